Source: an optimization exercise on an open RTL-to-GDS flow (aim: small area, a short achievable clock period and few clock cycles per item). Production flows keep margins and buffers that such runs may drop. At most, simulation tests tie the RTL to the original design; equivalence was not proved. The runs stand in the order in which they began. Some may have run side by side, so a run need not build on the results above it, and the first need not be the original design. The series may have gaps, and a smaller design here may also do less where the tests do not look. Function not checked in runs 2 to 5 and 9: the RTL went through the layout flow alone. Power and IR drop assume default switching activity.

File: run.sh
#!/bin/bash
# synth_recipe.tcl (not shown) runs the flow's synth.tcl, then flattens the netlist and writes it again
# the make line also repeats each setting of config.mk as NAME=value (left out here)
make -C /OpenROAD-flow-scripts/flow DESIGN_CONFIG=/design/flow/config.mk WORK_HOME=/design/flow/orfs CLKGATE_MAP_FILE= SYNTH_SCRIPT=/design/flow/synth_recipe.tcl finish
File: config.mk
export PLATFORM = sky130hd
export DESIGN_NAME = simpleeq_chain
export DESIGN_NICKNAME = simpleeq_chain
export VERILOG_FILES = /design/flow/design.v
export SDC_FILE = /design/flow/constraint.sdc
export NUM_CORES = 8
export LEC_CHECK = 0
export CAP_MARGIN = 20
export CORE_MARGIN = 2
export CORE_UTILIZATION = 40
export SLEW_MARGIN = 20
File: constraint.sdc
create_clock -name core_clock -period 20.0 [get_ports {clk}]
set_input_delay 4.0000 -clock core_clock [delete_from_list [all_inputs] [get_ports {clk}]]
set_output_delay 4.0000 -clock core_clock [all_outputs]
set_load 0.01 [all_outputs]
File: design.v
module eq_fmul (
    input  wire [31:0] a,
    input  wire [31:0] b,
    output reg  [31:0] y
);
    wire        sa = a[31];
    wire        sb = b[31];
    wire [7:0]  ea = a[30:23];
    wire [7:0]  eb = b[30:23];
    wire [22:0] fa = a[22:0];
    wire [22:0] fb = b[22:0];
    wire a_nan  = (ea == 8'hFF) && (fa != 0);
    wire b_nan  = (eb == 8'hFF) && (fb != 0);
    wire a_inf  = (ea == 8'hFF) && (fa == 0);
    wire b_inf  = (eb == 8'hFF) && (fb == 0);
    wire a_zero = (ea == 8'h00) && (fa == 0);
    wire b_zero = (eb == 8'h00) && (fb == 0);
    wire sy     = sa ^ sb;
    wire [23:0] ma = {ea != 8'h00, fa};
    wire [23:0] mb = {eb != 8'h00, fb};
    wire [9:0]  ea_e = (ea == 8'h00) ? 10'd1 : {2'b00, ea};
    wire [9:0]  eb_e = (eb == 8'h00) ? 10'd1 : {2'b00, eb};
    wire [47:0] prod = ma * mb;
    reg  [5:0]  lz;
    reg  [47:0] pn;
    reg  signed [11:0] e;
    reg  [5:0]  rsh;
    reg  [47:0] ps;
    reg         lost;
    reg  [23:0] mant;
    reg         rnd, sticky, inc;
    reg  [30:0] mag;
    integer i;
    always @* begin
        lz = 6'd0;
        for (i = 0; i < 48; i = i + 1)
            if (prod[i]) lz = 6'd47 - i[5:0];
        pn = prod << lz;
        e = $signed({2'b00, ea_e}) + $signed({2'b00, eb_e}) - 12'sd126 - $signed({6'b0, lz});
        if (e < 12'sd1) begin
            rsh = (e < -12'sd48) ? 6'd50 : 6'd1 - e[5:0];
            e   = 12'sd1;
        end else begin
            rsh = 6'd0;
        end
        ps   = pn >> rsh;
        lost = 1'b0;
        for (i = 0; i < 48; i = i + 1)
            if (i < rsh && pn[i]) lost = 1'b1;
        mant   = ps[47:24];
        rnd    = ps[23];
        sticky = (ps[22:0] != 0) || lost;
        inc    = rnd && (sticky || mant[0]);
        mag    = ({e[7:0] - 8'd1, 23'b0} + {7'b0, mant}) + {30'b0, inc};
        if (a_nan || b_nan || (a_inf && b_zero) || (a_zero && b_inf))
            y = 32'h7FC00000;
        else if (a_inf || b_inf)
            y = {sy, 8'hFF, 23'b0};
        else if (a_zero || b_zero)
            y = {sy, 31'b0};
        else if (e > 12'sd254)
            y = {sy, 8'hFF, 23'b0};
        else if (mag[30:23] == 8'hFF)
            y = {sy, 8'hFF, 23'b0};
        else
            y = {sy, mag[30:0]};
    end
endmodule
module eq_fadd (
    input  wire [31:0] a,
    input  wire [31:0] b,
    input  wire        sub,
    output reg  [31:0] y
);
    wire [31:0] bb = {b[31] ^ sub, b[30:0]};
    wire a_nan = (a[30:23] == 8'hFF) && (a[22:0] != 0);
    wire b_nan = (bb[30:23] == 8'hFF) && (bb[22:0] != 0);
    wire a_inf = (a[30:23] == 8'hFF) && (a[22:0] == 0);
    wire b_inf = (bb[30:23] == 8'hFF) && (bb[22:0] == 0);
    wire        swap = bb[30:0] > a[30:0];
    wire [31:0] x = swap ? bb : a;
    wire [31:0] z = swap ? a : bb;
    wire [23:0] mx = {x[30:23] != 8'h00, x[22:0]};
    wire [23:0] mz = {z[30:23] != 8'h00, z[22:0]};
    wire [7:0]  ex = (x[30:23] == 8'h00) ? 8'd1 : x[30:23];
    wire [7:0]  ez = (z[30:23] == 8'h00) ? 8'd1 : z[30:23];
    wire [7:0]  d  = ex - ez;
    wire        eff_sub = x[31] ^ z[31];
    wire [26:0] mzx = {mz, 3'b000};
    wire [7:0]  emax = ex - 8'd1;   
    reg  [26:0] zx;       
    reg         lost;
    reg  [27:0] s;
    reg  [4:0]  lz;
    reg  [4:0]  lsh;
    reg  [26:0] sn;
    reg  [9:0]  e;
    reg  [23:0] mant;
    reg         g, st, inc;
    reg  [30:0] mag;
    integer i;
    always @* begin
        lz   = 5'd0;
        lsh  = 5'd0;
        zx   = mzx >> ((d > 8'd27) ? 8'd27 : d);
        lost = 1'b0;
        for (i = 0; i < 27; i = i + 1)
            if (i < d && mzx[i]) lost = 1'b1;
        zx[0] = zx[0] | lost;
        if (eff_sub)
            s = {1'b0, mx, 3'b000} - {1'b0, zx};
        else
            s = {1'b0, mx, 3'b000} + {1'b0, zx};
        if (s[27]) begin
            sn = s[27:1];
            sn[0] = s[1] | s[0];
            e  = {2'b00, ex} + 10'd1;
        end else begin
            for (i = 0; i < 27; i = i + 1)
                if (s[i]) lz = 5'd26 - i[4:0];
            lsh = ({3'b000, lz} <= emax) ? lz : emax[4:0];
            sn = s[26:0] << lsh;
            e  = {2'b00, ex} - {5'b0, lsh};
        end
        mant = sn[26:3];
        g    = sn[2];
        st   = sn[1] | sn[0];
        inc  = g && (st || mant[0]);
        mag  = ({e[7:0] - 8'd1, 23'b0} + {7'b0, mant}) + {30'b0, inc};
        if (a_nan || b_nan || (a_inf && b_inf && (a[31] != bb[31])))
            y = 32'h7FC00000;
        else if (a_inf)
            y = a;
        else if (b_inf)
            y = bb;
        else if (s == 28'd0)
            y = {x[31] & z[31], 31'b0};
        else if (e > 10'd254 || mag[30:23] == 8'hFF)
            y = {x[31], 8'hFF, 23'b0};
        else
            y = {x[31], mag[30:0]};
    end
endmodule
module simpleeq_chain (
    input  wire        clk,
    input  wire        rst_n,         
    input  wire        s_valid,
    output wire        s_ready,
    input  wire [63:0] s_data,
    input  wire        s_last,
    output wire        m_valid,
    input  wire        m_ready,
    output wire [63:0] m_data,
    output wire        m_last,
    input  wire        cfg_we,
    input  wire [6:0]  cfg_addr,      
    input  wire [31:0] cfg_wdata,
    input  wire        commit,
    input  wire        clear_state,
    output wire        commit_pending
);
    localparam NCOEF = 45;
    localparam [31:0] ONE = 32'h3F800000;
    reg [NCOEF*32-1:0] sh_coef;       
    reg [NCOEF*32-1:0] lv_coef;       
    reg [6:0]          sh_cfg;        
    reg [6:0]          lv_cfg;
    reg [18*32-1:0]    st1;           
    reg [18*32-1:0]    st2;           
    reg        pend;                  
    reg        atb;                   
    reg        clr_pend;              
    reg        out_full;
    reg [31:0] out_y0, out_y1;
    reg        out_last;
    localparam S_IDLE = 1'b0, S_RUN = 1'b1;
    reg        state;
    reg [3:0]  sec;
    reg [3:0]  ph;
    reg        ch;
    reg [31:0] xr;                    
    reg [31:0] yr;                    
    reg [31:0] pr, qr, tr;            
    reg [31:0] xin1;                  
    reg [31:0] y0r;                   
    reg        last_r;
    wire [3:0] wsec = cfg_addr[6:3];
    wire [2:0] wtap = cfg_addr[2:0];
    wire       wr_coef = cfg_we && !pend && wsec <= 4'd8 && wtap <= 3'd4;
    wire       wr_cfg  = cfg_we && !pend && cfg_addr == 7'h48;
    wire [5:0] widx    = {2'b00, wsec} * 6'd5 + {3'b000, wtap};
    wire lc_byp = lv_cfg[0];
    wire pk_byp = lv_cfg[1];
    wire hc_byp = lv_cfg[2];
    wire [1:0] lc_slope = lv_cfg[4:3];
    wire [1:0] hc_slope = lv_cfg[6:5];
    reg active;
    always @* begin
        if (sec <= 4'd3)
            active = !lc_byp && (sec[1:0] <= lc_slope);
        else if (sec == 4'd4)
            active = !pk_byp;
        else
            active = !hc_byp && ((sec - 4'd5) <= {2'b00, hc_slope});
    end
    wire apply_now = (state == S_IDLE) && pend && atb;
    assign s_ready = (state == S_IDLE) && !out_full && !(pend && atb) && !clr_pend;
    wire accept = s_valid && s_ready;
    reg  [2:0]  tap;
    always @* begin
        case (ph)
            4'd0:    tap = 3'd0;      
            4'd2:    tap = 3'd1;      
            4'd3:    tap = 3'd3;      
            4'd6:    tap = 3'd2;      
            4'd7:    tap = 3'd4;      
            default: tap = 3'd0;
        endcase
    end
    wire [5:0]  cidx = {2'b00, sec} * 6'd5 + {3'b000, tap};
    wire [4:0]  sidx = {sec, ch};
    wire [31:0] coef = lv_coef[cidx*32 +: 32];
    wire [31:0] s1   = st1[sidx*32 +: 32];
    wire [31:0] s2   = st2[sidx*32 +: 32];
    wire [31:0] mul_b = (ph == 4'd3 || ph == 4'd7) ? yr : xr;
    wire [31:0] mul_y;
    eq_fmul u_mul (.a(coef), .b(mul_b), .y(mul_y));
    reg  [31:0] add_a, add_b;
    reg         add_sub;
    always @* begin
        case (ph)
            4'd1:    begin add_a = pr; add_b = s1; add_sub = 1'b0; end   
            4'd4:    begin add_a = pr; add_b = qr; add_sub = 1'b1; end   
            4'd5:    begin add_a = tr; add_b = s2; add_sub = 1'b0; end   
            default: begin add_a = pr; add_b = qr; add_sub = 1'b1; end   
        endcase
    end
    wire [31:0] add_y;
    eq_fadd u_add (.a(add_a), .b(add_b), .sub(add_sub), .y(add_y));
    integer i;
    always @(posedge clk) begin
        if (!rst_n) begin
            for (i = 0; i < NCOEF; i = i + 1) begin
                sh_coef[i*32 +: 32] <= (i % 5 == 0) ? ONE : 32'h0;
                lv_coef[i*32 +: 32] <= (i % 5 == 0) ? ONE : 32'h0;
            end
            sh_cfg   <= 7'h07;
            lv_cfg   <= 7'h07;
            st1      <= {18*32{1'b0}};
            st2      <= {18*32{1'b0}};
            pend     <= 1'b0;
            atb      <= 1'b1;
            clr_pend <= 1'b0;
            out_full <= 1'b0;
            out_y0   <= 32'h0;
            out_y1   <= 32'h0;
            out_last <= 1'b0;
            state    <= S_IDLE;
            sec      <= 4'd0;
            ph       <= 4'd0;
            ch       <= 1'b0;
            xr       <= 32'h0;
            yr       <= 32'h0;
            pr       <= 32'h0;
            qr       <= 32'h0;
            tr       <= 32'h0;
            xin1     <= 32'h0;
            y0r      <= 32'h0;
            last_r   <= 1'b0;
        end else begin
            if (wr_coef)
                sh_coef[widx*32 +: 32] <= cfg_wdata;
            if (wr_cfg)
                sh_cfg <= {cfg_wdata[9:8], cfg_wdata[5:4], cfg_wdata[2:0]};
            if (commit && !pend)
                pend <= 1'b1;
            if (clear_state)
                clr_pend <= 1'b1;
            if (m_valid && m_ready)
                out_full <= 1'b0;
            case (state)
                S_IDLE: begin
                    if (apply_now) begin
                        lv_coef <= sh_coef;
                        lv_cfg  <= sh_cfg;
                        pend    <= 1'b0;
                    end else if (clr_pend) begin
                        st1      <= {18*32{1'b0}};
                        st2      <= {18*32{1'b0}};
                        clr_pend <= clear_state;
                    end else if (accept) begin
                        xr     <= s_data[31:0];
                        xin1   <= s_data[63:32];
                        last_r <= s_last;
                        atb    <= s_last;
                        ch     <= 1'b0;
                        sec    <= 4'd0;
                        ph     <= 4'd0;
                        state  <= S_RUN;
                    end
                end
                S_RUN: begin
                    if (ph == 4'd0 && !active) begin
                        if (sec == 4'd8) begin
                            if (ch == 1'b0) begin
                                y0r <= xr;
                                xr  <= xin1;
                                ch  <= 1'b1;
                                sec <= 4'd0;
                            end else begin
                                out_y0   <= y0r;
                                out_y1   <= xr;
                                out_last <= last_r;
                                out_full <= 1'b1;
                                state    <= S_IDLE;
                            end
                        end else begin
                            sec <= sec + 4'd1;
                        end
                    end else begin
                        case (ph)
                            4'd0: pr <= mul_y;                          
                            4'd1: yr <= add_y;                          
                            4'd2: pr <= mul_y;                          
                            4'd3: qr <= mul_y;                          
                            4'd4: tr <= add_y;                          
                            4'd5: st1[sidx*32 +: 32] <= add_y;          
                            4'd6: pr <= mul_y;                          
                            4'd7: qr <= mul_y;                          
                            default: begin
                                st2[sidx*32 +: 32] <= add_y;            
                                xr <= yr;
                            end
                        endcase
                        if (ph == 4'd8) begin
                            ph <= 4'd0;
                            if (sec == 4'd8) begin
                                if (ch == 1'b0) begin
                                    y0r <= yr;
                                    xr  <= xin1;
                                    ch  <= 1'b1;
                                    sec <= 4'd0;
                                end else begin
                                    out_y0   <= y0r;
                                    out_y1   <= yr;
                                    out_last <= last_r;
                                    out_full <= 1'b1;
                                    state    <= S_IDLE;
                                end
                            end else begin
                                sec <= sec + 4'd1;
                            end
                        end else begin
                            ph <= ph + 4'd1;
                        end
                    end
                end
            endcase
        end
    end
    assign m_valid        = out_full;
    assign m_data         = {out_y1, out_y0};
    assign m_last         = out_last;
    assign commit_pending = pend;
endmodule
==> results of run 1 <==
-- sequential cells by signal (all words and copies together) (netlist names), 4 cells and up --
signal,flops
st2,576
out_y0,32
yr,32
qr,32
st1,576
pr,32
out_y1,32
y0r,32
lv_cfg,7
tr,32
sh_cfg,7
xr,32
xin1,32
ph,4
sh_coef,1440
sec,4
lv_coef,1440
-- layout make-up --
class	count	area, sq um
Tap cell	7234	9050
Antenna cell	40	100
Inverter	716	2690
Timing Repair Buffer	1624	14500
Clock buffer	682	13500
Clock inverter	139	2060
Multi-Input combinational cell	17300	122000
Sequential cell	4350	87100
Fill cell	52400	294000
-- stage by stage --
step	instance area [sq um]	hold WS [ps]	setup slack [ps]	std cells	utilization
5_1_grt	251000	242	-74.4	32100	0.461
6_report	251000	214	685	32100	0.461
2_1_floorplan	219000	412	49.6	24500	-
3_3_place_gp	234000	421	-509	31200	0.430
4_1_cts	250000	212	3.76	32000	0.459
3_5_place_dp	234000	434	-391	31200	0.430
-- how the worst max path moves through the flow --
stage	slack, ps	cells past startpoint	end	from
after CTS	4	99	st1[11]	ph[1]
after detailed placement	-390	87	st1[405]	ph[1]
after global routing	-70	106	st2[33]	ph[1]
after floorplan	50	73	pr[21]	ph[2]
after global placement	-510	86	st2[431]	sec[1]
final	680	68	qr[5]	ph[0]
-- kinds of logic after synthesis --
kind of cell	Yosys count	synth area share
buffers and inverters	2865	0.0523
multiplexers	1194	0.0833
flip-flops	4350	0.398
adder cells (fa/ha/maj)	831	0.0644
XOR/XNOR	191	0.00765
AO/OA/AOI/OAI	6365	0.217
AND/OR/NAND/NOR	8708	0.177
-- routing by layer --
metal,vias to the layer above,GRT usage,part of all wire
li1,86000,-,-
met1,95900,0.402,0.40
met2,9163,0.481,0.44
met3,2053,0.0579,0.086
met4,10,0.200,0.074
met5,-,0,0.000069
-- worst reg2reg max path, delay by kind of cell (launching register included) --
kind	cells	cell delay, ps
fa+ha+maj	16	6440
compound gates	21	6440
flops	1	420
simple gates	13	2510
buf+inv	15	2700
mux	2	440
xor+xnor	1	220
-- what timing repair did --
item | CTS | global route
pin swaps | 0 | 22
setup buffers | 4 | 30
cloned | 1 | 2
endpoints found under the setup margin | 990 | 1240
gates resized for setup | 13 | 120
-- cells in the final DEF, fill, tap and decap left out, drive strengths merged, types with 73 or more instances in the layout --
cell type / n
nand2: 4818
dfxtp: 4350
a21boi: 1685
buf: 1453
a22oi: 1404
nor2b: 1342
nor2: 1285
o21ai: 731
inv: 720
clkbuf: 684
mux2i: 649
a32o: 550
a21oi: 501
mux4: 495
fa: 489
ha: 341
nand3: 336
nor3: 217
clkdlybuf4s50: 169
and2: 161
o31ai: 131
xnor2: 119
o211a: 115
a31oi: 108
a211oi: 106
o211ai: 104
nand4: 100
o221ai: 96
or2: 96
clkinv: 93
a22o: 91
a21o: 84
o22ai: 82
and3: 75
a221oi: 74
nand2b: 73
==> results by group, run 1 <==
Worst setup path
  • Crit path max fanout: 35
  • Critical path type: flip-flop to flip-flop
  • Flop-to-flop setup slack: 680 ps
  • Type of destination of the critical path: flip-flop
  • CP required: 20950 ps
  • Family with the most delay on the worst path: adder cells
  • Critical Path AT: 20270 ps
  • FF-to-FF Start: ph[0]
  • Crit path buf inv count: 15
  • Slowest cell on crit path: fa_4
  • Reg2Reg Capture Point: qr[5]
  • R2R cell count: 68
  • Setup crit start kind: flip-flop
  • CP max stage delay: 800 ps

Clock network
  • Total CTS buffers: 456
  • Worst skew pair latency: 1190 ps
  • CTS H-tree lvls: 5
  • Clock sink count: 4350
  • Max clock buf depth: 4
  • Hold-fix buffers, CTS: 0
  • Clock transition at path regs: 60 ps
  • CTS tree: done
  • Root buffer cell: clkbuf_16

Detailed routing
  • DR DRC count: 0
  • DRT Wirelength: 899 mm
  • Initial DRC count: 23300
  • Vias/cell: 6.02
  • DR vias: 193000
  • Routed Antenna Nets: 0
  • 1st-pass router iterations: 8
  • DR WL/cell: 28.0 um

Min path
  • Min-Delay Endpoint: lv_coef[848]
  • Worst Hold Class: flip-flop to flip-flop
  • Worst Hold Depth: 2
  • Hold Crit Start: sh_coef[848]

Floorplan
  • Die width: 743 um
  • Io pins: 179
  • Die Area: 552000 sq um
  • Initial Utilization: 0.401
  • Die Ht: 743 um
  • Rows: 271
  • Core ar.: 545000 sq um

Synth
  • Most frequent cell after synthesis: nand2_1
  • Synth Cell Area: 219000 sq um
  • Synth top area cells: dfxtp_1 (40%), nand2_1 (8.3%), a21boi_0 (5.8%)
  • Yosys reg bits: 4350
  • Seq/Total Area, Yosys: 0.398
  • Synthesized instance count: 24500
  • Syn avg cell area: 8.92 sq um
  • Synth Flop Type: dfxtp_1
  • Area leader, netlist: dfxtp_1
  • Post-synth EDFFs: 0
  • Yosys top cell area share: 0.398
  • Distinct cells, synth: 122
  • Synth cell count leaders: nand2_1 (4817), dfxtp_1 (4350), clkbuf_1 (1803)
  • Post-synth ARST share: 0
  • Yosys Warn Count: 3

STA
  • Peak Freq: 51.8 MHz
  • Sum Neg Setup Slack: 0 ps
  • Final setup viols: 0
  • Max_slew headroom: 0.170
  • Layout Skew: 256 ps
  • Period minus WS final: 19320 ps
  • Part of the cycle the worst path needs: 0.966
  • Worst Tran Pin Value: 1240 ps
  • Fin. Hold Viols: 0
  • Max Slew Vio Count: 0

Run status
  • Status: timing/DRC/antenna clean

Finish
  • Area grow syn2layout: 14.8%
  • Share of cells above drive strength 1: 0.130
  • Final nets: 25400

Global routing
  • Initial antenna violation count: 65
  • GRT overflow: 0
  • First-pass GRT wire length: 1290 mm
  • GRT Total Usage: 0.312
  • Pin count of the biggest net entering global routing: 262
  • Vias in the first global route: 182000

Placement
  • IO buf count: 178
  • DP HPWL: 605 mm
  • Gpl congestion: 0.997

Run
  • Maximum capacitance violations: 0
Testbench counts, summed over its fixed seeds: cycles 241,664, frames 2,048.
Power of run 1 is not shown: default switching activity piles up to over one toggle a cycle in this logic, so the estimate is an artifact.
==> inputs of run 2 (changes only) <==
==> design.v (replaced) <==
module eq_fnorm (
    input  wire [31:0] a,
    output wire [37:0] n
);
    wire        eh = |a[30:23];
    wire        e1 = &a[30:23];
    wire        fz = ~|a[22:0];
    wire [23:0] m  = {eh, a[22:0]};
    reg  [4:0]  lz;
    integer i;
    always @* begin
        lz = 5'd0;
        for (i = 0; i < 24; i = i + 1)
            if (m[i]) lz = 5'd23 - i[4:0];
    end
    wire [23:0] mn = m << lz;
    wire [9:0]  en = {2'b00, a[30:24], a[23] | ~eh} - {5'b0, lz};
    assign n = {a[31], e1 & ~fz, e1 & fz, ~eh & fz, en, mn};
endmodule
module eq_fmul_p (
    input  wire [37:0] an,
    input  wire [37:0] bn,
    output wire [42:0] q         
);
    wire [47:0] p = an[23:0] * bn[23:0];
    wire [10:0] e0 = {an[33], an[33:24]} + {bn[33], bn[33:24]} - 11'd127;
    wire nan  = an[36] | bn[36] | (an[35] & bn[34]) | (an[34] & bn[35]);
    wire inf  = an[35] | bn[35];
    wire zero = an[34] | bn[34];
    assign q = {an[37] ^ bn[37], nan, inf, zero, e0, p[47:21], |p[20:0]};
endmodule
module eq_fmul_r (
    input  wire [42:0] q,
    output wire [31:0] y
);
    wire sy = q[42], nan = q[41], inf = q[40], zero = q[39];
    wire signed [10:0] e0 = q[38:28];
    wire [27:0] p  = q[27:0];            
    wire        p47 = p[27];
    wire signed [10:0] e = e0 + {10'b0, p47};
    wire [25:0] mt  = p47 ? p[27:2] : p[26:1];
    wire        st0 = p47 ? (p[1] | p[0]) : p[0];
    wire [26:0] v = {mt, st0};
    wire        uf = (e < 11'sd1);
    wire signed [10:0] r0 = 11'sd1 - e;
    wire [4:0]  r = !uf ? 5'd0 : (r0 > 11'sd26) ? 5'd26 : r0[4:0];
    reg  [26:0] vs;
    reg         lost;
    integer i;
    always @* begin
        vs = v >> r;
        lost = 1'b0;
        for (i = 0; i < 27; i = i + 1)
            if (i < r && v[i]) lost = 1'b1;
        vs[0] = vs[0] | lost;
    end
    wire        g   = vs[2];
    wire        st  = vs[1] | vs[0];
    wire        inc = g & (st | vs[3]);
    wire [7:0]  ef  = vs[26] ? e[7:0] : 8'd0;
    wire [30:0] mag = {ef, vs[25:3]} + {30'b0, inc};
    wire        ovf = (e > 11'sd254);
    assign y = nan  ? 32'h7FC00000 :
               inf  ? {sy, 8'hFF, 23'b0} :
               zero ? {sy, 31'b0} :
               ovf  ? {sy, 8'hFF, 23'b0} :
                      {sy, mag};
endmodule
module eq_fadd_a (
    input  wire [31:0] a,
    input  wire [31:0] b,
    input  wire        sub,
    output wire [40:0] q         
);
    wire [31:0] bb = {b[31] ^ sub, b[30:0]};
    wire a_e1 = &a[30:23];
    wire b_e1 = &bb[30:23];
    wire a_fz = ~|a[22:0];
    wire b_fz = ~|bb[22:0];
    wire a_nan = a_e1 & ~a_fz;
    wire b_nan = b_e1 & ~b_fz;
    wire a_inf = a_e1 & a_fz;
    wire b_inf = b_e1 & b_fz;
    wire nan = a_nan | b_nan | (a_inf & b_inf & (a[31] ^ bb[31]));
    wire inf = a_inf | b_inf;
    wire inf_s = a_inf ? a[31] : bb[31];
    wire        swap = bb[30:0] > a[30:0];
    wire [31:0] x = swap ? bb : a;
    wire [31:0] z = swap ? a : bb;
    wire        xh = |x[30:23];
    wire        zh = |z[30:23];
    wire [7:0]  ex = {x[30:24], x[23] | ~xh};
    wire [7:0]  ez = {z[30:24], z[23] | ~zh};
    wire [7:0]  d  = ex - ez;
    wire        eff_sub = x[31] ^ z[31];
    wire [4:0]  sh = (d > 8'd26) ? 5'd27 : d[4:0];
    wire [26:0] mz = {zh, z[22:0], 3'b000};
    reg  [26:0] zs;
    reg         lost;
    integer i;
    always @* begin
        zs = mz >> sh;
        lost = 1'b0;
        for (i = 0; i < 27; i = i + 1)
            if (i < sh && mz[i]) lost = 1'b1;
        zs[0] = zs[0] | lost;
    end
    wire [27:0] mx = {1'b0, xh, x[22:0], 3'b000};
    wire [27:0] s  = eff_sub ? (mx - {1'b0, zs}) : (mx + {1'b0, zs});
    assign q = {nan, inf, inf_s, x[31] & z[31], x[31], ex, s};
endmodule
module eq_fadd_n (
    input  wire [40:0] q,
    output wire [31:0] y
);
    wire        nan = q[40], inf = q[39], inf_s = q[38], zs = q[37], xs = q[36];
    wire [7:0]  ex = q[35:28];
    wire [27:0] s  = q[27:0];
    reg  [4:0]  lz;
    integer i;
    always @* begin
        lz = 5'd27;
        for (i = 0; i < 27; i = i + 1)
            if (s[i]) lz = 5'd26 - i[4:0];
    end
    wire [7:0]  emax = ex - 8'd1;
    wire [4:0]  lsh = ({3'b000, lz} <= emax) ? lz : emax[4:0];
    wire [26:0] sl = s[26:0] << lsh;
    wire [26:0] sn = s[27] ? {s[27:2], s[1] | s[0]} : sl;
    wire [8:0]  e  = s[27] ? {1'b0, ex} + 9'd1 : {1'b0, ex} - {4'b0, lsh};
    wire        g   = sn[2];
    wire        st  = sn[1] | sn[0];
    wire        inc = g & (st | sn[3]);
    wire [7:0]  ef  = sn[26] ? e[7:0] : 8'd0;
    wire [30:0] mag = {ef, sn[25:3]} + {30'b0, inc};
    wire        zero = ~|s;
    wire        ovf = e[8] | (&e[7:0]);
    assign y = nan  ? 32'h7FC00000 :
               inf  ? {inf_s, 8'hFF, 23'b0} :
               zero ? {zs, 31'b0} :
               ovf  ? {xs, 8'hFF, 23'b0} :
                      {xs, mag};
endmodule
module simpleeq_chain (
    input  wire        clk,
    input  wire        rst_n,         
    input  wire        s_valid,
    output wire        s_ready,
    input  wire [63:0] s_data,
    input  wire        s_last,
    output wire        m_valid,
    input  wire        m_ready,
    output wire [63:0] m_data,
    output wire        m_last,
    input  wire        cfg_we,
    input  wire [6:0]  cfg_addr,      
    input  wire [31:0] cfg_wdata,
    input  wire        commit,
    input  wire        clear_state,
    output wire        commit_pending
);
    localparam [31:0] ONE = 32'h3F800000;
    genvar gi, gl;
    integer i;
    reg        pend;                  
    reg        atb;                   
    reg        clr_pend;              
    reg        we_q;
    reg [6:0]  wa_q;
    reg [31:0] wd_q;
    always @(posedge clk) begin
        we_q <= rst_n & cfg_we & ~pend;
        wa_q <= cfg_addr;
        wd_q <= cfg_wdata;
    end
    reg [45*32-1:0] sh;               
    reg [6:0]       sh_cfg;           
    generate
        for (gi = 0; gi < 45; gi = gi + 1) begin : g_sh
            always @(posedge clk) begin
                if (!rst_n)
                    sh[gi*32 +: 32] <= (gi % 5 == 0) ? ONE : 32'h0;
                else if (we_q && wa_q[6:3] == gi / 5 && wa_q[2:0] == gi % 5)
                    sh[gi*32 +: 32] <= wd_q;
            end
        end
    endgenerate
    always @(posedge clk) begin
        if (!rst_n)
            sh_cfg <= 7'h07;
        else if (we_q && wa_q == 7'h48)
            sh_cfg <= {wd_q[9:8], wd_q[5:4], wd_q[2:0]};
    end
    reg [6:0] lv_cfg;
    reg [3:0] lv_a;                   
    reg [3:0] lv_r;                   
    reg [3:0] act [0:8];              
    function [8:0] act_mask(input [6:0] c);
        integer s;
        begin
            for (s = 0; s < 4; s = s + 1)
                act_mask[s] = !c[0] && (s <= c[4:3]);
            act_mask[4] = !c[1];
            for (s = 5; s < 9; s = s + 1)
                act_mask[s] = !c[2] && (s - 5 <= c[6:5]);
        end
    endfunction
    function [3:0] act_count(input [6:0] c);
        act_count = (c[0] ? 4'd0 : {2'b00, c[4:3]} + 4'd1) + {3'b000, !c[1]} +
                    (c[2] ? 4'd0 : {2'b00, c[6:5]} + 4'd1);
    endfunction
    wire [8:0] sh_mask = act_mask(sh_cfg);
    wire [3:0] sh_a    = act_count(sh_cfg);
    wire [8:0] lv_mask = act_mask(lv_cfg);
    reg  [2:0] slot;                  
    reg  [3:0] step;                  
    wire       frame_start = (slot == 3'd0) && (step == 4'd0);
    reg        s_rdy;
    reg        in_v;
    reg [63:0] in_d;
    reg        in_l;
    wire       accept = s_valid & s_rdy;
    wire       take;
    always @(posedge clk) begin
        if (s_rdy) begin
            in_d <= s_data;
            in_l <= s_last;
        end
    end
    reg        o_v, k_v;
    reg [63:0] o_d, k_d;
    reg        o_l, k_l;
    wire       push;
    wire [63:0] push_d;
    wire       push_l;
    always @(posedge clk) begin
        if (!rst_n) begin
            o_v <= 1'b0;
            k_v <= 1'b0;
        end else if (!o_v || m_ready) begin
            if (k_v) begin
                o_d <= k_d;
                o_l <= k_l;
                o_v <= 1'b1;
                k_v <= push;
                if (push) begin
                    k_d <= push_d;
                    k_l <= push_l;
                end
            end else if (push) begin
                o_d <= push_d;
                o_l <= push_l;
                o_v <= 1'b1;
            end else begin
                o_v <= 1'b0;
            end
        end else if (push) begin
            k_d <= push_d;
            k_l <= push_l;
            k_v <= 1'b1;
        end
    end
    reg        fv, fl;                
    reg [6:0]  sv0, sv1, sv2;         
    wire       push_y = sv0[6] & sv0[5] & (slot == 3'd0);
    wire       fifo_ok = ({1'b0, o_v} + {1'b0, k_v} + {1'b0, push_y}) <= 2'd1;
    reg        filling;
    wire       start = frame_start & in_v & fifo_ok & ~filling;
    assign     take = start;
    wire       push_x = start & (lv_a == 4'd0);
    wire       cur_v = (step == 4'd0) ? start : fv;
    wire       cur_l = (step == 4'd0) ? in_l : fl;
    wire [6:0] sv_new = {cur_v & (step < lv_a), step == lv_a - 4'd1, cur_l, act[step]};
    always @(posedge clk) begin
        if (!rst_n) begin
            sv0 <= 7'd0;
            sv1 <= 7'd0;
            sv2 <= 7'd0;
            fv  <= 1'b0;
        end else if (slot == 3'd0) begin
            sv0 <= sv_new;
            sv1 <= sv0;
            sv2 <= sv1;
            if (step == 4'd0) begin
                fv <= start;
                fl <= in_l;
            end
        end
    end
    reg  [5:0] qcnt;
    always @(posedge clk) begin
        if (!rst_n)
            qcnt <= 6'd0;
        else if (start)
            qcnt <= 6'd56;
        else if (qcnt != 6'd0)
            qcnt <= qcnt - 6'd1;
    end
    wire idle = (qcnt == 6'd0) && !in_v;
    reg  [45*32-1:0] ring;
    reg  [31:0] tap;
    always @* begin
        case (lv_r)
            4'd3:    tap = ring[14*32 +: 32];
            4'd4:    tap = ring[19*32 +: 32];
            4'd5:    tap = ring[24*32 +: 32];
            4'd6:    tap = ring[29*32 +: 32];
            4'd7:    tap = ring[34*32 +: 32];
            4'd8:    tap = ring[39*32 +: 32];
            default: tap = ring[44*32 +: 32];
        endcase
    end
    reg  [2:0] f_slot;
    reg  [3:0] f_step, f_cur, f_prev;
    wire       fill_go = !filling && pend && atb && idle && !we_q;
    wire       fill_end = filling && (f_slot == 3'd4) && (f_step == lv_r - 4'd1);
    wire       clr_do = clr_pend && idle && !filling && !fill_go;
    reg  [2:0] f_tap;
    always @* begin
        case (f_slot)
            3'd0:    f_tap = 3'd0;    
            3'd1:    f_tap = 3'd3;    
            3'd2:    f_tap = 3'd4;    
            3'd3:    f_tap = 3'd1;    
            default: f_tap = 3'd2;    
        endcase
    end
    wire [3:0]  f_sec = (f_slot == 3'd1 || f_slot == 3'd2) ? f_prev : f_cur;
    wire [5:0]  f_idx = {2'b00, f_sec} * 6'd5 + {3'b000, f_tap};
    wire [31:0] f_word = sh[f_idx*32 +: 32];
    reg [3:0] f_next;
    always @* begin
        f_next = f_cur;
        for (i = 8; i >= 0; i = i - 1)
            if (lv_mask[i] && i > f_cur) f_next = i[3:0];
    end
    reg [3:0] sh_first, sh_lastact;
    always @* begin
        sh_first = 4'd0;
        sh_lastact = 4'd0;
        for (i = 8; i >= 0; i = i - 1)
            if (sh_mask[i]) sh_first = i[3:0];
        for (i = 0; i < 9; i = i + 1)
            if (sh_mask[i]) sh_lastact = i[3:0];
    end
    always @(posedge clk) begin
        ring <= {ring[44*32-1:0], filling ? f_word : tap};
    end
    always @(posedge clk) begin
        if (!rst_n) begin
            filling <= 1'b0;
            lv_cfg  <= 7'h07;
            lv_a    <= 4'd0;
            lv_r    <= 4'd3;
            f_slot  <= 3'd0;
            f_step  <= 4'd0;
        end else if (fill_go) begin
            filling <= 1'b1;
            lv_cfg  <= sh_cfg;
            lv_a    <= sh_a;
            lv_r    <= (sh_a < 4'd3) ? 4'd3 : sh_a;
            f_slot  <= 3'd0;
            f_step  <= 4'd0;
            f_cur   <= sh_first;
            f_prev  <= sh_lastact;
        end else if (filling) begin
            if (f_slot == 3'd0)
                act[f_step] <= f_cur;
            if (f_slot == 3'd4) begin
                f_slot <= 3'd0;
                f_step <= f_step + 4'd1;
                f_prev <= f_cur;
                f_cur  <= f_next;
                if (f_step == lv_r - 4'd1)
                    filling <= 1'b0;
            end else begin
                f_slot <= f_slot + 3'd1;
            end
        end
    end
    wire pend_n = pend ? !fill_end : commit;
    wire atb_n  = accept ? s_last : atb;
    wire clr_n  = clr_do ? clear_state : (clr_pend | clear_state);
    wire in_v_n = accept | (in_v & ~take);
    always @(posedge clk) begin
        if (!rst_n) begin
            pend     <= 1'b0;
            atb      <= 1'b1;
            clr_pend <= 1'b0;
            in_v     <= 1'b0;
            s_rdy    <= 1'b1;
            slot     <= 3'd0;
            step     <= 4'd0;
        end else begin
            pend     <= pend_n;
            atb      <= atb_n;
            clr_pend <= clr_n;
            in_v     <= in_v_n;
            s_rdy    <= !in_v_n && !clr_n && !(pend_n && atb_n);
            if (fill_end) begin
                slot <= 3'd4;
                step <= lv_r - 4'd1;
            end else if (slot == 3'd4) begin
                slot <= 3'd0;
                step <= (step == lv_r - 4'd1) ? 4'd0 : step + 4'd1;
            end else begin
                slot <= slot + 3'd1;
            end
        end
    end
    wire [37:0] tap_n;
    eq_fnorm u_cn (.a(tap), .n(tap_n));
    reg  [37:0] coef_q, an_q;
    always @(posedge clk) begin
        coef_q <= tap_n;
        an_q   <= coef_q;
    end
    wire [63:0] y_out;
    generate
        for (gl = 0; gl < 2; gl = gl + 1) begin : g_lane
            wire [31:0] inx = in_d[gl*32 +: 32];
            reg  [31:0] x_cur, y_prev, p1r, p2r, srd;
            reg  [37:0] bn_q;
            reg  [42:0] pq;
            reg  [31:0] mo;
            reg  [40:0] aq;
            reg  [31:0] ao;
            reg  [9*32-1:0] st1, st2;
            wire [31:0] mb = (slot == 3'd0) ? ((step == 4'd0) ? inx : ao) :
                             (slot == 3'd1 || slot == 3'd2) ? y_prev : x_cur;
            wire [37:0] mbn;
            wire [42:0] pw;
            wire [31:0] mw;
            eq_fnorm  u_bn (.a(mb), .n(mbn));
            eq_fmul_p u_mp (.an(an_q), .bn(bn_q), .q(pw));
            eq_fmul_r u_mr (.q(pq), .y(mw));
            reg  [31:0] aa, ab;
            reg         asub;
            always @* begin
                case (slot)
                    3'd4:    begin aa = p1r; ab = mo;  asub = 1'b1; end   
                    3'd0:    begin aa = p2r; ab = mo;  asub = 1'b1; end   
                    3'd1:    begin aa = ao;  ab = srd; asub = 1'b0; end   
                    default: begin aa = mo;  ab = srd; asub = 1'b0; end   
                endcase
            end
            wire [40:0] aw;
            wire [31:0] anw;
            eq_fadd_a u_aa (.a(aa), .b(ab), .sub(asub), .q(aw));
            eq_fadd_n u_an (.q(aq), .y(anw));
            always @(posedge clk) begin
                bn_q <= mbn;
                pq   <= pw;
                mo   <= mw;
                aq   <= aw;
                ao   <= anw;
                if (slot == 3'd0) begin
                    y_prev <= ao;
                    x_cur  <= (step == 4'd0) ? inx : ao;
                end
                if (slot == 3'd1) p1r <= mo;
                if (slot == 3'd2) p2r <= mo;
                if (slot == 3'd2) srd <= st1[sv0[3:0]*32 +: 32];
                if (slot == 3'd0) srd <= st2[sv1[3:0]*32 +: 32];
            end
            for (gi = 0; gi < 9; gi = gi + 1) begin : g_st
                always @(posedge clk) begin
                    if (!rst_n || clr_do) begin
                        st1[gi*32 +: 32] <= 32'h0;
                        st2[gi*32 +: 32] <= 32'h0;
                    end else begin
                        if (slot == 3'd3 && sv2[6] && sv2[3:0] == gi)
                            st1[gi*32 +: 32] <= ao;
                        if (slot == 3'd2 && sv2[6] && sv2[3:0] == gi)
                            st2[gi*32 +: 32] <= ao;
                    end
                end
            end
            assign y_out[gl*32 +: 32] = ao;
        end
    endgenerate
    assign push   = push_y | push_x;
    assign push_d = push_x ? in_d : y_out;
    assign push_l = push_x ? in_l : sv0[4];
    assign s_ready        = s_rdy;
    assign m_valid        = o_v;
    assign m_data         = o_d;
    assign m_last         = o_l;
    assign commit_pending = pend;
endmodule
==> run 2 against run 1 <==
Against the previous run:
- still clean
- hold slack better by 83 ps
- global-route usage down 4.8 points
- synthesized area up 12%
- utilization down 1.2 points
- sequential share of layout area up 5.2 points
- clock-buffer cell count up 110
- clock skew down 180 ps
- first-iteration DRC count down 7.6%
- cell count up 7.1%
- critical endpoint is now g_lane[0].aq[25]
- largest cell class unchanged
==> results by group, run 2 <==
Clock network
  • CTS tree: done
  • Worst skew pair latency: 1110 ps
  • Max clock buf depth: 4
  • Total setup buffers inserted after CTS: 0
  • Total CTS buffers: 546
  • Clock sink count: 5144
  • CTS H-tree lvls: 6
  • Clock transition at path regs: 60 ps
  • Root buffer cell: clkbuf_16
  • Post-CTS resize count: 0
  • Hold-fix buffers, CTS: 0

Finish
  • Top Registers: ring x1440, sh x1440
  • Final nets: 27600
  • Commonest non-fill, non-tap cell in the layout: nand2_1
  • Leading cell types in the layout, fill and taps excluded: nand2_1 (7083), dfxtp_1 (4511), a21oi_1 (3253)
  • Area grow syn2layout: 11.6%
  • Share of cells above drive strength 1: 0.105
  • FILL cells: 57600

Worst setup path
  • Crit path buf inv count: 9
  • Family with the most delay on the worst path: compound AO/OA/AOI/OAI gates
  • Flop-to-flop setup slack: 3310 ps
  • Slowest cell on crit path: a21oi_4
  • Reg2Reg Capture Point: g_lane[0].aq[25]
  • Crit path max fanout: 95
  • Critical Path AT: 17680 ps
  • Type of destination of the critical path: flip-flop
  • Critical path type: flip-flop to flip-flop
  • CP required: 20990 ps
  • Setup crit start kind: flip-flop
  • FF-to-FF Start: slot[1]
  • R2R cell count: 63
  • CP max stage delay: 820 ps

Floorplan
  • Initial Utilization: 0.402
  • Die Ht: 785 um
  • Io pins: 179
  • Die width: 785 um
  • Rows: 286
  • Core ar.: 607000 sq um
  • Die Area: 617000 sq um

Min path
  • Worst Hold Class: flip-flop to flip-flop
  • Min-Delay Endpoint: ring[57]
  • Worst Hold Depth: 0
  • Hold Crit Start: ring[25]

Placement
  • IO buf count: 178
  • DP HPWL: 543 mm
  • Gpl congestion: 0.920

Detailed routing
  • DR vias: 193000
  • DRT Wirelength: 841 mm
  • Vias/cell: 5.61
  • Initial DRC count: 21500
  • DR WL/cell: 24.5 um
  • Routed Antenna Nets: 0
  • 1st-pass router iterations: 8
  • DR DRC count: 0

Synth
  • Synthesized instance count: 26500
  • Synth Flop Type: dfxtp_1
  • Yosys Warn Count: 5
  • Area leader, netlist: dfxtp_1
  • Mux share of post-synthesis cell area: 0.0986
  • Distinct cells, synth: 128
  • Post-synthesis simple-gate area fraction: 0.160
  • Yosys reg bits: 5144
  • Synth Cell Area: 244000 sq um
  • Post-synthesis compound-gate area fraction: 0.119
  • Adder-cell share of the synthesized area: 0.113
  • Post-synthesis xor/xnor area fraction: 0.0128
  • Most frequent cell after synthesis: nand2_1
  • Seq/Total Area, Yosys: 0.445
  • Post-synth EDFFs: 560
  • Largest family of logic cells by synthesized area: simple AND/OR/NAND/NOR gates
  • Yosys top cell area share: 0.376
  • Synth top area cells: dfxtp_1 (38%), nand2_1 (11%), fa_1 (8.0%)
  • Synth cell count leaders: nand2_1 (7106), dfxtp_1 (4584), a21oi_1 (3255)
  • Post-synth ARST share: 0
  • Syn avg cell area: 9.22 sq um

Global routing
  • First-pass GRT wire length: 1240 mm
  • GRT Total Usage: 0.264
  • Met3 Track Usage GR: 0.0433
  • GRT overflow: 0
  • Vias in the first global route: 187000
  • GRT met1 Usage: 0.368
  • Busiest metal layer after global routing: met2
  • Pin count of the biggest net entering global routing: 216
  • Initial antenna violation count: 49
  • Met2 Use GR: 0.410

STA
  • Layout Skew: 73.9 ps
  • Worst Tran Pin Value: 1220 ps
  • Part of the cycle the worst path needs: 0.835
  • Max_slew headroom: 0.180
  • RSZ-0062 raised after global routing: false
  • Max Slew Vio Count: 0
  • Fin. Hold Viols: 0
  • Sum Neg Setup Slack: 0 ps
  • Peak Freq: 59.9 MHz
  • Period minus WS final: 16690 ps
  • Final setup viols: 0

Run
  • Maximum capacitance violations: 0

Run status
  • Status: timing/DRC/antenna clean
==> run 2: changes by cell type in the layout (fill, tap and decap cells not counted), moves of 265 or more <==
cell,change
buf_4,-727
a22oi_1,-1194
nor2b_1,-1279
fa_1,+487
a21boi_0,-1650
nor2_1,-381
edfxtp_1,+560
inv_1,+603
ha_1,+305
a21oi_1,+2768
and2_1,+356
a32o_1,-545
mux2_2,+265
nand2_1,+2288
==> run 2: layout make-up <==
cell class	instances	area (sq um)	share of cell area
tap	8064	10100	0.0370
inverter	1325	4990	0.0183
clock buffer	792	16000	0.0586
timing repair buffer	761	6320	0.0232
antenna	26	65.1	0.000239
sequential	5144	109000	0.399
clock inverter	191	2320	0.00851
multi-input combinational	18100	124000	0.455
==> run 2: layer usage <==
metal | routed length, um | share of wire
met1 | 357000 | 0.42
met2 | 373000 | 0.44
met3 | 72500 | 0.086
met4 | 38100 | 0.045
met5 | 69 | 0.000082
==> run 2: stage by stage <==
stage	cell area [sq um]	instances	worst slack [ps]	hold WS (ps)	utilization
floorplan	244000	26500	5760	310	-
global placement	254000	33400	3550	310	0.418
detailed placement	254000	33400	3700	312	0.418
CTS	272000	34300	3640	293	0.448
global route	272000	34300	2370	308	0.449
finish	272000	34400	3310	297	0.449
==> run 2: cell families (layout without fill, tap and decap cells) <==
kind of cell | Yosys count | count (layout)
simple gates | 9505 | 9505
buf+inv | 3287 | 3069
mux | 1503 | 1503
xor+xnor | 353 | 353
fa+ha+maj | 1623 | 1623
flops | 5144 | 5144
compound gates | 5075 | 5075
other cells | 2 | 29
==> run 2: how the worst max path moves through the flow <==
| stage | from | endpoint | slack (ps) | cells past startpoint |
|---|---|---|---|---|
| 6_report | slot[1] | g_lane[0].aq[25] | 3310 | 63 |
| 5_1_grt | slot[1] | g_lane[1].aq[25] | 2370 | 62 |
| 4_1_cts | slot[1] | g_lane[0].aq[25] | 3640 | 63 |
| 3_5_place_dp | slot[1] | g_lane[0].aq[25] | 3700 | 63 |
| 3_3_place_gp | slot[1] | g_lane[0].aq[25] | 3550 | 65 |
| 2_1_floorplan | slot[1] | g_lane[1].aq[25] | 5760 | 73 |
Power of run 2 is not shown: the default activity estimate is doubtful for this run.
## Run 3: large edit since run 2, in outline
design.v: 490 -> 2294 lines; modules unchanged: 0
  eq_fnorm: edited, 19 -> 15 lines
  eq_fmul_1: new, 14 lines
  eq_fmul_2: new, 18 lines
  eq_fmul_3: new, 28 lines
  eq_mul_cs: new, 1691 lines, shown in part
  eq_lzc32: new, 34 lines
  eq_fadd_1: new, 50 lines
  eq_fadd_2: new, 35 lines
  simpleeq_chain: edited, 347 -> 409 lines
  removed: eq_fmul_p, eq_fmul_r, eq_fadd_a, eq_fadd_n
==> module eq_fnorm as of run 3 <==
module eq_fnorm (
    input  wire [31:0] a,
    output wire [37:0] n
);
    wire        eh = |a[30:23];
    wire        e1 = &a[30:23];
    wire        fz = ~|a[22:0];
    wire [23:0] m  = {eh, a[22:0]};
    wire [5:0]  lz6;
    eq_lzc32 u_lz (.x({m, 8'hFF}), .n(lz6));
    wire [4:0]  lz = lz6[4:0];
    wire [23:0] mn = m << lz;
    wire [9:0]  en = {2'b00, a[30:24], a[23] | ~eh} - {5'b0, lz};
    assign n = {a[31], e1 & ~fz, e1 & fz, ~eh & fz, en, mn};
endmodule
==> module eq_fmul_1 as of run 3 <==
module eq_fmul_1 (
    input  wire [37:0] an,
    input  wire [37:0] bn,
    output wire [47:0] px,
    output wire [47:0] py,
    output wire [14:0] q         
);
    eq_mul_cs u_cs (.a(an[23:0]), .b(bn[23:0]), .x(px), .y(py));
    wire [10:0] e0 = {an[33], an[33:24]} + {bn[33], bn[33:24]} - 11'd127;
    wire nan  = an[36] | bn[36] | (an[35] & bn[34]) | (an[34] & bn[35]);
    wire inf  = an[35] | bn[35];
    wire zero = an[34] | bn[34];
    assign q = {an[37] ^ bn[37], nan, inf, zero, e0};
endmodule
==> module eq_fmul_2 as of run 3 <==
module eq_fmul_2 (
    input  wire [47:0] px,
    input  wire [47:0] py,
    input  wire [14:0] q,
    output wire [44:0] r         
);
    wire [47:0] p   = px + py;
    wire        p47 = p[47];
    wire signed [10:0] e0 = q[10:0];
    wire signed [10:0] e  = e0 + {10'b0, p47};
    wire [25:0] mt  = p47 ? p[47:22] : p[46:21];
    wire        st0 = p47 ? |p[21:0] : |p[20:0];
    wire        uf  = e[10] | (e == 11'sd0);
    wire [10:0] r0  = 11'd1 - e;
    wire [4:0]  sh  = !uf ? 5'd0 : (r0 > 11'd26) ? 5'd26 : r0[4:0];
    wire        ovf = ~e[10] & (e > 11'sd254);
    assign r = {q[14:11], ovf, e[7:0], sh, mt, st0};
endmodule
==> module eq_fmul_3 as of run 3 <==
module eq_fmul_3 (
    input  wire [44:0] r,
    output wire [31:0] y
);
    wire        sy = r[44], nan = r[43], inf = r[42], zero = r[41], ovf = r[40];
    wire [7:0]  e  = r[39:32];
    wire [4:0]  sh = r[31:27];
    wire [26:0] v  = r[26:0];
    wire [26:0] vr = v >> sh;
    reg         lost;
    integer i;
    always @* begin
        lost = 1'b0;
        for (i = 0; i < 26; i = i + 1)
            lost = lost | (v[i] & (i < sh));
    end
    wire [26:0] vs  = {vr[26:1], vr[0] | lost};
    wire        g   = vs[2];
    wire        st  = vs[1] | vs[0];
    wire        inc = g & (st | vs[3]);
    wire [7:0]  ef  = vs[26] ? e : 8'd0;
    wire [30:0] mag = {ef, vs[25:3]} + {30'b0, inc};
    assign y = nan  ? 32'h7FC00000 :
               inf  ? {sy, 8'hFF, 23'b0} :
               zero ? {sy, 31'b0} :
               ovf  ? {sy, 8'hFF, 23'b0} :
                      {sy, mag};
endmodule
==> module eq_mul_cs as of run 3, first 58 of 1691 lines <==
module eq_mul_cs (
    input  wire [23:0] a,
    input  wire [23:0] b,
    output wire [47:0] x,
    output wire [47:0] y
);
    wire pp_0_0 = a[0] & b[0];
    wire pp_0_1 = a[0] & b[1];
    wire pp_0_2 = a[0] & b[2];
    wire pp_0_3 = a[0] & b[3];
    wire pp_0_4 = a[0] & b[4];
    wire pp_0_5 = a[0] & b[5];
    wire pp_0_6 = a[0] & b[6];
    wire pp_0_7 = a[0] & b[7];
    wire pp_0_8 = a[0] & b[8];
    wire pp_0_9 = a[0] & b[9];
    wire pp_0_10 = a[0] & b[10];
    wire pp_0_11 = a[0] & b[11];
    wire pp_0_12 = a[0] & b[12];
    wire pp_0_13 = a[0] & b[13];
    wire pp_0_14 = a[0] & b[14];
    wire pp_0_15 = a[0] & b[15];
    wire pp_0_16 = a[0] & b[16];
    wire pp_0_17 = a[0] & b[17];
    wire pp_0_18 = a[0] & b[18];
    wire pp_0_19 = a[0] & b[19];
    wire pp_0_20 = a[0] & b[20];
    wire pp_0_21 = a[0] & b[21];
    wire pp_0_22 = a[0] & b[22];
    wire pp_0_23 = a[0] & b[23];
    wire pp_1_0 = a[1] & b[0];
    wire pp_1_1 = a[1] & b[1];
    wire pp_1_2 = a[1] & b[2];
    wire pp_1_3 = a[1] & b[3];
    wire pp_1_4 = a[1] & b[4];
    wire pp_1_5 = a[1] & b[5];
    wire pp_1_6 = a[1] & b[6];
    wire pp_1_7 = a[1] & b[7];
    wire pp_1_8 = a[1] & b[8];
    wire pp_1_9 = a[1] & b[9];
    wire pp_1_10 = a[1] & b[10];
    wire pp_1_11 = a[1] & b[11];
    wire pp_1_12 = a[1] & b[12];
    wire pp_1_13 = a[1] & b[13];
    wire pp_1_14 = a[1] & b[14];
    wire pp_1_15 = a[1] & b[15];
    wire pp_1_16 = a[1] & b[16];
    wire pp_1_17 = a[1] & b[17];
    wire pp_1_18 = a[1] & b[18];
    wire pp_1_19 = a[1] & b[19];
    wire pp_1_20 = a[1] & b[20];
    wire pp_1_21 = a[1] & b[21];
    wire pp_1_22 = a[1] & b[22];
    wire pp_1_23 = a[1] & b[23];
    wire pp_2_0 = a[2] & b[0];
    wire pp_2_1 = a[2] & b[1];
    wire pp_2_2 = a[2] & b[2];
    wire pp_2_3 = a[2] & b[3];
==> module eq_lzc32 as of run 3 <==
module eq_lzc32 (
    input  wire [31:0] x,
    output wire [5:0]  n
);
    wire [15:0] z1;
    wire [15:0] c1;
    wire [7:0]  z2;
    wire [15:0] c2;
    wire [3:0]  z3;
    wire [11:0] c3;
    wire [1:0]  z4;
    wire [7:0]  c4;
    genvar i;
    generate
        for (i = 0; i < 16; i = i + 1) begin : l1
            assign z1[i] = ~(x[2*i+1] | x[2*i]);
            assign c1[i] = ~x[2*i+1] & x[2*i];
        end
        for (i = 0; i < 8; i = i + 1) begin : l2
            assign z2[i] = z1[2*i+1] & z1[2*i];
            assign c2[2*i+1:2*i] = z1[2*i+1] ? {1'b1, c1[2*i]} : {1'b0, c1[2*i+1]};
        end
        for (i = 0; i < 4; i = i + 1) begin : l3
            assign z3[i] = z2[2*i+1] & z2[2*i];
            assign c3[3*i+2:3*i] = z2[2*i+1] ? {1'b1, c2[4*i+1:4*i]} : {1'b0, c2[4*i+3:4*i+2]};
        end
        for (i = 0; i < 2; i = i + 1) begin : l4
            assign z4[i] = z3[2*i+1] & z3[2*i];
            assign c4[4*i+3:4*i] = z3[2*i+1] ? {1'b1, c3[6*i+2:6*i]} : {1'b0, c3[6*i+5:6*i+3]};
        end
    endgenerate
    assign n = (z4[1] & z4[0]) ? 6'd32 :
               z4[1] ? {2'b01, c4[3:0]} : {2'b00, c4[7:4]};
endmodule
==> module eq_fadd_1 as of run 3 <==
module eq_fadd_1 (
    input  wire [31:0] a,
    input  wire [31:0] b,
    input  wire        sub,
    output wire [40:0] q         
);
    wire [31:0] bb = {b[31] ^ sub, b[30:0]};
    wire a_e1 = &a[30:23];
    wire b_e1 = &bb[30:23];
    wire a_fz = ~|a[22:0];
    wire b_fz = ~|bb[22:0];
    wire a_nan = a_e1 & ~a_fz;
    wire b_nan = b_e1 & ~b_fz;
    wire a_inf = a_e1 & a_fz;
    wire b_inf = b_e1 & b_fz;
    wire nan = a_nan | b_nan | (a_inf & b_inf & (a[31] ^ bb[31]));
    wire inf = a_inf | b_inf;
    wire inf_s = a_inf ? a[31] : bb[31];
    wire        ah = |a[30:23];
    wire        bh = |bb[30:23];
    wire [7:0]  ea = {a[30:24], a[23] | ~ah};
    wire [7:0]  eb = {bb[30:24], bb[23] | ~bh};
    wire [8:0]  dab = {1'b0, ea} - {1'b0, eb};
    wire [7:0]  dba = eb - ea;
    wire        swap = dab[8];                
    wire [7:0]  d  = swap ? dba : dab[7:0];
    wire [7:0]  ex = swap ? eb : ea;
    wire [23:0] mx = swap ? {bh, bb[22:0]} : {ah, a[22:0]};
    wire [23:0] mz = swap ? {ah, a[22:0]} : {bh, bb[22:0]};
    wire        xs = swap ? bb[31] : a[31];
    wire        zsg = swap ? a[31] : bb[31];
    wire        eff_sub = a[31] ^ bb[31];
    wire [4:0]  sh = (d > 8'd26) ? 5'd27 : d[4:0];
    wire [26:0] mze = {mz, 3'b000};
    wire [26:0] zr = mze >> sh;
    reg         lost;
    integer i;
    always @* begin
        lost = 1'b0;
        for (i = 3; i < 27; i = i + 1)
            lost = lost | (mze[i] & (i < sh));
    end
    wire [26:0] zal = {zr[26:1], zr[0] | lost};
    wire [28:0] sm = {2'b00, mx, 3'b000} + ({2'b00, zal} ^ {29{eff_sub}}) + {28'b0, eff_sub};
    wire [23:0] rv = mz - mx;
    wire        neg = eff_sub & sm[28];
    wire [27:0] s  = neg ? {1'b0, rv, 3'b000} : sm[27:0];
    wire        rs = neg ? zsg : xs;
    assign q = {nan, inf, inf_s, xs & zsg, rs, ex, s};
endmodule
==> module eq_fadd_2 as of run 3 <==
module eq_fadd_2 (
    input  wire [40:0] q,
    output wire [31:0] y,
    output wire [37:0] yn
);
    wire        nan = q[40], inf = q[39], inf_s = q[38], zs = q[37], rs = q[36];
    wire [7:0]  ex = q[35:28];
    wire [27:0] s  = q[27:0];
    wire [5:0]  lz6;
    eq_lzc32 u_lz (.x({s[26:0], 5'b11111}), .n(lz6));
    wire [4:0]  lz = lz6[4:0];                
    wire [7:0]  emax = ex - 8'd1;
    wire        subn = ~s[27] & ({3'b000, lz} > emax);
    wire        zero = ~|s;
    wire [26:0] sl = s[26:0] << lz;           
    wire [26:0] ss = s[26:0] << emax[4:0];    
    wire [26:0] sn = s[27] ? {s[27:2], s[1] | s[0]} : sl;
    wire [7:0]  e  = s[27] ? ex + 8'd1 : ex - {3'b000, lz};
    wire        ovf = s[27] & (&ex[7:1]) & ~ex[0];    
    wire        g   = sn[2];
    wire        st  = sn[1] | sn[0];
    wire        inc = g & (st | sn[3]);
    wire [30:0] mag = {e, sn[25:3]} + {30'b0, inc};
    wire        big = ovf | (&mag[30:23]);
    assign y = nan  ? 32'h7FC00000 :
               inf  ? {inf_s, 8'hFF, 23'b0} :
               zero ? {zs, 31'b0} :
               ovf  ? {rs, 8'hFF, 23'b0} :
               subn ? {rs, 8'h00, ss[25:3]} :
                      {rs, mag};
    wire [9:0] en = subn ? {2'b00, ex} - {5'b0, lz} : {2'b00, mag[30:23]};
    wire [23:0] mn = subn ? sl[26:3] : {1'b1, mag[22:0]};
    assign yn = {nan ? 1'b0 : inf ? inf_s : zero ? zs : rs,
                 nan, ~nan & (inf | (~zero & ~subn & big)), ~nan & ~inf & zero, en, mn};
endmodule
==> module simpleeq_chain as of run 3 <==
module simpleeq_chain (
    input  wire        clk,
    input  wire        rst_n,         
    input  wire        s_valid,
    output wire        s_ready,
    input  wire [63:0] s_data,
    input  wire        s_last,
    output wire        m_valid,
    input  wire        m_ready,
    output wire [63:0] m_data,
    output wire        m_last,
    input  wire        cfg_we,
    input  wire [6:0]  cfg_addr,      
    input  wire [31:0] cfg_wdata,
    input  wire        commit,
    input  wire        clear_state,
    output wire        commit_pending
);
    localparam [31:0] ONE = 32'h3F800000;
    genvar gi, ge, gc;
    integer i;
    reg        pend;                  
    reg        atb;                   
    reg        clr_pend;              
    reg        we_q;
    reg [6:0]  wa_q;
    reg [31:0] wd_q;
    always @(posedge clk) begin
        we_q <= rst_n & cfg_we & ~pend;
        wa_q <= cfg_addr;
        wd_q <= cfg_wdata;
    end
    reg [45*32-1:0] sh;
    reg [44:0]      sh_w;
    reg [6:0]       sh_cfg;           
    generate
        for (gi = 0; gi < 45; gi = gi + 1) begin : g_sh
            wire hit = we_q && wa_q[6:3] == gi / 5 && wa_q[2:0] == gi % 5;
            always @(posedge clk) begin
                if (hit)
                    sh[gi*32 +: 32] <= wd_q;
                if (!rst_n)
                    sh_w[gi] <= 1'b0;
                else if (hit)
                    sh_w[gi] <= 1'b1;
            end
        end
    endgenerate
    always @(posedge clk) begin
        if (!rst_n)
            sh_cfg <= 7'h07;
        else if (we_q && wa_q == 7'h48)
            sh_cfg <= {wd_q[9:8], wd_q[5:4], wd_q[2:0]};
    end
    reg [3:0] lv_a;                   
    reg [3:0] lv_r;                   
    reg [3:0] lv_rm1;                 
    reg [8:0] lv_mask;
    reg [3:0] act [0:8];              
    function [8:0] act_mask(input [6:0] c);
        integer s;
        begin
            for (s = 0; s < 4; s = s + 1)
                act_mask[s] = !c[0] && (s <= c[4:3]);
            act_mask[4] = !c[1];
            for (s = 5; s < 9; s = s + 1)
                act_mask[s] = !c[2] && (s - 5 <= c[6:5]);
        end
    endfunction
    function [3:0] act_count(input [6:0] c);
        act_count = (c[0] ? 4'd0 : {2'b00, c[4:3]} + 4'd1) + {3'b000, !c[1]} +
                    (c[2] ? 4'd0 : {2'b00, c[6:5]} + 4'd1);
    endfunction
    wire [8:0] sh_mask = act_mask(sh_cfg);
    wire [3:0] sh_a    = act_count(sh_cfg);
    wire [3:0] sh_r    = (sh_a < 4'd5) ? 4'd5 : sh_a;
    reg        s_rdy;
    reg        in_v, in_nv;           
    reg [63:0] in_d;
    reg        in_l;
    reg [75:0] in_n;                  
    wire       accept = s_valid & s_rdy;
    wire       take;
    wire [37:0] in_n0, in_n1;
    eq_fnorm u_in0 (.a(in_d[31:0]),  .n(in_n0));
    eq_fnorm u_in1 (.a(in_d[63:32]), .n(in_n1));
    always @(posedge clk) begin
        if (s_rdy) begin
            in_d <= s_data;
            in_l <= s_last;
        end
        in_n <= {in_n1, in_n0};
    end
    reg        f_act, fill_d;
    reg  [2:0] f_slot;
    reg  [3:0] f_step, f_cur, f_prev;
    reg [31:0] f_word;
    wire       fill_end = fill_d & ~f_act;
    wire       busy_fill = f_act | fill_d;
    reg        o_v, q0_v, q1_v;
    reg [64:0] o_d, q0_d, q1_d;       
    reg  [1:0] pcnt;                  
    wire       push_y;
    wire [64:0] y_d;
    wire       push_x;
    wire       push = push_y | push_x;
    wire [64:0] push_d = push_x ? {in_l, in_d} : y_d;
    wire       pop = o_v & m_ready;
    wire       fifo_ok = ({1'b0, o_v} + {1'b0, q0_v} + {1'b0, q1_v} + {1'b0, pcnt}) <= 3'd2;
    always @(posedge clk) begin
        if (!rst_n) begin
            o_v  <= 1'b0;
            q0_v <= 1'b0;
            q1_v <= 1'b0;
        end else if (pop || !o_v) begin
            o_v  <= q0_v | push;
            o_d  <= q0_v ? q0_d : push_d;
            q0_v <= q1_v | (q0_v & push);
            q0_d <= q1_v ? q1_d : push_d;
            q1_v <= q1_v & push;
            q1_d <= push_d;
        end else begin
            if (push && !q0_v) begin
                q0_v <= 1'b1;
                q0_d <= push_d;
            end
            if (push && q0_v) begin
                q1_v <= 1'b1;
                q1_d <= push_d;
            end
        end
    end
    reg [4:0]  soh  [0:1];            
    reg [3:0]  step [0:1];
    reg        fv   [0:1];            
    reg        fl   [0:1];            
    reg [6:0]  sv0  [0:1];            
    reg [6:0]  sv1  [0:1];            
    reg [6:0]  sv2  [0:1];
    wire       go   [0:1];
    wire [1:0] push_e;
    wire [64:0] y_e [0:1];
    reg  [5:0] qcnt;                  
    wire idle = (qcnt == 6'd0) && !in_v && !in_nv;
    wire fill_go = !busy_fill && pend && atb && idle && !we_q;
    wire clr_do  = clr_pend && idle && !busy_fill && !fill_go;
    generate
        for (ge = 0; ge < 2; ge = ge + 1) begin : g_eng
            wire last_step = (step[ge] == lv_rm1);
            wire win = soh[ge][4] && last_step;
            assign go[ge] = win && in_nv && fifo_ok && !busy_fill;
            wire [6:0] sv_new = {fv[ge] && (step[ge] < lv_a), step[ge] == lv_a - 4'd1,
                                 fl[ge], act[step[ge]]};
            always @(posedge clk) begin
                if (!rst_n) begin
                    soh[ge]  <= (ge == 0) ? 5'b00001 : 5'b00100;
                    step[ge] <= 4'd0;
                    fv[ge]   <= 1'b0;
                    sv0[ge]  <= 7'd0;
                    sv1[ge]  <= 7'd0;
                    sv2[ge]  <= 7'd0;
                end else begin
                    if (fill_end) begin
                        soh[ge]  <= (ge == 0) ? 5'b10000 : 5'b00100;
                        step[ge] <= (ge == 0) ? lv_rm1 : lv_r - 4'd3;
                    end else begin
                        soh[ge] <= {soh[ge][3:0], soh[ge][4]};
                        if (soh[ge][4])
                            step[ge] <= last_step ? 4'd0 : step[ge] + 4'd1;
                    end
                    if (win) begin
                        fv[ge] <= go[ge];
                        fl[ge] <= in_l;
                    end
                    if (soh[ge][0]) begin
                        sv0[ge] <= sv_new;
                        sv1[ge] <= sv0[ge];
                        sv2[ge] <= sv1[ge];
                    end
                end
            end
            assign push_e[ge] = soh[ge][0] && sv0[ge][6] && sv0[ge][5];
        end
    endgenerate
    assign take   = go[0] | go[1];
    assign push_x = take && (lv_a == 4'd0);
    assign push_y = push_e[0] | push_e[1];
    assign y_d    = push_e[1] ? y_e[1] : y_e[0];
    reg  [45*32-1:0] ring;
    reg  [31:0] tap;
    always @* begin
        case (lv_r)
            4'd5:    tap = ring[24*32 +: 32];
            4'd6:    tap = ring[29*32 +: 32];
            4'd7:    tap = ring[34*32 +: 32];
            4'd8:    tap = ring[39*32 +: 32];
            default: tap = ring[44*32 +: 32];
        endcase
    end
    always @(posedge clk)
        ring <= {ring[44*32-1:0], fill_d ? f_word : tap};
    wire [37:0] tap_na, tap_nb;
    eq_fnorm u_ca (.a(tap),              .n(tap_na));
    eq_fnorm u_cb (.a(ring[11*32 +: 32]), .n(tap_nb));
    reg  [37:0] coef [0:1];
    always @(posedge clk) begin
        coef[0] <= tap_na;
        coef[1] <= tap_nb;
    end
    reg  [2:0] f_tap;
    always @* begin
        case (f_slot)
            3'd0:    f_tap = 3'd0;
            3'd1:    f_tap = 3'd3;
            3'd2:    f_tap = 3'd4;
            3'd3:    f_tap = 3'd1;
            default: f_tap = 3'd2;
        endcase
    end
    wire [3:0]  f_sec = (f_slot == 3'd1 || f_slot == 3'd2) ? f_prev : f_cur;
    wire [5:0]  f_idx = {f_sec, 2'b00} + {2'b00, f_sec} + {3'b000, f_tap};
    wire [31:0] f_raw = sh[f_idx*32 +: 32];
    wire [31:0] f_val = sh_w[f_idx] ? f_raw : ((f_tap == 3'd0) ? ONE : 32'h0);
    reg [3:0] f_next;
    always @* begin
        f_next = f_cur;
        for (i = 8; i >= 0; i = i - 1)
            if (lv_mask[i] && i > f_cur) f_next = i[3:0];
    end
    reg [3:0] sh_first, sh_lastact;
    always @* begin
        sh_first = 4'd0;
        sh_lastact = 4'd0;
        for (i = 8; i >= 0; i = i - 1)
            if (sh_mask[i]) sh_first = i[3:0];
        for (i = 0; i < 9; i = i + 1)
            if (sh_mask[i]) sh_lastact = i[3:0];
    end
    always @(posedge clk) begin
        f_word <= f_val;
        if (!rst_n) begin
            f_act   <= 1'b0;
            fill_d  <= 1'b0;
            lv_a    <= 4'd0;
            lv_r    <= 4'd5;
            lv_rm1  <= 4'd4;
            lv_mask <= 9'd0;
        end else begin
            fill_d <= f_act;
            if (fill_go) begin
                f_act   <= 1'b1;
                lv_a    <= sh_a;
                lv_r    <= sh_r;
                lv_rm1  <= sh_r - 4'd1;
                lv_mask <= sh_mask;
                f_slot  <= 3'd0;
                f_step  <= 4'd0;
                f_cur   <= sh_first;
                f_prev  <= sh_lastact;
            end else if (f_act) begin
                if (f_slot == 3'd0)
                    act[f_step] <= f_cur;
                if (f_slot == 3'd4) begin
                    f_slot <= 3'd0;
                    f_step <= f_step + 4'd1;
                    f_prev <= f_cur;
                    f_cur  <= f_next;
                    if (f_step == lv_rm1)
                        f_act <= 1'b0;
                end else begin
                    f_slot <= f_slot + 3'd1;
                end
            end
        end
    end
    wire pend_n = pend ? !fill_end : commit;
    wire atb_n  = accept ? s_last : atb;
    wire clr_n  = clr_do ? clear_state : (clr_pend | clear_state);
    wire in_v_n = accept | (in_v & ~take);
    always @(posedge clk) begin
        if (!rst_n) begin
            pend     <= 1'b0;
            atb      <= 1'b1;
            clr_pend <= 1'b0;
            in_v     <= 1'b0;
            in_nv    <= 1'b0;
            s_rdy    <= 1'b1;
            qcnt     <= 6'd0;
            pcnt     <= 2'd0;
        end else begin
            pend     <= pend_n;
            atb      <= atb_n;
            clr_pend <= clr_n;
            in_v     <= in_v_n;
            in_nv    <= in_v & ~take;
            s_rdy    <= !in_v_n && !clr_n && !(pend_n && atb_n);
            if (take)
                qcnt <= 6'd63;
            else if (qcnt != 6'd0)
                qcnt <= qcnt - 6'd1;
            pcnt <= pcnt + {1'b0, take && (lv_a != 4'd0)} - {1'b0, push_y};
        end
    end
    reg  [3:0] rd1_sec, rd2_sec;      
    reg  [8:0] wen1, wen2;            
    reg        wsel1, wsel2;          
    always @(posedge clk) begin
        rd1_sec <= soh[1][1] ? sv0[1][3:0] : sv0[0][3:0];
        rd2_sec <= soh[1][4] ? sv1[1][3:0] : sv1[0][3:0];
        wsel2 <= soh[1][1];
        wsel1 <= soh[1][2];
        for (i = 0; i < 9; i = i + 1) begin
            wen2[i] <= rst_n && ((soh[0][1] && sv2[0][6] && sv2[0][3:0] == i) ||
                       (soh[1][1] && sv2[1][6] && sv2[1][3:0] == i));
            wen1[i] <= rst_n && ((soh[0][2] && sv2[0][6] && sv2[0][3:0] == i) ||
                       (soh[1][2] && sv2[1][6] && sv2[1][3:0] == i));
        end
    end
    wire [31:0] ao   [0:3];           
    wire [37:0] ao_n [0:3];
    wire [31:0] anw  [0:3];
    wire [37:0] anw_n [0:3];
    wire [31:0] rd1  [0:1];
    wire [31:0] rd2  [0:1];
    generate
        for (gc = 0; gc < 2; gc = gc + 1) begin : g_st
            reg [9*32-1:0] st1, st2;
            reg [8:0]      f1, f2;
            wire [31:0] wd1 = wsel1 ? ao[2 + gc] : ao[gc];
            wire [31:0] wd2 = wsel2 ? ao[2 + gc] : ao[gc];
            for (gi = 0; gi < 9; gi = gi + 1) begin : g_w
                always @(posedge clk) begin
                    if (wen1[gi]) st1[gi*32 +: 32] <= wd1;
                    if (wen2[gi]) st2[gi*32 +: 32] <= wd2;
                    if (!rst_n || clr_do) begin
                        f1[gi] <= 1'b0;
                        f2[gi] <= 1'b0;
                    end else begin
                        if (wen1[gi]) f1[gi] <= 1'b1;
                        if (wen2[gi]) f2[gi] <= 1'b1;
                    end
                end
            end
            assign rd1[gc] = f1[rd1_sec] ? st1[rd1_sec*32 +: 32] : 32'h0;
            assign rd2[gc] = f2[rd2_sec] ? st2[rd2_sec*32 +: 32] : 32'h0;
        end
    endgenerate
    generate
        for (ge = 0; ge < 2; ge = ge + 1) begin : g_le
            for (gc = 0; gc < 2; gc = gc + 1) begin : g_lc
                localparam L = 2 * ge + gc;
                wire [4:0]  sl = soh[ge];
                reg  [37:0] bq;               
                reg  [37:0] xc;               
                reg  [47:0] px, py;
                reg  [14:0] q1;
                reg  [44:0] q2;
                reg  [31:0] mo, p1r, p2r;
                reg  [31:0] opa, opb;
                reg         osub;
                reg  [40:0] aq;
                reg  [31:0] aor;
                reg  [37:0] aon;
                wire [47:0] pxw, pyw;
                wire [14:0] q1w;
                wire [44:0] q2w;
                wire [31:0] mw;
                wire [40:0] aqw;
                eq_fmul_1 u_m1 (.an(coef[ge]), .bn(bq), .px(pxw), .py(pyw), .q(q1w));
                eq_fmul_2 u_m2 (.px(px), .py(py), .q(q1), .r(q2w));
                eq_fmul_3 u_m3 (.r(q2), .y(mw));
                eq_fadd_1 u_a1 (.a(opa), .b(opb), .sub(osub), .q(aqw));
                eq_fadd_2 u_a2 (.q(aq), .y(anw[L]), .yn(anw_n[L]));
                always @(posedge clk) begin
                    px  <= pxw;
                    py  <= pyw;
                    q1  <= q1w;
                    q2  <= q2w;
                    mo  <= mw;
                    aq  <= aqw;
                    aor <= anw[L];
                    aon <= anw_n[L];
                    if (sl[4])
                        bq <= (step[ge] == lv_rm1) ? in_n[38*gc +: 38] : anw_n[L];
                    else if (sl[0])
                        bq <= aon;
                    else if (sl[2])
                        bq <= xc;
                    if (sl[0])
                        xc <= bq;
                    if (sl[1]) p1r <= mo;
                    if (sl[2]) p2r <= mo;
                    if (sl[2]) begin opa <= mw;     opb <= rd1[gc]; osub <= 1'b0; end
                    if (sl[3]) begin opa <= p1r;    opb <= mw;      osub <= 1'b1; end
                    if (sl[4]) begin opa <= p2r;    opb <= mw;      osub <= 1'b1; end
                    if (sl[0]) begin opa <= anw[L]; opb <= rd2[gc]; osub <= 1'b0; end
                end
                assign ao[L]   = aor;
                assign ao_n[L] = aon;
            end
            assign y_e[ge] = {sv0[ge][4], ao[2 * ge + 1], ao[2 * ge]};
        end
    endgenerate
    assign s_ready        = s_rdy;
    assign m_valid        = o_v;
    assign m_data         = o_d[63:0];
    assign m_last         = o_d[64];
    assign commit_pending = pend;
endmodule
==> run 3 against run 2 <==
Against the previous run:
- final area increased by 45%
- critical path depth decreased by 20
- sequential share of layout area increased by 3.8 points
- global-route usage increased by 0.65 points
- hold slack got worse by 91 ps
- highest routed layer unchanged
- synthesized area increased by 45%
- utilization decreased by 0.31 points
- die area increased by 45%
- routed wire length increased by 48%
- flip-flop and latch count increased by 1605
- critical endpoint is now g_le[1].g_lc[1].aq[9]
- via count increased by 29%
==> results by group, run 3 <==
Synth
  • Area leader, netlist: edfxtp_1
  • Seq/Total Area, Yosys: 0.486
  • Post-synth EDFFs: 3721
  • Syn avg cell area: 11.3 sq um
  • Synthesized instance count: 31300
  • Yosys top cell area share: 0.315
  • Synth Flop Type: edfxtp_1
  • Synth top area cells: edfxtp_1 (31%), dfxtp_1 (17%), fa_1 (11%)
  • Synth cell count leaders: edfxtp_1 (3721), dfxtp_1 (3028), inv_1 (2780)
  • Post-synth ARST share: 0
  • Yosys reg bits: 6749
  • Most frequent cell after synthesis: edfxtp_1
  • Distinct cells, synth: 144
  • Yosys Warn Count: 19
  • Synth Cell Area: 355000 sq um

Detailed routing
  • 1st-pass router iterations: 6
  • Vias/cell: 5.73
  • Initial DRC count: 29900
  • DR vias: 250000
  • Routed Antenna Nets: 0
  • DRT Wirelength: 1240 mm
  • DR WL/cell: 28.6 um
  • DR DRC count: 0

Clock network
  • Clock sink count: 6749
  • Post-CTS resize count: 0
  • CTS H-tree lvls: 6
  • Root buffer cell: clkbuf_16
  • Max clock buf depth: 5
  • Clock transition at path regs: 60 ps
  • Total CTS buffers: 724
  • Total setup buffers inserted after CTS: 0
  • CTS tree: done
  • Hold-fix buffers, CTS: 0
  • Worst skew pair latency: 1160 ps

STA
  • Fin. Hold Viols: 0
  • Max Slew Vio Count: 0
  • RSZ-0062 raised after global routing: false
  • Part of the cycle the worst path needs: 0.568
  • Final setup viols: 0
  • Period minus WS final: 11350 ps
  • Final hold slack: 206 ps
  • Layout Skew: 133 ps
  • Peak Freq: 88.1 MHz
  • Max_slew headroom: 0.0501
  • Sum Neg Setup Slack: 0 ps
  • Worst Tran Pin Value: 1410 ps

Run
  • Maximum capacitance violations: 0

Worst setup path
  • Crit path buf inv count: 4
  • Family with the most delay on the worst path: compound AO/OA/AOI/OAI gates
  • Type of destination of the critical path: flip-flop
  • CP max stage delay: 810 ps
  • Flop-to-flop setup slack: 8650 ps
  • Setup crit start kind: flip-flop
  • Critical path type: flip-flop to flip-flop
  • CP required: 21010 ps
  • Critical Path AT: 12360 ps
  • Crit path max fanout: 40
  • Slowest cell on crit path: a211oi_1

Finish
  • Share of cells above drive strength 1: 0.107
  • Leading cell types in the layout, fill and taps excluded: edfxtp_1 (3721), dfxtp_1 (2953), inv_1 (2778)
  • FILL cells: 81600
  • Area grow syn2layout: 11.3%
  • Area of the multi-input gates: 166000 sq um
  • Final nets: 33800
  • Top Registers: ring x1440, sh x1440
  • Reg area: 173000 sq um
  • Commonest non-fill, non-tap cell in the layout: edfxtp_1
  • Fin cells: 43500

Floorplan
  • Die Area: 895000 sq um
  • Initial Utilization: 0.400
  • Io pins: 179
  • Core ar.: 886000 sq um
  • Die Ht: 946 um
  • Die width: 946 um
  • Rows: 346

Global routing
  • Pin count of the biggest net entering global routing: 186
  • Vias in the first global route: 245000
  • First-pass GRT wire length: 1770 mm
  • GRT Total Usage: 0.271
  • GRT overflow: 0
  • Initial antenna violation count: 141

Placement
  • IO buf count: 178
  • DP HPWL: 882 mm
  • Gpl congestion: 0.966
  • Placed insts: 42200

Min path
  • Worst Hold Class: flip-flop to flip-flop

Run status
  • Status: timing/DRC/antenna clean
[run 3: cell count changes after synthesis, sizes merged, moves of 348 or more]
cell	delta
a21oi	-1718
and2	+1571
clkbuf	-348
dfxtp	-1556
edfxtp	+3161
fa	+990
inv	+1484
mux2i	+459
nand2	-4328
nor2	+1047
o21ai	+810
[run 3: worst register-to-register path, delay by kind of cell (launching register included)]
family / cells / cell delay (ps)
AOI/OAI and AO/OA: 19 / 4290
adders and majority gates: 3 / 880
and+or+nand+nor: 15 / 4260
xor gates and xnor gates: 1 / 100
DFF: 1 / 500
buffers and inverters: 4 / 830
muxes: 1 / 410
[run 3: area by class of cell]
| cell class | instances | area share |
|---|---|---|
| diodes | 64 | 0.000406 |
| clock buffers | 964 | 0.0517 |
| clock inverters | 333 | 0.00894 |
| inverters | 2820 | 0.0268 |
| multi-input cells | 19900 | 0.420 |
| flip-flops and latches | 6749 | 0.437 |
| well taps | 11800 | 0.0375 |
| repair buffers | 860 | 0.0179 |
[run 3: path summary, 6_finish.rpt]
kind / start / end / cells after the start
worst max-delay path: g_le[1].g_lc[1].opb[24] / g_le[1].g_lc[1].aq[9] / 43
worst min-delay path: ring[266] / ring[298] / 0
worst max register to register: g_le[1].g_lc[1].opb[24] / g_le[1].g_lc[1].aq[9] / 43
worst min register to register: ring[266] / ring[298] / 0
[run 3: metal layers]
layer | vias to the layer above | GRT usage | part of all wire
li1 | 108000 | - | -
met5 | - | 0 | 0.00014
met3 | 1996 | 0.0758 | 0.11
met1 | 127000 | 0.386 | 0.43
met4 | 28 | 0.0920 | 0.037
met2 | 12500 | 0.397 | 0.42
[run 3: logic make-up after synthesis]
kind of cell	share of synthesized area
simple gates	0.122
compound gates	0.0944
buf+inv	0.0500
mux	0.0899
flops	0.486
xor+xnor	0.0216
fa+ha+maj	0.137
[run 3: per-stage QoR]
stage          utilization  area, sq um  worst slack, ps
3_3_place_gp         0.418       371000             8540
6_report             0.446       395000             8650
2_1_floorplan            -       355000            11680
3_5_place_dp         0.418       371000             8760
4_1_cts              0.445       395000             8700
5_1_grt              0.445       395000             7890
Power of run 3 is not shown: the default activity estimate is doubtful for this run.
==> inputs of run 4 (changes only) <==
==> flow/run.sh (new file) <==
#!/bin/bash
# Standard ORFS layout (standard.sh, unchanged synthesis), with the
# timing repair steps asked to leave extra setup slack so that they shorten
# the long paths even though the 20 ns clock is met without them.
set -euo pipefail
export SETUP_SLACK_MARGIN=13.5
bash standard.sh > standard_flow.log 2>&1
==> standard.sh (new file) <==
#!/bin/bash
# synth_recipe.tcl (not shown) runs the flow's synth.tcl, then flattens the netlist and writes it again
# the make line also repeats each setting of config.mk as NAME=value (left out here)
make -C /OpenROAD-flow-scripts/flow DESIGN_CONFIG=/design/flow/config.mk WORK_HOME=/design/flow/orfs CLKGATE_MAP_FILE= SYNTH_SCRIPT=/design/flow/synth_recipe.tcl "${@:-finish}"
removed: run.sh
==> run 4 against run 3 <==
Against the previous run:
- clock-buffer cell count decreased by 85
- clock skew decreased by 3.4 ps
- die area unchanged
- final area increased by 2.8%
- highest routed layer unchanged
==> results by group, run 4 <==
Finish
  • Share of cells above drive strength 1: 0.146
  • Commonest non-fill, non-tap cell in the layout: edfxtp_1
  • Leading cell types in the layout, fill and taps excluded: edfxtp_1 (3721), dfxtp_1 (2920), inv_1 (2757)
  • Area grow syn2layout: 14.4%
  • Top Registers: ring x1440, sh x1440
  • Final nets: 34300

STA
  • RSZ-0062 raised after global routing: true
  • Fin. Hold Viols: 0
  • Worst Tran Pin Value: 1260 ps
  • Max_slew headroom: 0.148
  • Max Slew Vio Count: 0
  • Layout Skew: 130 ps
  • Period minus WS final: 8050 ps
  • Sum Neg Setup Slack: 0 ps
  • Part of the cycle the worst path needs: 0.403
  • Peak Freq: 124 MHz
  • Final setup viols: 0

Floorplan
  • Rows: 346
  • Die width: 946 um
  • Core ar.: 886000 sq um
  • Die Ht: 946 um
  • Initial Utilization: 0.400
  • Io pins: 179
  • Die Area: 895000 sq um

Worst setup path
  • Reg2Reg Capture Point: g_le[1].g_lc[1].aq[7]
  • CP max stage delay: 560 ps
  • Type of destination of the critical path: flip-flop
  • FF-to-FF Start: g_le[1].g_lc[1].opb[30]
  • Crit path max fanout: 7
  • Slowest cell on crit path: or4_4
  • Top cell by count, worst path: a21o_1
  • Critical Path AT: 9100 ps
  • CP required: 21050 ps
  • Flop-to-flop setup slack: 11950 ps
  • Setup crit start kind: flip-flop
  • R2R cell count: 37
  • Critical path type: flip-flop to flip-flop

Clock network
  • Clock transition at path regs: 60 ps
  • CTS tree: done
  • Root buffer cell: clkbuf_16
  • Worst skew pair latency: 1190 ps
  • Clock sink count: 6749
  • Total CTS buffers: 677
  • Max clock buf depth: 4
  • CTS H-tree lvls: 6
  • Hold-fix buffers, CTS: 0

Run status
  • Status: timing/DRC/antenna clean

Global routing
  • Vias in the first global route: 249000
  • GRT overflow: 0
  • Initial antenna violation count: 123
  • Pin count of the biggest net entering global routing: 190
  • GRT Total Usage: 0.266
  • First-pass GRT wire length: 1760 mm

Placement
  • DP HPWL: 856 mm
  • IO buf count: 178
  • Gpl congestion: 0.966

Detailed routing
  • DRT Wirelength: 1230 mm
  • Vias/cell: 5.66
  • DR DRC count: 0
  • DR vias: 250000
  • DR WL/cell: 27.9 um
  • Initial DRC count: 26800
  • Routed Antenna Nets: 0
  • 1st-pass router iterations: 8

Min path
  • Worst Hold Class: flip-flop to flip-flop
  • Worst Hold Depth: 0
  • Min-Delay Endpoint: ring[1384]
  • Hold Crit Start: ring[1352]

Synth
  • Syn avg cell area: 11.3 sq um
  • Distinct cells, synth: 144
  • Yosys Warn Count: 19
  • Synth top area cells: edfxtp_1 (31%), dfxtp_1 (17%), fa_1 (11%)
  • Seq/Total Area, Yosys: 0.486
  • Most frequent cell after synthesis: edfxtp_1
  • Post-synth ARST share: 0
  • Yosys top cell area share: 0.315
  • Synth Cell Area: 355000 sq um
  • Area leader, netlist: edfxtp_1
  • Synth Flop Type: edfxtp_1
  • Synthesized instance count: 31300
  • Synth cell count leaders: edfxtp_1 (3721), dfxtp_1 (3028), inv_1 (2780)
  • Post-synth EDFFs: 3721
  • Yosys reg bits: 6749

Run
  • Maximum capacitance violations: 0
-- run 4: worst max-delay path: cells and delay by family (launching register included) --
kind	cells	cell delay, ps
AOI/OAI and AO/OA	14	3350
and+or+nand+nor	6	1300
buffers and inverters	9	1050
adders and majority gates	3	880
muxes	3	670
DFF	1	400
xor gates and xnor gates	2	260
-- run 4: what timing repair did --
item | 4_1_cts | 5_1_grt
endpoints found under the hold margin | 0 | 0
pin swaps | 268 | 281
setup buffers | 349 | 158
cloned | 60 | 6
resized for setup | 759 | 520
setup endpoints to repair | 465 | 302
-- run 4: cells by family (layout without fill, tap and decap cells) --
kind of cell,count (synthesis),in the layout,share of synthesized area
compound gates,5302,5306,0.0944
xor+xnor,876,876,0.0216
fa+ha+maj,2711,2711,0.137
buf+inv,4637,5447,0.0500
flops,6749,6749,0.486
mux,2129,2129,0.0899
other cells,0,134,0
simple gates,8879,8902,0.122
-- run 4: cell type report --
type | instances | area, sq um
antenna | 134 | 335
multi-input combinational | 19900 | 171000
fill | 80600 | 480000
clock inverter | 388 | 4890
inverter | 2820 | 10600
timing repair buffer | 1360 | 12500
sequential | 6749 | 173000
clock buffer | 879 | 18600
tap | 11800 | 14800
-- run 4: worst max-delay path by stage --
stage	start	endpoint	slack (ps)	cells after the start
3_5_place_dp	g_le[1].g_lc[1].opb[25]	g_le[1].g_lc[1].aq[36]	9540	35
6_report	g_le[1].g_lc[1].opb[30]	g_le[1].g_lc[1].aq[7]	11950	37
3_3_place_gp	g_le[1].g_lc[1].opb[25]	g_le[1].g_lc[1].aq[36]	9340	39
4_1_cts	g_le[1].g_lc[1].opb[25]	g_le[1].g_lc[1].aq[36]	11950	46
5_1_grt	g_le[1].g_lc[1].opb[30]	g_le[1].g_lc[1].aq[7]	11640	48
2_1_floorplan	g_le[1].g_lc[1].opb[25]	g_le[1].g_lc[1].aq[36]	12480	42
-- run 4: through the flow --
step	util	hold slack (ps)	cell area [sq um]	cells	setup slack [ps]
after floorplan	-	310	356000	31300	12480
after global routing	0.458	261	406000	44000	11640
after detailed placement	0.419	312	371000	42100	9540
final	0.458	253	406000	44100	11950
after global placement	0.418	310	371000	42100	9340
after CTS	0.453	239	402000	43800	11950
-- run 4: layer usage --
metal,wire length (um),share of wire,track usage,vias to the layer above
met2,555000,0.45,0.419,11000
li1,-,-,-,109000
met3,104000,0.085,0.0520,2473
met5,249,0.00020,0,-
met1,502000,0.41,0.356,127000
met4,68300,0.056,0.126,36
Power of run 4 is not shown: the default activity estimate is doubtful for this run.
==> inputs of run 5 (changes only) <==
--- a/design.v
+++ b/design.v
@@ -16,52 +16,55 @@
 module eq_fmul_1 (
     input  wire [37:0] an,
     input  wire [37:0] bn,
-    output wire [47:0] px,
-    output wire [47:0] py,
-    output wire [14:0] q         
+    output wire [27:0] px,       
+    output wire [27:0] py,
+    output wire [16:0] q         
 );
-    eq_mul_cs u_cs (.a(an[23:0]), .b(bn[23:0]), .x(px), .y(py));
+    wire [47:0] x, y;
+    eq_mul_cs u_cs (.a(an[23:0]), .b(bn[23:0]), .x(x), .y(y));
+    wire [20:0] lo = {1'b0, x[19:0]} + {1'b0, y[19:0]};
     wire [10:0] e0 = {an[33], an[33:24]} + {bn[33], bn[33:24]} - 11'd127;
     wire nan  = an[36] | bn[36] | (an[35] & bn[34]) | (an[34] & bn[35]);
     wire inf  = an[35] | bn[35];
     wire zero = an[34] | bn[34];
-    assign q = {an[37] ^ bn[37], nan, inf, zero, e0};
+    assign px = x[47:20];
+    assign py = y[47:20];
+    assign q  = {an[37] ^ bn[37], nan, inf, zero, e0, lo[20], |lo[19:0]};
 endmodule
 module eq_fmul_2 (
-    input  wire [47:0] px,
-    input  wire [47:0] py,
-    input  wire [14:0] q,
-    output wire [44:0] r         
+    input  wire [27:0] px,
+    input  wire [27:0] py,
+    input  wire [16:0] q,
+    output wire [39:0] r         
 );
-    wire [47:0] p   = px + py;
-    wire        p47 = p[47];
-    wire signed [10:0] e0 = q[10:0];
-    wire signed [10:0] e  = e0 + {10'b0, p47};
-    wire [25:0] mt  = p47 ? p[47:22] : p[46:21];
-    wire        st0 = p47 ? |p[21:0] : |p[20:0];
-    wire        uf  = e[10] | (e == 11'sd0);
-    wire [10:0] r0  = 11'd1 - e;
-    wire [4:0]  sh  = !uf ? 5'd0 : (r0 > 11'd26) ? 5'd26 : r0[4:0];
-    wire        ovf = ~e[10] & (e > 11'sd254);
-    assign r = {q[14:11], ovf, e[7:0], sh, mt, st0};
-endmodule
-module eq_fmul_3 (
-    input  wire [44:0] r,
-    output wire [31:0] y
-);
-    wire        sy = r[44], nan = r[43], inf = r[42], zero = r[41], ovf = r[40];
-    wire [7:0]  e  = r[39:32];
-    wire [4:0]  sh = r[31:27];
-    wire [26:0] v  = r[26:0];
-    wire [26:0] vr = v >> sh;
+    wire [27:0] w   = px + py + {27'b0, q[1]};
+    wire [28:0] u   = {w, q[0]};
+    wire        p47 = w[27];
+    wire [10:0] e0  = q[12:2];
+    wire        nrm = ~e0[10] & (|e0);                   
+    wire [10:0] t0  = 11'd2 - e0;
+    wire [4:0]  tb  = (|t0[10:5]) ? 5'd31 : t0[4:0];     
+    wire [4:0]  t   = nrm ? {3'b000, p47, ~p47} : tb;
+    wire [28:0] ur  = u >> t;
     reg         lost;
     integer i;
     always @* begin
         lost = 1'b0;
-        for (i = 0; i < 26; i = i + 1)
-            lost = lost | (v[i] & (i < sh));
+        for (i = 0; i < 29; i = i + 1)
+            lost = lost | (u[i] & (i < t));
     end
-    wire [26:0] vs  = {vr[26:1], vr[0] | lost};
+    wire [26:0] v   = {ur[26:1], ur[0] | lost};
+    wire [7:0]  e   = e0[7:0] + {7'b0, p47};
+    wire        ovf = ~e0[10] & ((e0 > 11'd254) | ((e0 == 11'd254) & p47));
+    assign r = {q[16:13], ovf, e, v};
+endmodule
+module eq_fmul_3 (
+    input  wire [39:0] r,
+    output wire [31:0] y
+);
+    wire        sy = r[39], nan = r[38], inf = r[37], zero = r[36], ovf = r[35];
+    wire [7:0]  e  = r[34:27];
+    wire [26:0] vs = r[26:0];
     wire        g   = vs[2];
     wire        st  = vs[1] | vs[0];
     wire        inc = g & (st | vs[3]);
@@ -1798,10 +1801,34 @@
     assign n = (z4[1] & z4[0]) ? 6'd32 :
                z4[1] ? {2'b01, c4[3:0]} : {2'b00, c4[7:4]};
 endmodule
+module eq_ash (
+    input  wire [26:0] m,
+    input  wire [4:0]  d,
+    input  wire        big,
+    output wire [26:0] z
+);
+    wire [26:0] r = m >> d;
+    reg         lost;
+    integer i;
+    always @* begin
+        lost = 1'b0;
+        for (i = 3; i < 27; i = i + 1)
+            lost = lost | (m[i] & (big | (i < d)));
+    end
+    assign z = {r[26:1] & {26{~big}}, (r[0] & ~big) | lost};
+endmodule
+module eq_aexp (
+    input  wire [31:0] a,
+    output wire [7:0]  e
+);
+    assign e = {a[30:24], a[23] | ~|a[30:23]};
+endmodule
 module eq_fadd_1 (
     input  wire [31:0] a,
     input  wire [31:0] b,
     input  wire        sub,
+    input  wire [7:0]  dab,
+    input  wire [7:0]  dba,
     output wire [40:0] q         
 );
     wire [31:0] bb = {b[31] ^ sub, b[30:0]};
@@ -1820,33 +1847,19 @@
     wire        bh = |bb[30:23];
     wire [7:0]  ea = {a[30:24], a[23] | ~ah};
     wire [7:0]  eb = {bb[30:24], bb[23] | ~bh};
-    wire [8:0]  dab = {1'b0, ea} - {1'b0, eb};
-    wire [7:0]  dba = eb - ea;
-    wire        swap = dab[8];                
-    wire [7:0]  d  = swap ? dba : dab[7:0];
-    wire [7:0]  ex = swap ? eb : ea;
-    wire [23:0] mx = swap ? {bh, bb[22:0]} : {ah, a[22:0]};
-    wire [23:0] mz = swap ? {ah, a[22:0]} : {bh, bb[22:0]};
-    wire        xs = swap ? bb[31] : a[31];
-    wire        zsg = swap ? a[31] : bb[31];
+    wire        swap = bb[30:0] > a[30:0];
+    wire [26:0] ma = {ah, a[22:0], 3'b000};
+    wire [26:0] mb = {bh, bb[22:0], 3'b000};
+    wire [26:0] za, zb;
+    eq_ash u_sa (.m(ma), .d(dba[4:0]), .big(|dba[7:5]), .z(za));
+    eq_ash u_sb (.m(mb), .d(dab[4:0]), .big(|dab[7:5]), .z(zb));
+    wire [26:0] mx  = swap ? mb : ma;
+    wire [26:0] zal = swap ? za : zb;
+    wire [7:0]  ex  = swap ? eb : ea;
+    wire        xs  = swap ? bb[31] : a[31];
     wire        eff_sub = a[31] ^ bb[31];
-    wire [4:0]  sh = (d > 8'd26) ? 5'd27 : d[4:0];
-    wire [26:0] mze = {mz, 3'b000};
-    wire [26:0] zr = mze >> sh;
-    reg         lost;
-    integer i;
-    always @* begin
-        lost = 1'b0;
-        for (i = 3; i < 27; i = i + 1)
-            lost = lost | (mze[i] & (i < sh));
-    end
-    wire [26:0] zal = {zr[26:1], zr[0] | lost};
-    wire [28:0] sm = {2'b00, mx, 3'b000} + ({2'b00, zal} ^ {29{eff_sub}}) + {28'b0, eff_sub};
-    wire [23:0] rv = mz - mx;
-    wire        neg = eff_sub & sm[28];
-    wire [27:0] s  = neg ? {1'b0, rv, 3'b000} : sm[27:0];
-    wire        rs = neg ? zsg : xs;
-    assign q = {nan, inf, inf_s, xs & zsg, rs, ex, s};
+    wire [27:0] s = {1'b0, mx} + ({1'b0, zal} ^ {28{eff_sub}}) + {27'b0, eff_sub};
+    assign q = {nan, inf, inf_s, a[31] & bb[31], xs, ex, s};
 endmodule
 module eq_fadd_2 (
     input  wire [40:0] q,
@@ -1960,21 +1973,20 @@
     wire [3:0] sh_a    = act_count(sh_cfg);
     wire [3:0] sh_r    = (sh_a < 4'd5) ? 4'd5 : sh_a;
     reg        s_rdy;
-    reg        in_v, in_nv;           
+    reg        in_v;                  
     reg [63:0] in_d;
     reg        in_l;
-    reg [75:0] in_n;                  
     wire       accept = s_valid & s_rdy;
     wire       take;
     wire [37:0] in_n0, in_n1;
     eq_fnorm u_in0 (.a(in_d[31:0]),  .n(in_n0));
     eq_fnorm u_in1 (.a(in_d[63:32]), .n(in_n1));
+    wire [75:0] in_n = {in_n1, in_n0};    
     always @(posedge clk) begin
         if (s_rdy) begin
             in_d <= s_data;
             in_l <= s_last;
         end
-        in_n <= {in_n1, in_n0};
     end
     reg        f_act, fill_d;
     reg  [2:0] f_slot;
@@ -1982,8 +1994,11 @@
     reg [31:0] f_word;
     wire       fill_end = fill_d & ~f_act;
     wire       busy_fill = f_act | fill_d;
-    reg        o_v, q0_v, q1_v;
-    reg [64:0] o_d, q0_d, q1_d;       
+    reg        o_v;
+    reg [64:0] o_d;                   
+    reg [64:0] e0_d, e1_d;            
+    reg        wp, rp;                
+    reg  [1:0] qn;                    
     reg  [1:0] pcnt;                  
     wire       push_y;
     wire [64:0] y_d;
@@ -1991,28 +2006,29 @@
     wire       push = push_y | push_x;
     wire [64:0] push_d = push_x ? {in_l, in_d} : y_d;
     wire       pop = o_v & m_ready;
-    wire       fifo_ok = ({1'b0, o_v} + {1'b0, q0_v} + {1'b0, q1_v} + {1'b0, pcnt}) <= 3'd2;
+    wire       fifo_ok = ({1'b0, o_v} + {1'b0, qn} + {1'b0, pcnt}) <= 3'd2;
+    wire       o_ld = !o_v || pop;               
+    wire       q_hd = (qn != 2'd0);
+    wire       thru = o_ld && !q_hd;             
+    wire [64:0] head = rp ? e1_d : e0_d;
     always @(posedge clk) begin
+        if (push && !wp) e0_d <= push_d;
+        if (push && wp)  e1_d <= push_d;
+        if (o_ld)
+            o_d <= q_hd ? head : push_d;
         if (!rst_n) begin
-            o_v  <= 1'b0;
-            q0_v <= 1'b0;
-            q1_v <= 1'b0;
-        end else if (pop || !o_v) begin
-            o_v  <= q0_v | push;
-            o_d  <= q0_v ? q0_d : push_d;
-            q0_v <= q1_v | (q0_v & push);
-            q0_d <= q1_v ? q1_d : push_d;
-            q1_v <= q1_v & push;
-            q1_d <= push_d;
+            o_v <= 1'b0;
+            wp  <= 1'b0;
+            rp  <= 1'b0;
+            qn  <= 2'd0;
         end else begin
-            if (push && !q0_v) begin
-                q0_v <= 1'b1;
-                q0_d <= push_d;
-            end
-            if (push && q0_v) begin
-                q1_v <= 1'b1;
-                q1_d <= push_d;
-            end
+            if (o_ld)
+                o_v <= q_hd | push;
+            if (push && !thru)
+                wp <= ~wp;
+            if (o_ld && q_hd)
+                rp <= ~rp;
+            qn <= qn + {1'b0, push && !thru} - {1'b0, o_ld && q_hd};
         end
     end
     reg [4:0]  soh  [0:1];            
@@ -2026,14 +2042,14 @@
     wire [1:0] push_e;
     wire [64:0] y_e [0:1];
     reg  [5:0] qcnt;                  
-    wire idle = (qcnt == 6'd0) && !in_v && !in_nv;
+    wire idle = (qcnt == 6'd0) && !in_v;
     wire fill_go = !busy_fill && pend && atb && idle && !we_q;
     wire clr_do  = clr_pend && idle && !busy_fill && !fill_go;
     generate
         for (ge = 0; ge < 2; ge = ge + 1) begin : g_eng
             wire last_step = (step[ge] == lv_rm1);
             wire win = soh[ge][4] && last_step;
-            assign go[ge] = win && in_nv && fifo_ok && !busy_fill;
+            assign go[ge] = win && in_v && fifo_ok && !busy_fill;
             wire [6:0] sv_new = {fv[ge] && (step[ge] < lv_a), step[ge] == lv_a - 4'd1,
                                  fl[ge], act[step[ge]]};
             always @(posedge clk) begin
@@ -2168,7 +2184,6 @@
             atb      <= 1'b1;
             clr_pend <= 1'b0;
             in_v     <= 1'b0;
-            in_nv    <= 1'b0;
             s_rdy    <= 1'b1;
             qcnt     <= 6'd0;
             pcnt     <= 2'd0;
@@ -2177,7 +2192,6 @@
             atb      <= atb_n;
             clr_pend <= clr_n;
             in_v     <= in_v_n;
-            in_nv    <= in_v & ~take;
             s_rdy    <= !in_v_n && !clr_n && !(pend_n && atb_n);
             if (take)
                 qcnt <= 6'd63;
@@ -2191,14 +2205,14 @@
     reg        wsel1, wsel2;          
     always @(posedge clk) begin
         rd1_sec <= soh[1][1] ? sv0[1][3:0] : sv0[0][3:0];
-        rd2_sec <= soh[1][4] ? sv1[1][3:0] : sv1[0][3:0];
+        rd2_sec <= soh[1][0] ? sv1[1][3:0] : sv1[0][3:0];
         wsel2 <= soh[1][1];
-        wsel1 <= soh[1][2];
+        wsel1 <= soh[1][3];
         for (i = 0; i < 9; i = i + 1) begin
             wen2[i] <= rst_n && ((soh[0][1] && sv2[0][6] && sv2[0][3:0] == i) ||
                        (soh[1][1] && sv2[1][6] && sv2[1][3:0] == i));
-            wen1[i] <= rst_n && ((soh[0][2] && sv2[0][6] && sv2[0][3:0] == i) ||
-                       (soh[1][2] && sv2[1][6] && sv2[1][3:0] == i));
+            wen1[i] <= rst_n && ((soh[0][3] && sv2[0][6] && sv2[0][3:0] == i) ||
+                       (soh[1][3] && sv2[1][6] && sv2[1][3:0] == i));
         end
     end
     wire [31:0] ao   [0:3];           
@@ -2226,7 +2240,7 @@
                     end
                 end
             end
-            assign rd1[gc] = f1[rd1_sec] ? st1[rd1_sec*32 +: 32] : 32'h0;
+            assign rd1[gc] = wen1[rd1_sec] ? wd1 : f1[rd1_sec] ? st1[rd1_sec*32 +: 32] : 32'h0;
             assign rd2[gc] = f2[rd2_sec] ? st2[rd2_sec*32 +: 32] : 32'h0;
         end
     endgenerate
@@ -2237,31 +2251,36 @@
                 wire [4:0]  sl = soh[ge];
                 reg  [37:0] bq;               
                 reg  [37:0] xc;               
-                reg  [47:0] px, py;
-                reg  [14:0] q1;
-                reg  [44:0] q2;
-                reg  [31:0] mo, p1r, p2r;
+                reg  [27:0] px, py;
+                reg  [16:0] q1;
+                reg  [39:0] q2;
+                reg  [31:0] p1r, p2r;
                 reg  [31:0] opa, opb;
                 reg         osub;
+                reg  [7:0]  odab, odba;
                 reg  [40:0] aq;
                 reg  [31:0] aor;
                 reg  [37:0] aon;
-                wire [47:0] pxw, pyw;
-                wire [14:0] q1w;
-                wire [44:0] q2w;
+                wire [27:0] pxw, pyw;
+                wire [16:0] q1w;
+                wire [39:0] q2w;
                 wire [31:0] mw;
                 wire [40:0] aqw;
                 eq_fmul_1 u_m1 (.an(coef[ge]), .bn(bq), .px(pxw), .py(pyw), .q(q1w));
                 eq_fmul_2 u_m2 (.px(px), .py(py), .q(q1), .r(q2w));
                 eq_fmul_3 u_m3 (.r(q2), .y(mw));
-                eq_fadd_1 u_a1 (.a(opa), .b(opb), .sub(osub), .q(aqw));
+                eq_fadd_1 u_a1 (.a(opa), .b(opb), .sub(osub), .dab(odab), .dba(odba), .q(aqw));
+                wire [31:0] na = sl[2] ? mw : sl[3] ? p1r : sl[4] ? p2r : aor;
+                wire [31:0] nb = sl[2] ? rd1[gc] : (sl[3] | sl[4]) ? mw : rd2[gc];
+                wire [7:0]  ea, eb;
+                eq_aexp u_ea (.a(na), .e(ea));
+                eq_aexp u_eb (.a(nb), .e(eb));
                 eq_fadd_2 u_a2 (.q(aq), .y(anw[L]), .yn(anw_n[L]));
                 always @(posedge clk) begin
                     px  <= pxw;
                     py  <= pyw;
                     q1  <= q1w;
                     q2  <= q2w;
-                    mo  <= mw;
                     aq  <= aqw;
                     aor <= anw[L];
                     aon <= anw_n[L];
@@ -2273,12 +2292,13 @@
                         bq <= xc;
                     if (sl[0])
                         xc <= bq;
-                    if (sl[1]) p1r <= mo;
-                    if (sl[2]) p2r <= mo;
-                    if (sl[2]) begin opa <= mw;     opb <= rd1[gc]; osub <= 1'b0; end
-                    if (sl[3]) begin opa <= p1r;    opb <= mw;      osub <= 1'b1; end
-                    if (sl[4]) begin opa <= p2r;    opb <= mw;      osub <= 1'b1; end
-                    if (sl[0]) begin opa <= anw[L]; opb <= rd2[gc]; osub <= 1'b0; end
+                    if (sl[0]) p1r <= mw;     
+                    if (sl[1]) p2r <= mw;     
+                    opa  <= na;
+                    opb  <= nb;
+                    osub <= sl[3] | sl[4];
+                    odab <= ea - eb;
+                    odba <= eb - ea;
                 end
                 assign ao[L]   = aor;
                 assign ao_n[L] = aon;
==> flow/run.sh (replaced) <==
#!/bin/bash
# Standard ORFS layout (standard.sh, unchanged synthesis), with
#  - the timing repair steps asked to leave extra setup slack, so that they
#    shorten the long paths even though the 20 ns clock is met without them;
#  - every port buffered with buf_4 instead of the default delay buffer.
set -euo pipefail
export SETUP_SLACK_MARGIN=14.5
export BUFFER_PORTS_ARGS="-buffer_cell sky130_fd_sc_hd__buf_4"
bash standard.sh > standard_flow.log 2>&1
==> run 5 against run 4 <==
Against the previous run:
- still clean on timing, DRC and antenna
- maximum frequency grew 29%
- synthesized cell count shrank 1.6%
- global-route usage grew 2.0 points
- flip-flop and latch count shrank 305
- critical endpoint is now m_last
==> results by group, run 5 <==
Run status
  • Status: timing/DRC/antenna clean

STA
  • Peak Freq: 160 MHz
  • Max_slew headroom: 0.134
  • Period minus WS final: 6260 ps
  • Layout Skew: 93.3 ps
  • Max Slew Vio Count: 0
  • Final setup viols: 0
  • Sum Neg Setup Slack: 0 ps
  • RSZ-0062 raised after global routing: true
  • Worst Tran Pin Value: 1290 ps
  • Part of the cycle the worst path needs: 0.313
  • Fin. Hold Viols: 0

Min path
  • Min-Delay Endpoint: ring[1013]
  • Hold Crit Start: ring[981]
  • Worst Hold Depth: 0
  • Worst Hold Class: flip-flop to flip-flop

Clock network
  • CTS H-tree lvls: 6
  • Clock sink count: 6444
  • Hold-fix buffers, CTS: 0
  • Total CTS buffers: 663
  • Clock transition at path regs: 70 ps
  • CTS tree: done
  • Root buffer cell: clkbuf_16
  • Worst skew pair latency: 1160 ps
  • Max clock buf depth: 4

Synth
  • Synthesized instance count: 30800
  • Post-synth EDFFs: 3465
  • Seq/Total Area, Yosys: 0.473
  • Synth cell count leaders: edfxtp_1 (3465), dfxtp_1 (2979), inv_1 (2918)
  • Syn avg cell area: 11.2 sq um
  • Area leader, netlist: edfxtp_1
  • Yosys reg bits: 6444
  • Synth top area cells: edfxtp_1 (30%), dfxtp_1 (17%), fa_1 (11%)
  • Distinct cells, synth: 107
  • Post-synth ARST share: 0
  • Synth Flop Type: edfxtp_1
  • Yosys top cell area share: 0.301
  • Most frequent cell after synthesis: edfxtp_1
  • Yosys Warn Count: 19
  • Synth Cell Area: 346000 sq um

Floorplan
  • Io pins: 179
  • Die width: 934 um
  • Core ar.: 862000 sq um
  • Die Area: 873000 sq um
  • Die Ht: 934 um
  • Initial Utilization: 0.401
  • Rows: 341

Finish
  • Area grow syn2layout: 14.0%
  • Commonest non-fill, non-tap cell in the layout: edfxtp_1
  • Share of cells above drive strength 1: 0.149
  • Top Registers: ring x1440, sh x1440
  • Leading cell types in the layout, fill and taps excluded: edfxtp_1 (3465), inv_1 (2886), dfxtp_1 (2759)
  • FILL cells: 78700
  • Final nets: 33900

Global routing
  • Pin count of the biggest net entering global routing: 162
  • GRT overflow: 0
  • GRT Total Usage: 0.286
  • First-pass GRT wire length: 1820 mm
  • Initial antenna violation count: 144
  • Vias in the first global route: 245000

Worst setup path
  • Critical path type: flip-flop to output pin
  • Family with the most delay on the worst path: flip-flops
  • FF-to-FF Start: g_le[0].g_lc[1].bq[14]
  • Crit path max fanout: 1
  • Crit path buf inv count: 1
  • Critical Path AT: 2260 ps
  • CP required: 16000 ps
  • Slowest cell on crit path: edfxtp_1
  • Flop-to-flop setup slack: 14430 ps
  • CP max stage delay: 920 ps
  • Type of destination of the critical path: output pin
  • Reg2Reg Capture Point: g_le[0].g_lc[1].q1[0]
  • R2R cell count: 19
  • Critical path, cell by cell: buf_6
  • Critical Path Stages: 1
  • Setup crit start kind: flip-flop

Detailed routing
  • Vias/cell: 5.79
  • DR WL/cell: 30.0 um
  • 1st-pass router iterations: 6
  • DR DRC count: 0
  • Routed Antenna Nets: 0
  • Initial DRC count: 30200
  • DRT Wirelength: 1290 mm
  • DR vias: 250000

Placement
  • Gpl congestion: 1.02
  • IO buf count: 178
  • DP HPWL: 909 mm

Run
  • Maximum capacitance violations: 0
run 5: changes by cell type after synthesis, sizes merged, moves of 107 or more:
cell    delta
nand2    -199
inv      +125
buf      -107
ha       +117
mux2i    +135
edfxtp   -256
run 5: final cells by class:
class	count	area (sq um)	share of cell area
well taps	11500	14400	0.0364
diodes	150	375	0.000951
flip-flops and latches	6444	164000	0.416
clock inverters	319	3770	0.00955
clock buffers	913	18900	0.0478
multi-input cells	19600	169000	0.428
repair inverters	5	32.5	0.0000825
inverters	2952	11200	0.0284
repair buffers	1313	12800	0.0324
run 5: timing repair:
action	in CTS	in global routing
setup buffers	172	151
pin swaps	143	164
setup endpoints to repair	653	381
gates resized for setup	802	622
hold endpoints to repair	0	0
cloned	35	20
run 5: through the flow:
step	util	cells	hold WS (ps)	worst slack, ps	cell area [sq um]
finish	0.458	43200	270	13740	395000
global route	0.457	43100	287	13780	394000
CTS	0.452	42900	271	13760	390000
detailed placement	0.420	41400	312	12710	362000
global placement	0.420	41400	310	12610	362000
floorplan	-	30800	310	13730	346000
run 5: logic make-up after synthesis:
family	Yosys count	synth area share
and+or+nand+nor	8396	0.118
DFF	6444	0.473
AOI/OAI and AO/OA	5313	0.0961
buffers and inverters	4746	0.0517
adders and majority gates	2780	0.143
muxes	2298	0.0974
xor gates and xnor gates	815	0.0206
run 5: worst max path at each step:
stage | from | to | slack (ps)
global route | o_d[3] | m_data[3] | 13780
floorplan | m_ready | qn[1] | 13730
global placement | lv_r[0] | coef[0][31] | 12610
detailed placement | lv_r[0] | coef[0][31] | 12710
CTS | o_d[3] | m_data[3] | 13760
finish | o_d[64] | m_last | 13740
run 5: routing by layer:
metal	global-route usage	vias to the layer above	part of all wire
met3	0.0597	2582	0.096
li1	-	107000	-
met5	0	-	0.00011
met2	0.434	12900	0.44
met1	0.388	127000	0.40
met4	0.145	22	0.062
Power of run 5 is not shown: the default activity estimate is doubtful for this run.
==> inputs of run 6 (changes only) <==
--- a/design.v
+++ b/design.v
@@ -1973,20 +1973,21 @@
     wire [3:0] sh_a    = act_count(sh_cfg);
     wire [3:0] sh_r    = (sh_a < 4'd5) ? 4'd5 : sh_a;
     reg        s_rdy;
-    reg        in_v;                  
+    reg        in_v, in_nv;           
     reg [63:0] in_d;
     reg        in_l;
+    reg [75:0] in_n;                  
     wire       accept = s_valid & s_rdy;
     wire       take;
     wire [37:0] in_n0, in_n1;
     eq_fnorm u_in0 (.a(in_d[31:0]),  .n(in_n0));
     eq_fnorm u_in1 (.a(in_d[63:32]), .n(in_n1));
-    wire [75:0] in_n = {in_n1, in_n0};    
     always @(posedge clk) begin
         if (s_rdy) begin
             in_d <= s_data;
             in_l <= s_last;
         end
+        in_n <= {in_n1, in_n0};
     end
     reg        f_act, fill_d;
     reg  [2:0] f_slot;
@@ -1994,11 +1995,8 @@
     reg [31:0] f_word;
     wire       fill_end = fill_d & ~f_act;
     wire       busy_fill = f_act | fill_d;
-    reg        o_v;
-    reg [64:0] o_d;                   
-    reg [64:0] e0_d, e1_d;            
-    reg        wp, rp;                
-    reg  [1:0] qn;                    
+    reg        o_v, q0_v, q1_v;
+    reg [64:0] o_d, q0_d, q1_d;       
     reg  [1:0] pcnt;                  
     wire       push_y;
     wire [64:0] y_d;
@@ -2006,29 +2004,28 @@
     wire       push = push_y | push_x;
     wire [64:0] push_d = push_x ? {in_l, in_d} : y_d;
     wire       pop = o_v & m_ready;
-    wire       fifo_ok = ({1'b0, o_v} + {1'b0, qn} + {1'b0, pcnt}) <= 3'd2;
-    wire       o_ld = !o_v || pop;               
-    wire       q_hd = (qn != 2'd0);
-    wire       thru = o_ld && !q_hd;             
-    wire [64:0] head = rp ? e1_d : e0_d;
+    wire       fifo_ok = ({1'b0, o_v} + {1'b0, q0_v} + {1'b0, q1_v} + {1'b0, pcnt}) <= 3'd2;
     always @(posedge clk) begin
-        if (push && !wp) e0_d <= push_d;
-        if (push && wp)  e1_d <= push_d;
-        if (o_ld)
-            o_d <= q_hd ? head : push_d;
         if (!rst_n) begin
-            o_v <= 1'b0;
-            wp  <= 1'b0;
-            rp  <= 1'b0;
-            qn  <= 2'd0;
+            o_v  <= 1'b0;
+            q0_v <= 1'b0;
+            q1_v <= 1'b0;
+        end else if (pop || !o_v) begin
+            o_v  <= q0_v | push;
+            o_d  <= q0_v ? q0_d : push_d;
+            q0_v <= q1_v | (q0_v & push);
+            q0_d <= q1_v ? q1_d : push_d;
+            q1_v <= q1_v & push;
+            q1_d <= push_d;
         end else begin
-            if (o_ld)
-                o_v <= q_hd | push;
-            if (push && !thru)
-                wp <= ~wp;
-            if (o_ld && q_hd)
-                rp <= ~rp;
-            qn <= qn + {1'b0, push && !thru} - {1'b0, o_ld && q_hd};
+            if (push && !q0_v) begin
+                q0_v <= 1'b1;
+                q0_d <= push_d;
+            end
+            if (push && q0_v) begin
+                q1_v <= 1'b1;
+                q1_d <= push_d;
+            end
         end
     end
     reg [4:0]  soh  [0:1];            
@@ -2042,14 +2039,14 @@
     wire [1:0] push_e;
     wire [64:0] y_e [0:1];
     reg  [5:0] qcnt;                  
-    wire idle = (qcnt == 6'd0) && !in_v;
+    wire idle = (qcnt == 6'd0) && !in_v && !in_nv;
     wire fill_go = !busy_fill && pend && atb && idle && !we_q;
     wire clr_do  = clr_pend && idle && !busy_fill && !fill_go;
     generate
         for (ge = 0; ge < 2; ge = ge + 1) begin : g_eng
             wire last_step = (step[ge] == lv_rm1);
             wire win = soh[ge][4] && last_step;
-            assign go[ge] = win && in_v && fifo_ok && !busy_fill;
+            assign go[ge] = win && in_nv && fifo_ok && !busy_fill;
             wire [6:0] sv_new = {fv[ge] && (step[ge] < lv_a), step[ge] == lv_a - 4'd1,
                                  fl[ge], act[step[ge]]};
             always @(posedge clk) begin
@@ -2184,6 +2181,7 @@
             atb      <= 1'b1;
             clr_pend <= 1'b0;
             in_v     <= 1'b0;
+            in_nv    <= 1'b0;
             s_rdy    <= 1'b1;
             qcnt     <= 6'd0;
             pcnt     <= 2'd0;
@@ -2192,6 +2190,7 @@
             atb      <= atb_n;
             clr_pend <= clr_n;
             in_v     <= in_v_n;
+            in_nv    <= in_v & ~take;
             s_rdy    <= !in_v_n && !clr_n && !(pend_n && atb_n);
             if (take)
                 qcnt <= 6'd63;
==> flow/run.sh (replaced) <==
#!/bin/bash
# Standard ORFS layout (standard.sh, unchanged synthesis), with the
# timing repair steps asked to leave extra setup slack so that they shorten
# the long paths even though the 20 ns clock is met without them.
set -euo pipefail
export SETUP_SLACK_MARGIN=13.5
bash standard.sh > standard_flow.log 2>&1
==> run 6 against run 5 <==
Against the previous run:
- die area grew 0.77%
- first-iteration DRC count down 12%
- clock-buffer cell count increased by 5
- largest cell class unchanged
- synthesized cell count is 0.81% higher
- global-route usage shrank 1.6 points
- routed wire length fell by 6.0%
- flip-flop and latch count rose by 73
- register-to-register slack got worse by 770 ps
- critical endpoint is now g_le[0].g_lc[0].odab[6]
- synthesized area up 0.78%
==> results by group, run 6 <==
Run status
  • Status: timing/DRC/antenna clean

STA
  • Part of the cycle the worst path needs: 0.317
  • RSZ-0062 raised after global routing: true
  • Layout Skew: 141 ps
  • Period minus WS final: 6340 ps
  • Worst Tran Pin Value: 1240 ps
  • Setup slack after layout: 13660 ps
  • Peak Freq: 158 MHz
  • Sum Neg Setup Slack: 0 ps
  • Final setup viols: 0
  • Fin. Hold Viols: 0
  • Max_slew headroom: 0.148
  • Max Slew Vio Count: 0

Clock network
  • CTS tree: done
  • CTS H-tree lvls: 6
  • Root buffer cell: clkbuf_16
  • Max clock buf depth: 4
  • Worst skew pair latency: 1230 ps
  • Clock sink count: 6517
  • Total CTS buffers: 676
  • Clock transition at path regs: 70 ps

Floorplan
  • Io pins: 179
  • Rows: 343
  • Core ar.: 871000 sq um
  • Die Area: 879000 sq um
  • Die Ht: 938 um
  • Initial Utilization: 0.401
  • Die width: 938 um

Finish
  • Area grow syn2layout: 11.3%
  • Leading cell types in the layout, fill and taps excluded: edfxtp_1 (3465), inv_1 (3003), dfxtp_1 (2980)
  • Commonest non-fill, non-tap cell in the layout: edfxtp_1
  • Fin cells: 43000
  • Top Registers: ring x1440, sh x1440
  • Share of cells above drive strength 1: 0.107
  • Final nets: 33700

Placement
  • Gpl congestion: 1.01
  • Placed insts: 41600
  • IO buf count: 178
  • DP HPWL: 862 mm
  • Post-Place Worst Slack: 12710 ps

Global routing
  • GRT overflow: 0
  • Vias in the first global route: 245000
  • GRT Total Usage: 0.270
  • GRT met1 Usage: 0.368
  • Met2 Use GR: 0.418
  • Busiest metal layer after global routing: met2
  • Met3 Track Usage GR: 0.0503
  • First-pass GRT wire length: 1740 mm
  • Pin count of the biggest net entering global routing: 115
  • Initial antenna violation count: 150

Pwr
  • P_sw: 29.8 mW
  • Sequential Power Share: 0.293
  • Internal power: 36.7 mW
  • Sw frac: 0.448
  • Tot Pwr: 66.4 mW
  • Logic pwr share: 0.510
  • Clock network fraction of design power: 0.197
  • PwrDens: 171 nW/um^2
  • Max VDD drop: 0.118 mV
  • Leakage: 150 nW

Min path
  • Worst Hold Class: flip-flop to flip-flop
  • Hold Crit Start: ring[1135]
  • Worst Hold Depth: 0
  • Min-Delay Endpoint: ring[1167]

Synth
  • Synthesized instance count: 31000
  • Synth Cell Area: 349000 sq um
  • Syn avg cell area: 11.2 sq um
  • Area leader, netlist: edfxtp_1
  • Synth cell count leaders: edfxtp_1 (3465), dfxtp_1 (3052), inv_1 (3008)
  • Post-synth ARST share: 0
  • Yosys Warn Count: 19
  • Distinct cells, synth: 134
  • Post-synth EDFFs: 3465
  • Yosys top cell area share: 0.298
  • Seq/Total Area, Yosys: 0.474
  • Synth top area cells: edfxtp_1 (30%), dfxtp_1 (18%), fa_1 (11%)
  • Yosys reg bits: 6517
  • Most frequent cell after synthesis: edfxtp_1
  • Synth Flop Type: edfxtp_1

Detailed routing
  • DR WL/cell: 28.3 um
  • Routed Antenna Nets: 0
  • 1st-pass router iterations: 7
  • DR DRC count: 0
  • DRT Wirelength: 1220 mm
  • DR vias: 246000
  • Initial DRC count: 26700
  • Vias/cell: 5.72

Worst setup path
  • Reg2Reg Capture Point: g_le[0].g_lc[0].odab[6]
  • Flop-to-flop setup slack: 13660 ps
  • Crit path max fanout: 36
  • CP max stage delay: 550 ps
  • Slowest cell on crit path: dfxtp_4
  • Top cell by count, worst path: buf_4
  • CP required: 21010 ps
  • Setup crit start kind: flip-flop
  • Type of destination of the critical path: flip-flop
  • Critical path type: flip-flop to flip-flop
  • Critical path, cell by cell: nor4b_2, buf_4, buf_4, nand2_1, o21ai_0, nor2b_4, buf_4, a22oi_1, nand2_1, o21ai_0, nand3_1, nor4_1, or2_2, ha_1, fa_1, inv_1, a21o_1, a21oi_1, o21bai_1, a21oi_1, xnor2_1
  • R2R cell count: 21
  • Critical Path AT: 7350 ps
  • FF-to-FF Start: rd1_sec[0]

Run
  • Maximum capacitance violations: 0
## run 6: logic make-up (layout without fill, tap and decap cells)
family,after synthesis,after routing,share of synthesized area
simple gates,8498,8499,0.119
flops,6517,6517,0.474
mux,2336,2336,0.0982
compound gates,5296,5296,0.0951
xor+xnor,783,783,0.0197
buf+inv,4830,5145,0.0527
fa+ha+maj,2780,2780,0.142
other cells,0,105,0
## run 6: what timing repair did
action,in CTS,in global routing
setup buffers,3,8
gates resized for setup,23,69
hold buffers,0,0
cloned,1,2
setup endpoints to repair,72,132
pin swaps,2,6
## run 6: area by class of cell
cell class,count,area [sq um]
fillers,80000,483000
multi-input cells,19700,166000
well taps,11600,14500
flip-flops and latches,6517,165000
clock buffers,918,18900
clock inverters,343,4390
repair buffers,836,6970
repair inverters,1,5.00
diodes,105,263
inverters,3047,11500
## run 6: routing by layer
metal,vias to the layer above,routed length [um],share of wire
li1,107000,-,-
met1,125000,508000,0.42
met2,11400,544000,0.45
met3,2389,102000,0.084
met4,46,62900,0.052
met5,-,288,0.00024
## run 6: power by group through the flow
stage          Combinational (mW)  Sequential [mW]  Clock, mW
4_1_cts                      33.4             19.4       13.3
3_5_place_dp                 33.1             19.6          0
6_report                     33.9             19.5       13.1
2_1_floorplan                22.6             18.0          0
5_1_grt                      37.0             19.6       13.8
3_3_place_gp                 33.0             19.6          0
## run 6: metrics by stage
stage,utilization,hold WS (ps),cell area [sq um]
2_1_floorplan,-,310,349000
5_1_grt,0.446,285,388000
4_1_cts,0.445,267,387000
3_3_place_gp,0.418,310,364000
3_5_place_dp,0.418,312,364000
6_report,0.446,262,388000
## run 6: worst max path at each step
| stage | from | end | cells past startpoint |
|---|---|---|---|
| after floorplan | rst_n | q0_d[0] | 4 |
| after global placement | f_slot[0] | f_word[29] | 16 |
| after detailed placement | f_slot[0] | f_word[10] | 16 |
| after CTS | g_le[0].g_lc[0].opa[22] | g_le[0].g_lc[0].aq[27] | 21 |
| after global routing | g_le[1].g_lc[0].px[0] | g_le[1].g_lc[0].q2[9] | 18 |
| final | rd1_sec[0] | g_le[0].g_lc[0].odab[6] | 21 |
## run 6: worst max-delay path: cells and delay by family, from the launching register on
kind	cells	cell delay, ps
compound gates	7	1400
fa+ha+maj	2	640
flops	1	550
simple gates	7	1800
xor+xnor	1	150
buf+inv	4	1610
Testbench counts for the RTL of run 6, summed over its fixed seeds: cycles 32,261, frames 2,048.
==> inputs of run 7 (changes only) <==
==> design.v (replaced) <==
module eq_fnorm (
    input  wire [31:0] a,
    output wire [37:0] n
);
    wire        eh = |a[30:23];
    wire        e1 = &a[30:23];
    wire        fz = ~|a[22:0];
    wire [23:0] m  = {eh, a[22:0]};
    wire [5:0]  lz6;
    eq_lzc32 u_lz (.x({m, 8'hFF}), .n(lz6));
    wire [4:0]  lz = lz6[4:0];
    wire [23:0] mn = m << lz;
    wire [9:0]  en = {2'b00, a[30:24], a[23] | ~eh} - {5'b0, lz};
    assign n = {a[31], e1 & ~fz, e1 & fz, ~eh & fz, en, mn};
endmodule
module eq_booth (
    input  wire [23:0] a,
    output wire [38:0] bd
);
    wire [26:0] ax = {2'b00, a, 1'b0};
    genvar j;
    generate
        for (j = 0; j < 13; j = j + 1) begin : g_d
            wire a2 = ax[2*j+2], a1 = ax[2*j+1], a0 = ax[2*j];
            assign bd[3*j +: 3] = {a2, (a2 & ~a1 & ~a0) | (~a2 & a1 & a0), a1 ^ a0};
        end
    endgenerate
endmodule
module eq_fmul_1 (
    input  wire [37:0] an,
    input  wire [38:0] abd,
    input  wire [37:0] bn,
    output wire [27:0] px,       
    output wire [27:0] py,
    output wire [16:0] q         
);
    wire [47:0] x, y;
    eq_mul_cs u_cs (.bd(abd), .b(bn[23:0]), .x(x), .y(y));
    wire [20:0] lo = {1'b0, x[19:0]} + {1'b0, y[19:0]};
    wire [10:0] e0 = {an[33], an[33:24]} + {bn[33], bn[33:24]} - 11'd127;
    wire nan  = an[36] | bn[36] | (an[35] & bn[34]) | (an[34] & bn[35]);
    wire inf  = an[35] | bn[35];
    wire zero = an[34] | bn[34];
    assign px = x[47:20];
    assign py = y[47:20];
    assign q  = {an[37] ^ bn[37], nan, inf, zero, e0, lo[20], |lo[19:0]};
endmodule
module eq_fmul_2 (
    input  wire [27:0] px,
    input  wire [27:0] py,
    input  wire [16:0] q,
    output wire [39:0] r         
);
    wire [27:0] w   = px + py + {27'b0, q[1]};
    wire [28:0] u   = {w, q[0]};
    wire        p47 = w[27];
    wire [10:0] e0  = q[12:2];
    wire        nrm = ~e0[10] & (|e0);                   
    wire [10:0] t0  = 11'd2 - e0;
    wire [4:0]  tb  = (|t0[10:5]) ? 5'd31 : t0[4:0];     
    wire [4:0]  t   = nrm ? {3'b000, p47, ~p47} : tb;
    wire [28:0] ur  = u >> t;
    reg         lost;
    integer i;
    always @* begin
        lost = 1'b0;
        for (i = 0; i < 29; i = i + 1)
            lost = lost | (u[i] & (i < t));
    end
    wire [26:0] v   = {ur[26:1], ur[0] | lost};
    wire [7:0]  e   = e0[7:0] + {7'b0, p47};
    wire        ovf = ~e0[10] & ((e0 > 11'd254) | ((e0 == 11'd254) & p47));
    assign r = {q[16:13], ovf, e, v};
endmodule
module eq_fmul_3 (
    input  wire [39:0] r,
    output wire [31:0] y
);
    wire        sy = r[39], nan = r[38], inf = r[37], zero = r[36], ovf = r[35];
    wire [7:0]  e  = r[34:27];
    wire [26:0] vs = r[26:0];
    wire        g   = vs[2];
    wire        st  = vs[1] | vs[0];
    wire        inc = g & (st | vs[3]);
    wire [7:0]  ef  = vs[26] ? e : 8'd0;
    wire [30:0] mag = {ef, vs[25:3]} + {30'b0, inc};
    assign y = nan  ? 32'h7FC00000 :
               inf  ? {sy, 8'hFF, 23'b0} :
               zero ? {sy, 31'b0} :
               ovf  ? {sy, 8'hFF, 23'b0} :
                      {sy, mag};
endmodule
module eq_mul_cs (
    input  wire [38:0] bd,
    input  wire [23:0] b,
    output wire [47:0] x,
    output wire [47:0] y
);
    wire [12:0] one, two, neg;
    assign {neg[0], two[0], one[0]} = bd[2:0];
    assign {neg[1], two[1], one[1]} = bd[5:3];
    assign {neg[2], two[2], one[2]} = bd[8:6];
    assign {neg[3], two[3], one[3]} = bd[11:9];
    assign {neg[4], two[4], one[4]} = bd[14:12];
    assign {neg[5], two[5], one[5]} = bd[17:15];
    assign {neg[6], two[6], one[6]} = bd[20:18];
    assign {neg[7], two[7], one[7]} = bd[23:21];
    assign {neg[8], two[8], one[8]} = bd[26:24];
    assign {neg[9], two[9], one[9]} = bd[29:27];
    assign {neg[10], two[10], one[10]} = bd[32:30];
    assign {neg[11], two[11], one[11]} = bd[35:33];
    assign {neg[12], two[12], one[12]} = bd[38:36];
    wire r0_0 = ((one[0] & b[0])) ^ neg[0];
    wire r0_1 = ((one[0] & b[1]) | (two[0] & b[0])) ^ neg[0];
    wire r0_2 = ((one[0] & b[2]) | (two[0] & b[1])) ^ neg[0];
    wire r0_3 = ((one[0] & b[3]) | (two[0] & b[2])) ^ neg[0];
    wire r0_4 = ((one[0] & b[4]) | (two[0] & b[3])) ^ neg[0];
    wire r0_5 = ((one[0] & b[5]) | (two[0] & b[4])) ^ neg[0];
    wire r0_6 = ((one[0] & b[6]) | (two[0] & b[5])) ^ neg[0];
    wire r0_7 = ((one[0] & b[7]) | (two[0] & b[6])) ^ neg[0];
    wire r0_8 = ((one[0] & b[8]) | (two[0] & b[7])) ^ neg[0];
    wire r0_9 = ((one[0] & b[9]) | (two[0] & b[8])) ^ neg[0];
    wire r0_10 = ((one[0] & b[10]) | (two[0] & b[9])) ^ neg[0];
    wire r0_11 = ((one[0] & b[11]) | (two[0] & b[10])) ^ neg[0];
    wire r0_12 = ((one[0] & b[12]) | (two[0] & b[11])) ^ neg[0];
    wire r0_13 = ((one[0] & b[13]) | (two[0] & b[12])) ^ neg[0];
    wire r0_14 = ((one[0] & b[14]) | (two[0] & b[13])) ^ neg[0];
    wire r0_15 = ((one[0] & b[15]) | (two[0] & b[14])) ^ neg[0];
    wire r0_16 = ((one[0] & b[16]) | (two[0] & b[15])) ^ neg[0];
    wire r0_17 = ((one[0] & b[17]) | (two[0] & b[16])) ^ neg[0];
    wire r0_18 = ((one[0] & b[18]) | (two[0] & b[17])) ^ neg[0];
    wire r0_19 = ((one[0] & b[19]) | (two[0] & b[18])) ^ neg[0];
    wire r0_20 = ((one[0] & b[20]) | (two[0] & b[19])) ^ neg[0];
    wire r0_21 = ((one[0] & b[21]) | (two[0] & b[20])) ^ neg[0];
    wire r0_22 = ((one[0] & b[22]) | (two[0] & b[21])) ^ neg[0];
    wire r0_23 = ((one[0] & b[23]) | (two[0] & b[22])) ^ neg[0];
    wire r0_24 = ((two[0] & b[23])) ^ neg[0];
    wire nn0 = ~neg[0];
    wire r1_0 = ((one[1] & b[0])) ^ neg[1];
    wire r1_1 = ((one[1] & b[1]) | (two[1] & b[0])) ^ neg[1];
    wire r1_2 = ((one[1] & b[2]) | (two[1] & b[1])) ^ neg[1];
    wire r1_3 = ((one[1] & b[3]) | (two[1] & b[2])) ^ neg[1];
    wire r1_4 = ((one[1] & b[4]) | (two[1] & b[3])) ^ neg[1];
    wire r1_5 = ((one[1] & b[5]) | (two[1] & b[4])) ^ neg[1];
    wire r1_6 = ((one[1] & b[6]) | (two[1] & b[5])) ^ neg[1];
    wire r1_7 = ((one[1] & b[7]) | (two[1] & b[6])) ^ neg[1];
    wire r1_8 = ((one[1] & b[8]) | (two[1] & b[7])) ^ neg[1];
    wire r1_9 = ((one[1] & b[9]) | (two[1] & b[8])) ^ neg[1];
    wire r1_10 = ((one[1] & b[10]) | (two[1] & b[9])) ^ neg[1];
    wire r1_11 = ((one[1] & b[11]) | (two[1] & b[10])) ^ neg[1];
    wire r1_12 = ((one[1] & b[12]) | (two[1] & b[11])) ^ neg[1];
    wire r1_13 = ((one[1] & b[13]) | (two[1] & b[12])) ^ neg[1];
    wire r1_14 = ((one[1] & b[14]) | (two[1] & b[13])) ^ neg[1];
    wire r1_15 = ((one[1] & b[15]) | (two[1] & b[14])) ^ neg[1];
    wire r1_16 = ((one[1] & b[16]) | (two[1] & b[15])) ^ neg[1];
    wire r1_17 = ((one[1] & b[17]) | (two[1] & b[16])) ^ neg[1];
    wire r1_18 = ((one[1] & b[18]) | (two[1] & b[17])) ^ neg[1];
    wire r1_19 = ((one[1] & b[19]) | (two[1] & b[18])) ^ neg[1];
    wire r1_20 = ((one[1] & b[20]) | (two[1] & b[19])) ^ neg[1];
    wire r1_21 = ((one[1] & b[21]) | (two[1] & b[20])) ^ neg[1];
    wire r1_22 = ((one[1] & b[22]) | (two[1] & b[21])) ^ neg[1];
    wire r1_23 = ((one[1] & b[23]) | (two[1] & b[22])) ^ neg[1];
    wire r1_24 = ((two[1] & b[23])) ^ neg[1];
    wire nn1 = ~neg[1];
    wire r2_0 = ((one[2] & b[0])) ^ neg[2];
    wire r2_1 = ((one[2] & b[1]) | (two[2] & b[0])) ^ neg[2];
    wire r2_2 = ((one[2] & b[2]) | (two[2] & b[1])) ^ neg[2];
    wire r2_3 = ((one[2] & b[3]) | (two[2] & b[2])) ^ neg[2];
    wire r2_4 = ((one[2] & b[4]) | (two[2] & b[3])) ^ neg[2];
    wire r2_5 = ((one[2] & b[5]) | (two[2] & b[4])) ^ neg[2];
    wire r2_6 = ((one[2] & b[6]) | (two[2] & b[5])) ^ neg[2];
    wire r2_7 = ((one[2] & b[7]) | (two[2] & b[6])) ^ neg[2];
    wire r2_8 = ((one[2] & b[8]) | (two[2] & b[7])) ^ neg[2];
    wire r2_9 = ((one[2] & b[9]) | (two[2] & b[8])) ^ neg[2];
    wire r2_10 = ((one[2] & b[10]) | (two[2] & b[9])) ^ neg[2];
    wire r2_11 = ((one[2] & b[11]) | (two[2] & b[10])) ^ neg[2];
    wire r2_12 = ((one[2] & b[12]) | (two[2] & b[11])) ^ neg[2];
    wire r2_13 = ((one[2] & b[13]) | (two[2] & b[12])) ^ neg[2];
    wire r2_14 = ((one[2] & b[14]) | (two[2] & b[13])) ^ neg[2];
    wire r2_15 = ((one[2] & b[15]) | (two[2] & b[14])) ^ neg[2];
    wire r2_16 = ((one[2] & b[16]) | (two[2] & b[15])) ^ neg[2];
    wire r2_17 = ((one[2] & b[17]) | (two[2] & b[16])) ^ neg[2];
    wire r2_18 = ((one[2] & b[18]) | (two[2] & b[17])) ^ neg[2];
    wire r2_19 = ((one[2] & b[19]) | (two[2] & b[18])) ^ neg[2];
    wire r2_20 = ((one[2] & b[20]) | (two[2] & b[19])) ^ neg[2];
    wire r2_21 = ((one[2] & b[21]) | (two[2] & b[20])) ^ neg[2];
    wire r2_22 = ((one[2] & b[22]) | (two[2] & b[21])) ^ neg[2];
    wire r2_23 = ((one[2] & b[23]) | (two[2] & b[22])) ^ neg[2];
    wire r2_24 = ((two[2] & b[23])) ^ neg[2];
    wire nn2 = ~neg[2];
    wire r3_0 = ((one[3] & b[0])) ^ neg[3];
    wire r3_1 = ((one[3] & b[1]) | (two[3] & b[0])) ^ neg[3];
    wire r3_2 = ((one[3] & b[2]) | (two[3] & b[1])) ^ neg[3];
    wire r3_3 = ((one[3] & b[3]) | (two[3] & b[2])) ^ neg[3];
    wire r3_4 = ((one[3] & b[4]) | (two[3] & b[3])) ^ neg[3];
    wire r3_5 = ((one[3] & b[5]) | (two[3] & b[4])) ^ neg[3];
    wire r3_6 = ((one[3] & b[6]) | (two[3] & b[5])) ^ neg[3];
    wire r3_7 = ((one[3] & b[7]) | (two[3] & b[6])) ^ neg[3];
    wire r3_8 = ((one[3] & b[8]) | (two[3] & b[7])) ^ neg[3];
    wire r3_9 = ((one[3] & b[9]) | (two[3] & b[8])) ^ neg[3];
    wire r3_10 = ((one[3] & b[10]) | (two[3] & b[9])) ^ neg[3];
    wire r3_11 = ((one[3] & b[11]) | (two[3] & b[10])) ^ neg[3];
    wire r3_12 = ((one[3] & b[12]) | (two[3] & b[11])) ^ neg[3];
    wire r3_13 = ((one[3] & b[13]) | (two[3] & b[12])) ^ neg[3];
    wire r3_14 = ((one[3] & b[14]) | (two[3] & b[13])) ^ neg[3];
    wire r3_15 = ((one[3] & b[15]) | (two[3] & b[14])) ^ neg[3];
    wire r3_16 = ((one[3] & b[16]) | (two[3] & b[15])) ^ neg[3];
    wire r3_17 = ((one[3] & b[17]) | (two[3] & b[16])) ^ neg[3];
    wire r3_18 = ((one[3] & b[18]) | (two[3] & b[17])) ^ neg[3];
    wire r3_19 = ((one[3] & b[19]) | (two[3] & b[18])) ^ neg[3];
    wire r3_20 = ((one[3] & b[20]) | (two[3] & b[19])) ^ neg[3];
    wire r3_21 = ((one[3] & b[21]) | (two[3] & b[20])) ^ neg[3];
    wire r3_22 = ((one[3] & b[22]) | (two[3] & b[21])) ^ neg[3];
    wire r3_23 = ((one[3] & b[23]) | (two[3] & b[22])) ^ neg[3];
    wire r3_24 = ((two[3] & b[23])) ^ neg[3];
    wire nn3 = ~neg[3];
    wire r4_0 = ((one[4] & b[0])) ^ neg[4];
    wire r4_1 = ((one[4] & b[1]) | (two[4] & b[0])) ^ neg[4];
    wire r4_2 = ((one[4] & b[2]) | (two[4] & b[1])) ^ neg[4];
    wire r4_3 = ((one[4] & b[3]) | (two[4] & b[2])) ^ neg[4];
    wire r4_4 = ((one[4] & b[4]) | (two[4] & b[3])) ^ neg[4];
    wire r4_5 = ((one[4] & b[5]) | (two[4] & b[4])) ^ neg[4];
    wire r4_6 = ((one[4] & b[6]) | (two[4] & b[5])) ^ neg[4];
    wire r4_7 = ((one[4] & b[7]) | (two[4] & b[6])) ^ neg[4];
    wire r4_8 = ((one[4] & b[8]) | (two[4] & b[7])) ^ neg[4];
    wire r4_9 = ((one[4] & b[9]) | (two[4] & b[8])) ^ neg[4];
    wire r4_10 = ((one[4] & b[10]) | (two[4] & b[9])) ^ neg[4];
    wire r4_11 = ((one[4] & b[11]) | (two[4] & b[10])) ^ neg[4];
    wire r4_12 = ((one[4] & b[12]) | (two[4] & b[11])) ^ neg[4];
    wire r4_13 = ((one[4] & b[13]) | (two[4] & b[12])) ^ neg[4];
    wire r4_14 = ((one[4] & b[14]) | (two[4] & b[13])) ^ neg[4];
    wire r4_15 = ((one[4] & b[15]) | (two[4] & b[14])) ^ neg[4];
    wire r4_16 = ((one[4] & b[16]) | (two[4] & b[15])) ^ neg[4];
    wire r4_17 = ((one[4] & b[17]) | (two[4] & b[16])) ^ neg[4];
    wire r4_18 = ((one[4] & b[18]) | (two[4] & b[17])) ^ neg[4];
    wire r4_19 = ((one[4] & b[19]) | (two[4] & b[18])) ^ neg[4];
    wire r4_20 = ((one[4] & b[20]) | (two[4] & b[19])) ^ neg[4];
    wire r4_21 = ((one[4] & b[21]) | (two[4] & b[20])) ^ neg[4];
    wire r4_22 = ((one[4] & b[22]) | (two[4] & b[21])) ^ neg[4];
    wire r4_23 = ((one[4] & b[23]) | (two[4] & b[22])) ^ neg[4];
    wire r4_24 = ((two[4] & b[23])) ^ neg[4];
    wire nn4 = ~neg[4];
    wire r5_0 = ((one[5] & b[0])) ^ neg[5];
    wire r5_1 = ((one[5] & b[1]) | (two[5] & b[0])) ^ neg[5];
    wire r5_2 = ((one[5] & b[2]) | (two[5] & b[1])) ^ neg[5];
    wire r5_3 = ((one[5] & b[3]) | (two[5] & b[2])) ^ neg[5];
    wire r5_4 = ((one[5] & b[4]) | (two[5] & b[3])) ^ neg[5];
    wire r5_5 = ((one[5] & b[5]) | (two[5] & b[4])) ^ neg[5];
    wire r5_6 = ((one[5] & b[6]) | (two[5] & b[5])) ^ neg[5];
    wire r5_7 = ((one[5] & b[7]) | (two[5] & b[6])) ^ neg[5];
    wire r5_8 = ((one[5] & b[8]) | (two[5] & b[7])) ^ neg[5];
    wire r5_9 = ((one[5] & b[9]) | (two[5] & b[8])) ^ neg[5];
    wire r5_10 = ((one[5] & b[10]) | (two[5] & b[9])) ^ neg[5];
    wire r5_11 = ((one[5] & b[11]) | (two[5] & b[10])) ^ neg[5];
    wire r5_12 = ((one[5] & b[12]) | (two[5] & b[11])) ^ neg[5];
    wire r5_13 = ((one[5] & b[13]) | (two[5] & b[12])) ^ neg[5];
    wire r5_14 = ((one[5] & b[14]) | (two[5] & b[13])) ^ neg[5];
    wire r5_15 = ((one[5] & b[15]) | (two[5] & b[14])) ^ neg[5];
    wire r5_16 = ((one[5] & b[16]) | (two[5] & b[15])) ^ neg[5];
    wire r5_17 = ((one[5] & b[17]) | (two[5] & b[16])) ^ neg[5];
    wire r5_18 = ((one[5] & b[18]) | (two[5] & b[17])) ^ neg[5];
    wire r5_19 = ((one[5] & b[19]) | (two[5] & b[18])) ^ neg[5];
    wire r5_20 = ((one[5] & b[20]) | (two[5] & b[19])) ^ neg[5];
    wire r5_21 = ((one[5] & b[21]) | (two[5] & b[20])) ^ neg[5];
    wire r5_22 = ((one[5] & b[22]) | (two[5] & b[21])) ^ neg[5];
    wire r5_23 = ((one[5] & b[23]) | (two[5] & b[22])) ^ neg[5];
    wire r5_24 = ((two[5] & b[23])) ^ neg[5];
    wire nn5 = ~neg[5];
    wire r6_0 = ((one[6] & b[0])) ^ neg[6];
    wire r6_1 = ((one[6] & b[1]) | (two[6] & b[0])) ^ neg[6];
    wire r6_2 = ((one[6] & b[2]) | (two[6] & b[1])) ^ neg[6];
    wire r6_3 = ((one[6] & b[3]) | (two[6] & b[2])) ^ neg[6];
    wire r6_4 = ((one[6] & b[4]) | (two[6] & b[3])) ^ neg[6];
    wire r6_5 = ((one[6] & b[5]) | (two[6] & b[4])) ^ neg[6];
    wire r6_6 = ((one[6] & b[6]) | (two[6] & b[5])) ^ neg[6];
    wire r6_7 = ((one[6] & b[7]) | (two[6] & b[6])) ^ neg[6];
    wire r6_8 = ((one[6] & b[8]) | (two[6] & b[7])) ^ neg[6];
    wire r6_9 = ((one[6] & b[9]) | (two[6] & b[8])) ^ neg[6];
    wire r6_10 = ((one[6] & b[10]) | (two[6] & b[9])) ^ neg[6];
    wire r6_11 = ((one[6] & b[11]) | (two[6] & b[10])) ^ neg[6];
    wire r6_12 = ((one[6] & b[12]) | (two[6] & b[11])) ^ neg[6];
    wire r6_13 = ((one[6] & b[13]) | (two[6] & b[12])) ^ neg[6];
    wire r6_14 = ((one[6] & b[14]) | (two[6] & b[13])) ^ neg[6];
    wire r6_15 = ((one[6] & b[15]) | (two[6] & b[14])) ^ neg[6];
    wire r6_16 = ((one[6] & b[16]) | (two[6] & b[15])) ^ neg[6];
    wire r6_17 = ((one[6] & b[17]) | (two[6] & b[16])) ^ neg[6];
    wire r6_18 = ((one[6] & b[18]) | (two[6] & b[17])) ^ neg[6];
    wire r6_19 = ((one[6] & b[19]) | (two[6] & b[18])) ^ neg[6];
    wire r6_20 = ((one[6] & b[20]) | (two[6] & b[19])) ^ neg[6];
    wire r6_21 = ((one[6] & b[21]) | (two[6] & b[20])) ^ neg[6];
    wire r6_22 = ((one[6] & b[22]) | (two[6] & b[21])) ^ neg[6];
    wire r6_23 = ((one[6] & b[23]) | (two[6] & b[22])) ^ neg[6];
    wire r6_24 = ((two[6] & b[23])) ^ neg[6];
    wire nn6 = ~neg[6];
    wire r7_0 = ((one[7] & b[0])) ^ neg[7];
    wire r7_1 = ((one[7] & b[1]) | (two[7] & b[0])) ^ neg[7];
    wire r7_2 = ((one[7] & b[2]) | (two[7] & b[1])) ^ neg[7];
    wire r7_3 = ((one[7] & b[3]) | (two[7] & b[2])) ^ neg[7];
    wire r7_4 = ((one[7] & b[4]) | (two[7] & b[3])) ^ neg[7];
    wire r7_5 = ((one[7] & b[5]) | (two[7] & b[4])) ^ neg[7];
    wire r7_6 = ((one[7] & b[6]) | (two[7] & b[5])) ^ neg[7];
    wire r7_7 = ((one[7] & b[7]) | (two[7] & b[6])) ^ neg[7];
    wire r7_8 = ((one[7] & b[8]) | (two[7] & b[7])) ^ neg[7];
    wire r7_9 = ((one[7] & b[9]) | (two[7] & b[8])) ^ neg[7];
    wire r7_10 = ((one[7] & b[10]) | (two[7] & b[9])) ^ neg[7];
    wire r7_11 = ((one[7] & b[11]) | (two[7] & b[10])) ^ neg[7];
    wire r7_12 = ((one[7] & b[12]) | (two[7] & b[11])) ^ neg[7];
    wire r7_13 = ((one[7] & b[13]) | (two[7] & b[12])) ^ neg[7];
    wire r7_14 = ((one[7] & b[14]) | (two[7] & b[13])) ^ neg[7];
    wire r7_15 = ((one[7] & b[15]) | (two[7] & b[14])) ^ neg[7];
    wire r7_16 = ((one[7] & b[16]) | (two[7] & b[15])) ^ neg[7];
    wire r7_17 = ((one[7] & b[17]) | (two[7] & b[16])) ^ neg[7];
    wire r7_18 = ((one[7] & b[18]) | (two[7] & b[17])) ^ neg[7];
    wire r7_19 = ((one[7] & b[19]) | (two[7] & b[18])) ^ neg[7];
    wire r7_20 = ((one[7] & b[20]) | (two[7] & b[19])) ^ neg[7];
    wire r7_21 = ((one[7] & b[21]) | (two[7] & b[20])) ^ neg[7];
    wire r7_22 = ((one[7] & b[22]) | (two[7] & b[21])) ^ neg[7];
    wire r7_23 = ((one[7] & b[23]) | (two[7] & b[22])) ^ neg[7];
    wire r7_24 = ((two[7] & b[23])) ^ neg[7];
    wire nn7 = ~neg[7];
    wire r8_0 = ((one[8] & b[0])) ^ neg[8];
    wire r8_1 = ((one[8] & b[1]) | (two[8] & b[0])) ^ neg[8];
    wire r8_2 = ((one[8] & b[2]) | (two[8] & b[1])) ^ neg[8];
    wire r8_3 = ((one[8] & b[3]) | (two[8] & b[2])) ^ neg[8];
    wire r8_4 = ((one[8] & b[4]) | (two[8] & b[3])) ^ neg[8];
    wire r8_5 = ((one[8] & b[5]) | (two[8] & b[4])) ^ neg[8];
    wire r8_6 = ((one[8] & b[6]) | (two[8] & b[5])) ^ neg[8];
    wire r8_7 = ((one[8] & b[7]) | (two[8] & b[6])) ^ neg[8];
    wire r8_8 = ((one[8] & b[8]) | (two[8] & b[7])) ^ neg[8];
    wire r8_9 = ((one[8] & b[9]) | (two[8] & b[8])) ^ neg[8];
    wire r8_10 = ((one[8] & b[10]) | (two[8] & b[9])) ^ neg[8];
    wire r8_11 = ((one[8] & b[11]) | (two[8] & b[10])) ^ neg[8];
    wire r8_12 = ((one[8] & b[12]) | (two[8] & b[11])) ^ neg[8];
    wire r8_13 = ((one[8] & b[13]) | (two[8] & b[12])) ^ neg[8];
    wire r8_14 = ((one[8] & b[14]) | (two[8] & b[13])) ^ neg[8];
    wire r8_15 = ((one[8] & b[15]) | (two[8] & b[14])) ^ neg[8];
    wire r8_16 = ((one[8] & b[16]) | (two[8] & b[15])) ^ neg[8];
    wire r8_17 = ((one[8] & b[17]) | (two[8] & b[16])) ^ neg[8];
    wire r8_18 = ((one[8] & b[18]) | (two[8] & b[17])) ^ neg[8];
    wire r8_19 = ((one[8] & b[19]) | (two[8] & b[18])) ^ neg[8];
    wire r8_20 = ((one[8] & b[20]) | (two[8] & b[19])) ^ neg[8];
    wire r8_21 = ((one[8] & b[21]) | (two[8] & b[20])) ^ neg[8];
    wire r8_22 = ((one[8] & b[22]) | (two[8] & b[21])) ^ neg[8];
    wire r8_23 = ((one[8] & b[23]) | (two[8] & b[22])) ^ neg[8];
    wire r8_24 = ((two[8] & b[23])) ^ neg[8];
    wire nn8 = ~neg[8];
    wire r9_0 = ((one[9] & b[0])) ^ neg[9];
    wire r9_1 = ((one[9] & b[1]) | (two[9] & b[0])) ^ neg[9];
    wire r9_2 = ((one[9] & b[2]) | (two[9] & b[1])) ^ neg[9];
    wire r9_3 = ((one[9] & b[3]) | (two[9] & b[2])) ^ neg[9];
    wire r9_4 = ((one[9] & b[4]) | (two[9] & b[3])) ^ neg[9];
    wire r9_5 = ((one[9] & b[5]) | (two[9] & b[4])) ^ neg[9];
    wire r9_6 = ((one[9] & b[6]) | (two[9] & b[5])) ^ neg[9];
    wire r9_7 = ((one[9] & b[7]) | (two[9] & b[6])) ^ neg[9];
    wire r9_8 = ((one[9] & b[8]) | (two[9] & b[7])) ^ neg[9];
    wire r9_9 = ((one[9] & b[9]) | (two[9] & b[8])) ^ neg[9];
    wire r9_10 = ((one[9] & b[10]) | (two[9] & b[9])) ^ neg[9];
    wire r9_11 = ((one[9] & b[11]) | (two[9] & b[10])) ^ neg[9];
    wire r9_12 = ((one[9] & b[12]) | (two[9] & b[11])) ^ neg[9];
    wire r9_13 = ((one[9] & b[13]) | (two[9] & b[12])) ^ neg[9];
    wire r9_14 = ((one[9] & b[14]) | (two[9] & b[13])) ^ neg[9];
    wire r9_15 = ((one[9] & b[15]) | (two[9] & b[14])) ^ neg[9];
    wire r9_16 = ((one[9] & b[16]) | (two[9] & b[15])) ^ neg[9];
    wire r9_17 = ((one[9] & b[17]) | (two[9] & b[16])) ^ neg[9];
    wire r9_18 = ((one[9] & b[18]) | (two[9] & b[17])) ^ neg[9];
    wire r9_19 = ((one[9] & b[19]) | (two[9] & b[18])) ^ neg[9];
    wire r9_20 = ((one[9] & b[20]) | (two[9] & b[19])) ^ neg[9];
    wire r9_21 = ((one[9] & b[21]) | (two[9] & b[20])) ^ neg[9];
    wire r9_22 = ((one[9] & b[22]) | (two[9] & b[21])) ^ neg[9];
    wire r9_23 = ((one[9] & b[23]) | (two[9] & b[22])) ^ neg[9];
    wire r9_24 = ((two[9] & b[23])) ^ neg[9];
    wire nn9 = ~neg[9];
    wire r10_0 = ((one[10] & b[0])) ^ neg[10];
    wire r10_1 = ((one[10] & b[1]) | (two[10] & b[0])) ^ neg[10];
    wire r10_2 = ((one[10] & b[2]) | (two[10] & b[1])) ^ neg[10];
    wire r10_3 = ((one[10] & b[3]) | (two[10] & b[2])) ^ neg[10];
    wire r10_4 = ((one[10] & b[4]) | (two[10] & b[3])) ^ neg[10];
    wire r10_5 = ((one[10] & b[5]) | (two[10] & b[4])) ^ neg[10];
    wire r10_6 = ((one[10] & b[6]) | (two[10] & b[5])) ^ neg[10];
    wire r10_7 = ((one[10] & b[7]) | (two[10] & b[6])) ^ neg[10];
    wire r10_8 = ((one[10] & b[8]) | (two[10] & b[7])) ^ neg[10];
    wire r10_9 = ((one[10] & b[9]) | (two[10] & b[8])) ^ neg[10];
    wire r10_10 = ((one[10] & b[10]) | (two[10] & b[9])) ^ neg[10];
    wire r10_11 = ((one[10] & b[11]) | (two[10] & b[10])) ^ neg[10];
    wire r10_12 = ((one[10] & b[12]) | (two[10] & b[11])) ^ neg[10];
    wire r10_13 = ((one[10] & b[13]) | (two[10] & b[12])) ^ neg[10];
    wire r10_14 = ((one[10] & b[14]) | (two[10] & b[13])) ^ neg[10];
    wire r10_15 = ((one[10] & b[15]) | (two[10] & b[14])) ^ neg[10];
    wire r10_16 = ((one[10] & b[16]) | (two[10] & b[15])) ^ neg[10];
    wire r10_17 = ((one[10] & b[17]) | (two[10] & b[16])) ^ neg[10];
    wire r10_18 = ((one[10] & b[18]) | (two[10] & b[17])) ^ neg[10];
    wire r10_19 = ((one[10] & b[19]) | (two[10] & b[18])) ^ neg[10];
    wire r10_20 = ((one[10] & b[20]) | (two[10] & b[19])) ^ neg[10];
    wire r10_21 = ((one[10] & b[21]) | (two[10] & b[20])) ^ neg[10];
    wire r10_22 = ((one[10] & b[22]) | (two[10] & b[21])) ^ neg[10];
    wire r10_23 = ((one[10] & b[23]) | (two[10] & b[22])) ^ neg[10];
    wire r10_24 = ((two[10] & b[23])) ^ neg[10];
    wire nn10 = ~neg[10];
    wire r11_0 = ((one[11] & b[0])) ^ neg[11];
    wire r11_1 = ((one[11] & b[1]) | (two[11] & b[0])) ^ neg[11];
    wire r11_2 = ((one[11] & b[2]) | (two[11] & b[1])) ^ neg[11];
    wire r11_3 = ((one[11] & b[3]) | (two[11] & b[2])) ^ neg[11];
    wire r11_4 = ((one[11] & b[4]) | (two[11] & b[3])) ^ neg[11];
    wire r11_5 = ((one[11] & b[5]) | (two[11] & b[4])) ^ neg[11];
    wire r11_6 = ((one[11] & b[6]) | (two[11] & b[5])) ^ neg[11];
    wire r11_7 = ((one[11] & b[7]) | (two[11] & b[6])) ^ neg[11];
    wire r11_8 = ((one[11] & b[8]) | (two[11] & b[7])) ^ neg[11];
    wire r11_9 = ((one[11] & b[9]) | (two[11] & b[8])) ^ neg[11];
    wire r11_10 = ((one[11] & b[10]) | (two[11] & b[9])) ^ neg[11];
    wire r11_11 = ((one[11] & b[11]) | (two[11] & b[10])) ^ neg[11];
    wire r11_12 = ((one[11] & b[12]) | (two[11] & b[11])) ^ neg[11];
    wire r11_13 = ((one[11] & b[13]) | (two[11] & b[12])) ^ neg[11];
    wire r11_14 = ((one[11] & b[14]) | (two[11] & b[13])) ^ neg[11];
    wire r11_15 = ((one[11] & b[15]) | (two[11] & b[14])) ^ neg[11];
    wire r11_16 = ((one[11] & b[16]) | (two[11] & b[15])) ^ neg[11];
    wire r11_17 = ((one[11] & b[17]) | (two[11] & b[16])) ^ neg[11];
    wire r11_18 = ((one[11] & b[18]) | (two[11] & b[17])) ^ neg[11];
    wire r11_19 = ((one[11] & b[19]) | (two[11] & b[18])) ^ neg[11];
    wire r11_20 = ((one[11] & b[20]) | (two[11] & b[19])) ^ neg[11];
    wire r11_21 = ((one[11] & b[21]) | (two[11] & b[20])) ^ neg[11];
    wire r11_22 = ((one[11] & b[22]) | (two[11] & b[21])) ^ neg[11];
    wire r11_23 = ((one[11] & b[23]) | (two[11] & b[22])) ^ neg[11];
    wire r11_24 = ((two[11] & b[23])) ^ neg[11];
    wire nn11 = ~neg[11];
    wire r12_0 = ((one[12] & b[0])) ^ neg[12];
    wire r12_1 = ((one[12] & b[1]) | (two[12] & b[0])) ^ neg[12];
    wire r12_2 = ((one[12] & b[2]) | (two[12] & b[1])) ^ neg[12];
    wire r12_3 = ((one[12] & b[3]) | (two[12] & b[2])) ^ neg[12];
    wire r12_4 = ((one[12] & b[4]) | (two[12] & b[3])) ^ neg[12];
    wire r12_5 = ((one[12] & b[5]) | (two[12] & b[4])) ^ neg[12];
    wire r12_6 = ((one[12] & b[6]) | (two[12] & b[5])) ^ neg[12];
    wire r12_7 = ((one[12] & b[7]) | (two[12] & b[6])) ^ neg[12];
    wire r12_8 = ((one[12] & b[8]) | (two[12] & b[7])) ^ neg[12];
    wire r12_9 = ((one[12] & b[9]) | (two[12] & b[8])) ^ neg[12];
    wire r12_10 = ((one[12] & b[10]) | (two[12] & b[9])) ^ neg[12];
    wire r12_11 = ((one[12] & b[11]) | (two[12] & b[10])) ^ neg[12];
    wire r12_12 = ((one[12] & b[12]) | (two[12] & b[11])) ^ neg[12];
    wire r12_13 = ((one[12] & b[13]) | (two[12] & b[12])) ^ neg[12];
    wire r12_14 = ((one[12] & b[14]) | (two[12] & b[13])) ^ neg[12];
    wire r12_15 = ((one[12] & b[15]) | (two[12] & b[14])) ^ neg[12];
    wire r12_16 = ((one[12] & b[16]) | (two[12] & b[15])) ^ neg[12];
    wire r12_17 = ((one[12] & b[17]) | (two[12] & b[16])) ^ neg[12];
    wire r12_18 = ((one[12] & b[18]) | (two[12] & b[17])) ^ neg[12];
    wire r12_19 = ((one[12] & b[19]) | (two[12] & b[18])) ^ neg[12];
    wire r12_20 = ((one[12] & b[20]) | (two[12] & b[19])) ^ neg[12];
    wire r12_21 = ((one[12] & b[21]) | (two[12] & b[20])) ^ neg[12];
    wire r12_22 = ((one[12] & b[22]) | (two[12] & b[21])) ^ neg[12];
    wire r12_23 = ((one[12] & b[23]) | (two[12] & b[22])) ^ neg[12];
    wire t1 = r0_24 ^ r1_22;
    wire t2 = r0_24 & r1_22;
    wire t3 = nn0 ^ r1_23 ^ r2_21;
    wire t4 = (nn0 & r1_23) | (nn0 & r2_21) | (r1_23 & r2_21);
    wire t5 = r1_24 ^ r2_22;
    wire t6 = r1_24 & r2_22;
    wire t7 = r0_16 ^ r1_14;
    wire t8 = r0_16 & r1_14;
    wire t9 = r0_17 ^ r1_15;
    wire t10 = r0_17 & r1_15;
    wire t11 = r0_18 ^ r1_16 ^ r2_14;
    wire t12 = (r0_18 & r1_16) | (r0_18 & r2_14) | (r1_16 & r2_14);
    wire t13 = r3_12 ^ r4_10;
    wire t14 = r3_12 & r4_10;
    wire t15 = r0_19 ^ r1_17 ^ r2_15;
    wire t16 = (r0_19 & r1_17) | (r0_19 & r2_15) | (r1_17 & r2_15);
    wire t17 = r3_13 ^ r4_11;
    wire t18 = r3_13 & r4_11;
    wire t19 = r0_20 ^ r1_18 ^ r2_16;
    wire t20 = (r0_20 & r1_18) | (r0_20 & r2_16) | (r1_18 & r2_16);
    wire t21 = r3_14 ^ r4_12 ^ r5_10;
    wire t22 = (r3_14 & r4_12) | (r3_14 & r5_10) | (r4_12 & r5_10);
    wire t23 = r6_8 ^ r7_6;
    wire t24 = r6_8 & r7_6;
    wire t25 = r0_21 ^ r1_19 ^ r2_17;
    wire t26 = (r0_21 & r1_19) | (r0_21 & r2_17) | (r1_19 & r2_17);
    wire t27 = r3_15 ^ r4_13 ^ r5_11;
    wire t28 = (r3_15 & r4_13) | (r3_15 & r5_11) | (r4_13 & r5_11);
    wire t29 = r6_9 ^ r7_7;
    wire t30 = r6_9 & r7_7;
    wire t31 = r0_22 ^ r1_20 ^ r2_18;
    wire t32 = (r0_22 & r1_20) | (r0_22 & r2_18) | (r1_20 & r2_18);
    wire t33 = r3_16 ^ r4_14 ^ r5_12;
    wire t34 = (r3_16 & r4_14) | (r3_16 & r5_12) | (r4_14 & r5_12);
    wire t35 = r6_10 ^ r7_8 ^ r8_6;
    wire t36 = (r6_10 & r7_8) | (r6_10 & r8_6) | (r7_8 & r8_6);
    wire t37 = r9_4 ^ r10_2;
    wire t38 = r9_4 & r10_2;
    wire t39 = r0_23 ^ r1_21 ^ r2_19;
    wire t40 = (r0_23 & r1_21) | (r0_23 & r2_19) | (r1_21 & r2_19);
    wire t41 = r3_17 ^ r4_15 ^ r5_13;
    wire t42 = (r3_17 & r4_15) | (r3_17 & r5_13) | (r4_15 & r5_13);
    wire t43 = r6_11 ^ r7_9 ^ r8_7;
    wire t44 = (r6_11 & r7_9) | (r6_11 & r8_7) | (r7_9 & r8_7);
    wire t45 = r9_5 ^ r10_3;
    wire t46 = r9_5 & r10_3;
    wire t47 = r2_20 ^ r3_18 ^ r4_16;
    wire t48 = (r2_20 & r3_18) | (r2_20 & r4_16) | (r3_18 & r4_16);
    wire t49 = r5_14 ^ r6_12 ^ r7_10;
    wire t50 = (r5_14 & r6_12) | (r5_14 & r7_10) | (r6_12 & r7_10);
    wire t51 = r8_8 ^ r9_6 ^ r10_4;
    wire t52 = (r8_8 & r9_6) | (r8_8 & r10_4) | (r9_6 & r10_4);
    wire t53 = r11_2 ^ r12_0 ^ neg[12];
    wire t54 = (r11_2 & r12_0) | (r11_2 & neg[12]) | (r12_0 & neg[12]);
    wire t55 = r3_19 ^ r4_17 ^ r5_15;
    wire t56 = (r3_19 & r4_17) | (r3_19 & r5_15) | (r4_17 & r5_15);
    wire t57 = r6_13 ^ r7_11 ^ r8_9;
    wire t58 = (r6_13 & r7_11) | (r6_13 & r8_9) | (r7_11 & r8_9);
    wire t59 = r9_7 ^ r10_5 ^ r11_3;
    wire t60 = (r9_7 & r10_5) | (r9_7 & r11_3) | (r10_5 & r11_3);
    wire t61 = r12_1 ^ 1'b1 ^ t2;
    wire t62 = (r12_1 & 1'b1) | (r12_1 & t2) | (1'b1 & t2);
    wire t63 = r3_20 ^ r4_18 ^ r5_16;
    wire t64 = (r3_20 & r4_18) | (r3_20 & r5_16) | (r4_18 & r5_16);
    wire t65 = r6_14 ^ r7_12 ^ r8_10;
    wire t66 = (r6_14 & r7_12) | (r6_14 & r8_10) | (r7_12 & r8_10);
    wire t67 = r9_8 ^ r10_6 ^ r11_4;
    wire t68 = (r9_8 & r10_6) | (r9_8 & r11_4) | (r10_6 & r11_4);
    wire t69 = r12_2 ^ 1'b1 ^ t4;
    wire t70 = (r12_2 & 1'b1) | (r12_2 & t4) | (1'b1 & t4);
    wire t71 = nn1 ^ r2_23 ^ r3_21;
    wire t72 = (nn1 & r2_23) | (nn1 & r3_21) | (r2_23 & r3_21);
    wire t73 = r4_19 ^ r5_17 ^ r6_15;
    wire t74 = (r4_19 & r5_17) | (r4_19 & r6_15) | (r5_17 & r6_15);
    wire t75 = r7_13 ^ r8_11 ^ r9_9;
    wire t76 = (r7_13 & r8_11) | (r7_13 & r9_9) | (r8_11 & r9_9);
    wire t77 = r10_7 ^ r11_5 ^ r12_3;
    wire t78 = (r10_7 & r11_5) | (r10_7 & r12_3) | (r11_5 & r12_3);
    wire t79 = r2_24 ^ r3_22 ^ r4_20;
    wire t80 = (r2_24 & r3_22) | (r2_24 & r4_20) | (r3_22 & r4_20);
    wire t81 = r5_18 ^ r6_16 ^ r7_14;
    wire t82 = (r5_18 & r6_16) | (r5_18 & r7_14) | (r6_16 & r7_14);
    wire t83 = r8_12 ^ r9_10 ^ r10_8;
    wire t84 = (r8_12 & r9_10) | (r8_12 & r10_8) | (r9_10 & r10_8);
    wire t85 = r11_6 ^ r12_4;
    wire t86 = r11_6 & r12_4;
    wire t87 = nn2 ^ r3_23 ^ r4_21;
    wire t88 = (nn2 & r3_23) | (nn2 & r4_21) | (r3_23 & r4_21);
    wire t89 = r5_19 ^ r6_17 ^ r7_15;
    wire t90 = (r5_19 & r6_17) | (r5_19 & r7_15) | (r6_17 & r7_15);
    wire t91 = r8_13 ^ r9_11 ^ r10_9;
    wire t92 = (r8_13 & r9_11) | (r8_13 & r10_9) | (r9_11 & r10_9);
    wire t93 = r3_24 ^ r4_22 ^ r5_20;
    wire t94 = (r3_24 & r4_22) | (r3_24 & r5_20) | (r4_22 & r5_20);
    wire t95 = r6_18 ^ r7_16 ^ r8_14;
    wire t96 = (r6_18 & r7_16) | (r6_18 & r8_14) | (r7_16 & r8_14);
    wire t97 = r9_12 ^ r10_10;
    wire t98 = r9_12 & r10_10;
    wire t99 = nn3 ^ r4_23 ^ r5_21;
    wire t100 = (nn3 & r4_23) | (nn3 & r5_21) | (r4_23 & r5_21);
    wire t101 = r6_19 ^ r7_17 ^ r8_15;
    wire t102 = (r6_19 & r7_17) | (r6_19 & r8_15) | (r7_17 & r8_15);
    wire t103 = r4_24 ^ r5_22 ^ r6_20;
    wire t104 = (r4_24 & r5_22) | (r4_24 & r6_20) | (r5_22 & r6_20);
    wire t105 = r7_18 ^ r8_16;
    wire t106 = r7_18 & r8_16;
    wire t107 = nn4 ^ r5_23 ^ r6_21;
    wire t108 = (nn4 & r5_23) | (nn4 & r6_21) | (r5_23 & r6_21);
    wire t109 = r5_24 ^ r6_22;
    wire t110 = r5_24 & r6_22;
    wire t111 = r0_10 ^ r1_8;
    wire t112 = r0_10 & r1_8;
    wire t113 = r0_11 ^ r1_9;
    wire t114 = r0_11 & r1_9;
    wire t115 = r0_12 ^ r1_10 ^ r2_8;
    wire t116 = (r0_12 & r1_10) | (r0_12 & r2_8) | (r1_10 & r2_8);
    wire t117 = r3_6 ^ r4_4;
    wire t118 = r3_6 & r4_4;
    wire t119 = r0_13 ^ r1_11 ^ r2_9;
    wire t120 = (r0_13 & r1_11) | (r0_13 & r2_9) | (r1_11 & r2_9);
    wire t121 = r3_7 ^ r4_5;
    wire t122 = r3_7 & r4_5;
    wire t123 = r0_14 ^ r1_12 ^ r2_10;
    wire t124 = (r0_14 & r1_12) | (r0_14 & r2_10) | (r1_12 & r2_10);
    wire t125 = r3_8 ^ r4_6 ^ r5_4;
    wire t126 = (r3_8 & r4_6) | (r3_8 & r5_4) | (r4_6 & r5_4);
    wire t127 = r6_2 ^ r7_0;
    wire t128 = r6_2 & r7_0;
    wire t129 = r0_15 ^ r1_13 ^ r2_11;
    wire t130 = (r0_15 & r1_13) | (r0_15 & r2_11) | (r1_13 & r2_11);
    wire t131 = r3_9 ^ r4_7 ^ r5_5;
    wire t132 = (r3_9 & r4_7) | (r3_9 & r5_5) | (r4_7 & r5_5);
    wire t133 = r6_3 ^ r7_1;
    wire t134 = r6_3 & r7_1;
    wire t135 = r2_12 ^ r3_10 ^ r4_8;
    wire t136 = (r2_12 & r3_10) | (r2_12 & r4_8) | (r3_10 & r4_8);
    wire t137 = r5_6 ^ r6_4 ^ r7_2;
    wire t138 = (r5_6 & r6_4) | (r5_6 & r7_2) | (r6_4 & r7_2);
    wire t139 = r8_0 ^ neg[8] ^ t7;
    wire t140 = (r8_0 & neg[8]) | (r8_0 & t7) | (neg[8] & t7);
    wire t141 = r2_13 ^ r3_11 ^ r4_9;
    wire t142 = (r2_13 & r3_11) | (r2_13 & r4_9) | (r3_11 & r4_9);
    wire t143 = r5_7 ^ r6_5 ^ r7_3;
    wire t144 = (r5_7 & r6_5) | (r5_7 & r7_3) | (r6_5 & r7_3);
    wire t145 = r8_1 ^ t8 ^ t9;
    wire t146 = (r8_1 & t8) | (r8_1 & t9) | (t8 & t9);
    wire t147 = r5_8 ^ r6_6 ^ r7_4;
    wire t148 = (r5_8 & r6_6) | (r5_8 & r7_4) | (r6_6 & r7_4);
    wire t149 = r8_2 ^ r9_0 ^ neg[9];
    wire t150 = (r8_2 & r9_0) | (r8_2 & neg[9]) | (r9_0 & neg[9]);
    wire t151 = t10 ^ t11 ^ t13;
    wire t152 = (t10 & t11) | (t10 & t13) | (t11 & t13);
    wire t153 = r5_9 ^ r6_7 ^ r7_5;
    wire t154 = (r5_9 & r6_7) | (r5_9 & r7_5) | (r6_7 & r7_5);
    wire t155 = r8_3 ^ r9_1 ^ t12;
    wire t156 = (r8_3 & r9_1) | (r8_3 & t12) | (r9_1 & t12);
    wire t157 = t14 ^ t15 ^ t17;
    wire t158 = (t14 & t15) | (t14 & t17) | (t15 & t17);
    wire t159 = r8_4 ^ r9_2 ^ r10_0;
    wire t160 = (r8_4 & r9_2) | (r8_4 & r10_0) | (r9_2 & r10_0);
    wire t161 = neg[10] ^ t16 ^ t18;
    wire t162 = (neg[10] & t16) | (neg[10] & t18) | (t16 & t18);
    wire t163 = t19 ^ t21 ^ t23;
    wire t164 = (t19 & t21) | (t19 & t23) | (t21 & t23);
    wire t165 = r8_5 ^ r9_3 ^ r10_1;
    wire t166 = (r8_5 & r9_3) | (r8_5 & r10_1) | (r9_3 & r10_1);
    wire t167 = t20 ^ t22 ^ t24;
    wire t168 = (t20 & t22) | (t20 & t24) | (t22 & t24);
    wire t169 = t25 ^ t27 ^ t29;
    wire t170 = (t25 & t27) | (t25 & t29) | (t27 & t29);
    wire t171 = r11_0 ^ neg[11] ^ t26;
    wire t172 = (r11_0 & neg[11]) | (r11_0 & t26) | (neg[11] & t26);
    wire t173 = t28 ^ t30 ^ t31;
    wire t174 = (t28 & t30) | (t28 & t31) | (t30 & t31);
    wire t175 = t33 ^ t35 ^ t37;
    wire t176 = (t33 & t35) | (t33 & t37) | (t35 & t37);
    wire t177 = r11_1 ^ t32 ^ t34;
    wire t178 = (r11_1 & t32) | (r11_1 & t34) | (t32 & t34);
    wire t179 = t36 ^ t38 ^ t39;
    wire t180 = (t36 & t38) | (t36 & t39) | (t38 & t39);
    wire t181 = t41 ^ t43 ^ t45;
    wire t182 = (t41 & t43) | (t41 & t45) | (t43 & t45);
    wire t183 = t1 ^ t40 ^ t42;
    wire t184 = (t1 & t40) | (t1 & t42) | (t40 & t42);
    wire t185 = t44 ^ t46 ^ t47;
    wire t186 = (t44 & t46) | (t44 & t47) | (t46 & t47);
    wire t187 = t49 ^ t51 ^ t53;
    wire t188 = (t49 & t51) | (t49 & t53) | (t51 & t53);
    wire t189 = t3 ^ t48 ^ t50;
    wire t190 = (t3 & t48) | (t3 & t50) | (t48 & t50);
    wire t191 = t52 ^ t54 ^ t55;
    wire t192 = (t52 & t54) | (t52 & t55) | (t54 & t55);
    wire t193 = t57 ^ t59 ^ t61;
    wire t194 = (t57 & t59) | (t57 & t61) | (t59 & t61);
    wire t195 = t5 ^ t56 ^ t58;
    wire t196 = (t5 & t56) | (t5 & t58) | (t56 & t58);
    wire t197 = t60 ^ t62 ^ t63;
    wire t198 = (t60 & t62) | (t60 & t63) | (t62 & t63);
    wire t199 = t65 ^ t67 ^ t69;
    wire t200 = (t65 & t67) | (t65 & t69) | (t67 & t69);
    wire t201 = t6 ^ t64 ^ t66;
    wire t202 = (t6 & t64) | (t6 & t66) | (t64 & t66);
    wire t203 = t68 ^ t70 ^ t71;
    wire t204 = (t68 & t70) | (t68 & t71) | (t70 & t71);
    wire t205 = t73 ^ t75 ^ t77;
    wire t206 = (t73 & t75) | (t73 & t77) | (t75 & t77);
    wire t207 = 1'b1 ^ t72 ^ t74;
    wire t208 = (1'b1 & t72) | (1'b1 & t74) | (t72 & t74);
    wire t209 = t76 ^ t78 ^ t79;
    wire t210 = (t76 & t78) | (t76 & t79) | (t78 & t79);
    wire t211 = t81 ^ t83 ^ t85;
    wire t212 = (t81 & t83) | (t81 & t85) | (t83 & t85);
    wire t213 = r11_7 ^ r12_5 ^ t80;
    wire t214 = (r11_7 & r12_5) | (r11_7 & t80) | (r12_5 & t80);
    wire t215 = t82 ^ t84 ^ t86;
    wire t216 = (t82 & t84) | (t82 & t86) | (t84 & t86);
    wire t217 = t87 ^ t89 ^ t91;
    wire t218 = (t87 & t89) | (t87 & t91) | (t89 & t91);
    wire t219 = r11_8 ^ r12_6 ^ 1'b1;
    wire t220 = (r11_8 & r12_6) | (r11_8 & 1'b1) | (r12_6 & 1'b1);
    wire t221 = t88 ^ t90 ^ t92;
    wire t222 = (t88 & t90) | (t88 & t92) | (t90 & t92);
    wire t223 = t93 ^ t95 ^ t97;
    wire t224 = (t93 & t95) | (t93 & t97) | (t95 & t97);
    wire t225 = r9_13 ^ r10_11 ^ r11_9;
    wire t226 = (r9_13 & r10_11) | (r9_13 & r11_9) | (r10_11 & r11_9);
    wire t227 = r12_7 ^ t94 ^ t96;
    wire t228 = (r12_7 & t94) | (r12_7 & t96) | (t94 & t96);
    wire t229 = t98 ^ t99 ^ t101;
    wire t230 = (t98 & t99) | (t98 & t101) | (t99 & t101);
    wire t231 = r9_14 ^ r10_12 ^ r11_10;
    wire t232 = (r9_14 & r10_12) | (r9_14 & r11_10) | (r10_12 & r11_10);
    wire t233 = r12_8 ^ 1'b1 ^ t100;
    wire t234 = (r12_8 & 1'b1) | (r12_8 & t100) | (1'b1 & t100);
    wire t235 = t102 ^ t103 ^ t105;
    wire t236 = (t102 & t103) | (t102 & t105) | (t103 & t105);
    wire t237 = r7_19 ^ r8_17 ^ r9_15;
    wire t238 = (r7_19 & r8_17) | (r7_19 & r9_15) | (r8_17 & r9_15);
    wire t239 = r10_13 ^ r11_11 ^ r12_9;
    wire t240 = (r10_13 & r11_11) | (r10_13 & r12_9) | (r11_11 & r12_9);
    wire t241 = t104 ^ t106 ^ t107;
    wire t242 = (t104 & t106) | (t104 & t107) | (t106 & t107);
    wire t243 = r7_20 ^ r8_18 ^ r9_16;
    wire t244 = (r7_20 & r8_18) | (r7_20 & r9_16) | (r8_18 & r9_16);
    wire t245 = r10_14 ^ r11_12 ^ r12_10;
    wire t246 = (r10_14 & r11_12) | (r10_14 & r12_10) | (r11_12 & r12_10);
    wire t247 = 1'b1 ^ t108 ^ t109;
    wire t248 = (1'b1 & t108) | (1'b1 & t109) | (t108 & t109);
    wire t249 = nn5 ^ r6_23 ^ r7_21;
    wire t250 = (nn5 & r6_23) | (nn5 & r7_21) | (r6_23 & r7_21);
    wire t251 = r8_19 ^ r9_17 ^ r10_15;
    wire t252 = (r8_19 & r9_17) | (r8_19 & r10_15) | (r9_17 & r10_15);
    wire t253 = r11_13 ^ r12_11 ^ t110;
    wire t254 = (r11_13 & r12_11) | (r11_13 & t110) | (r12_11 & t110);
    wire t255 = r6_24 ^ r7_22 ^ r8_20;
    wire t256 = (r6_24 & r7_22) | (r6_24 & r8_20) | (r7_22 & r8_20);
    wire t257 = r9_18 ^ r10_16 ^ r11_14;
    wire t258 = (r9_18 & r10_16) | (r9_18 & r11_14) | (r10_16 & r11_14);
    wire t259 = r12_12 ^ 1'b1;
    wire t260 = r12_12 & 1'b1;
    wire t261 = nn6 ^ r7_23 ^ r8_21;
    wire t262 = (nn6 & r7_23) | (nn6 & r8_21) | (r7_23 & r8_21);
    wire t263 = r9_19 ^ r10_17 ^ r11_15;
    wire t264 = (r9_19 & r10_17) | (r9_19 & r11_15) | (r10_17 & r11_15);
    wire t265 = r7_24 ^ r8_22 ^ r9_20;
    wire t266 = (r7_24 & r8_22) | (r7_24 & r9_20) | (r8_22 & r9_20);
    wire t267 = r10_18 ^ r11_16;
    wire t268 = r10_18 & r11_16;
    wire t269 = nn7 ^ r8_23 ^ r9_21;
    wire t270 = (nn7 & r8_23) | (nn7 & r9_21) | (r8_23 & r9_21);
    wire t271 = r8_24 ^ r9_22;
    wire t272 = r8_24 & r9_22;
    wire t273 = r0_6 ^ r1_4;
    wire t274 = r0_6 & r1_4;
    wire t275 = r0_7 ^ r1_5;
    wire t276 = r0_7 & r1_5;
    wire t277 = r0_8 ^ r1_6 ^ r2_4;
    wire t278 = (r0_8 & r1_6) | (r0_8 & r2_4) | (r1_6 & r2_4);
    wire t279 = r3_2 ^ r4_0;
    wire t280 = r3_2 & r4_0;
    wire t281 = r0_9 ^ r1_7 ^ r2_5;
    wire t282 = (r0_9 & r1_7) | (r0_9 & r2_5) | (r1_7 & r2_5);
    wire t283 = r3_3 ^ r4_1;
    wire t284 = r3_3 & r4_1;
    wire t285 = r2_6 ^ r3_4 ^ r4_2;
    wire t286 = (r2_6 & r3_4) | (r2_6 & r4_2) | (r3_4 & r4_2);
    wire t287 = r5_0 ^ neg[5] ^ t111;
    wire t288 = (r5_0 & neg[5]) | (r5_0 & t111) | (neg[5] & t111);
    wire t289 = r2_7 ^ r3_5 ^ r4_3;
    wire t290 = (r2_7 & r3_5) | (r2_7 & r4_3) | (r3_5 & r4_3);
    wire t291 = r5_1 ^ t112 ^ t113;
    wire t292 = (r5_1 & t112) | (r5_1 & t113) | (t112 & t113);
    wire t293 = r5_2 ^ r6_0 ^ neg[6];
    wire t294 = (r5_2 & r6_0) | (r5_2 & neg[6]) | (r6_0 & neg[6]);
    wire t295 = t114 ^ t115 ^ t117;
    wire t296 = (t114 & t115) | (t114 & t117) | (t115 & t117);
    wire t297 = r5_3 ^ r6_1 ^ t116;
    wire t298 = (r5_3 & r6_1) | (r5_3 & t116) | (r6_1 & t116);
    wire t299 = t118 ^ t119 ^ t121;
    wire t300 = (t118 & t119) | (t118 & t121) | (t119 & t121);
    wire t301 = neg[7] ^ t120 ^ t122;
    wire t302 = (neg[7] & t120) | (neg[7] & t122) | (t120 & t122);
    wire t303 = t123 ^ t125 ^ t127;
    wire t304 = (t123 & t125) | (t123 & t127) | (t125 & t127);
    wire t305 = t124 ^ t126 ^ t128;
    wire t306 = (t124 & t126) | (t124 & t128) | (t126 & t128);
    wire t307 = t129 ^ t131 ^ t133;
    wire t308 = (t129 & t131) | (t129 & t133) | (t131 & t133);
    wire t309 = t130 ^ t132 ^ t134;
    wire t310 = (t130 & t132) | (t130 & t134) | (t132 & t134);
    wire t311 = t135 ^ t137 ^ t139;
    wire t312 = (t135 & t137) | (t135 & t139) | (t137 & t139);
    wire t313 = t136 ^ t138 ^ t140;
    wire t314 = (t136 & t138) | (t136 & t140) | (t138 & t140);
    wire t315 = t141 ^ t143 ^ t145;
    wire t316 = (t141 & t143) | (t141 & t145) | (t143 & t145);
    wire t317 = t142 ^ t144 ^ t146;
    wire t318 = (t142 & t144) | (t142 & t146) | (t144 & t146);
    wire t319 = t147 ^ t149 ^ t151;
    wire t320 = (t147 & t149) | (t147 & t151) | (t149 & t151);
    wire t321 = t148 ^ t150 ^ t152;
    wire t322 = (t148 & t150) | (t148 & t152) | (t150 & t152);
    wire t323 = t153 ^ t155 ^ t157;
    wire t324 = (t153 & t155) | (t153 & t157) | (t155 & t157);
    wire t325 = t154 ^ t156 ^ t158;
    wire t326 = (t154 & t156) | (t154 & t158) | (t156 & t158);
    wire t327 = t159 ^ t161 ^ t163;
    wire t328 = (t159 & t161) | (t159 & t163) | (t161 & t163);
    wire t329 = t160 ^ t162 ^ t164;
    wire t330 = (t160 & t162) | (t160 & t164) | (t162 & t164);
    wire t331 = t165 ^ t167 ^ t169;
    wire t332 = (t165 & t167) | (t165 & t169) | (t167 & t169);
    wire t333 = t166 ^ t168 ^ t170;
    wire t334 = (t166 & t168) | (t166 & t170) | (t168 & t170);
    wire t335 = t171 ^ t173 ^ t175;
    wire t336 = (t171 & t173) | (t171 & t175) | (t173 & t175);
    wire t337 = t172 ^ t174 ^ t176;
    wire t338 = (t172 & t174) | (t172 & t176) | (t174 & t176);
    wire t339 = t177 ^ t179 ^ t181;
    wire t340 = (t177 & t179) | (t177 & t181) | (t179 & t181);
    wire t341 = t178 ^ t180 ^ t182;
    wire t342 = (t178 & t180) | (t178 & t182) | (t180 & t182);
    wire t343 = t183 ^ t185 ^ t187;
    wire t344 = (t183 & t185) | (t183 & t187) | (t185 & t187);
    wire t345 = t184 ^ t186 ^ t188;
    wire t346 = (t184 & t186) | (t184 & t188) | (t186 & t188);
    wire t347 = t189 ^ t191 ^ t193;
    wire t348 = (t189 & t191) | (t189 & t193) | (t191 & t193);
    wire t349 = t190 ^ t192 ^ t194;
    wire t350 = (t190 & t192) | (t190 & t194) | (t192 & t194);
    wire t351 = t195 ^ t197 ^ t199;
    wire t352 = (t195 & t197) | (t195 & t199) | (t197 & t199);
    wire t353 = t196 ^ t198 ^ t200;
    wire t354 = (t196 & t198) | (t196 & t200) | (t198 & t200);
    wire t355 = t201 ^ t203 ^ t205;
    wire t356 = (t201 & t203) | (t201 & t205) | (t203 & t205);
    wire t357 = t202 ^ t204 ^ t206;
    wire t358 = (t202 & t204) | (t202 & t206) | (t204 & t206);
    wire t359 = t207 ^ t209 ^ t211;
    wire t360 = (t207 & t209) | (t207 & t211) | (t209 & t211);
    wire t361 = t208 ^ t210 ^ t212;
    wire t362 = (t208 & t210) | (t208 & t212) | (t210 & t212);
    wire t363 = t213 ^ t215 ^ t217;
    wire t364 = (t213 & t215) | (t213 & t217) | (t215 & t217);
    wire t365 = t214 ^ t216 ^ t218;
    wire t366 = (t214 & t216) | (t214 & t218) | (t216 & t218);
    wire t367 = t219 ^ t221 ^ t223;
    wire t368 = (t219 & t221) | (t219 & t223) | (t221 & t223);
    wire t369 = t220 ^ t222 ^ t224;
    wire t370 = (t220 & t222) | (t220 & t224) | (t222 & t224);
    wire t371 = t225 ^ t227 ^ t229;
    wire t372 = (t225 & t227) | (t225 & t229) | (t227 & t229);
    wire t373 = t226 ^ t228 ^ t230;
    wire t374 = (t226 & t228) | (t226 & t230) | (t228 & t230);
    wire t375 = t231 ^ t233 ^ t235;
    wire t376 = (t231 & t233) | (t231 & t235) | (t233 & t235);
    wire t377 = t232 ^ t234 ^ t236;
    wire t378 = (t232 & t234) | (t232 & t236) | (t234 & t236);
    wire t379 = t237 ^ t239 ^ t241;
    wire t380 = (t237 & t239) | (t237 & t241) | (t239 & t241);
    wire t381 = t238 ^ t240 ^ t242;
    wire t382 = (t238 & t240) | (t238 & t242) | (t240 & t242);
    wire t383 = t243 ^ t245 ^ t247;
    wire t384 = (t243 & t245) | (t243 & t247) | (t245 & t247);
    wire t385 = t244 ^ t246 ^ t248;
    wire t386 = (t244 & t246) | (t244 & t248) | (t246 & t248);
    wire t387 = t249 ^ t251 ^ t253;
    wire t388 = (t249 & t251) | (t249 & t253) | (t251 & t253);
    wire t389 = t250 ^ t252 ^ t254;
    wire t390 = (t250 & t252) | (t250 & t254) | (t252 & t254);
    wire t391 = t255 ^ t257 ^ t259;
    wire t392 = (t255 & t257) | (t255 & t259) | (t257 & t259);
    wire t393 = r12_13 ^ t256 ^ t258;
    wire t394 = (r12_13 & t256) | (r12_13 & t258) | (t256 & t258);
    wire t395 = t260 ^ t261 ^ t263;
    wire t396 = (t260 & t261) | (t260 & t263) | (t261 & t263);
    wire t397 = r12_14 ^ 1'b1 ^ t262;
    wire t398 = (r12_14 & 1'b1) | (r12_14 & t262) | (1'b1 & t262);
    wire t399 = t264 ^ t265 ^ t267;
    wire t400 = (t264 & t265) | (t264 & t267) | (t265 & t267);
    wire t401 = r10_19 ^ r11_17 ^ r12_15;
    wire t402 = (r10_19 & r11_17) | (r10_19 & r12_15) | (r11_17 & r12_15);
    wire t403 = t266 ^ t268 ^ t269;
    wire t404 = (t266 & t268) | (t266 & t269) | (t268 & t269);
    wire t405 = r10_20 ^ r11_18 ^ r12_16;
    wire t406 = (r10_20 & r11_18) | (r10_20 & r12_16) | (r11_18 & r12_16);
    wire t407 = 1'b1 ^ t270 ^ t271;
    wire t408 = (1'b1 & t270) | (1'b1 & t271) | (t270 & t271);
    wire t409 = nn8 ^ r9_23 ^ r10_21;
    wire t410 = (nn8 & r9_23) | (nn8 & r10_21) | (r9_23 & r10_21);
    wire t411 = r11_19 ^ r12_17 ^ t272;
    wire t412 = (r11_19 & r12_17) | (r11_19 & t272) | (r12_17 & t272);
    wire t413 = r9_24 ^ r10_22 ^ r11_20;
    wire t414 = (r9_24 & r10_22) | (r9_24 & r11_20) | (r10_22 & r11_20);
    wire t415 = r12_18 ^ 1'b1;
    wire t416 = r12_18 & 1'b1;
    wire t417 = nn9 ^ r10_23 ^ r11_21;
    wire t418 = (nn9 & r10_23) | (nn9 & r11_21) | (r10_23 & r11_21);
    wire t419 = r10_24 ^ r11_22;
    wire t420 = r10_24 & r11_22;
    wire t421 = r0_4 ^ r1_2;
    wire t422 = r0_4 & r1_2;
    wire t423 = r0_5 ^ r1_3;
    wire t424 = r0_5 & r1_3;
    wire t425 = r2_2 ^ r3_0 ^ neg[3];
    wire t426 = (r2_2 & r3_0) | (r2_2 & neg[3]) | (r3_0 & neg[3]);
    wire t427 = r2_3 ^ r3_1 ^ t274;
    wire t428 = (r2_3 & r3_1) | (r2_3 & t274) | (r3_1 & t274);
    wire t429 = neg[4] ^ t276 ^ t277;
    wire t430 = (neg[4] & t276) | (neg[4] & t277) | (t276 & t277);
    wire t431 = t278 ^ t280 ^ t281;
    wire t432 = (t278 & t280) | (t278 & t281) | (t280 & t281);
    wire t433 = t282 ^ t284 ^ t285;
    wire t434 = (t282 & t284) | (t282 & t285) | (t284 & t285);
    wire t435 = t286 ^ t288 ^ t289;
    wire t436 = (t286 & t288) | (t286 & t289) | (t288 & t289);
    wire t437 = t290 ^ t292 ^ t293;
    wire t438 = (t290 & t292) | (t290 & t293) | (t292 & t293);
    wire t439 = t294 ^ t296 ^ t297;
    wire t440 = (t294 & t296) | (t294 & t297) | (t296 & t297);
    wire t441 = t298 ^ t300 ^ t301;
    wire t442 = (t298 & t300) | (t298 & t301) | (t300 & t301);
    wire t443 = t302 ^ t304 ^ t305;
    wire t444 = (t302 & t304) | (t302 & t305) | (t304 & t305);
    wire t445 = t306 ^ t308 ^ t309;
    wire t446 = (t306 & t308) | (t306 & t309) | (t308 & t309);
    wire t447 = t310 ^ t312 ^ t313;
    wire t448 = (t310 & t312) | (t310 & t313) | (t312 & t313);
    wire t449 = t314 ^ t316 ^ t317;
    wire t450 = (t314 & t316) | (t314 & t317) | (t316 & t317);
    wire t451 = t318 ^ t320 ^ t321;
    wire t452 = (t318 & t320) | (t318 & t321) | (t320 & t321);
    wire t453 = t322 ^ t324 ^ t325;
    wire t454 = (t322 & t324) | (t322 & t325) | (t324 & t325);
    wire t455 = t326 ^ t328 ^ t329;
    wire t456 = (t326 & t328) | (t326 & t329) | (t328 & t329);
    wire t457 = t330 ^ t332 ^ t333;
    wire t458 = (t330 & t332) | (t330 & t333) | (t332 & t333);
    wire t459 = t334 ^ t336 ^ t337;
    wire t460 = (t334 & t336) | (t334 & t337) | (t336 & t337);
    wire t461 = t338 ^ t340 ^ t341;
    wire t462 = (t338 & t340) | (t338 & t341) | (t340 & t341);
    wire t463 = t342 ^ t344 ^ t345;
    wire t464 = (t342 & t344) | (t342 & t345) | (t344 & t345);
    wire t465 = t346 ^ t348 ^ t349;
    wire t466 = (t346 & t348) | (t346 & t349) | (t348 & t349);
    wire t467 = t350 ^ t352 ^ t353;
    wire t468 = (t350 & t352) | (t350 & t353) | (t352 & t353);
    wire t469 = t354 ^ t356 ^ t357;
    wire t470 = (t354 & t356) | (t354 & t357) | (t356 & t357);
    wire t471 = t358 ^ t360 ^ t361;
    wire t472 = (t358 & t360) | (t358 & t361) | (t360 & t361);
    wire t473 = t362 ^ t364 ^ t365;
    wire t474 = (t362 & t364) | (t362 & t365) | (t364 & t365);
    wire t475 = t366 ^ t368 ^ t369;
    wire t476 = (t366 & t368) | (t366 & t369) | (t368 & t369);
    wire t477 = t370 ^ t372 ^ t373;
    wire t478 = (t370 & t372) | (t370 & t373) | (t372 & t373);
    wire t479 = t374 ^ t376 ^ t377;
    wire t480 = (t374 & t376) | (t374 & t377) | (t376 & t377);
    wire t481 = t378 ^ t380 ^ t381;
    wire t482 = (t378 & t380) | (t378 & t381) | (t380 & t381);
    wire t483 = t382 ^ t384 ^ t385;
    wire t484 = (t382 & t384) | (t382 & t385) | (t384 & t385);
    wire t485 = t386 ^ t388 ^ t389;
    wire t486 = (t386 & t388) | (t386 & t389) | (t388 & t389);
    wire t487 = t390 ^ t392 ^ t393;
    wire t488 = (t390 & t392) | (t390 & t393) | (t392 & t393);
    wire t489 = t394 ^ t396 ^ t397;
    wire t490 = (t394 & t396) | (t394 & t397) | (t396 & t397);
    wire t491 = t398 ^ t400 ^ t401;
    wire t492 = (t398 & t400) | (t398 & t401) | (t400 & t401);
    wire t493 = t402 ^ t404 ^ t405;
    wire t494 = (t402 & t404) | (t402 & t405) | (t404 & t405);
    wire t495 = t406 ^ t408 ^ t409;
    wire t496 = (t406 & t408) | (t406 & t409) | (t408 & t409);
    wire t497 = t410 ^ t412 ^ t413;
    wire t498 = (t410 & t412) | (t410 & t413) | (t412 & t413);
    wire t499 = r12_19 ^ t414 ^ t416;
    wire t500 = (r12_19 & t414) | (r12_19 & t416) | (t414 & t416);
    wire t501 = r12_20 ^ 1'b1 ^ t418;
    wire t502 = (r12_20 & 1'b1) | (r12_20 & t418) | (1'b1 & t418);
    wire t503 = nn10 ^ r11_23 ^ r12_21;
    wire t504 = (nn10 & r11_23) | (nn10 & r12_21) | (r11_23 & r12_21);
    wire t505 = r11_24 ^ r12_22;
    wire t506 = r11_24 & r12_22;
    wire t507 = r0_2 ^ r1_0;
    wire t508 = r0_2 & r1_0;
    wire t509 = r0_3 ^ r1_1;
    wire t510 = r0_3 & r1_1;
    wire t511 = r2_0 ^ neg[2] ^ t421;
    wire t512 = (r2_0 & neg[2]) | (r2_0 & t421) | (neg[2] & t421);
    wire t513 = r2_1 ^ t422 ^ t423;
    wire t514 = (r2_1 & t422) | (r2_1 & t423) | (t422 & t423);
    wire t515 = t273 ^ t424 ^ t425;
    wire t516 = (t273 & t424) | (t273 & t425) | (t424 & t425);
    wire t517 = t275 ^ t426 ^ t427;
    wire t518 = (t275 & t426) | (t275 & t427) | (t426 & t427);
    wire t519 = t279 ^ t428 ^ t429;
    wire t520 = (t279 & t428) | (t279 & t429) | (t428 & t429);
    wire t521 = t283 ^ t430 ^ t431;
    wire t522 = (t283 & t430) | (t283 & t431) | (t430 & t431);
    wire t523 = t287 ^ t432 ^ t433;
    wire t524 = (t287 & t432) | (t287 & t433) | (t432 & t433);
    wire t525 = t291 ^ t434 ^ t435;
    wire t526 = (t291 & t434) | (t291 & t435) | (t434 & t435);
    wire t527 = t295 ^ t436 ^ t437;
    wire t528 = (t295 & t436) | (t295 & t437) | (t436 & t437);
    wire t529 = t299 ^ t438 ^ t439;
    wire t530 = (t299 & t438) | (t299 & t439) | (t438 & t439);
    wire t531 = t303 ^ t440 ^ t441;
    wire t532 = (t303 & t440) | (t303 & t441) | (t440 & t441);
    wire t533 = t307 ^ t442 ^ t443;
    wire t534 = (t307 & t442) | (t307 & t443) | (t442 & t443);
    wire t535 = t311 ^ t444 ^ t445;
    wire t536 = (t311 & t444) | (t311 & t445) | (t444 & t445);
    wire t537 = t315 ^ t446 ^ t447;
    wire t538 = (t315 & t446) | (t315 & t447) | (t446 & t447);
    wire t539 = t319 ^ t448 ^ t449;
    wire t540 = (t319 & t448) | (t319 & t449) | (t448 & t449);
    wire t541 = t323 ^ t450 ^ t451;
    wire t542 = (t323 & t450) | (t323 & t451) | (t450 & t451);
    wire t543 = t327 ^ t452 ^ t453;
    wire t544 = (t327 & t452) | (t327 & t453) | (t452 & t453);
    wire t545 = t331 ^ t454 ^ t455;
    wire t546 = (t331 & t454) | (t331 & t455) | (t454 & t455);
    wire t547 = t335 ^ t456 ^ t457;
    wire t548 = (t335 & t456) | (t335 & t457) | (t456 & t457);
    wire t549 = t339 ^ t458 ^ t459;
    wire t550 = (t339 & t458) | (t339 & t459) | (t458 & t459);
    wire t551 = t343 ^ t460 ^ t461;
    wire t552 = (t343 & t460) | (t343 & t461) | (t460 & t461);
    wire t553 = t347 ^ t462 ^ t463;
    wire t554 = (t347 & t462) | (t347 & t463) | (t462 & t463);
    wire t555 = t351 ^ t464 ^ t465;
    wire t556 = (t351 & t464) | (t351 & t465) | (t464 & t465);
    wire t557 = t355 ^ t466 ^ t467;
    wire t558 = (t355 & t466) | (t355 & t467) | (t466 & t467);
    wire t559 = t359 ^ t468 ^ t469;
    wire t560 = (t359 & t468) | (t359 & t469) | (t468 & t469);
    wire t561 = t363 ^ t470 ^ t471;
    wire t562 = (t363 & t470) | (t363 & t471) | (t470 & t471);
    wire t563 = t367 ^ t472 ^ t473;
    wire t564 = (t367 & t472) | (t367 & t473) | (t472 & t473);
    wire t565 = t371 ^ t474 ^ t475;
    wire t566 = (t371 & t474) | (t371 & t475) | (t474 & t475);
    wire t567 = t375 ^ t476 ^ t477;
    wire t568 = (t375 & t476) | (t375 & t477) | (t476 & t477);
    wire t569 = t379 ^ t478 ^ t479;
    wire t570 = (t379 & t478) | (t379 & t479) | (t478 & t479);
    wire t571 = t383 ^ t480 ^ t481;
    wire t572 = (t383 & t480) | (t383 & t481) | (t480 & t481);
    wire t573 = t387 ^ t482 ^ t483;
    wire t574 = (t387 & t482) | (t387 & t483) | (t482 & t483);
    wire t575 = t391 ^ t484 ^ t485;
    wire t576 = (t391 & t484) | (t391 & t485) | (t484 & t485);
    wire t577 = t395 ^ t486 ^ t487;
    wire t578 = (t395 & t486) | (t395 & t487) | (t486 & t487);
    wire t579 = t399 ^ t488 ^ t489;
    wire t580 = (t399 & t488) | (t399 & t489) | (t488 & t489);
    wire t581 = t403 ^ t490 ^ t491;
    wire t582 = (t403 & t490) | (t403 & t491) | (t490 & t491);
    wire t583 = t407 ^ t492 ^ t493;
    wire t584 = (t407 & t492) | (t407 & t493) | (t492 & t493);
    wire t585 = t411 ^ t494 ^ t495;
    wire t586 = (t411 & t494) | (t411 & t495) | (t494 & t495);
    wire t587 = t415 ^ t496 ^ t497;
    wire t588 = (t415 & t496) | (t415 & t497) | (t496 & t497);
    wire t589 = t417 ^ t498 ^ t499;
    wire t590 = (t417 & t498) | (t417 & t499) | (t498 & t499);
    wire t591 = t419 ^ t500 ^ t501;
    wire t592 = (t419 & t500) | (t419 & t501) | (t500 & t501);
    wire t593 = t420 ^ t502 ^ t503;
    wire t594 = (t420 & t502) | (t420 & t503) | (t502 & t503);
    wire t595 = 1'b1 ^ t504 ^ t505;
    wire t596 = (1'b1 & t504) | (1'b1 & t505) | (t504 & t505);
    wire t597 = nn11 ^ r12_23 ^ t506;
    wire t598 = (nn11 & r12_23) | (nn11 & t506) | (r12_23 & t506);
    assign x[0] = r0_0;
    assign y[0] = neg[0];
    assign x[1] = r0_1;
    assign y[1] = 1'b0;
    assign x[2] = neg[1];
    assign y[2] = t507;
    assign x[3] = t508;
    assign y[3] = t509;
    assign x[4] = t510;
    assign y[4] = t511;
    assign x[5] = t512;
    assign y[5] = t513;
    assign x[6] = t514;
    assign y[6] = t515;
    assign x[7] = t516;
    assign y[7] = t517;
    assign x[8] = t518;
    assign y[8] = t519;
    assign x[9] = t520;
    assign y[9] = t521;
    assign x[10] = t522;
    assign y[10] = t523;
    assign x[11] = t524;
    assign y[11] = t525;
    assign x[12] = t526;
    assign y[12] = t527;
    assign x[13] = t528;
    assign y[13] = t529;
    assign x[14] = t530;
    assign y[14] = t531;
    assign x[15] = t532;
    assign y[15] = t533;
    assign x[16] = t534;
    assign y[16] = t535;
    assign x[17] = t536;
    assign y[17] = t537;
    assign x[18] = t538;
    assign y[18] = t539;
    assign x[19] = t540;
    assign y[19] = t541;
    assign x[20] = t542;
    assign y[20] = t543;
    assign x[21] = t544;
    assign y[21] = t545;
    assign x[22] = t546;
    assign y[22] = t547;
    assign x[23] = t548;
    assign y[23] = t549;
    assign x[24] = t550;
    assign y[24] = t551;
    assign x[25] = t552;
    assign y[25] = t553;
    assign x[26] = t554;
    assign y[26] = t555;
    assign x[27] = t556;
    assign y[27] = t557;
    assign x[28] = t558;
    assign y[28] = t559;
    assign x[29] = t560;
    assign y[29] = t561;
    assign x[30] = t562;
    assign y[30] = t563;
    assign x[31] = t564;
    assign y[31] = t565;
    assign x[32] = t566;
    assign y[32] = t567;
    assign x[33] = t568;
    assign y[33] = t569;
    assign x[34] = t570;
    assign y[34] = t571;
    assign x[35] = t572;
    assign y[35] = t573;
    assign x[36] = t574;
    assign y[36] = t575;
    assign x[37] = t576;
    assign y[37] = t577;
    assign x[38] = t578;
    assign y[38] = t579;
    assign x[39] = t580;
    assign y[39] = t581;
    assign x[40] = t582;
    assign y[40] = t583;
    assign x[41] = t584;
    assign y[41] = t585;
    assign x[42] = t586;
    assign y[42] = t587;
    assign x[43] = t588;
    assign y[43] = t589;
    assign x[44] = t590;
    assign y[44] = t591;
    assign x[45] = t592;
    assign y[45] = t593;
    assign x[46] = t594;
    assign y[46] = t595;
    assign x[47] = t596;
    assign y[47] = t597;
endmodule
module eq_lzc32 (
    input  wire [31:0] x,
    output wire [5:0]  n
);
    wire [15:0] z1;
    wire [15:0] c1;
    wire [7:0]  z2;
    wire [15:0] c2;
    wire [3:0]  z3;
    wire [11:0] c3;
    wire [1:0]  z4;
    wire [7:0]  c4;
    genvar i;
    generate
        for (i = 0; i < 16; i = i + 1) begin : l1
            assign z1[i] = ~(x[2*i+1] | x[2*i]);
            assign c1[i] = ~x[2*i+1] & x[2*i];
        end
        for (i = 0; i < 8; i = i + 1) begin : l2
            assign z2[i] = z1[2*i+1] & z1[2*i];
            assign c2[2*i+1:2*i] = z1[2*i+1] ? {1'b1, c1[2*i]} : {1'b0, c1[2*i+1]};
        end
        for (i = 0; i < 4; i = i + 1) begin : l3
            assign z3[i] = z2[2*i+1] & z2[2*i];
            assign c3[3*i+2:3*i] = z2[2*i+1] ? {1'b1, c2[4*i+1:4*i]} : {1'b0, c2[4*i+3:4*i+2]};
        end
        for (i = 0; i < 2; i = i + 1) begin : l4
            assign z4[i] = z3[2*i+1] & z3[2*i];
            assign c4[4*i+3:4*i] = z3[2*i+1] ? {1'b1, c3[6*i+2:6*i]} : {1'b0, c3[6*i+5:6*i+3]};
        end
    endgenerate
    assign n = (z4[1] & z4[0]) ? 6'd32 :
               z4[1] ? {2'b01, c4[3:0]} : {2'b00, c4[7:4]};
endmodule
module eq_ash (
    input  wire [26:0] m,
    input  wire [4:0]  d,
    input  wire        big,
    output wire [26:0] z
);
    wire [26:0] r = m >> d;
    reg         lost;
    integer i;
    always @* begin
        lost = 1'b0;
        for (i = 3; i < 27; i = i + 1)
            lost = lost | (m[i] & (big | (i < d)));
    end
    assign z = {r[26:1] & {26{~big}}, (r[0] & ~big) | lost};
endmodule
module eq_aexp (
    input  wire [31:0] a,
    output wire [7:0]  e
);
    assign e = {a[30:24], a[23] | ~|a[30:23]};
endmodule
module eq_fadd_1 (
    input  wire [31:0] a,
    input  wire [31:0] b,
    input  wire        sub,
    input  wire [7:0]  dab,
    input  wire [7:0]  dba,
    output wire [40:0] q         
);
    wire [31:0] bb = {b[31] ^ sub, b[30:0]};
    wire a_e1 = &a[30:23];
    wire b_e1 = &bb[30:23];
    wire a_fz = ~|a[22:0];
    wire b_fz = ~|bb[22:0];
    wire a_nan = a_e1 & ~a_fz;
    wire b_nan = b_e1 & ~b_fz;
    wire a_inf = a_e1 & a_fz;
    wire b_inf = b_e1 & b_fz;
    wire nan = a_nan | b_nan | (a_inf & b_inf & (a[31] ^ bb[31]));
    wire inf = a_inf | b_inf;
    wire inf_s = a_inf ? a[31] : bb[31];
    wire        ah = |a[30:23];
    wire        bh = |bb[30:23];
    wire [7:0]  ea = {a[30:24], a[23] | ~ah};
    wire [7:0]  eb = {bb[30:24], bb[23] | ~bh};
    wire        swap = bb[30:0] > a[30:0];
    wire [26:0] ma = {ah, a[22:0], 3'b000};
    wire [26:0] mb = {bh, bb[22:0], 3'b000};
    wire [26:0] za, zb;
    eq_ash u_sa (.m(ma), .d(dba[4:0]), .big(|dba[7:5]), .z(za));
    eq_ash u_sb (.m(mb), .d(dab[4:0]), .big(|dab[7:5]), .z(zb));
    wire [26:0] mx  = swap ? mb : ma;
    wire [26:0] zal = swap ? za : zb;
    wire [7:0]  ex  = swap ? eb : ea;
    wire        xs  = swap ? bb[31] : a[31];
    wire        eff_sub = a[31] ^ bb[31];
    wire [27:0] s = {1'b0, mx} + ({1'b0, zal} ^ {28{eff_sub}}) + {27'b0, eff_sub};
    assign q = {nan, inf, inf_s, a[31] & bb[31], xs, ex, s};
endmodule
module eq_fadd_2 (
    input  wire [40:0] q,
    output wire [31:0] y,
    output wire [37:0] yn
);
    wire        nan = q[40], inf = q[39], inf_s = q[38], zs = q[37], rs = q[36];
    wire [7:0]  ex = q[35:28];
    wire [27:0] s  = q[27:0];
    wire [5:0]  lz6;
    eq_lzc32 u_lz (.x({s[26:0], 5'b11111}), .n(lz6));
    wire [4:0]  lz = lz6[4:0];                
    wire [7:0]  emax = ex - 8'd1;
    wire        subn = ~s[27] & ({3'b000, lz} > emax);
    wire        zero = ~|s;
    wire [26:0] sl = s[26:0] << lz;           
    wire [26:0] ss = s[26:0] << emax[4:0];    
    wire [26:0] sn = s[27] ? {s[27:2], s[1] | s[0]} : sl;
    wire [7:0]  e  = s[27] ? ex + 8'd1 : ex - {3'b000, lz};
    wire        ovf = s[27] & (&ex[7:1]) & ~ex[0];    
    wire        g   = sn[2];
    wire        st  = sn[1] | sn[0];
    wire        inc = g & (st | sn[3]);
    wire [30:0] mag = {e, sn[25:3]} + {30'b0, inc};
    wire        big = ovf | (&mag[30:23]);
    assign y = nan  ? 32'h7FC00000 :
               inf  ? {inf_s, 8'hFF, 23'b0} :
               zero ? {zs, 31'b0} :
               ovf  ? {rs, 8'hFF, 23'b0} :
               subn ? {rs, 8'h00, ss[25:3]} :
                      {rs, mag};
    wire [9:0] en = subn ? {2'b00, ex} - {5'b0, lz} : {2'b00, mag[30:23]};
    wire [23:0] mn = subn ? sl[26:3] : {1'b1, mag[22:0]};
    assign yn = {nan ? 1'b0 : inf ? inf_s : zero ? zs : rs,
                 nan, ~nan & (inf | (~zero & ~subn & big)), ~nan & ~inf & zero, en, mn};
endmodule
module simpleeq_chain (
    input  wire        clk,
    input  wire        rst_n,         
    input  wire        s_valid,
    output wire        s_ready,
    input  wire [63:0] s_data,
    input  wire        s_last,
    output wire        m_valid,
    input  wire        m_ready,
    output wire [63:0] m_data,
    output wire        m_last,
    input  wire        cfg_we,
    input  wire [6:0]  cfg_addr,      
    input  wire [31:0] cfg_wdata,
    input  wire        commit,
    input  wire        clear_state,
    output wire        commit_pending
);
    localparam [31:0] ONE = 32'h3F800000;
    genvar gi, ge, gc;
    integer i;
    reg        pend;                  
    reg        atb;                   
    reg        clr_pend;              
    reg        we_q;
    reg [6:0]  wa_q;
    reg [31:0] wd_q;
    always @(posedge clk) begin
        we_q <= rst_n & cfg_we & ~pend;
        wa_q <= cfg_addr;
        wd_q <= cfg_wdata;
    end
    reg [45*32-1:0] sh;
    reg [44:0]      sh_w;
    reg [6:0]       sh_cfg;           
    generate
        for (gi = 0; gi < 45; gi = gi + 1) begin : g_sh
            wire hit = we_q && wa_q[6:3] == gi / 5 && wa_q[2:0] == gi % 5;
            always @(posedge clk) begin
                if (hit)
                    sh[gi*32 +: 32] <= wd_q;
                if (!rst_n)
                    sh_w[gi] <= 1'b0;
                else if (hit)
                    sh_w[gi] <= 1'b1;
            end
        end
    endgenerate
    always @(posedge clk) begin
        if (!rst_n)
            sh_cfg <= 7'h07;
        else if (we_q && wa_q == 7'h48)
            sh_cfg <= {wd_q[9:8], wd_q[5:4], wd_q[2:0]};
    end
    reg [3:0] lv_a;                   
    reg [3:0] lv_r;                   
    reg [3:0] lv_rm1;                 
    reg [8:0] lv_mask;
    reg [3:0] act [0:8];              
    function [8:0] act_mask(input [6:0] c);
        integer s;
        begin
            for (s = 0; s < 4; s = s + 1)
                act_mask[s] = !c[0] && (s <= c[4:3]);
            act_mask[4] = !c[1];
            for (s = 5; s < 9; s = s + 1)
                act_mask[s] = !c[2] && (s - 5 <= c[6:5]);
        end
    endfunction
    function [3:0] act_count(input [6:0] c);
        act_count = (c[0] ? 4'd0 : {2'b00, c[4:3]} + 4'd1) + {3'b000, !c[1]} +
                    (c[2] ? 4'd0 : {2'b00, c[6:5]} + 4'd1);
    endfunction
    wire [8:0] sh_mask = act_mask(sh_cfg);
    wire [3:0] sh_a    = act_count(sh_cfg);
    wire [3:0] sh_r    = (sh_a < 4'd5) ? 4'd5 : sh_a;
    reg        s_rdy;
    reg        in_v;                  
    reg [63:0] in_d;
    reg        in_l;
    wire       accept = s_valid & s_rdy;
    wire       take;
    wire [37:0] in_n0, in_n1;
    eq_fnorm u_in0 (.a(in_d[31:0]),  .n(in_n0));
    eq_fnorm u_in1 (.a(in_d[63:32]), .n(in_n1));
    wire [75:0] in_n = {in_n1, in_n0};    
    always @(posedge clk) begin
        if (s_rdy) begin
            in_d <= s_data;
            in_l <= s_last;
        end
    end
    reg        f_act, f_act1, fill_d;    
    reg  [2:0] f_slot;
    reg  [3:0] f_step, f_cur, f_prev;
    reg [31:0] f_word;
    wire       fill_end = fill_d & ~f_act1;
    wire       busy_fill = f_act | f_act1 | fill_d;
    reg        o_v;
    reg [64:0] o_d;                   
    reg [64:0] e0_d, e1_d;            
    reg        wp, rp;                
    reg  [1:0] qn;                    
    reg  [1:0] pcnt;                  
    wire       push_y;
    wire [64:0] y_d;
    wire       push_x;
    wire       push = push_y | push_x;
    wire [64:0] push_d = (lv_a == 4'd0) ? {in_l, in_d} : y_d;
    wire       pop = o_v & m_ready;
    wire       fifo_ok = ({1'b0, o_v} + {1'b0, qn} + {1'b0, pcnt}) <= 3'd2;
    wire       o_ld = !o_v || pop;               
    wire       q_hd = (qn != 2'd0);
    wire       thru = o_ld && !q_hd;             
    wire [64:0] head = rp ? e1_d : e0_d;
    always @(posedge clk) begin
        if (qn != 2'd2 && !wp) e0_d <= push_d;
        if (qn != 2'd2 && wp)  e1_d <= push_d;
        if (o_ld)
            o_d <= q_hd ? head : push_d;
        if (!rst_n) begin
            o_v <= 1'b0;
            wp  <= 1'b0;
            rp  <= 1'b0;
            qn  <= 2'd0;
        end else begin
            if (o_ld)
                o_v <= q_hd | push;
            if (push && !thru)
                wp <= ~wp;
            if (o_ld && q_hd)
                rp <= ~rp;
            qn <= qn + {1'b0, push && !thru} - {1'b0, o_ld && q_hd};
        end
    end
    reg [4:0]  soh  [0:1];            
    reg [3:0]  step [0:1];
    reg        fv   [0:1];            
    reg        fl   [0:1];            
    reg [6:0]  sv0  [0:1];            
    reg [6:0]  sv1  [0:1];            
    reg [6:0]  sv2  [0:1];
    wire       go   [0:1];
    wire [1:0] push_e;
    wire [64:0] y_e [0:1];
    reg  [5:0] qcnt;                  
    wire idle = (qcnt == 6'd0) && !in_v;
    wire fill_go = !busy_fill && pend && atb && idle && !we_q;
    wire clr_do  = clr_pend && idle && !busy_fill && !fill_go;
    generate
        for (ge = 0; ge < 2; ge = ge + 1) begin : g_eng
            wire last_step = (step[ge] == lv_rm1);
            wire win = soh[ge][4] && last_step;
            assign go[ge] = win && in_v && fifo_ok && !busy_fill;
            wire [6:0] sv_new = {fv[ge] && (step[ge] < lv_a), step[ge] == lv_a - 4'd1,
                                 fl[ge], act[step[ge]]};
            always @(posedge clk) begin
                if (!rst_n) begin
                    soh[ge]  <= (ge == 0) ? 5'b00001 : 5'b00100;
                    step[ge] <= 4'd0;
                    fv[ge]   <= 1'b0;
                    sv0[ge]  <= 7'd0;
                    sv1[ge]  <= 7'd0;
                    sv2[ge]  <= 7'd0;
                end else begin
                    if (fill_end) begin
                        soh[ge]  <= (ge == 0) ? 5'b10000 : 5'b00100;
                        step[ge] <= (ge == 0) ? lv_rm1 : lv_r - 4'd3;
                    end else begin
                        soh[ge] <= {soh[ge][3:0], soh[ge][4]};
                        if (soh[ge][4])
                            step[ge] <= last_step ? 4'd0 : step[ge] + 4'd1;
                    end
                    if (win) begin
                        fv[ge] <= go[ge];
                        fl[ge] <= in_l;
                    end
                    if (soh[ge][0]) begin
                        sv0[ge] <= sv_new;
                        sv1[ge] <= sv0[ge];
                        sv2[ge] <= sv1[ge];
                    end
                end
            end
            assign push_e[ge] = soh[ge][0] && sv0[ge][6] && sv0[ge][5];
        end
    endgenerate
    assign take   = go[0] | go[1];
    assign push_x = take && (lv_a == 4'd0);
    assign push_y = push_e[0] | push_e[1];
    assign y_d    = push_e[1] ? y_e[1] : y_e[0];
    reg  [45*32-1:0] ring;
    reg  [31:0] tap;
    always @* begin
        case (lv_r)
            4'd5:    tap = ring[24*32 +: 32];
            4'd6:    tap = ring[29*32 +: 32];
            4'd7:    tap = ring[34*32 +: 32];
            4'd8:    tap = ring[39*32 +: 32];
            default: tap = ring[44*32 +: 32];
        endcase
    end
    always @(posedge clk)
        ring <= {ring[44*32-1:0], fill_d ? f_word : tap};
    reg  [31:0] tap2;
    always @* begin
        case (lv_r)
            4'd5:    tap2 = ring[23*32 +: 32];
            4'd6:    tap2 = ring[28*32 +: 32];
            4'd7:    tap2 = ring[33*32 +: 32];
            4'd8:    tap2 = ring[38*32 +: 32];
            default: tap2 = ring[43*32 +: 32];
        endcase
    end
    reg  [31:0] craw [0:1];
    wire [37:0] tap_na, tap_nb;
    eq_fnorm u_ca (.a(craw[0]), .n(tap_na));
    eq_fnorm u_cb (.a(craw[1]), .n(tap_nb));
    wire [38:0] tap_ba, tap_bb;
    eq_booth u_ba (.a(tap_na[23:0]), .bd(tap_ba));
    eq_booth u_bb (.a(tap_nb[23:0]), .bd(tap_bb));
    reg  [37:0] coef [0:1];
    reg  [38:0] cbd  [0:1];           
    always @(posedge clk) begin
        craw[0] <= tap2;
        craw[1] <= ring[10*32 +: 32];
        coef[0] <= tap_na;
        coef[1] <= tap_nb;
        cbd[0]  <= tap_ba;
        cbd[1]  <= tap_bb;
    end
    reg  [2:0] f_tap;
    always @* begin
        case (f_slot)
            3'd0:    f_tap = 3'd0;
            3'd1:    f_tap = 3'd3;
            3'd2:    f_tap = 3'd4;
            3'd3:    f_tap = 3'd1;
            default: f_tap = 3'd2;
        endcase
    end
    wire [3:0]  f_sec = (f_slot == 3'd1 || f_slot == 3'd2) ? f_prev : f_cur;
    wire [5:0]  f_idx = {f_sec, 2'b00} + {2'b00, f_sec} + {3'b000, f_tap};
    reg  [5:0]  f_idq;                
    reg         f_b0q;                
    wire [31:0] f_raw = sh[f_idq*32 +: 32];
    wire [31:0] f_val = sh_w[f_idq] ? f_raw : (f_b0q ? ONE : 32'h0);
    reg [3:0] f_next;
    always @* begin
        f_next = f_cur;
        for (i = 8; i >= 0; i = i - 1)
            if (lv_mask[i] && i > f_cur) f_next = i[3:0];
    end
    reg [3:0] sh_first, sh_lastact;
    always @* begin
        sh_first = 4'd0;
        sh_lastact = 4'd0;
        for (i = 8; i >= 0; i = i - 1)
            if (sh_mask[i]) sh_first = i[3:0];
        for (i = 0; i < 9; i = i + 1)
            if (sh_mask[i]) sh_lastact = i[3:0];
    end
    always @(posedge clk) begin
        f_word <= f_val;
        f_idq  <= f_idx;
        f_b0q  <= (f_tap == 3'd0);
        if (!rst_n) begin
            f_act   <= 1'b0;
            f_act1  <= 1'b0;
            fill_d  <= 1'b0;
            lv_a    <= 4'd0;
            lv_r    <= 4'd5;
            lv_rm1  <= 4'd4;
            lv_mask <= 9'd0;
        end else begin
            f_act1 <= f_act;
            fill_d <= f_act1;
            if (fill_go) begin
                f_act   <= 1'b1;
                lv_a    <= sh_a;
                lv_r    <= sh_r;
                lv_rm1  <= sh_r - 4'd1;
                lv_mask <= sh_mask;
                f_slot  <= 3'd0;
                f_step  <= 4'd0;
                f_cur   <= sh_first;
                f_prev  <= sh_lastact;
            end else if (f_act) begin
                if (f_slot == 3'd0)
                    act[f_step] <= f_cur;
                if (f_slot == 3'd4) begin
                    f_slot <= 3'd0;
                    f_step <= f_step + 4'd1;
                    f_prev <= f_cur;
                    f_cur  <= f_next;
                    if (f_step == lv_rm1)
                        f_act <= 1'b0;
                end else begin
                    f_slot <= f_slot + 3'd1;
                end
            end
        end
    end
    wire pend_n = pend ? !fill_end : commit;
    wire atb_n  = accept ? s_last : atb;
    wire clr_n  = clr_do ? clear_state : (clr_pend | clear_state);
    wire in_v_n = accept | (in_v & ~take);
    always @(posedge clk) begin
        if (!rst_n) begin
            pend     <= 1'b0;
            atb      <= 1'b1;
            clr_pend <= 1'b0;
            in_v     <= 1'b0;
            s_rdy    <= 1'b1;
            qcnt     <= 6'd0;
            pcnt     <= 2'd0;
        end else begin
            pend     <= pend_n;
            atb      <= atb_n;
            clr_pend <= clr_n;
            in_v     <= in_v_n;
            s_rdy    <= !in_v_n && !clr_n && !(pend_n && atb_n);
            if (take)
                qcnt <= 6'd63;
            else if (qcnt != 6'd0)
                qcnt <= qcnt - 6'd1;
            pcnt <= pcnt + {1'b0, take && (lv_a != 4'd0)} - {1'b0, push_y};
        end
    end
    reg  [3:0] rd1_sec, rd2_sec;      
    reg  [8:0] wen1, wen2;            
    reg        wsel1, wsel2;          
    always @(posedge clk) begin
        rd1_sec <= soh[1][1] ? sv0[1][3:0] : sv0[0][3:0];
        rd2_sec <= soh[1][0] ? sv1[1][3:0] : sv1[0][3:0];
        wsel2 <= soh[1][1];
        wsel1 <= soh[1][3];
        for (i = 0; i < 9; i = i + 1) begin
            wen2[i] <= rst_n && ((soh[0][1] && sv2[0][6] && sv2[0][3:0] == i) ||
                       (soh[1][1] && sv2[1][6] && sv2[1][3:0] == i));
            wen1[i] <= rst_n && ((soh[0][3] && sv2[0][6] && sv2[0][3:0] == i) ||
                       (soh[1][3] && sv2[1][6] && sv2[1][3:0] == i));
        end
    end
    wire [31:0] ao   [0:3];           
    wire [37:0] ao_n [0:3];
    wire [31:0] anw  [0:3];
    wire [37:0] anw_n [0:3];
    wire [31:0] rd1  [0:1];
    wire [31:0] rd2  [0:1];
    generate
        for (gc = 0; gc < 2; gc = gc + 1) begin : g_st
            reg [9*32-1:0] st1, st2;
            reg [8:0]      f1, f2;
            wire [31:0] wd1 = wsel1 ? ao[2 + gc] : ao[gc];
            wire [31:0] wd2 = wsel2 ? ao[2 + gc] : ao[gc];
            for (gi = 0; gi < 9; gi = gi + 1) begin : g_w
                always @(posedge clk) begin
                    if (wen1[gi]) st1[gi*32 +: 32] <= wd1;
                    if (wen2[gi]) st2[gi*32 +: 32] <= wd2;
                    if (!rst_n || clr_do) begin
                        f1[gi] <= 1'b0;
                        f2[gi] <= 1'b0;
                    end else begin
                        if (wen1[gi]) f1[gi] <= 1'b1;
                        if (wen2[gi]) f2[gi] <= 1'b1;
                    end
                end
            end
            assign rd1[gc] = wen1[rd1_sec] ? wd1 : f1[rd1_sec] ? st1[rd1_sec*32 +: 32] : 32'h0;
            assign rd2[gc] = f2[rd2_sec] ? st2[rd2_sec*32 +: 32] : 32'h0;
        end
    endgenerate
    generate
        for (ge = 0; ge < 2; ge = ge + 1) begin : g_le
            for (gc = 0; gc < 2; gc = gc + 1) begin : g_lc
                localparam L = 2 * ge + gc;
                wire [4:0]  sl = soh[ge];
                reg  [37:0] bq;               
                reg  [37:0] xc;               
                reg  [27:0] px, py;
                reg  [16:0] q1;
                reg  [39:0] q2;
                reg  [31:0] p1r, p2r;
                reg  [31:0] opa, opb;
                reg         osub;
                reg  [7:0]  odab, odba;
                reg  [40:0] aq;
                reg  [31:0] aor;
                reg  [37:0] aon;
                wire [27:0] pxw, pyw;
                wire [16:0] q1w;
                wire [39:0] q2w;
                wire [31:0] mw;
                wire [40:0] aqw;
                eq_fmul_1 u_m1 (.an(coef[ge]), .abd(cbd[ge]), .bn(bq), .px(pxw), .py(pyw), .q(q1w));
                eq_fmul_2 u_m2 (.px(px), .py(py), .q(q1), .r(q2w));
                eq_fmul_3 u_m3 (.r(q2), .y(mw));
                eq_fadd_1 u_a1 (.a(opa), .b(opb), .sub(osub), .dab(odab), .dba(odba), .q(aqw));
                wire [31:0] na = sl[2] ? mw : sl[3] ? p1r : sl[4] ? p2r : aor;
                wire [31:0] nb = sl[2] ? rd1[gc] : (sl[3] | sl[4]) ? mw : rd2[gc];
                wire [7:0]  ea, eb;
                eq_aexp u_ea (.a(na), .e(ea));
                eq_aexp u_eb (.a(nb), .e(eb));
                eq_fadd_2 u_a2 (.q(aq), .y(anw[L]), .yn(anw_n[L]));
                always @(posedge clk) begin
                    px  <= pxw;
                    py  <= pyw;
                    q1  <= q1w;
                    q2  <= q2w;
                    aq  <= aqw;
                    aor <= anw[L];
                    aon <= anw_n[L];
                    if (sl[4])
                        bq <= (step[ge] == lv_rm1) ? in_n[38*gc +: 38] : anw_n[L];
                    else if (sl[0])
                        bq <= aon;
                    else if (sl[2])
                        bq <= xc;
                    if (sl[0])
                        xc <= bq;
                    if (sl[0]) p1r <= mw;     
                    if (sl[1]) p2r <= mw;     
                    opa  <= na;
                    opb  <= nb;
                    osub <= sl[3] | sl[4];
                    odab <= ea - eb;
                    odba <= eb - ea;
                end
                assign ao[L]   = aor;
                assign ao_n[L] = aon;
            end
            assign y_e[ge] = {sv0[ge][4], ao[2 * ge + 1], ao[2 * ge]};
        end
    endgenerate
    assign s_ready        = s_rdy;
    assign m_valid        = o_v;
    assign m_data         = o_d[63:0];
    assign m_last         = o_d[64];
    assign commit_pending = pend;
endmodule
==> flow/run.sh (replaced) <==
#!/bin/bash
# Standard ORFS layout (standard.sh, unchanged synthesis), with
#  - the timing repair steps asked to leave extra setup slack, so that they
#    shorten the long paths even though the 20 ns clock is met without them;
#  - every port buffered with buf_4 instead of the default delay buffer.
set -euo pipefail
export SETUP_SLACK_MARGIN=14.5
export BUFFER_PORTS_ARGS="-buffer_cell sky130_fd_sc_hd__buf_4"
bash standard.sh > standard_flow.log 2>&1
==> run 7 against run 6 <==
Against the previous run:
- first-iteration DRC count grew 14%
- register-to-register slack better by 750 ps
- sequential share of layout area increased by 0.79 points
- clock skew is 30 ps lower
- non-clock buffer count is 449 higher
- cell count fell by 2.7%
- routed wire length grew 3.8%
- worst setup slack improved by 300 ps
- critical path depth down 20
==> results by group, run 7 <==
Synth
  • Post-synth ARST share: 0
  • Synth Cell Area: 337000 sq um
  • Seq/Total Area, Yosys: 0.491
  • Most frequent cell after synthesis: edfxtp_1
  • Synth cell count leaders: edfxtp_1 (3465), dfxtp_1 (3051), nand2_1 (2358)
  • Synthesized instance count: 30200
  • Post-synth EDFFs: 3465
  • Synth top area cells: edfxtp_1 (31%), dfxtp_1 (18%), fa_1 (6.1%)
  • Synth Flop Type: edfxtp_1
  • Syn avg cell area: 11.1 sq um
  • Distinct cells, synth: 114
  • Area leader, netlist: edfxtp_1
  • Yosys top cell area share: 0.309
  • Yosys Warn Count: 23
  • Yosys reg bits: 6516

Global routing
  • Pin count of the biggest net entering global routing: 106
  • Initial antenna violation count: 90
  • GRT overflow: 0
  • Vias in the first global route: 240000
  • GRT Total Usage: 0.284
  • First-pass GRT wire length: 1780 mm

Floorplan
  • Rows: 336
  • Die Ht: 921 um
  • Die width: 921 um
  • Io pins: 179
  • Die Area: 849000 sq um
  • Core ar.: 838000 sq um
  • Initial Utilization: 0.402

Finish
  • FILL cells: 76500
  • Share of cells above drive strength 1: 0.141
  • Area grow syn2layout: 13.4%
  • Fin cells: 41900
  • Leading cell types in the layout, fill and taps excluded: edfxtp_1 (3465), dfxtp_1 (2842), nand2_1 (2344)
  • Reg area: 166000 sq um
  • Area of the multi-input gates: 160000 sq um
  • Final nets: 32100
  • Top Registers: ring x1440, sh x1440
  • Commonest non-fill, non-tap cell in the layout: edfxtp_1

Min path
  • Worst Hold Class: flip-flop to flip-flop
  • Worst Hold Depth: 0
  • Hold Crit Start: ring[22]

Worst setup path
  • Slowest cell on crit path: edfxtp_1
  • Type of destination of the critical path: output pin
  • Crit path buf inv count: 1
  • Critical path type: flip-flop to output pin
  • Critical path, cell by cell: buf_6
  • Family with the most delay on the worst path: flip-flops
  • CP required: 16000 ps
  • Crit path max fanout: 1
  • Critical Path AT: 2040 ps
  • FF-to-FF Start: g_le[1].g_lc[0].bq[5]
  • Setup crit start: o_d[60]
  • Critical Path Stages: 1
  • CP max stage delay: 680 ps
  • R2R cell count: 21
  • Setup crit start kind: flip-flop

STA
  • RSZ-0062 raised after global routing: true
  • Max Slew Vio Count: 0
  • Period minus WS final: 6040 ps
  • Sum Neg Setup Slack: 0 ps
  • Peak Freq: 166 MHz
  • Max_slew headroom: 0.116
  • Worst Tran Pin Value: 1310 ps
  • Fin. Hold Viols: 0
  • Part of the cycle the worst path needs: 0.302
  • Final setup viols: 0
  • Layout Skew: 112 ps

Detailed routing
  • 1st-pass router iterations: 9
  • DR DRC count: 0
  • DR WL/cell: 30.2 um
  • Routed Antenna Nets: 0
  • DR vias: 250000
  • Initial DRC count: 30400
  • DRT Wirelength: 1260 mm
  • Vias/cell: 5.97

Clock network
  • Root buffer cell: clkbuf_16
  • CTS H-tree lvls: 6
  • Hold-fix buffers, CTS: 0
  • Total CTS buffers: 669
  • CTS tree: done
  • Clock sink count: 6516
  • Clock transition at path regs: 60 ps
  • Max clock buf depth: 4
  • Worst skew pair latency: 1140 ps

Run status
  • Status: timing/DRC/antenna clean

Placement
  • IO buf count: 178
  • DP HPWL: 878 mm
  • Placed insts: 40300
  • Gpl congestion: 1.01

Run
  • Maximum capacitance violations: 0
## run 7: changes by cell type after synthesis, moves of 132 or more
cell	change
xnor2_1	+887
a22oi_1	+1125
nand2_1	-335
buf_1	+207
mux4_2	-206
and2_1	-1836
inv_1	-1126
mux2i_1	+269
clkbuf_1	+132
xor2_1	+369
fa_1	-952
## run 7: final cells by class
cell class | instances | area share
sequential | 6516 | 0.434
multi-input combinational | 19700 | 0.419
clock buffer | 892 | 0.0482
tap | 11200 | 0.0366
timing repair buffer | 1285 | 0.0320
inverter | 1934 | 0.0196
clock inverter | 349 | 0.0103
antenna | 50 | 0.000328
timing repair inverter | 5 | 0.0000853
## run 7: path summary, 6_finish.rpt
check,endpoint,slack (ps)
max reg2reg,g_le[1].g_lc[0].q1[0],14410
min,ring[54],300
min reg2reg,ring[54],300
max,m_data[60],13960
## run 7: worst reg2reg max path: cells and delay by family (launching register included)
family          cells  cell delay (ps)
compound gates      2              350
xor+xnor            1              210
fa+ha+maj           5             2250
buf+inv             4              600
flops               1              320
simple gates        9             1680
## run 7: what timing repair did
action,4_1_cts,5_1_grt
gates cloned,22,22
setup buffers,103,147
gates resized for setup,601,584
setup endpoints to repair,556,339
pin swaps,73,161
## run 7: kinds of logic after synthesis
| group | Yosys count | share of synthesized area |
|---|---|---|
| multiplexers | 2441 | 0.0974 |
| AND/OR/NAND/NOR | 6433 | 0.0863 |
| AO/OA/AOI/OAI | 6862 | 0.134 |
| XOR/XNOR | 2039 | 0.0531 |
| adder cells (fa/ha/maj) | 1913 | 0.0939 |
| buffers and inverters | 4011 | 0.0450 |
| flip-flops | 6516 | 0.491 |
## run 7: per-stage QoR
stage | setup slack, ps | instance area [sq um] | hold WS (ps) | utilization
2_1_floorplan | 14490 | 337000 | 310 | -
3_3_place_gp | 13140 | 351000 | 310 | 0.419
3_5_place_dp | 13150 | 351000 | 312 | 0.419
4_1_cts | 13880 | 378000 | 302 | 0.451
5_1_grt | 13950 | 381000 | 314 | 0.455
6_report | 13960 | 382000 | 299 | 0.455
## run 7: per-layer routing
layer  vias to the layer above  part of all wire  global-route usage
met2                     13000              0.44               0.433
li1                     109000                 -                   -
met5                         -           0.00014                   0
met1                    126000              0.41               0.385
met3                      2630             0.093              0.0566
met4                        28             0.065               0.150
Testbench counts for the RTL of run 7, summed over its fixed seeds: cycles 32,261, frames 2,048.
Power of run 7 is not shown: the default activity estimate is doubtful for this run.
==> inputs of run 8 (changes only) <==
--- a/design.v
+++ b/design.v
@@ -1348,6 +1348,7 @@
     wire [3:0] sh_r    = (sh_a < 4'd5) ? 4'd5 : sh_a;
     reg        s_rdy;
     reg        in_v;                  
+    reg        tk1;                   
     reg [63:0] in_d;
     reg        in_l;
     wire       accept = s_valid & s_rdy;
@@ -1388,7 +1389,9 @@
     always @(posedge clk) begin
         if (qn != 2'd2 && !wp) e0_d <= push_d;
         if (qn != 2'd2 && wp)  e1_d <= push_d;
-        if (o_ld)
+        if (!rst_n)
+            o_d <= 65'd0;
+        else if (o_ld)
             o_d <= q_hd ? head : push_d;
         if (!rst_n) begin
             o_v <= 1'b0;
@@ -1584,6 +1587,7 @@
             clr_pend <= 1'b0;
             in_v     <= 1'b0;
             s_rdy    <= 1'b1;
+            tk1      <= 1'b0;
             qcnt     <= 6'd0;
             pcnt     <= 2'd0;
         end else begin
@@ -1591,7 +1595,8 @@
             atb      <= atb_n;
             clr_pend <= clr_n;
             in_v     <= in_v_n;
-            s_rdy    <= !in_v_n && !clr_n && !(pend_n && atb_n);
+            tk1      <= take;
+            s_rdy    <= !in_v_n && !take && !tk1 && !clr_n && !(pend_n && atb_n);
             if (take)
                 qcnt <= 6'd63;
             else if (qcnt != 6'd0)
@@ -1649,7 +1654,6 @@
                 localparam L = 2 * ge + gc;
                 wire [4:0]  sl = soh[ge];
                 reg  [37:0] bq;               
-                reg  [37:0] xc;               
                 reg  [27:0] px, py;
                 reg  [16:0] q1;
                 reg  [39:0] q2;
@@ -1685,12 +1689,10 @@
                     aon <= anw_n[L];
                     if (sl[4])
                         bq <= (step[ge] == lv_rm1) ? in_n[38*gc +: 38] : anw_n[L];
-                    else if (sl[0])
+                    else if (sl[0] && step[ge] == 4'd0)
                         bq <= aon;
-                    else if (sl[2])
-                        bq <= xc;
-                    if (sl[0])
-                        xc <= bq;
+                    else if (sl[2] && step[ge] == 4'd0)
+                        bq <= in_n[38*gc +: 38];
                     if (sl[0]) p1r <= mw;     
                     if (sl[1]) p2r <= mw;     
                     opa  <= na;
==> flow/run.sh (replaced) <==
#!/bin/bash
# Standard ORFS layout (standard.sh, unchanged synthesis), with
#  - the timing repair steps asked to leave extra setup slack, so that they
#    shorten the long paths even though the 20 ns clock is met without them;
#  - every port buffered with buf_4 instead of the default delay buffer;
#  - clock-tree sinks clustered in groups of up to 24 within 100 um, which
#    needs fewer clock buffers.
set -euo pipefail
export SETUP_SLACK_MARGIN=14.0
export BUFFER_PORTS_ARGS="-buffer_cell sky130_fd_sc_hd__buf_4"
export CTS_CLUSTER_SIZE=24
export CTS_CLUSTER_DIAMETER=100
bash standard.sh > standard_flow.log 2>&1
==> run 8 against run 7 <==
Against the previous run:
- now fails the layout checks on max-capacitance violations, max-slew violations
- critical path depth is 19 higher
- first-iteration DRC count fell by 3.2%
- sequential share of layout area increased by 1.3 points
- cell count shrank 3.4%
- synthesized cell count down 0.79%
- non-clock buffer count fell by 317
- maximum frequency up 1.3%
- clock skew decreased by 0.72 ps
- global-route usage decreased by 0.52 points
- die area shrank 1.5%
- register-to-register slack got worse by 370 ps
- clock-buffer cell count is 403 lower
- critical endpoint is now g_le[0].g_lc[0].odba[6]
==> results by group, run 8 <==
STA
  • Max Slew Vio Count: 3
  • Period minus WS final: 5960 ps
  • Sum Neg Setup Slack: 0 ps
  • Final hold slack: 275 ps
  • Layout Skew: 111 ps
  • Worst Tran Pin Value: 1530 ps
  • Peak Freq: 168 MHz
  • RSZ-0062 raised after global routing: true
  • Fin. Hold Viols: 0
  • Part of the cycle the worst path needs: 0.298
  • Final setup viols: 0
  • Max_slew headroom: -0.0307

Clock network
  • CTS tree: done
  • CTS H-tree lvls: 5
  • Max clock buf depth: 4
  • Clock transition at path regs: 90 ps
  • Hold-fix buffers, CTS: 0
  • Worst skew pair latency: 1120 ps
  • Root buffer cell: clkbuf_16
  • Clock sink count: 6361
  • Total CTS buffers: 333

Synth
  • Yosys Warn Count: 23
  • Syn avg cell area: 11.1 sq um
  • Post-synth ARST share: 0
  • Post-synth EDFFs: 3244
  • Synth Flop Type: edfxtp_1
  • Seq/Total Area, Yosys: 0.482
  • Area leader, netlist: edfxtp_1
  • Yosys reg bits: 6361
  • Distinct cells, synth: 113
  • Synthesized instance count: 30000
  • Yosys top cell area share: 0.294
  • Synth Cell Area: 332000 sq um
  • Synth top area cells: edfxtp_1 (29%), dfxtp_1 (19%), fa_1 (6.2%)
  • Synth cell count leaders: edfxtp_1 (3244), dfxtp_1 (3117), nand2_1 (2206)
  • Most frequent cell after synthesis: edfxtp_1

Min path
  • Hold Crit Start: ring[527]
  • Worst Hold Class: flip-flop to flip-flop

Placement
  • Gpl congestion: 1.01
  • Placed insts: 39700
  • DP HPWL: 864 mm
  • IO buf count: 178

Worst setup path
  • Setup crit start kind: flip-flop
  • CP max stage delay: 830 ps
  • Setup crit start: wen1[0]
  • Family with the most delay on the worst path: compound AO/OA/AOI/OAI gates
  • Critical path type: flip-flop to flip-flop
  • Crit path buf inv count: 3
  • Slowest cell on crit path: dfxtp_4
  • Critical Path AT: 6880 ps
  • Crit path max fanout: 34
  • FF-to-FF Start: wen1[0]
  • Type of destination of the critical path: flip-flop
  • Critical path, cell by cell: mux4_2, mux2i_1, o21ai_4, nor2b_4, buf_4, buf_4, a22oi_1, nand2_1, o21ai_0, inv_1, or3_1, o31a_1, ha_1, fa_1, nor2b_1, o21ai_0, nand2b_1, a21o_1, a21oi_1, xnor2_1
  • CP required: 20920 ps

Detailed routing
  • DR vias: 242000
  • DR DRC count: 0
  • Routed Antenna Nets: 0
  • DR WL/cell: 30.1 um
  • DRT Wirelength: 1220 mm
  • 1st-pass router iterations: 8
  • Initial DRC count: 29500
  • Vias/cell: 6.00

Global routing
  • GRT overflow: 0
  • Pin count of the biggest net entering global routing: 153
  • Initial antenna violation count: 98
  • GRT Total Usage: 0.279
  • First-pass GRT wire length: 1720 mm
  • Vias in the first global route: 234000

Floorplan
  • Die Ht: 914 um
  • Die width: 914 um
  • Rows: 334
  • Io pins: 179
  • Core ar.: 827000 sq um
  • Initial Utilization: 0.401
  • Die Area: 836000 sq um

Finish
  • Area grow syn2layout: 8.05%
  • Top Registers: ring x1440, sh x1440
  • Commonest non-fill, non-tap cell in the layout: edfxtp_1
  • Leading cell types in the layout, fill and taps excluded: edfxtp_1 (3244), dfxtp_1 (2964), nand2_1 (2200)
  • Final nets: 31200
  • Fin cells: 40400
  • Final core occ: 0.433
  • Share of cells above drive strength 1: 0.107
  • FILL cells: 77200

Run status
  • Fail Reasons: max-capacitance violations, max-slew violations
  • Status: complete, but fails checks

Run
  • Maximum capacitance violations: 1
## run 8: kinds of logic (layout without fill, tap and decap cells)
kind of cell	count (synthesis)	in the layout	synth area share
simple gates	6332	6333	0.0873
other cells	0	98	0
xor+xnor	2033	2033	0.0537
buf+inv	4005	3447	0.0456
fa+ha+maj	1912	1912	0.0953
mux	2492	2492	0.100
flops	6361	6361	0.482
compound gates	6841	6841	0.136
## run 8: per-layer routing
metal | global-route usage | part of all wire | vias up
met1 | 0.373 | 0.40 | 122000
li1 | - | - | 106000
met4 | 0.147 | 0.064 | 60
met2 | 0.432 | 0.44 | 11900
met3 | 0.0531 | 0.088 | 2367
met5 | 0.00119 | 0.00057 | -
## run 8: path summary, 6_finish.rpt
check | end | cells past startpoint | slack, ps
max reg2reg | g_le[0].g_lc[0].odba[6] | 20 | 14040
max | g_le[0].g_lc[0].odba[6] | 20 | 14040
min reg2reg | ring[559] | 0 | 280
min | ring[559] | 0 | 280
## run 8: repair_timing
action / CTS / global route
pin swaps: 4 / 20
cloned: 2 / 3
setup buffers: 22 / 35
resized for setup: 156 / 231
endpoints found under the setup margin: 305 / 157
## run 8: final cells by class
type	instances	area [sq um]	area share
Sequential cell	6361	160000	0.447
Multi-Input combinational cell	19600	158000	0.442
Tap cell	10900	13700	0.0381
Clock buffer	489	9150	0.0255
Timing Repair Buffer	968	8010	0.0224
Inverter	1901	7220	0.0201
Clock inverter	88	1370	0.00383
Antenna cell	98	245	0.000684
Timing Repair inverter	1	5.00	0.0000140
## run 8: stage by stage
stage	setup WS [ps]	cell area (sq um)
2_1_floorplan	14010	332000
3_3_place_gp	12620	345000
3_5_place_dp	12690	345000
4_1_cts	14000	357000
5_1_grt	13870	358000
6_report	14040	358000
Testbench counts for the RTL of run 8, summed over its fixed seeds: cycles 32,261, frames 2,048.
Power of run 8 is not shown: the default activity estimate is doubtful for this run.
==> inputs of run 9 (changes only) <==
--- a/design.v
+++ b/design.v
@@ -37,13 +37,16 @@
     wire [47:0] x, y;
     eq_mul_cs u_cs (.bd(abd), .b(bn[23:0]), .x(x), .y(y));
     wire [20:0] lo = {1'b0, x[19:0]} + {1'b0, y[19:0]};
+    wire [19:0] lx = x[19:0] ^ y[19:0];
+    wire [19:0] lo_or = x[19:0] | y[19:0];
+    wire        lz0 = (lx == {lo_or[18:0], 1'b0});
     wire [10:0] e0 = {an[33], an[33:24]} + {bn[33], bn[33:24]} - 11'd127;
     wire nan  = an[36] | bn[36] | (an[35] & bn[34]) | (an[34] & bn[35]);
     wire inf  = an[35] | bn[35];
     wire zero = an[34] | bn[34];
     assign px = x[47:20];
     assign py = y[47:20];
-    assign q  = {an[37] ^ bn[37], nan, inf, zero, e0, lo[20], |lo[19:0]};
+    assign q  = {an[37] ^ bn[37], nan, inf, zero, e0, lo[20], ~lz0};
 endmodule
 module eq_fmul_2 (
     input  wire [27:0] px,
--- a/flow/run.sh
+++ b/flow/run.sh
@@ -6,7 +6,7 @@
 #  - clock-tree sinks clustered in groups of up to 24 within 100 um, which
 #    needs fewer clock buffers.
 set -euo pipefail
-export SETUP_SLACK_MARGIN=14.0
+export SETUP_SLACK_MARGIN=14.5
 export BUFFER_PORTS_ARGS="-buffer_cell sky130_fd_sc_hd__buf_4"
 export CTS_CLUSTER_SIZE=24
 export CTS_CLUSTER_DIAMETER=100
==> run 9 against run 8 <==
Against the previous run:
- routed wire length increased by 4.4%
- sequential share of layout area decreased by 0.55 points
- critical path type is now flip-flop to output pin
- critical endpoint is now m_valid
- hold slack improved by 15 ps
- utilization increased by 0.38 points
- final area increased by 1.4%
- via count increased by 2.1%
- the run now finishes clean
- clock skew increased by 4.1 ps
- register-to-register slack improved by 460 ps
==> results by group, run 9 <==
STA
  • Fin. Hold Viols: 0
  • Setup slack after layout: 14310 ps
  • Final hold slack: 291 ps
  • Max Slew Vio Count: 0
  • Worst Tran Pin Value: 1320 ps
  • RSZ-0062 raised after global routing: true
  • Peak Freq: 176 MHz
  • Final setup viols: 0
  • Sum Neg Setup Slack: 0 ps
  • Period minus WS final: 5690 ps
  • Part of the cycle the worst path needs: 0.284
  • Max_slew headroom: 0.115
  • Layout Skew: 115 ps

Clock network
  • Hold-fix buffers, CTS: 0
  • Max clock buf depth: 4
  • Clock sink count: 6361
  • Total CTS buffers: 328
  • Clock transition at path regs: 90 ps
  • CTS tree: done
  • CTS H-tree lvls: 5
  • Worst skew pair latency: 1120 ps
  • Root buffer cell: clkbuf_16

Placement
  • Gpl congestion: 1.02
  • Post-Place Worst Slack: 12830 ps
  • IO buf count: 178
  • Placed inst area: 347000 sq um
  • DP HPWL: 899 mm

Synth
  • Syn avg cell area: 11.0 sq um
  • Post-synth EDFFs: 3244
  • Most frequent cell after synthesis: edfxtp_1
  • Synthesized instance count: 30200
  • Synth Flop Type: edfxtp_1
  • Distinct cells, synth: 113
  • Seq/Total Area, Yosys: 0.480
  • Post-synth ARST share: 0
  • Yosys top cell area share: 0.292
  • Synth Cell Area: 333000 sq um
  • Yosys Warn Count: 23
  • Area leader, netlist: edfxtp_1
  • Synth cell count leaders: edfxtp_1 (3244), dfxtp_1 (3117), nand2_1 (2308)
  • Yosys reg bits: 6361
  • Synth top area cells: edfxtp_1 (29%), dfxtp_1 (19%), fa_1 (6.1%)

Global routing
  • Vias in the first global route: 237000
  • Pin count of the biggest net entering global routing: 103
  • GRT Total Usage: 0.290
  • First-pass GRT wire length: 1780 mm
  • Initial antenna violation count: 101
  • GRT overflow: 0

Floorplan
  • Io pins: 179
  • Die Area: 840000 sq um
  • Die width: 917 um
  • Rows: 335
  • Core ar.: 831000 sq um
  • Initial Utilization: 0.401
  • Die Ht: 917 um

Worst setup path
  • Slowest cell on crit path: dfxtp_4
  • Critical path type: flip-flop to output pin
  • Critical Path Stages: 1
  • Setup crit start: o_v
  • FF-to-FF Start: g_le[0].g_lc[1].aq[23]
  • R2R cell count: 23
  • Family with the most delay on the worst path: flip-flops
  • Crit path max fanout: 3
  • End of the critical path: m_valid
  • Setup crit start kind: flip-flop
  • Critical path, cell by cell: buf_6
  • Crit path buf inv count: 1
  • Flop-to-flop setup slack: 14500 ps
  • CP required: 16000 ps
  • Type of destination of the critical path: output pin
  • Reg2Reg Capture Point: g_le[0].g_lc[1].bq[35]
  • Critical Path AT: 1690 ps
  • CP max stage delay: 470 ps

Finish
  • Commonest non-fill, non-tap cell in the layout: edfxtp_1
  • Area grow syn2layout: 9.10%
  • Final nets: 31600
  • Top Registers: ring x1440, sh x1440
  • Share of cells above drive strength 1: 0.128
  • Leading cell types in the layout, fill and taps excluded: edfxtp_1 (3244), dfxtp_1 (2796), nand2_1 (2299)
  • Post-layout instance area: 363000 sq um

Run status
  • Status: timing/DRC/antenna clean

Detailed routing
  • DR DRC count: 0
  • DR WL/cell: 31.0 um
  • 1st-pass router iterations: 10
  • Initial DRC count: 31000
  • DRT Wirelength: 1270 mm
  • DR vias: 248000
  • Vias/cell: 6.06
  • Routed Antenna Nets: 0

Run
  • Maximum capacitance violations: 0

Min path
  • Worst Hold Class: flip-flop to flip-flop
==> run 9: cell count changes after synthesis, moves of 49 or more <==
cell / change
nand2_1: +102
ha_1: +68
a21oi_1: +60
o211ai_1: +65
inv_1: -60
mux2i_1: -153
nor2_1: -59
xnor2_1: +49
==> run 9: per-layer routing <==
layer	track usage	wire (um)	vias to the layer above
li1	-	-	107000
met1	0.396	521000	125000
met2	0.441	553000	12800
met3	0.0558	116000	2570
met4	0.148	79200	48
met5	0	304	-
==> run 9: cells by family (layout without fill, tap and decap cells) <==
family | after synthesis | in the layout | share of synthesized area
other cells | 0 | 62 | 0
xor+xnor | 2066 | 2066 | 0.0543
mux | 2379 | 2379 | 0.0974
simple gates | 6410 | 6413 | 0.0879
flops | 6361 | 6361 | 0.480
compound gates | 6975 | 6976 | 0.138
buf+inv | 3994 | 3535 | 0.0454
fa+ha+maj | 1978 | 1978 | 0.0973
==> run 9: worst min path at each step <==
stage,endpoint,from,depth (start not counted)
after floorplan,coef[0][37],craw[0][31],0
after global placement,ring[231],ring[199],0
after detailed placement,ring[1397],ring[1365],0
after CTS,ring[927],ring[895],0
after global routing,ring[927],ring[895],0
final,ring[927],ring[895],0
==> run 9: through the flow <==
stage,instances,utilization
finish,40900,0.437
global route,40900,0.437
CTS,40700,0.434
detailed placement,40100,0.418
global placement,40000,0.417
floorplan,30200,-
==> run 9: area by class of cell <==
class,instances,area [sq um]
clock inverter,78,1330
timing repair buffer,1116,9630
sequential,6361,160000
clock buffer,493,8910
antenna,62,155
inverter,1844,7090
multi-input combinational,19800,162000
fill,77100,468000
timing repair inverter,4,20.0
tap,11100,13900
==> run 9: repair_timing <==
item	CTS	global route
pin swaps	50	103
setup buffers	84	94
cloned	12	12
gates resized for setup	603	498
endpoints found under the setup margin	632	366
Power of run 9 is not shown: the default activity estimate is doubtful for this run.
==> inputs of run 10 (changes only) <==
--- a/design.v
+++ b/design.v
@@ -37,16 +37,13 @@
     wire [47:0] x, y;
     eq_mul_cs u_cs (.bd(abd), .b(bn[23:0]), .x(x), .y(y));
     wire [20:0] lo = {1'b0, x[19:0]} + {1'b0, y[19:0]};
-    wire [19:0] lx = x[19:0] ^ y[19:0];
-    wire [19:0] lo_or = x[19:0] | y[19:0];
-    wire        lz0 = (lx == {lo_or[18:0], 1'b0});
     wire [10:0] e0 = {an[33], an[33:24]} + {bn[33], bn[33:24]} - 11'd127;
     wire nan  = an[36] | bn[36] | (an[35] & bn[34]) | (an[34] & bn[35]);
     wire inf  = an[35] | bn[35];
     wire zero = an[34] | bn[34];
     assign px = x[47:20];
     assign py = y[47:20];
-    assign q  = {an[37] ^ bn[37], nan, inf, zero, e0, lo[20], ~lz0};
+    assign q  = {an[37] ^ bn[37], nan, inf, zero, e0, lo[20], |lo[19:0]};
 endmodule
 module eq_fmul_2 (
     input  wire [27:0] px,
==> flow/run.sh (replaced) <==
#!/bin/bash
# Standard ORFS layout (standard.sh, unchanged synthesis), with
#  - the timing repair steps asked to leave extra setup slack, so that they
#    shorten the long paths even though the 20 ns clock is met without them;
#  - every port buffered with buf_4 instead of the default delay buffer.
set -euo pipefail
export SETUP_SLACK_MARGIN=14.5
export BUFFER_PORTS_ARGS="-buffer_cell sky130_fd_sc_hd__buf_4"
bash standard.sh > standard_flow.log 2>&1
==> run 10 against run 9 <==
Against the previous run:
- clock skew fell by 4.2 ps
- final area rose by 3.9%
- routed wire length is 0.96% higher
- sequential share of layout area shrank 1.7 points
- critical path type unchanged
- largest cell class unchanged
- highest routed layer unchanged
==> results by group, run 10 <==
Min path
  • Min-Delay Endpoint: ring[595]
  • Hold Crit Start: ring[563]
  • Worst Hold Class: flip-flop to flip-flop
  • Worst Hold Depth: 0

Finish
  • Top Registers: ring x1440, sh x1440
  • Final nets: 31800
  • Share of cells above drive strength 1: 0.151
  • Leading cell types in the layout, fill and taps excluded: edfxtp_1 (3244), dfxtp_1 (2812), nand2_1 (2189)
  • Fin cells: 41400
  • FILL cells: 75400
  • Commonest non-fill, non-tap cell in the layout: edfxtp_1
  • Area grow syn2layout: 13.9%

STA
  • Layout Skew: 111 ps
  • Worst Tran Pin Value: 1430 ps
  • RSZ-0062 raised after global routing: true
  • Sum Neg Setup Slack: 0 ps
  • Period minus WS final: 5760 ps
  • Part of the cycle the worst path needs: 0.288
  • Fin. Hold Viols: 0
  • Max Slew Vio Count: 0
  • Final setup viols: 0
  • Max_slew headroom: 0.0226
  • Peak Freq: 174 MHz

Worst setup path
  • Flop-to-flop setup slack: 14400 ps
  • Slowest cell on crit path: dfxtp_2
  • Type of destination of the critical path: output pin
  • CP required: 16000 ps
  • FF-to-FF Start: g_le[1].g_lc[0].bq[17]
  • R2R cell count: 21
  • Crit path max fanout: 2
  • Critical Path AT: 1760 ps
  • Setup crit start kind: flip-flop
  • Critical path type: flip-flop to output pin
  • CP max stage delay: 340 ps
  • Critical path, cell by cell: buf_12, buf_6
  • Setup crit start: pend
  • Reg2Reg Capture Point: g_le[1].g_lc[0].q1[0]

Global routing
  • Initial antenna violation count: 127
  • GRT Total Usage: 0.292
  • First-pass GRT wire length: 1790 mm
  • GRT overflow: 0
  • Pin count of the biggest net entering global routing: 122
  • Vias in the first global route: 239000

Clock network
  • CTS tree: done
  • Total CTS buffers: 661
  • CTS H-tree lvls: 6
  • Root buffer cell: clkbuf_16
  • Worst skew pair latency: 1190 ps
  • Clock sink count: 6361
  • Clock transition at path regs: 60 ps
  • Max clock buf depth: 4

Detailed routing
  • Metal3 WL: 127 mm
  • Initial DRC count: 31700
  • Highest metal used: met5
  • Vias/cell: 6.02
  • Met2 Wirelength: 544 mm
  • DRT Wirelength: 1280 mm
  • DR WL/cell: 30.9 um
  • 1st-pass router iterations: 7
  • DR DRC count: 0
  • DR vias: 249000
  • Routed Antenna Nets: 0
  • Met1 Routed Length: 517 mm

Synth
  • Yosys top cell area share: 0.294
  • Post-synthesis simple-gate area fraction: 0.0873
  • Post-synthesis compound-gate area fraction: 0.136
  • Adder-cell share of the synthesized area: 0.0953
  • Area leader, netlist: edfxtp_1
  • Largest family of logic cells by synthesized area: compound AO/OA/AOI/OAI gates
  • Synth cell count leaders: edfxtp_1 (3244), dfxtp_1 (3117), nand2_1 (2206)
  • Yosys Warn Count: 23
  • Most frequent cell after synthesis: edfxtp_1
  • Synth Flop Type: edfxtp_1
  • Syn avg cell area: 11.1 sq um
  • Synthesized instance count: 30000
  • Distinct cells, synth: 113
  • Mux share of post-synthesis cell area: 0.100
  • Yosys reg bits: 6361
  • Synth top area cells: edfxtp_1 (29%), dfxtp_1 (19%), fa_1 (6.2%)
  • Post-synth EDFFs: 3244
  • Seq/Total Area, Yosys: 0.482
  • Post-synth ARST share: 0
  • Synth Cell Area: 332000 sq um
  • Post-synthesis xor/xnor area fraction: 0.0537

Floorplan
  • Core ar.: 827000 sq um
  • Initial Utilization: 0.401
  • Die width: 914 um
  • Rows: 334
  • Io pins: 179
  • Die Ht: 914 um
  • Die Area: 836000 sq um

Run
  • Maximum capacitance violations: 0

Placement
  • Gpl congestion: 1.03
  • IO buf count: 178
  • Placed insts: 39700
  • DP HPWL: 891 mm

Run status
  • Status: timing/DRC/antenna clean
## run 10: cell type report
class | count | area (sq um) | share of cell area
timing repair buffer | 1261 | 12700 | 0.0336
inverter | 1901 | 7290 | 0.0193
sequential | 6361 | 160000 | 0.425
multi-input combinational | 19600 | 161000 | 0.425
clock inverter | 353 | 4240 | 0.0112
antenna | 128 | 320 | 0.000848
clock buffer | 879 | 18500 | 0.0490
tap | 10900 | 13700 | 0.0362
timing repair inverter | 1 | 5.00 | 0.0000133
## run 10: repair_timing
item	CTS	global route
pin swaps	50	162
cloned	20	37
gates resized for setup	699	630
setup buffers	106	185
endpoints found under the setup margin	578	320
hold buffers	0	0
## run 10: worst max path at each step
stage | endpoint | slack (ps) | cells past startpoint
final | commit_pending | 14240 | 2
after global routing | commit_pending | 14210 | 2
after CTS | commit_pending | 14180 | 2
after detailed placement | g_le[0].g_lc[0].bq[14] | 12830 | 16
after global placement | g_le[0].g_lc[0].bq[18] | 12290 | 17
after floorplan | g_le[1].g_lc[0].q1[0] | 14500 | 22
## run 10: layer usage
metal	GRT usage	vias up
met3	0.0590	2896
li1	-	108000
met1	0.398	125000
met5	0	-
met2	0.432	13500
met4	0.169	36
## run 10: kinds of logic after synthesis
logic type | Yosys count
xor gates and xnor gates | 2033
adders and majority gates | 1912
AOI/OAI and AO/OA | 6841
muxes | 2492
buffers and inverters | 4005
and+or+nand+nor | 6332
DFF | 6361
## run 10: per-stage QoR
step | cell area [sq um] | utilization | hold WS (ps) | setup slack (ps)
after detailed placement | 346000 | 0.418 | 312 | 12830
after CTS | 372000 | 0.451 | 301 | 14180
after global placement | 346000 | 0.418 | 310 | 12290
after floorplan | 332000 | - | 310 | 14500
final | 378000 | 0.457 | 305 | 14240
after global routing | 378000 | 0.457 | 314 | 14210
## run 10: critical path, delay by kind of cell (launching register included)
kind	cells	cell delay, ps
buf+inv	2	250
flops	1	340
Testbench counts for the RTL of run 10, summed over its fixed seeds: cycles 32,261, frames 2,048.
Power of run 10 is not shown: the default activity estimate is doubtful for this run.
==> inputs of run 11 (changes only) <==
--- a/design.v
+++ b/design.v
@@ -37,13 +37,16 @@
     wire [47:0] x, y;
     eq_mul_cs u_cs (.bd(abd), .b(bn[23:0]), .x(x), .y(y));
     wire [20:0] lo = {1'b0, x[19:0]} + {1'b0, y[19:0]};
+    wire [19:0] lx = x[19:0] ^ y[19:0];
+    wire [19:0] lo_or = x[19:0] | y[19:0];
+    wire        lz0 = (lx == {lo_or[18:0], 1'b0});
     wire [10:0] e0 = {an[33], an[33:24]} + {bn[33], bn[33:24]} - 11'd127;
     wire nan  = an[36] | bn[36] | (an[35] & bn[34]) | (an[34] & bn[35]);
     wire inf  = an[35] | bn[35];
     wire zero = an[34] | bn[34];
     assign px = x[47:20];
     assign py = y[47:20];
-    assign q  = {an[37] ^ bn[37], nan, inf, zero, e0, lo[20], |lo[19:0]};
+    assign q  = {an[37] ^ bn[37], nan, inf, zero, e0, lo[20], ~lz0};
 endmodule
 module eq_fmul_2 (
     input  wire [27:0] px,
@@ -1465,18 +1468,9 @@
     assign push_y = push_e[0] | push_e[1];
     assign y_d    = push_e[1] ? y_e[1] : y_e[0];
     reg  [45*32-1:0] ring;
-    reg  [31:0] tap;
-    always @* begin
-        case (lv_r)
-            4'd5:    tap = ring[24*32 +: 32];
-            4'd6:    tap = ring[29*32 +: 32];
-            4'd7:    tap = ring[34*32 +: 32];
-            4'd8:    tap = ring[39*32 +: 32];
-            default: tap = ring[44*32 +: 32];
-        endcase
-    end
+    reg  [31:0] craw [0:1];           
     always @(posedge clk)
-        ring <= {ring[44*32-1:0], fill_d ? f_word : tap};
+        ring <= {ring[44*32-1:0], fill_d ? f_word : craw[0]};
     reg  [31:0] tap2;
     always @* begin
         case (lv_r)
@@ -1487,7 +1481,6 @@
             default: tap2 = ring[43*32 +: 32];
         endcase
     end
-    reg  [31:0] craw [0:1];
     wire [37:0] tap_na, tap_nb;
     eq_fnorm u_ca (.a(craw[0]), .n(tap_na));
     eq_fnorm u_cb (.a(craw[1]), .n(tap_nb));
==> flow/run.sh (replaced) <==
#!/bin/bash
# Standard ORFS layout (standard.sh, unchanged synthesis), with
#  - the timing repair steps asked to leave extra setup slack, so that they
#    shorten the long paths even though the 20 ns clock is met without them;
#  - every port buffered with buf_4 instead of the default delay buffer;
#  - clock-tree sinks clustered in groups of up to 24 within 100 um, which
#    needs fewer clock buffers.
set -euo pipefail
export SETUP_SLACK_MARGIN=14.5
export BUFFER_PORTS_ARGS="-buffer_cell sky130_fd_sc_hd__buf_4"
export CTS_CLUSTER_SIZE=24
export CTS_CLUSTER_DIAMETER=100
bash standard.sh > standard_flow.log 2>&1
==> run 11 against run 10 <==
Against the previous run:
- utilization down 1.8 points
- cell count down 2.3%
- still clean
- non-clock buffer count down 63
- synthesized cell count down 0.61%
- routed wire length down 0.97%
- clock-buffer cell count down 407
- largest cell class unchanged
- flip-flop and latch count down 32
==> results by group, run 11 <==
Synth
  • Area leader, netlist: edfxtp_1
  • Syn avg cell area: 11.1 sq um
  • Synth top area cells: edfxtp_1 (29%), dfxtp_1 (19%), fa_1 (6.2%)
  • Synthesized instance count: 29800
  • Synth Flop Type: edfxtp_1
  • Synth cell count leaders: edfxtp_1 (3244), dfxtp_1 (3085), nand2_1 (2288)
  • Synth Cell Area: 331000 sq um
  • Post-synth EDFFs: 3244
  • Most frequent cell after synthesis: edfxtp_1
  • Yosys Warn Count: 23
  • Seq/Total Area, Yosys: 0.481
  • Post-synth ARST share: 0
  • Yosys top cell area share: 0.295
  • Yosys reg bits: 6329
  • Distinct cells, synth: 138

Worst setup path
  • Critical path, cell by cell: buf_6
  • Crit path buf inv count: 1
  • CP max stage delay: 430 ps
  • CP required: 16000 ps
  • Family with the most delay on the worst path: flip-flops
  • R2R cell count: 18
  • Crit path max fanout: 2
  • Critical Path AT: 1650 ps
  • Critical Path Stages: 1
  • Slowest cell on crit path: dfxtp_4
  • Type of destination of the critical path: output pin
  • Setup crit start kind: flip-flop
  • Critical path type: flip-flop to output pin

Placement
  • Gpl congestion: 1.03
  • IO buf count: 178
  • DP HPWL: 888 mm
  • Post-Place Worst Slack: 12070 ps

Detailed routing
  • Vias/cell: 6.04
  • DR WL/cell: 31.4 um
  • Routed Antenna Nets: 0
  • DRT Wirelength: 1270 mm
  • DR DRC count: 0
  • 1st-pass router iterations: 6
  • Initial DRC count: 29900
  • DR vias: 245000

STA
  • Peak Freq: 177 MHz
  • RSZ-0062 raised after global routing: true
  • Period minus WS final: 5650 ps
  • Sum Neg Setup Slack: 0 ps
  • Final setup viols: 0
  • Worst Tran Pin Value: 1380 ps
  • Fin. Hold Viols: 0
  • Part of the cycle the worst path needs: 0.283
  • Setup slack after layout: 14350 ps
  • Max_slew headroom: 0.0790
  • Layout Skew: 95.7 ps
  • Final hold slack: 272 ps
  • Max Slew Vio Count: 0

Finish
  • Area grow syn2layout: 9.62%
  • Leading cell types in the layout, fill and taps excluded: edfxtp_1 (3244), dfxtp_1 (2747), nand2_1 (2264)
  • Share of cells above drive strength 1: 0.136
  • Commonest non-fill, non-tap cell in the layout: edfxtp_1
  • Reg area: 160000 sq um
  • Register name with the most flops: sh
  • Area of the multi-input gates: 161000 sq um
  • Final nets: 31300
  • FILL cells: 76900
  • Top Registers: sh x1440, ring x1408
  • Max reg flops: 1440

Floorplan
  • Die Area: 834000 sq um
  • Rows: 334
  • Core ar.: 826000 sq um
  • Die Ht: 913 um
  • Initial Utilization: 0.401
  • Io pins: 179
  • Die width: 913 um

Clock network
  • Hold-fix buffers, CTS: 0
  • Clock transition at path regs: 100 ps
  • CTS H-tree lvls: 5
  • Total CTS buffers: 338
  • Root buffer cell: clkbuf_16
  • Max clock buf depth: 4
  • Clock sink count: 6329
  • Worst skew pair latency: 1120 ps
  • CTS tree: done

Min path
  • Worst Hold Class: flip-flop to flip-flop
  • Worst Hold Depth: 0

Run
  • Maximum capacitance violations: 0

Global routing
  • Initial antenna violation count: 120
  • Busiest metal layer after global routing: met2
  • Met2 Use GR: 0.444
  • GRT met1 Usage: 0.397
  • First-pass GRT wire length: 1780 mm
  • Met3 Track Usage GR: 0.0516
  • Vias in the first global route: 235000
  • GRT overflow: 0
  • GRT Total Usage: 0.291
  • Pin count of the biggest net entering global routing: 103

Run status
  • Status: timing/DRC/antenna clean
[run 11: cell types whose count changed after synthesis, sizes merged, moves of 32 or more]
cell	change
nand2	+86
nor3	-69
a22o	-68
ha	+68
inv	-64
mux2i	-60
mux2	+50
o21a	+35
o21bai	-35
a31oi	-32
dfxtp	-32
[run 11: per-layer routing]
metal,vias up,share of wire,routed length [um]
met5,-,0.00029,371
met4,54,0.061,77600
met3,2601,0.087,111000
met2,12500,0.44,558000
met1,124000,0.41,523000
li1,106000,-,-
[run 11: final timing paths]
check	to	slack, ps	from
min reg2reg	ring[808]	270	ring[776]
max	m_valid	14350	o_v
max reg2reg	g_le[1].g_lc[0].bq[11]	14480	g_le[1].g_lc[0].aq[13]
min	ring[808]	270	ring[776]
[run 11: cell type report]
type,instances,share of cell area
Antenna cell,69,0.000476
Clock buffer,472,0.0251
Clock inverter,104,0.00437
Inverter,1839,0.0196
Multi-Input combinational cell,19500,0.443
Sequential cell,6329,0.441
Tap cell,10900,0.0377
Timing Repair Buffer,1198,0.0283
Timing Repair inverter,4,0.0000966
[run 11: cell families (layout without fill, tap and decap cells)]
logic type	count (synthesis)	count (layout)	share of synthesized area
compound gates	6714	6720	0.134
flops	6329	6329	0.481
simple gates	6310	6312	0.0873
buf+inv	3937	3617	0.0453
mux	2468	2468	0.0995
xor+xnor	2052	2052	0.0543
fa+ha+maj	1982	1982	0.0981
other cells	0	69	0
[run 11: timing repair]
action / 4_1_cts / 5_1_grt
resized for setup: 624 / 646
setup buffers: 91 / 157
gates cloned: 11 / 13
setup endpoints to repair: 737 / 399
pin swaps: 50 / 161
[run 11: metrics by stage]
step	area (sq um)	util	instances
floorplan	331000	-	29800
global placement	345000	0.417	39500
detailed placement	345000	0.417	39600
CTS	358000	0.434	40200
global route	362000	0.439	40400
finish	363000	0.439	40500
Testbench counts for the RTL of run 11, summed over its fixed seeds: cycles 32,261, frames 2,048.
Power of run 11 is left out: the tool's default activity adds up to more than one toggle a clock period on the data nets, which glitch-free logic cannot reach.
==> inputs of run 12 (changes only) <==
--- a/config.mk
+++ b/config.mk
@@ -7,5 +7,5 @@
 export LEC_CHECK = 0
 export CAP_MARGIN = 20
 export CORE_MARGIN = 2
-export CORE_UTILIZATION = 40
+export CORE_UTILIZATION = 60
 export SLEW_MARGIN = 20
==> run 12 against run 11 <==
Against the previous run:
- still clean
- die area shrank 33%
- flip-flop and latch count did not move
- maximum frequency is essentially flat
- clock skew is 9.6 ps lower
- clock-buffer cell count up 22
- critical path type unchanged
==> results by group, run 12 <==
Run status
  • Status: timing/DRC/antenna clean

Clock network
  • Clock sink count: 6329
  • Clock transition at path regs: 100 ps
  • Max clock buf depth: 4
  • CTS tree: done
  • Root buffer cell: clkbuf_16
  • CTS H-tree lvls: 5
  • Worst skew pair latency: 1070 ps
  • Total CTS buffers: 323

Global routing
  • First-pass GRT wire length: 1740 mm
  • Vias in the first global route: 240000
  • GRT overflow: 0
  • Busiest metal layer after global routing: met2
  • Initial antenna violation count: 104
  • Pin count of the biggest net entering global routing: 166
  • GRT met1 Usage: 0.576
  • Met3 Track Usage GR: 0.123
  • GRT Total Usage: 0.430
  • Met2 Use GR: 0.614

Worst setup path
  • End of the critical path: m_data[30]
  • Family with the most delay on the worst path: flip-flops
  • Critical path type: flip-flop to output pin
  • Setup crit start kind: flip-flop
  • Flop-to-flop setup slack: 14530 ps
  • Critical Path Stages: 1
  • Critical Path AT: 1650 ps
  • Reg2Reg Capture Point: g_le[0].g_lc[0].bq[31]
  • Crit path max fanout: 2
  • R2R cell count: 18
  • FF-to-FF Start: g_le[0].g_lc[0].aq[26]
  • Setup crit start: o_d[30]
  • Slowest cell on crit path: dfxtp_4
  • Crit path buf inv count: 1
  • Critical path, cell by cell: buf_6
  • CP required: 16000 ps
  • Type of destination of the critical path: output pin
  • CP max stage delay: 480 ps

Detailed routing
  • DR DRC count: 0
  • DRT Wirelength: 1240 mm
  • DR WL/cell: 33.7 um
  • DR vias: 251000
  • Routed Antenna Nets: 0
  • Initial DRC count: 38300
  • 1st-pass router iterations: 10
  • Vias/cell: 6.83

Synth
  • Seq/Total Area, Yosys: 0.481
  • Distinct cells, synth: 138
  • Synth top area cells: edfxtp_1 (29%), dfxtp_1 (19%), fa_1 (6.2%)
  • Syn avg cell area: 11.1 sq um
  • Synthesized instance count: 29800
  • Post-synth EDFFs: 3244
  • Yosys top cell area share: 0.295
  • Synth Cell Area: 331000 sq um
  • Yosys reg bits: 6329
  • Yosys Warn Count: 23
  • Synth cell count leaders: edfxtp_1 (3244), dfxtp_1 (3085), nand2_1 (2288)
  • Synth Flop Type: edfxtp_1
  • Area leader, netlist: edfxtp_1
  • Most frequent cell after synthesis: edfxtp_1
  • Post-synth ARST share: 0

Finish
  • Register name with the most flops: sh
  • Final nets: 31200
  • Commonest non-fill, non-tap cell in the layout: edfxtp_1
  • FILL cells: 41900
  • Max reg flops: 1440
  • Area of the multi-input gates: 160000 sq um
  • Area grow syn2layout: 7.57%
  • Leading cell types in the layout, fill and taps excluded: edfxtp_1 (3244), dfxtp_1 (2770), nand2_1 (2267)
  • Share of cells above drive strength 1: 0.128
  • Top Registers: sh x1440, ring x1408
  • Reg area: 160000 sq um

Min path
  • Worst Hold Class: flip-flop to flip-flop
  • Worst Hold Depth: 0

Floorplan
  • Die Area: 557000 sq um
  • Rows: 272
  • Io pins: 179
  • Initial Utilization: 0.603
  • Die Ht: 746 um
  • Core ar.: 549000 sq um
  • Die width: 746 um

STA
  • Period minus WS final: 5650 ps
  • Peak Freq: 177 MHz
  • RSZ-0062 raised after global routing: true
  • Fin. Hold Viols: 0
  • Max Slew Vio Count: 0
  • Final setup viols: 0
  • Part of the cycle the worst path needs: 0.282
  • Layout Skew: 86.0 ps
  • Max_slew headroom: 0.118
  • Sum Neg Setup Slack: 0 ps
  • Worst Tran Pin Value: 1310 ps

Placement
  • IO buf count: 178
  • DP HPWL: 866 mm
  • Gpl congestion: 1.07

Run
  • Maximum capacitance violations: 0
## run 12: cell type report
type | count | area share
clock buffers | 494 | 0.0248
multi-input cells | 19500 | 0.450
inverters | 1839 | 0.0199
repair buffers | 1115 | 0.0267
diodes | 52 | 0.000366
repair inverters | 1 | 0.0000141
flip-flops and latches | 6329 | 0.449
well taps | 7261 | 0.0255
clock inverters | 66 | 0.00313
## run 12: per-layer routing
| metal | wire (um) | part of all wire |
|---|---|---|
| met5 | 384 | 0.00031 |
| met3 | 164000 | 0.13 |
| met1 | 458000 | 0.37 |
| met4 | 102000 | 0.082 |
| met2 | 512000 | 0.41 |
## run 12: worst min path at each step
stage | start | to | slack [ps]
global route | ring[872] | ring[904] | 290
global placement | ring[1088] | ring[1120] | 310
detailed placement | ring[1201] | ring[1233] | 310
floorplan | g_le[0].g_lc[0].q1[13] | g_le[0].g_lc[0].q2[36] | 310
CTS | ring[1032] | ring[1064] | 290
finish | ring[171] | ring[203] | 290
## run 12: worst register-to-register path, cell delays in order (launching register included)
cell,delay [ps]
dfxtp_1,470
or4_4,650
nor2b_4,260
buf_4,160
o21ai_0,130
buf_4,210
clkinvlp_4,330
nand2_1,90
and3_1,190
o21ai_0,200
a32o_1,380
a41o_1,350
nand4_2,250
a211oi_4,340
nand3_2,240
nor4_2,300
xnor2_1,200
mux2_2,320
a21o_1,160
## run 12: stage by stage
step	hold WS, ps	std cells	util	setup WS [ps]	instance area [sq um]
after global placement	310	35800	0.618	12550	340000
after floorplan	310	29800	-	14400	331000
after global routing	290	36600	0.648	14320	356000
final	289	36700	0.648	14350	356000
after detailed placement	312	35800	0.619	12550	340000
after CTS	288	36500	0.642	14310	352000
## run 12: cells by family (layout without fill, tap and decap cells)
family	Yosys count	in the layout	share of synthesized area
fa+ha+maj	1982	1982	0.0981
xor+xnor	2052	2052	0.0543
other cells	0	52	0
flops	6329	6329	0.481
simple gates	6310	6314	0.0873
compound gates	6714	6719	0.134
buf+inv	3937	3515	0.0453
mux	2468	2468	0.0995
## run 12: timing repair
item                                    CTS  global route
setup buffers                            88           140
hold buffers                              0             0
endpoints found under the setup margin  613           387
resized for setup                       543           548
pin swaps                                45           130
cloned                                   14             3
Power of run 12 is left out for the same reason.
==> inputs of run 13 (changes only) <==
--- a/flow/run.sh
+++ b/flow/run.sh
@@ -6,7 +6,7 @@
 #  - clock-tree sinks clustered in groups of up to 24 within 100 um, which
 #    needs fewer clock buffers.
 set -euo pipefail
-export SETUP_SLACK_MARGIN=14.5
+export SETUP_SLACK_MARGIN=14.8
 export BUFFER_PORTS_ARGS="-buffer_cell sky130_fd_sc_hd__buf_4"
 export CTS_CLUSTER_SIZE=24
 export CTS_CLUSTER_DIAMETER=100
==> run 13 against run 12 <==
Against the previous run:
- flip-flop and latch count is the same
- synthesized cell count is the same
- die area is the same
- clock skew grew 40 ps
- largest cell class unchanged
- final area grew 1.5%
- synthesized area is the same
- sequential share of layout area shrank 0.59 points
- global-route usage shrank 0.68 points
- non-clock buffer count grew 198
==> results by group, run 13 <==
Min path
  • Min-Delay Endpoint: ring[84]
  • Worst Hold Depth: 0
  • Worst Hold Class: flip-flop to flip-flop
  • Hold Crit Start: ring[52]

Worst setup path
  • Family with the most delay on the worst path: flip-flops
  • CP max stage delay: 450 ps
  • Crit path max fanout: 2
  • R2R cell count: 24
  • Crit path buf inv count: 1
  • CP required: 16000 ps
  • Setup crit start kind: flip-flop
  • Type of destination of the critical path: output pin
  • Critical path type: flip-flop to output pin
  • Flop-to-flop setup slack: 14610 ps
  • FF-to-FF Start: g_le[0].g_lc[0].opa[27]
  • Reg2Reg Capture Point: g_le[0].g_lc[0].aq[24]
  • Critical Path AT: 1690 ps
  • Slowest cell on crit path: dfxtp_4
  • Critical path, cell by cell: buf_6

Finish
  • Leading cell types in the layout, fill and taps excluded: edfxtp_1 (3244), dfxtp_1 (2695), nand2_1 (2258)
  • Area of the multi-input gates: 163000 sq um
  • Reg area: 160000 sq um
  • Share of cells above drive strength 1: 0.149
  • Commonest non-fill, non-tap cell in the layout: edfxtp_1
  • FILL cells: 41900
  • Max reg flops: 1440
  • Top Registers: sh x1440, ring x1408
  • Register name with the most flops: sh
  • Area grow syn2layout: 9.13%
  • Final nets: 31400

Detailed routing
  • DR DRC count: 0
  • DR WL/cell: 33.2 um
  • 1st-pass router iterations: 11
  • DR vias: 252000
  • Routed Antenna Nets: 0
  • Vias/cell: 6.82
  • Initial DRC count: 38500
  • DRT Wirelength: 1220 mm

Synth
  • Area leader, netlist: edfxtp_1
  • Most frequent cell after synthesis: edfxtp_1
  • Syn avg cell area: 11.1 sq um
  • Synth Cell Area: 331000 sq um
  • Seq/Total Area, Yosys: 0.481
  • Yosys Warn Count: 23
  • Synth top area cells: edfxtp_1 (29%), dfxtp_1 (19%), fa_1 (6.2%)
  • Yosys reg bits: 6329
  • Distinct cells, synth: 138
  • Post-synth ARST share: 0
  • Synthesized instance count: 29800
  • Synth Flop Type: edfxtp_1
  • Yosys top cell area share: 0.295
  • Post-synth EDFFs: 3244
  • Synth cell count leaders: edfxtp_1 (3244), dfxtp_1 (3085), nand2_1 (2288)

Placement
  • DP HPWL: 846 mm
  • IO buf count: 178
  • Gpl congestion: 1.09

Global routing
  • First-pass GRT wire length: 1720 mm
  • Vias in the first global route: 239000
  • Initial antenna violation count: 118
  • GRT overflow: 0
  • GRT Total Usage: 0.424
  • Pin count of the biggest net entering global routing: 109

Clock network
  • CTS tree: done
  • Total CTS buffers: 322
  • Clock transition at path regs: 90 ps
  • Max clock buf depth: 4
  • Clock sink count: 6329
  • Worst skew pair latency: 1110 ps
  • Root buffer cell: clkbuf_16
  • CTS H-tree lvls: 5

STA
  • Layout Skew: 126 ps
  • Worst Tran Pin Value: 1350 ps
  • Sum Neg Setup Slack: 0 ps
  • Fin. Hold Viols: 0
  • Period minus WS final: 5690 ps
  • Part of the cycle the worst path needs: 0.284
  • Peak Freq: 176 MHz
  • RSZ-0062 raised after global routing: true
  • Max Slew Vio Count: 0
  • Max_slew headroom: 0.100
  • Final setup viols: 0

Floorplan
  • Rows: 272
  • Die Ht: 746 um
  • Core ar.: 549000 sq um
  • Initial Utilization: 0.603
  • Io pins: 179
  • Die width: 746 um
  • Die Area: 557000 sq um

Run
  • Maximum capacitance violations: 0

Run status
  • Status: timing/DRC/antenna clean
## run 13: timing repair
action,CTS,global route
endpoints found under the setup margin,761,470
setup buffers,175,254
gates resized for setup,914,885
hold buffers,0,0
pin swaps,134,270
gates cloned,26,19
## run 13: per-stage QoR
stage                util  setup slack, ps  instances  cell area (sq um)  hold WS, ps
finish              0.658            14310      36900             361000          297
global route        0.657            14300      36900             361000          304
CTS                 0.646            14310      36600             355000          288
detailed placement  0.618            12670      35800             339000          312
global placement    0.618            12740      35800             339000          310
floorplan               -            14730      29800             331000          310
## run 13: worst max-delay path by stage
stage                                        from                endpoint  slack, ps  cells past startpoint
final                                      o_d[0]               m_data[0]      14310                      1
after global placement     g_le[1].g_lc[1].aq[21]  g_le[1].g_lc[1].bq[35]      12740                     21
after detailed placement   g_le[1].g_lc[1].aq[21]  g_le[1].g_lc[1].bq[35]      12670                     21
after CTS                                  o_d[0]               m_data[0]      14310                      1
after global routing                       o_d[0]               m_data[0]      14300                      1
after floorplan           g_le[0].g_lc[0].opa[16]  g_le[0].g_lc[0].aq[24]      14730                     25
## run 13: layout make-up
type,count,area share
clock buffer,486,0.0244
tap,7261,0.0252
timing repair inverter,10,0.000225
sequential,6329,0.443
multi-input combinational,19500,0.450
clock inverter,65,0.00347
timing repair buffer,1313,0.0328
antenna,58,0.000402
inverter,1839,0.0198
## run 13: kinds of logic (layout without fill, tap and decap cells)
family | count (synthesis) | in the layout | synth area share
and+or+nand+nor | 6310 | 6311 | 0.0873
DFF | 6329 | 6329 | 0.481
AOI/OAI and AO/OA | 6714 | 6725 | 0.134
xor gates and xnor gates | 2052 | 2052 | 0.0543
other | 0 | 58 | 0
muxes | 2468 | 2468 | 0.0995
adders and majority gates | 1982 | 1982 | 0.0981
buffers and inverters | 3937 | 3713 | 0.0453
## run 13: per-layer routing
layer / GRT usage / up-vias / part of all wire
met5: 0.00120 / - / 0.00037
met4: 0.250 / 56 / 0.075
met3: 0.138 / 3442 / 0.14
met2: 0.592 / 17700 / 0.41
met1: 0.576 / 125000 / 0.38
li1: - / 106000 / -
## run 13: worst reg2reg max path, stage by stage, from the launching register on
cell and delay (ps):
dfxtp_2 360, buf_4 130, or4_4 590, nor2_4 240, mux4_2 330, nor2_1 70, a21oi_2 230, nand2_1 80
o21ai_0 70, o21ai_0 170, a32oi_2 220, xnor2_1 100, ha_2 210, or3_4 380, a21o_1 220, nor3_4 170
buf_6 140, a211oi_4 70, a2111oi_4 340, nor3_2 100, a41o_1 240, o21a_1 200, o211a_4 260, o41ai_2 250
xnor2_1 150
Power of run 13 is left out for the same reason.
==> inputs of run 14 (changes only) <==
--- a/flow/run.sh
+++ b/flow/run.sh
@@ -6,7 +6,7 @@
 #  - clock-tree sinks clustered in groups of up to 24 within 100 um, which
 #    needs fewer clock buffers.
 set -euo pipefail
-export SETUP_SLACK_MARGIN=14.8
+export SETUP_SLACK_MARGIN=14.5
 export BUFFER_PORTS_ARGS="-buffer_cell sky130_fd_sc_hd__buf_4"
 export CTS_CLUSTER_SIZE=24
 export CTS_CLUSTER_DIAMETER=100
--- a/config.mk
+++ b/config.mk
@@ -7,5 +7,5 @@
 export LEC_CHECK = 0
 export CAP_MARGIN = 20
 export CORE_MARGIN = 2
-export CORE_UTILIZATION = 60
+export CORE_UTILIZATION = 70
 export SLEW_MARGIN = 20
==> run 14 against run 13 <==
Against the previous run:
- the flow now stops in global routing (5_1_grt)
- synthesized cell count stayed put
- synthesized area unchanged
==> results by group, run 14 <==
Synth
  • Syn avg cell area: 11.1 sq um
  • Seq/Total Area, Yosys: 0.481
  • Synth Cell Area: 331000 sq um
  • Most frequent cell after synthesis: edfxtp_1
  • Distinct cells, synth: 138
  • Synthesized instance count: 29800
  • Synth cell count leaders: edfxtp_1 (3244), dfxtp_1 (3085), nand2_1 (2288)
  • Post-synth EDFFs: 3244
  • Synth Flop Type: edfxtp_1
  • Synth top area cells: edfxtp_1 (29%), dfxtp_1 (19%), fa_1 (6.2%)
  • Yosys reg bits: 6329
  • Area leader, netlist: edfxtp_1
  • Post-synth ARST share: 0
  • Yosys top cell area share: 0.295
  • Yosys Warn Count: 23

Global routing
  • Pin count of the biggest net entering global routing: 117
  • GRT Total Usage: 0.614
  • GRT overflow: 75

Clock network
  • Clock sink count: 6329
  • Max clock buf depth: 4
  • Root buffer cell: clkbuf_16
  • CTS H-tree lvls: 5
  • Total CTS buffers: 320
  • Hold-fix buffers, CTS: 0

Placement
  • DP HPWL: 914 mm
  • IO buf count: 178
  • Gpl congestion: 1.11
  • Post-Place Worst Slack: 12360 ps

Floorplan
  • Rows: 252
  • Die Ht: 691 um
  • Io pins: 179
  • Die width: 691 um
  • Initial Utilization: 0.703

Run status
  • Status: aborted with a tool error
  • Error msg: [ERROR GRT-0232] Routing congestion too high. Check the congestion heatmap in the GUI.
  • Stopping stage: global routing (5_1_grt)
## run 14: through the flow
stage	instance area [sq um]	cells	hold slack (ps)
after floorplan	331000	29800	310
after global placement	338000	34800	310
after detailed placement	338000	34800	312
after CTS	351000	35500	283
## run 14: what timing repair did
item / in CTS
setup buffers: 96
pin swaps: 51
endpoints found under the setup margin: 646
gates resized for setup: 580
gates cloned: 12
## run 14: worst max path at each step
stage                     slack, ps                     from                      to  cells after the start
after floorplan               14400  g_le[0].g_lc[0].odba[0]  g_le[0].g_lc[0].aq[24]                     27
after CTS                     14290                   o_d[1]               m_data[1]                      1
after global placement        12220   g_le[1].g_lc[1].aq[21]  g_le[1].g_lc[1].bq[35]                     21
after detailed placement      12360   g_le[1].g_lc[1].aq[21]  g_le[1].g_lc[1].bq[35]                     21
## run 14: cells by family after synthesis
group | Yosys count | share of synthesized area
multiplexers | 2468 | 0.0995
AND/OR/NAND/NOR | 6310 | 0.0873
XOR/XNOR | 2052 | 0.0543
flip-flops | 6329 | 0.481
buffers and inverters | 3937 | 0.0453
AO/OA/AOI/OAI | 6714 | 0.134
adder cells (fa/ha/maj) | 1982 | 0.0981
## run 14: per-layer routing
| metal | global-route usage | overflow |
|---|---|---|
| met2 | 0.781 | 34 |
| met3 | 0.412 | 6 |
| met5 | 0.226 | 1 |
| met4 | 0.507 | 33 |
| met1 | 0.683 | 1 |

-- separate check: timing with driven ports --
The flow's constraints put no driver on any port. The routed layouts listed below were extracted and timed again, unchanged, in two steps.
Step 1 sets driving cells, clkbuf_16 on the clock port and buf_2 on the other inputs (assumed; they add their load-dependent delay and slew).
Step 2, shift: input delay + t, output delay - t, t = (earliest + latest rising clock arrival at the registers) / 2. This alone moves slack from input paths to output paths.
a / b / c = no drivers / after step 1 / after step 2; a / b = the first two.
run | shift t [ns] | setup WS [ns] | latest minus earliest clock arrival (ns) | worst data-port slew with drivers (ns)
run 1 | 1.207 | 0.685 / 0.685 / 0.685 | 0.262 / 0.262 | 0.18
run 2 | 1.212 | 3.307 / 3.307 / 3.307 | 0.081 / 0.082 | 0.17
run 3 | 1.249 | 8.646 / 8.646 / 8.646 | 0.198 / 0.198 | 0.16
run 4 | 1.276 | 11.946 / 11.946 / 11.946 | 0.163 / 0.162 | 0.09
run 5 | 1.275 | 13.739 / 13.583 / 13.647 | 0.096 / 0.096 | 0.19
run 6 | 1.312 | 13.664 / 13.532 / 12.957 | 0.181 / 0.180 | 0.27
run 7 | 1.233 | 13.964 / 13.822 / 13.439 | 0.128 / 0.127 | 0.28
run 8 | 1.193 | 14.039 / 14.026 / 14.037 | 0.120 / 0.119 | 0.10
run 9 | 1.202 | 14.312 / 14.159 / 13.544 | 0.145 / 0.145 | 0.33
run 10 | 1.291 | 14.238 / 14.079 / 13.622 | 0.116 / 0.115 | 0.22
run 11 | 1.230 | 14.347 / 14.178 / 13.365 | 0.121 / 0.121 | 0.21
run 12 | 1.159 | 14.350 / 14.218 / 13.696 | 0.096 / 0.097 | 0.42
run 13 | 1.188 | 14.311 / 14.169 / 13.851 | 0.133 / 0.133 | 0.15
For run 11, which loses most, drivers alone change the setup slack by -0.169 ns; drivers and shift together by -0.982 ns.
